Source: an optimization exercise on an open RTL-to-GDS flow (aim: small area, a short achievable clock period and few clock cycles per item). Production flows keep margins and buffers that such runs may drop. Function was checked by simulation only, so behaviour that the tests miss may differ from the original. Runs are listed by start time; runs that overlapped did not see each other's results, and the first one shown may already differ from the original design. Some runs may be left out. An edit can pass the tests and still lose a function that they never use.

<file path="design.v">
module swg_fmul (
    input  wire [63:0] a,
    input  wire [63:0] b,
    output reg  [63:0] y
);
    wire        sign = a[63] ^ b[63];
    wire [52:0] ma   = {1'b1, a[51:0]};
    wire [52:0] mb   = {1'b1, b[51:0]};
    wire [105:0] prod = ma * mb;
    reg  [52:0] mant;
    reg         guard, sticky;
    reg  [12:0] exp;
    reg  [53:0] mant_r;
    always @* begin
        exp = {2'b00, a[62:52]} + {2'b00, b[62:52]} - 13'd1023;
        if (prod[105]) begin
            mant   = prod[105:53];
            guard  = prod[52];
            sticky = |prod[51:0];
            exp    = exp + 13'd1;
        end else begin
            mant   = prod[104:52];
            guard  = prod[51];
            sticky = |prod[50:0];
        end
        mant_r = {1'b0, mant} + {53'd0, guard & (sticky | mant[0])};
        if (mant_r[53]) begin
            mant_r = mant_r >> 1;
            exp    = exp + 13'd1;
        end
        if (a[62:52] == 11'd0 || b[62:52] == 11'd0)
            y = {sign, 63'd0};
        else
            y = {sign, exp[10:0], mant_r[51:0]};
    end
endmodule
module swg_fadd (
    input  wire [63:0] a,
    input  wire [63:0] b,
    output reg  [63:0] y
);
    reg  [63:0]  bg, sml;
    reg  [10:0]  d;
    reg  [107:0] bx, bsh, mask;
    reg          lost;
    reg  [108:0] sum;
    reg  [52:0]  mant;
    reg          guard, sticky;
    reg  [11:0]  exp;
    reg  [53:0]  mant_r;
    always @* begin
        if (a[62:0] >= b[62:0]) begin
            bg = a; sml = b;
        end else begin
            bg = b; sml = a;
        end
        d    = bg[62:52] - sml[62:52];
        bx   = {1'b1, sml[51:0], 55'd0};
        mask = 108'd0;
        if (d >= 11'd108) begin
            bsh  = 108'd0;
            lost = 1'b1;
        end else begin
            mask = (108'd1 << d) - 108'd1;
            bsh  = bx >> d;
            lost = |(bx & mask);
        end
        sum = {1'b0, 1'b1, bg[51:0], 55'd0} + {1'b0, bsh};
        exp = {1'b0, bg[62:52]};
        if (sum[108]) begin
            mant   = sum[108:56];
            guard  = sum[55];
            sticky = (|sum[54:0]) | lost;
            exp    = exp + 12'd1;
        end else begin
            mant   = sum[107:55];
            guard  = sum[54];
            sticky = (|sum[53:0]) | lost;
        end
        mant_r = {1'b0, mant} + {53'd0, guard & (sticky | mant[0])};
        if (mant_r[53]) begin
            mant_r = mant_r >> 1;
            exp    = exp + 12'd1;
        end
        if (sml[62:52] == 11'd0)
            y = {1'b0, bg[62:0]};
        else
            y = {1'b0, exp[10:0], mant_r[51:0]};
    end
endmodule
module swg_gen (
    input  wire        clk,
    input  wire        rst,
    input  wire        start,
    input  wire [63:0] phase,
    input  wire [63:0] phase_step,
    input  wire [63:0] amplitude,
    input  wire [15:0] count,
    output wire        ready,
    output reg         sample_valid,
    output reg  [63:0] sample
);
    localparam [66:0] TWO_PI_FX        = 67'h6487ed5110b4611a;
    localparam [63:0] PI_FX            = 64'h3243f6a8885a308d;
    localparam [63:0] HALF_PI_FX       = 64'h1921fb54442d1847;
    localparam [63:0] THREE_HALF_PI_FX = 64'h4b65f1fccc8748d4;
    localparam [63:0] CORDIC_K         = 64'h09b74eda8435e5a6;
    localparam [5:0]  LAST_ITER        = 6'd55;
    localparam [3:0] S_IDLE = 4'd0,
                     S_MUL  = 4'd1,
                     S_ADD  = 4'd2,
                     S_CONV = 4'd3,
                     S_RED  = 4'd4,
                     S_QUAD = 4'd5,
                     S_ROT  = 4'd6,
                     S_FLT  = 4'd7,
                     S_OUT  = 4'd8;
    reg [3:0]  state;
    reg [63:0] phase_r, step_r, amp_r;
    reg [15:0] count_r;
    reg [15:0] idx;
    reg [63:0] prod_r;       
    reg [63:0] arg_r;        
    reg [66:0] xfix;         
    reg [2:0]  red_k;
    reg        arg_zero;
    reg signed [63:0] cx, cy, cz;
    reg [5:0]  iter;
    reg [63:0] sin_r;
    assign ready = (state == S_IDLE);
    reg [63:0] idx_f;
    reg [3:0]  msb;
    integer    b;
    always @* begin
        msb = 4'd0;
        for (b = 0; b < 16; b = b + 1)
            if (idx[b]) msb = b[3:0];
        idx_f = {1'b0, 11'd1023 + {7'd0, msb}, 52'd0};
        idx_f[51:0] = {idx, 36'd0} << (5'd16 - {1'b0, msb});
        if (idx == 16'd0)
            idx_f = 64'd0;
    end
    wire [63:0] mul_step;
    wire [63:0] add_arg;
    wire [63:0] mul_amp;
    swg_fmul u_mul_step (.a(idx_f), .b(step_r), .y(mul_step));
    swg_fadd u_add_arg  (.a(phase_r), .b(prod_r), .y(add_arg));
    swg_fmul u_mul_amp  (.a(amp_r), .b(sin_r), .y(mul_amp));
    wire [10:0] rshift = 11'd1029 - arg_r[62:52];
    wire [66:0] arg_fix = (arg_r[62:52] == 11'd0 || rshift > 11'd66) ? 67'd0 :
                          ({1'b1, arg_r[51:0], 14'd0} >> rshift);
    wire [66:0] red_sub = TWO_PI_FX << red_k;
    reg signed [63:0] folded;
    always @* begin
        if (xfix[63:0] < HALF_PI_FX)
            folded = xfix[63:0];
        else if (xfix[63:0] < THREE_HALF_PI_FX)
            folded = PI_FX - xfix[63:0];
        else
            folded = xfix[63:0] - TWO_PI_FX[63:0];
    end
    reg [63:0] atan_lut;
    always @* begin
        case (iter)
      6'd0: atan_lut = 64'h0c90fdaa22168c23;
      6'd1: atan_lut = 64'h076b19c1586ed3da;
      6'd2: atan_lut = 64'h03eb6ebf25901bac;
      6'd3: atan_lut = 64'h01fd5ba9aac2f6dc;
      6'd4: atan_lut = 64'h00ffaaddb967ef4e;
      6'd5: atan_lut = 64'h007ff556eea5d893;
      6'd6: atan_lut = 64'h003ffeaab776e535;
      6'd7: atan_lut = 64'h001fffd555bbba97;
      6'd8: atan_lut = 64'h000ffffaaaaddddc;
      6'd9: atan_lut = 64'h0007ffff55556eef;
      6'd10: atan_lut = 64'h0003ffffeaaaab77;
      6'd11: atan_lut = 64'h0001fffffd55555c;
      6'd12: atan_lut = 64'h0000ffffffaaaaab;
      6'd13: atan_lut = 64'h00007ffffff55555;
      6'd14: atan_lut = 64'h00003ffffffeaaab;
      6'd15: atan_lut = 64'h00001fffffffd555;
      6'd16: atan_lut = 64'h00000ffffffffaab;
      6'd17: atan_lut = 64'h000007ffffffff55;
      6'd18: atan_lut = 64'h000003ffffffffeb;
      6'd19: atan_lut = 64'h000001fffffffffd;
      6'd20: atan_lut = 64'h0000010000000000;
      6'd21: atan_lut = 64'h0000008000000000;
      6'd22: atan_lut = 64'h0000004000000000;
      6'd23: atan_lut = 64'h0000002000000000;
      6'd24: atan_lut = 64'h0000001000000000;
      6'd25: atan_lut = 64'h0000000800000000;
      6'd26: atan_lut = 64'h0000000400000000;
      6'd27: atan_lut = 64'h0000000200000000;
      6'd28: atan_lut = 64'h0000000100000000;
      6'd29: atan_lut = 64'h0000000080000000;
      6'd30: atan_lut = 64'h0000000040000000;
      6'd31: atan_lut = 64'h0000000020000000;
      6'd32: atan_lut = 64'h0000000010000000;
      6'd33: atan_lut = 64'h0000000008000000;
      6'd34: atan_lut = 64'h0000000004000000;
      6'd35: atan_lut = 64'h0000000002000000;
      6'd36: atan_lut = 64'h0000000001000000;
      6'd37: atan_lut = 64'h0000000000800000;
      6'd38: atan_lut = 64'h0000000000400000;
      6'd39: atan_lut = 64'h0000000000200000;
      6'd40: atan_lut = 64'h0000000000100000;
      6'd41: atan_lut = 64'h0000000000080000;
      6'd42: atan_lut = 64'h0000000000040000;
      6'd43: atan_lut = 64'h0000000000020000;
      6'd44: atan_lut = 64'h0000000000010000;
      6'd45: atan_lut = 64'h0000000000008000;
      6'd46: atan_lut = 64'h0000000000004000;
      6'd47: atan_lut = 64'h0000000000002000;
      6'd48: atan_lut = 64'h0000000000001000;
      6'd49: atan_lut = 64'h0000000000000800;
      6'd50: atan_lut = 64'h0000000000000400;
      6'd51: atan_lut = 64'h0000000000000200;
      6'd52: atan_lut = 64'h0000000000000100;
      6'd53: atan_lut = 64'h0000000000000080;
      6'd54: atan_lut = 64'h0000000000000040;
      6'd55: atan_lut = 64'h0000000000000020;
      default: atan_lut = 64'd0;
        endcase
    end
    reg [63:0] mag;
    reg [63:0] norm;
    reg [5:0]  lead;
    reg [53:0] fm;
    reg [10:0] fe;
    reg [63:0] sin_f;
    integer    j;
    always @* begin
        mag = cy[63] ? (~cy + 64'd1) : cy;
        if (mag > 64'h1000000000000000)
            mag = 64'h1000000000000000;
        lead = 6'd0;
        for (j = 0; j < 61; j = j + 1)
            if (mag[j]) lead = j[5:0];
        norm = mag << (6'd63 - lead);
        fm = {1'b0, norm[63:11]} + {53'd0, norm[10] & ((|norm[9:0]) | norm[11])};
        fe = 11'd963 + {5'd0, lead};
        if (fm[53]) begin
            fm = fm >> 1;
            fe = fe + 11'd1;
        end
        sin_f = {cy[63], fe, fm[51:0]};
        if (mag == 64'd0 || arg_zero)
            sin_f = 64'd0;
    end
    always @(posedge clk) begin
        if (rst) begin
            state        <= S_IDLE;
            sample_valid <= 1'b0;
            sample       <= 64'd0;
        end else begin
            sample_valid <= 1'b0;
            case (state)
                S_IDLE: begin
                    if (start) begin
                        phase_r <= phase;
                        step_r  <= phase_step;
                        amp_r   <= amplitude;
                        count_r <= count;
                        idx     <= 16'd0;
                        if (count != 16'd0)
                            state <= S_MUL;
                    end
                end
                S_MUL: begin
                    prod_r <= mul_step;
                    state  <= S_ADD;
                end
                S_ADD: begin
                    arg_r <= add_arg;
                    state <= S_CONV;
                end
                S_CONV: begin
                    xfix  <= arg_fix;
                    red_k <= 3'd4;
                    state <= S_RED;
                end
                S_RED: begin
                    if (xfix >= red_sub)
                        xfix <= xfix - red_sub;
                    red_k <= red_k - 3'd1;
                    if (red_k == 3'd0)
                        state <= S_QUAD;
                end
                S_QUAD: begin
                    arg_zero <= (xfix == 67'd0);
                    cz    <= folded;
                    cx    <= CORDIC_K;
                    cy    <= 64'sd0;
                    iter  <= 6'd0;
                    state <= S_ROT;
                end
                S_ROT: begin
                    if (!cz[63]) begin
                        cx <= cx - (cy >>> iter);
                        cy <= cy + (cx >>> iter);
                        cz <= cz - atan_lut;
                    end else begin
                        cx <= cx + (cy >>> iter);
                        cy <= cy - (cx >>> iter);
                        cz <= cz + atan_lut;
                    end
                    iter <= iter + 6'd1;
                    if (iter == LAST_ITER)
                        state <= S_FLT;
                end
                S_FLT: begin
                    sin_r <= sin_f;
                    state <= S_OUT;
                end
                S_OUT: begin
                    sample       <= mul_amp;
                    sample_valid <= 1'b1;
                    idx          <= idx + 16'd1;
                    if (idx == count_r - 16'd1)
                        state <= S_IDLE;
                    else
                        state <= S_MUL;
                end
                default: state <= S_IDLE;
            endcase
        end
    end
endmodule
</file>
<file path="run.sh">
#!/bin/bash
# synth_recipe.tcl (not shown) runs the flow's synth.tcl, then flattens the netlist and writes it again
# the make line also repeats each setting of config.mk as NAME=value (left out here)
make -C /OpenROAD-flow-scripts/flow DESIGN_CONFIG=/design/flow/config.mk WORK_HOME=/design/flow/orfs CLKGATE_MAP_FILE= SYNTH_SCRIPT=/design/flow/synth_recipe.tcl finish
</file>
<file path="constraint.sdc">
create_clock -name core_clock -period 20.0 [get_ports {clk}]
set_input_delay 4.0000 -clock core_clock [delete_from_list [all_inputs] [get_ports {clk}]]
set_output_delay 4.0000 -clock core_clock [all_outputs]
set_load 0.01 [all_outputs]
</file>
<file path="config.mk">
export PLATFORM = sky130hd
export DESIGN_NAME = swg_gen
export DESIGN_NICKNAME = swg_gen
export VERILOG_FILES = /design/flow/design.v
export SDC_FILE = /design/flow/constraint.sdc
export NUM_CORES = 8
export LEC_CHECK = 0
export CAP_MARGIN = 20
export CORE_MARGIN = 2
export CORE_UTILIZATION = 40
export PLACE_DENSITY = 0.6
export SLEW_MARGIN = 20
</file>
==> results of run 1 <==
-- layer usage --
| metal | vias to the layer above | track usage |
|---|---|---|
| li1 | 79800 | - |
| met1 | 91300 | 0.374 |
| met2 | 8502 | 0.460 |
| met3 | 1785 | 0.0462 |
| met4 | 6 | 0.148 |
| met5 | - | 0 |
-- per-stage QoR --
stage / setup WS [ns] / area, µm² / cells / utilization / hold slack [ns]
after CTS: 2.00 / 224000 / 31300 / 0.427 / 0.462
after global routing: 0.869 / 224000 / 31300 / 0.427 / 0.489
after detailed placement: 2.09 / 220000 / 31100 / 0.420 / 0.447
final: 1.91 / 224000 / 31300 / 0.427 / 0.455
after global placement: 2.13 / 220000 / 31000 / 0.420 / 0.450
after floorplan: 3.64 / 211000 / 24900 / - / 0.476
-- worst max-delay path: cells and delay by family (launching register included) --
kind	cells	cell delay, ns
AOI/OAI and AO/OA	19	4.57
adders and majority gates	12	5.22
buffers and inverters	13	1.72
DFF	1	0.53
muxes	1	0.39
and+or+nand+nor	22	5.30
-- state kept, by name, summed over array words and instances, names as in the netlist --
name / count
arg_zero: 1
sin_r: 64
phase_r: 63
xfix: 67
sample_valid: 1
red_k: 3
arg_r: 63
iter: 6
atan_lut: 60
sample: 64
prod_r: 63
cz: 64
cy: 64
step_r: 63
idx: 16
cx: 64
state: 4
amp_r: 64
count_r: 16
-- how the worst max path moves through the flow --
stage               cells past startpoint  startpoint          to
floorplan                              74      idx[2]  prod_r[27]
global placement                       65      idx[2]  prod_r[41]
detailed placement                     65      idx[2]  prod_r[41]
CTS                                    65      idx[2]  prod_r[41]
global route                           65      idx[2]  prod_r[41]
finish                                 67      idx[2]  prod_r[41]
-- layout make-up --
class,instances,area [µm²],share of cell area
clock inverter,57,599,0.00267
clock buffer,149,3270,0.0146
antenna,15,37.5,0.000167
sequential,810,23000,0.103
tap,6968,8720,0.0389
timing repair buffer,707,6130,0.0274
multi-input combinational,18800,168000,0.751
inverter,3724,14000,0.0624
-- cell usage in the layout (no fill, tap or decap), drive strengths merged, types with 295 or more instances in the layout --
| cell type | instances |
|---|---|
| a21o | 295 |
| a21oi | 1064 |
| and2 | 746 |
| buf | 432 |
| edfxtp | 681 |
| fa | 3374 |
| ha | 1387 |
| inv | 3730 |
| mux2i | 381 |
| nand2 | 4233 |
| nand3 | 336 |
| nor2 | 1443 |
| nor3 | 385 |
| o21ai | 962 |
| xnor2 | 607 |
| xor2 | 466 |
-- kinds of logic after synthesis --
| group | after synthesis |
|---|---|
| flip-flops | 810 |
| buffers and inverters | 5264 |
| XOR/XNOR | 1073 |
| AND/OR/NAND/NOR | 8290 |
| multiplexers | 668 |
| AO/OA/AOI/OAI | 4052 |
| adder cells (fa/ha/maj) | 4761 |
==> flow_summary.json, run 1 <==
{
  "outcome": "complete, no violations",
  "wl_met3_um": 62300,
  "slowest_stage": "ha_1",
  "grt-ovfl-total": 0,
  "io_pins": 277,
  "grt_pass1_wl_um": 1160000,
  "drt_wl_total_um": 771000,
  "min_to": "sample[38]",
  "maxSlewHeadroom": 0.140,
  "top_layer": "met5",
  "routedWlPerCell_um": 24.6,
  "chipWidth_um": 730,
  "core_um2": 525000,
  "chipHeight_um": 730,
  "crit_fanout": 51,
  "fin_worst_skew_ns": 0.118,
  "rsz0062_at_grt": "false",
  "holdPathStages": 2,
  "htree_levels": 3,
  "drt_iter0_drc": 17300,
  "ys_top_cells_by_area": "fa_1 (32%), edfxtp_1 (9.7%), ha_1 (8.2%), nand2_1 (7.5%), inv_1 (6.6%)",
  "cts_tree": "built",
  "cp_common_cell": "inv_1",
  "ys_seq_area_frac": 0.109,
  "rows": 266,
  "synth_adder_area_share": 0.403,
  "setup_tns_ns": 0,
  "synthSimpleGateAreaFrac": 0.177,
  "fmax_mhz": 55.3,
  "synth_mux_area_frac": 0.0461,
  "synthToLayoutAreaGrowth_pct": 6.39,
  "cp_data_arrival_time_ns": 18.77,
  "start_kind": "flop",
  "cp-end-kind": "flop",
  "ys.flop_type": "edfxtp_1",
  "worstRegToRegCells": 67,
  "yosysMostFrequentCell": "nand2_1",
  "synth_edf_count": 681,
  "synth_area_per_cell_um2": 8.45,
  "netlist_area_um2": 211000,
  "max_stage_delay_ns": 0.92,
  "postCtsHoldBufs": 0,
  "clock_sinks": 810,
  "dp_hpwl_um": 595000,
  "final-setup-viol-count": 0,
  "vias": 181000,
  "synth_fp_nets": 29900,
  "gp_congestion": 1.00,
  "synth_top_area_cell": "fa_1",
  "clk_latency_ns": 0.92,
  "cts_buffers": 113,
  "grt_start_max_net_pins": 176,
  "dr.pass1.iters": 7,
  "nets": 29200,
  "synthArstFlopShare": 0,
  "synth_compound_area_frac": 0.125,
  "grt_usage": 0.287,
  "cts_resized": 0,
  "critical_path_class": "reg -> reg",
  "hold_path.class": "reg -> reg",
  "min_period_ns": 18.09,
  "die_area_um2": 532000,
  "m1WireLength_um": 310000,
  "synth_comb_area_leader": "adder cells",
  "yosysWarningCount": 3,
  "r2r_slack_ns": 1.91,
  "n_fill_cell": 52600,
  "timing.final.crit_share": 0.905,
  "clk_pin_slew_ns": 0.06,
  "r2r-start": "idx[2]",
  "cts_max_path_buffers": 4,
  "viasPerCell": 5.80,
  "hold_start": "sample[38]",
  "netlist.area_leader.share": 0.321,
  "ys_seq_elements": 810,
  "synth_cells": 24900,
  "tightest_slew_ns": 1.28,
  "required_ns": 20.68,
  "start_util": 0.402,
  "synth-xor-area-share": 0.0446,
  "max_cap_violations": 0,
  "yosysUniqueCellTypes": 127,
  "clock-root-buffer": "clkbuf_16",
  "wl_met2_um": 349000,
  "grt_pass1_vias": 183000,
  "antenna_found_initial": 26,
  "drc_errors": 0,
  "yosys-top-cells-count": "nand2_1 (4229), inv_1 (3712), fa_1 (3374)",
  "postCtsSetupBuffers": 0,
  "r2r-end": "prod_r[41]",
  "layout-drive-gt1-share": 0.0505,
  "port_buffers": 274,
  "final_antenna_net_count": 0,
  "finalMaxSlewViolations": 0,
  "hold_viol": 0
}
Testbench counts, summed over its fixed seeds: cycles 1,608,040, items 24,000.
Power of run 1 is not shown: default switching activity piles up to over one toggle a cycle in this logic, so the estimate is an artifact.
==> run 2: too many edits to list; what changed since run 1 <==
design.v: 327 -> 6269 lines; modules unchanged: 0
  swg_addsh: new, 17 lines
  swg_pand: new, 20 lines
  swg_mul53: new, 4453 lines, shown in part
  swg_gen: edited, 237 -> 1779 lines, not shown
  removed: swg_fmul, swg_fadd
==> module swg_addsh as of run 2 <==
module swg_addsh #(parameter W = 62, parameter S = 8, parameter LG = 3) (
    input  wire [W-1:0] a,
    input  wire [W-1:0] b,
    input  wire         neg,
    output wire [W-1:0] y
);
    localparam L = W - S;
    wire [L-1:0] op = b[W-1:S] ^ {L{neg}};
    wire         s  = op[L-1];
    wire [L:0]   lo = {1'b0, a[L-1:0]} + {1'b0, op} + {{L{1'b0}}, neg};
    wire         c  = lo[L];
    wire [S-1:0] ah = a[W-1:L];
    wire [S-1:0] q  = ah ^ {S{s}};
    wire [S-1:0] pre;
    swg_pand #(.N(S), .LG(LG)) u_p (.q(q), .pre(pre));
    assign y = {ah ^ (pre & {S{c ^ s}}), lo[L-1:0]};
endmodule
==> module swg_pand as of run 2 <==
module swg_pand #(parameter N = 8, parameter LG = 3) (
    input  wire [N-1:0] q,
    output wire [N-1:0] pre
);
    wire [(LG+1)*N-1:0] lv;
    assign lv[N-1:0] = q;
    genvar l, k;
    generate
        for (l = 0; l < LG; l = l + 1) begin : g_l
            for (k = 0; k < N; k = k + 1) begin : g_k
                if ((k >> l) & 1) begin : g_and
                    assign lv[(l+1)*N+k] = lv[l*N+k] & lv[l*N+((k >> l) << l)-1];
                end else begin : g_pass
                    assign lv[(l+1)*N+k] = lv[l*N+k];
                end
            end
        end
    endgenerate
    assign pre = {lv[LG*N+N-2:LG*N], 1'b1};
endmodule
==> module swg_mul53 as of run 2, first 29 of 4453 lines <==
module swg_mul53 (
    input  wire [26:0]  bo_one,
    input  wire [26:0]  bo_two,
    input  wire [26:0]  bo_neg,
    input  wire [52:0]  b,
    output wire [105:0] sa,
    output wire [105:0] sb
);
    wire pp_0_0 = ((bo_one[0] & b[0])) ^ bo_neg[0];
    wire pp_0_1 = ((bo_one[0] & b[1]) | (bo_two[0] & b[0])) ^ bo_neg[0];
    wire pp_0_2 = ((bo_one[0] & b[2]) | (bo_two[0] & b[1])) ^ bo_neg[0];
    wire pp_0_3 = ((bo_one[0] & b[3]) | (bo_two[0] & b[2])) ^ bo_neg[0];
    wire pp_0_4 = ((bo_one[0] & b[4]) | (bo_two[0] & b[3])) ^ bo_neg[0];
    wire pp_0_5 = ((bo_one[0] & b[5]) | (bo_two[0] & b[4])) ^ bo_neg[0];
    wire pp_0_6 = ((bo_one[0] & b[6]) | (bo_two[0] & b[5])) ^ bo_neg[0];
    wire pp_0_7 = ((bo_one[0] & b[7]) | (bo_two[0] & b[6])) ^ bo_neg[0];
    wire pp_0_8 = ((bo_one[0] & b[8]) | (bo_two[0] & b[7])) ^ bo_neg[0];
    wire pp_0_9 = ((bo_one[0] & b[9]) | (bo_two[0] & b[8])) ^ bo_neg[0];
    wire pp_0_10 = ((bo_one[0] & b[10]) | (bo_two[0] & b[9])) ^ bo_neg[0];
    wire pp_0_11 = ((bo_one[0] & b[11]) | (bo_two[0] & b[10])) ^ bo_neg[0];
    wire pp_0_12 = ((bo_one[0] & b[12]) | (bo_two[0] & b[11])) ^ bo_neg[0];
    wire pp_0_13 = ((bo_one[0] & b[13]) | (bo_two[0] & b[12])) ^ bo_neg[0];
    wire pp_0_14 = ((bo_one[0] & b[14]) | (bo_two[0] & b[13])) ^ bo_neg[0];
    wire pp_0_15 = ((bo_one[0] & b[15]) | (bo_two[0] & b[14])) ^ bo_neg[0];
    wire pp_0_16 = ((bo_one[0] & b[16]) | (bo_two[0] & b[15])) ^ bo_neg[0];
    wire pp_0_17 = ((bo_one[0] & b[17]) | (bo_two[0] & b[16])) ^ bo_neg[0];
    wire pp_0_18 = ((bo_one[0] & b[18]) | (bo_two[0] & b[17])) ^ bo_neg[0];
    wire pp_0_19 = ((bo_one[0] & b[19]) | (bo_two[0] & b[18])) ^ bo_neg[0];
    wire pp_0_20 = ((bo_one[0] & b[20]) | (bo_two[0] & b[19])) ^ bo_neg[0];
==> flow_summary.json, run 2 <==
{
  "outcome": "stopped before the end",
  "yosysWarningCount": 1,
  "stop_stage": "synthesis",
  "tool.error": "ERROR: TCL interpreter returned an error: Source files actually used in the design:"
}
Testbench counts for the RTL of run 2, summed over its fixed seeds: cycles 25,240, items 24,000.
==> run 3, diff against run 2 <==
--- a/config.mk
+++ b/config.mk
@@ -12 +12,2 @@
 export SLEW_MARGIN = 20
+export SYNTH_MEMORY_MAX_BITS = 16384
==> flow_summary.json, run 3 <==
{
  "ys_seq_elements": 7435,
  "largest_register_ffs": 106,
  "cts_max_path_buffers": 5,
  "ys_seq_area_frac": 0.263,
  "start_util": 0.401,
  "rsz0062_at_grt": "false",
  "yosysUniqueCellTypes": 128,
  "synthSimpleGateAreaFrac": 0.154,
  "synth_mux_area_frac": 0.0207,
  "clk_pin_slew_ns": 0.07,
  "critical_path_class": "reg -> reg",
  "synth_top_area_cell": "dfxtp_1",
  "cp_common_cell": "fa_1",
  "crit_fanout": 61,
  "outcome": "complete, no violations",
  "fmax_mhz": 73.3,
  "tightest_slew_ns": 1.36,
  "slowest_stage": "buf_4",
  "synth_edf_count": 286,
  "yosys-top-cells-count": "xnor2_1 (8283), dfxtp_1 (7149), nor2_1 (4827)",
  "synth_cells": 67700,
  "gp_congestion": 0.981,
  "netlist.area_leader.share": 0.248,
  "io_pins": 277,
  "r2r-start": "xf4[60]",
  "required_ns": 20.97,
  "finalMaxSlewViolations": 0,
  "synth_fp_nets": 74000,
  "ys_top_cells_by_area": "dfxtp_1 (25%), xnor2_1 (13%), ha_1 (10%), xor2_1 (6.5%), fa_1 (4.9%)",
  "port_buffers": 273,
  "antenna_found_initial": 75,
  "netlist_area_um2": 577000,
  "synthToLayoutAreaGrowth_pct": 8.95,
  "hold_viol": 0,
  "chipHeight_um": 1210,
  "htree_levels": 6,
  "use_met3": 0.0331,
  "cts_tree": "built",
  "grt-ovfl-total": 0,
  "clock_sinks": 7435,
  "grt_start_max_net_pins": 164,
  "timing.final.crit_share": 0.682,
  "dr.pass1.iters": 7,
  "synth_area_per_cell_um2": 8.53,
  "cp-end-kind": "flop",
  "final_antenna_net_count": 0,
  "fin_worst_skew_ns": 0.183,
  "chipWidth_um": 1210,
  "busiest_layer": "met2",
  "nets": 72900,
  "maxSlewHeadroom": 0.0913,
  "hold_start": "d16_16",
  "synthArstFlopShare": 0,
  "max_stage_delay_ns": 0.64,
  "regMostFlops": "mra",
  "yosysMostFrequentCell": "xnor2_1",
  "reg_top3": "mra x106, mrb x105",
  "core_um2": 1440000,
  "cts_resized": 0,
  "use_met2": 0.386,
  "n_fill_cell": 143000,
  "grt_use_met1": 0.307,
  "crit_family": "adder cells",
  "vias": 477000,
  "postCtsHoldBufs": 0,
  "startpoint": "xf4[60]",
  "synth_compound_area_frac": 0.181,
  "ys.flop_type": "dfxtp_1",
  "final_cell_mix": "xnor2_1 (8248), dfxtp_1 (7042), nor2_1 (4812)",
  "yosysWarningCount": 1,
  "grt_pass1_vias": 456000,
  "final_common_cell": "xnor2_1",
  "viasPerCell": 5.50,
  "grt_pass1_wl_um": 2710000,
  "rows": 441,
  "postCtsSetupBuffers": 0,
  "critPathBufInv": 9,
  "drt_iter0_drc": 38500,
  "synth_comb_area_leader": "XOR/XNOR gates",
  "grt_usage": 0.234,
  "synth-xor-area-share": 0.192,
  "drc_errors": 0,
  "min_period_ns": 13.63,
  "cts_buffers": 819,
  "layout-drive-gt1-share": 0.0487,
  "routedWlPerCell_um": 20.5,
  "synth_adder_area_share": 0.150,
  "setup_tns_ns": 0,
  "die_area_um2": 1450000,
  "dp_hpwl_um": 1370000,
  "clk_latency_ns": 1.28,
  "final-setup-viol-count": 0,
  "drt_wl_total_um": 1780000,
  "clock-root-buffer": "clkbuf_16",
  "hold_path.class": "reg -> reg",
  "max_cap_violations": 0,
  "cp_data_arrival_time_ns": 14.61,
  "start_kind": "flop"
}
[run 3: worst reg2reg max path, delay by kind of cell, from the launching register on]
| family | cells | cell delay, ns |
|---|---|---|
| AOI/OAI and AO/OA | 17 | 3.53 |
| buffers and inverters | 9 | 2.28 |
| and+or+nand+nor | 10 | 1.92 |
| DFF | 1 | 0.61 |
| adders and majority gates | 11 | 4.67 |
| xor gates and xnor gates | 2 | 0.49 |
[run 3: cell families (layout without fill, tap and decap cells)]
logic type	count (synthesis)	count (layout)
and+or+nand+nor	18300	18300
AOI/OAI and AO/OA	16200	16200
xor gates and xnor gates	12600	12600
DFF	7435	7435
adders and majority gates	6067	6067
buffers and inverters	6006	5681
muxes	1078	1078
other	0	62
[run 3: cell type report]
type,instances,area [µm²],share of cell area
sequential,7435,152000,0.242
timing repair buffer,950,7950,0.0126
inverter,3220,12100,0.0192
tap,19300,24100,0.0383
clock inverter,426,5590,0.00889
clock buffer,1085,23100,0.0368
antenna,62,155,0.000247
multi-input combinational,54200,404000,0.642
[run 3: metrics by stage]
stage | cell area, µm² | utilization | std cells | hold slack [ns] | setup WS [ns]
CTS | 629000 | 0.436 | 86600 | 0.230 | 6.48
floorplan | 577000 | - | 67700 | 0.310 | 8.37
global placement | 600000 | 0.416 | 85100 | 0.310 | 6.23
finish | 629000 | 0.437 | 86700 | 0.229 | 6.37
detailed placement | 600000 | 0.416 | 85100 | 0.312 | 6.59
global route | 629000 | 0.437 | 86700 | 0.244 | 5.51
[run 3: path summary, 6_finish.rpt]
| check | cells after the start | endpoint | slack (ns) |
|---|---|---|---|
| worst max-delay path | 49 | cmp[42] | 6.37 |
| worst min-delay path | 0 | d17_16 | 0.23 |
| worst max register to register | 49 | cmp[42] | 6.37 |
| worst min register to register | 0 | d17_16 | 0.23 |
[run 3: routing by layer]
layer / wire [µm] / part of all wire
met5: 462 / 0.00026
met4: 85300 / 0.048
met3: 110000 / 0.062
met2: 802000 / 0.45
met1: 780000 / 0.44
Power of run 3 is left out for the same reason.
==> run 4: too many edits to list; what changed since run 3 <==
design.v: 6269 -> 6306 lines; modules unchanged: 3
  swg_gen: edited, 1779 -> 1816 lines, shown in part
==> module swg_gen, changes in run 4, first 52 of 2200 lines <==
@@ -103,13 +103,25 @@
     wire        a_ge = {ph_e, ph_m} >= {pb_e, pb_m};
-    wire [10:0] bg_e_w = a_ge ? ph_e : pb_e;
-    wire [51:0] bg_m_w = a_ge ? ph_m : pb_m;
-    wire [10:0] sm_e_w = a_ge ? pb_e : ph_e;
-    wire [51:0] sm_m_w = a_ge ? pb_m : ph_m;
     wire [10:0] dpa = ph_e - pb_e;
     wire [10:0] dpb = pb_e - ph_e;
-    wire [10:0] dsh = a_ge ? dpa : dpb;
-    wire [54:0] smv = {1'b1, sm_m_w, 2'b00};
-    wire        dbig = (dsh > 11'd54);
-    wire [54:0] smsh = smv >> dsh[5:0];
-    wire [54:0] smmask = ~(55'h7fffffffffffff << dsh[5:0]);
+    wire [10:0] dsh_w = a_ge ? dpa : dpb;
+    reg  [10:0] bg_e2;
+    reg  [51:0] bg_m2, sm_m2;
+    reg  [5:0]  dsh2;
+    reg         dbig2, smz2;
+    always @(posedge clk) begin
+        bg_e2 <= a_ge ? ph_e : pb_e;
+        bg_m2 <= a_ge ? ph_m : pb_m;
+        sm_m2 <= a_ge ? pb_m : ph_m;
+        smz2  <= ((a_ge ? pb_e : ph_e) == 11'd0);
+        dsh2  <= dsh_w[5:0];
+        dbig2 <= (dsh_w > 11'd54);
+    end
+    reg r3_v, r3_l;
+    always @(posedge clk) begin
+        if (rst) r3_v <= 1'b0; else r3_v <= r2_v;
+        r3_l <= r2_l;
+    end
+    wire [54:0] smv = {1'b1, sm_m2, 2'b00};
+    wire [54:0] smsh = smv >> dsh2;
+    wire [54:0] smmask = ~(55'h7fffffffffffff << dsh2);
     wire        smst = |(smv & smmask);
@@ -120,14 +132,29 @@
     always @(posedge clk) begin
-        bg_e <= bg_e_w;
-        bg_m <= bg_m_w;
-        bx   <= dbig ? 55'd0 : smsh;
-        bst  <= dbig | smst;
-        smz  <= (sm_e_w == 11'd0);
+        bg_e <= bg_e2;
+        bg_m <= bg_m2;
+        bx   <= dbig2 ? 55'd0 : smsh;
+        bst  <= dbig2 | smst;
+        smz  <= smz2;
     end
-    reg r3_v, r3_l;
+    reg r4_v, r4_l;
     always @(posedge clk) begin
-        if (rst) r3_v <= 1'b0; else r3_v <= r2_v;
==> flow_summary.json, run 4 <==
{
  "vias": 476000,
  "final_common_cell": "dfxtp_1",
  "antenna_found_initial": 72,
  "synth_area_per_cell_um2": 9.03,
  "start_util": 0.401,
  "fin_worst_skew_ns": 0.114,
  "synth_top_area_cell": "dfxtp_1",
  "yosysMostFrequentCell": "dfxtp_1",
  "drc_errors": 0,
  "nets": 73300,
  "cp_data_arrival_time_ns": 8.84,
  "yosys-top-cells-count": "dfxtp_1 (9533), xnor2_1 (8040), ha_1 (4642)",
  "setup_ws_ns": 12.31,
  "rsz0062_at_grt": "false",
  "clock-root-buffer": "clkbuf_16",
  "die_area_um2": 1530000,
  "grt_pass1_wl_um": 2730000,
  "cts_max_path_buffers": 6,
  "synthToLayoutAreaGrowth_pct": 10.6,
  "ys_top_cells_by_area": "dfxtp_1 (31%), xnor2_1 (12%), ha_1 (9.5%), xor2_1 (6.5%), fa_1 (4.6%)",
  "final-setup-viol-count": 0,
  "gp_congestion": 0.965,
  "cts_tree": "built",
  "cp-end-kind": "flop",
  "port_buffers": 273,
  "synth_cells": 67400,
  "netlist_area_um2": 609000,
  "cp_cell_sequence": "buf_4, xor2_1, fa_1, a21o_1, a21oi_1, o21ai_0, a21oi_1, nor3_1, o21ai_1, o21ai_0, or4_1, a31oi_1, o211ai_1, a221oi_1, o21ai_1, mux2i_1, and4_1, o21a_1, nand3_1, xnor2_1",
  "dr.pass1.iters": 12,
  "final_antenna_net_count": 0,
  "netlist.area_leader.share": 0.313,
  "holdPathStages": 0,
  "io_pins": 277,
  "required_ns": 21.15,
  "rows": 453,
  "min_to": "r27_l",
  "synth_compound_area_frac": 0.155,
  "synth_edf_count": 286,
  "timing.final.crit_share": 0.385,
  "postCtsHoldBufs": 0,
  "placed_cells": 86100,
  "max_stage_delay_ns": 0.70,
  "hold_path.class": "reg -> reg",
  "fmax_mhz": 130,
  "reg_top3": "mra x106, mrb x105",
  "r2r-start": "d35_26",
  "worstRegToRegCells": 20,
  "clk_latency_ns": 1.33,
  "finalMaxSlewViolations": 0,
  "synthSimpleGateAreaFrac": 0.141,
  "yosysWarningCount": 1,
  "synth_mux_area_frac": 0.0191,
  "dp_hpwl_um": 1360000,
  "cts_resized": 0,
  "critical_path_class": "reg -> reg",
  "drt_iter0_drc": 35800,
  "grt_usage": 0.225,
  "synth-xor-area-share": 0.181,
  "ys_seq_area_frac": 0.327,
  "ys.flop_type": "dfxtp_1",
  "synth_fp_nets": 73700,
  "clk_pin_slew_ns": 0.06,
  "setup_tns_ns": 0,
  "synthArstFlopShare": 0,
  "hold_start": "r26_l",
  "r2r-end": "xr36[59]",
  "slowest_stage": "a221oi_1",
  "tightest_slew_ns": 1.30,
  "min_period_ns": 7.69,
  "max_cap_violations": 0,
  "finalNonFillerCells": 88200,
  "hold_viol": 0,
  "dp_slack_ns": 12.61,
  "cts_buffers": 1202,
  "start_kind": "flop",
  "chipHeight_um": 1240,
  "grt_pass1_vias": 461000,
  "synth_adder_area_share": 0.142,
  "grt-ovfl-total": 0,
  "crit_fanout": 44,
  "core_um2": 1520000,
  "largest_register_ffs": 106,
  "postCtsSetupBuffers": 0,
  "htree_levels": 7,
  "ys_seq_elements": 9819,
  "chipWidth_um": 1240,
  "maxSlewHeadroom": 0.133,
  "layout-drive-gt1-share": 0.0540,
  "yosysUniqueCellTypes": 125,
  "viasPerCell": 5.40,
  "outcome": "complete, no violations",
  "drt_wl_total_um": 1800000,
  "grt_start_max_net_pins": 183,
  "synth_comb_area_leader": "XOR/XNOR gates",
  "holdWs_ns": 0.252,
  "routedWlPerCell_um": 20.4,
  "r2r_slack_ns": 12.31,
  "regMostFlops": "mra",
  "clock_sinks": 9819,
  "final_cell_mix": "dfxtp_1 (9417), xnor2_1 (8003), ha_1 (4638)"
}
run 4: cell count changes in the layout (fill, tap and decap cells not counted), sizes merged, moves of 108 or more:
cell    change
dfxtp    +2384
clkbuf    +483
and2      -109
a21o      -215
a21oi     -286
nand2     -190
or3       +108
xnor2     -245
o211ai    -141
mux2i     -135
xor2      +272
o21ai     -179
inv       -140
nor2      -208
run 4: cell type report:
cell class                  count  area (µm²)
fill                       147000      846000
clock buffer                 1569       34000
clock inverter                492        6000
tap                         20200       25300
antenna                        55         138
timing repair buffer          880        7380
sequential                   9819      200000
inverter                     3104       11700
multi-input combinational   52000      389000
run 4: metal layers:
| metal | vias up | global-route usage | part of all wire |
|---|---|---|---|
| met5 | - | 0.00264 | 0.00029 |
| met3 | 4426 | 0.0444 | 0.070 |
| met2 | 14900 | 0.377 | 0.46 |
| li1 | 233000 | - | - |
| met1 | 223000 | 0.280 | 0.42 |
| met4 | 36 | 0.101 | 0.053 |
run 4: how the worst max path moves through the flow:
stage	from	end	slack, ns	cells after the start
after floorplan	start	pn[0]	5.44	5
after global placement	d35_26	xr36[59]	12.62	20
final	d35_26	xr36[59]	12.31	20
after CTS	d35_26	xr36[59]	12.51	20
after detailed placement	d35_26	xr36[60]	12.61	20
after global routing	d35_26	xr36[59]	11.97	20
run 4: through the flow:
| step | instance area [µm²] | util |
|---|---|---|
| after floorplan | 609000 | - |
| after global placement | 633000 | 0.417 |
| after detailed placement | 633000 | 0.417 |
| after CTS | 673000 | 0.443 |
| after global routing | 674000 | 0.443 |
| final | 674000 | 0.443 |
run 4: cell families after synthesis:
| logic type | after synthesis |
|---|---|
| flip-flops | 9819 |
| buffers and inverters | 5599 |
| multiplexers | 954 |
| AND/OR/NAND/NOR | 17700 |
| XOR/XNOR | 12600 |
| adder cells (fa/ha/maj) | 6060 |
| AO/OA/AOI/OAI | 14700 |
run 4: worst max-delay path, delay by kind of cell (launching register included):
kind | cells | cell delay, ns
AOI/OAI and AO/OA | 11 | 3.49
muxes | 1 | 0.56
xor gates and xnor gates | 2 | 0.52
adders and majority gates | 1 | 0.50
buffers and inverters | 1 | 0.69
and+or+nand+nor | 4 | 1.10
DFF | 1 | 0.66
Testbench counts for the RTL of run 4, summed over its fixed seeds: cycles 25,696, items 24,000.
Power of run 4 is left out for the same reason.
==> run 5, diff against run 4 <==
==> flow/run.sh (new file) <==
#!/bin/bash
# Standard ORFS layout (standard.sh, standard synthesis unchanged), with the
# resizer asked to keep more setup slack than the 20 ns constraint needs, so that it
# sizes and buffers the logic for a shorter achieved period.
set -euo pipefail
bash standard.sh SETUP_SLACK_MARGIN=13.5 finish > flow_make.log 2>&1
==> standard.sh (new file) <==
#!/bin/bash
# synth_recipe.tcl (not shown) runs the flow's synth.tcl, then flattens the netlist and writes it again
# the make line also repeats each setting of config.mk as NAME=value (left out here)
make -C /OpenROAD-flow-scripts/flow DESIGN_CONFIG=/design/flow/config.mk WORK_HOME=/design/flow/orfs CLKGATE_MAP_FILE= SYNTH_SCRIPT=/design/flow/synth_recipe.tcl "${@:-finish}"
removed: run.sh
==> flow_summary.json, run 5 <==
{
  "outcome": "complete, no violations",
  "nets": 73300,
  "postCtsHoldBufs": 0,
  "min_to": "az42",
  "core_um2": 1520000,
  "fmax_mhz": 156,
  "synth_area_per_cell_um2": 9.03,
  "layout-drive-gt1-share": 0.0556,
  "grt_usage": 0.225,
  "setup_ws_ns": 13.57,
  "hold_viol": 0,
  "chipWidth_um": 1240,
  "clk_pin_slew_ns": 0.06,
  "gp_congestion": 0.970,
  "clock-root-buffer": "clkbuf_16",
  "yosys-top-cells-count": "dfxtp_1 (9533), xnor2_1 (8040), ha_1 (4642)",
  "clk_latency_ns": 1.37,
  "synth_top_area_cell": "dfxtp_1",
  "r2r-end": "mrb[47]",
  "max_stage_delay_ns": 1.19,
  "grt-ovfl-total": 0,
  "antenna_found_initial": 76,
  "synthArstFlopShare": 0,
  "final_common_cell": "dfxtp_1",
  "r2r-start": "s_m[20]",
  "holdPathStages": 0,
  "hold_path.class": "reg -> reg",
  "start_kind": "flop",
  "viasPerCell": 5.40,
  "cp_data_arrival_time_ns": 7.52,
  "ys_seq_area_frac": 0.327,
  "synth_cells": 67400,
  "placed_cells": 86000,
  "routedWlPerCell_um": 20.5,
  "cts_buffers": 1200,
  "fin_worst_skew_ns": 0.184,
  "io_pins": 277,
  "chipHeight_um": 1240,
  "grt_pass1_wl_um": 2730000,
  "drt_iter0_drc": 36800,
  "clock_sinks": 9819,
  "hold_start": "az41",
  "maxSlewHeadroom": 0.0817,
  "finalMaxSlewViolations": 0,
  "drc_errors": 0,
  "grt_pass1_vias": 459000,
  "dp_slack_ns": 12.34,
  "netlist_area_um2": 609000,
  "rsz0062_at_grt": "true",
  "cp_common_cell": "fa_1",
  "dr.pass1.iters": 10,
  "n_fill_cell": 147000,
  "largest_register_ffs": 106,
  "regMostFlops": "mra",
  "cp-end-kind": "flop",
  "required_ns": 21.10,
  "port_buffers": 273,
  "timing.final.crit_share": 0.321,
  "yosysMostFrequentCell": "dfxtp_1",
  "vias": 476000,
  "htree_levels": 7,
  "grt_start_max_net_pins": 142,
  "yosysUniqueCellTypes": 125,
  "max_cap_violations": 0,
  "ys_seq_elements": 9819,
  "final-setup-viol-count": 0,
  "synth_fp_nets": 73700,
  "synthToLayoutAreaGrowth_pct": 10.8,
  "min_period_ns": 6.43,
  "drt_wl_total_um": 1810000,
  "cts_tree": "built",
  "rows": 453,
  "netlist.area_leader.share": 0.313,
  "final_antenna_net_count": 0,
  "ys.flop_type": "dfxtp_1",
  "ys_top_cells_by_area": "dfxtp_1 (31%), xnor2_1 (12%), ha_1 (9.5%), xor2_1 (6.5%), fa_1 (4.6%)",
  "tightest_slew_ns": 1.37,
  "worstRegToRegCells": 13,
  "holdWs_ns": 0.250,
  "final_cell_mix": "dfxtp_1 (9417), xnor2_1 (8003), ha_1 (4629)",
  "synth_edf_count": 286,
  "start_util": 0.401,
  "finalNonFillerCells": 88200,
  "yosysWarningCount": 1,
  "crit_fanout": 33,
  "slowest_stage": "dfxtp_2",
  "setup_tns_ns": 0,
  "cp_cell_sequence": "buf_4, a22oi_1, xnor2_1, fa_1, fa_1, inv_1, fa_1, fa_1, inv_1, fa_1, fa_1, inv_1, fa_1",
  "critical_path_class": "reg -> reg",
  "dp_hpwl_um": 1350000,
  "reg_top3": "mra x106, mrb x105",
  "die_area_um2": 1530000,
  "cts_max_path_buffers": 6,
  "r2r_slack_ns": 13.57
}
==> run 5: cell counts after synthesis <==
Identical to the previous run, type by type.
==> run 5: logic make-up after synthesis <==
kind of cell | count (synthesis) | synth area share
fa+ha+maj | 6060 | 0.142
simple gates | 17700 | 0.141
compound gates | 14700 | 0.155
flops | 9819 | 0.327
xor+xnor | 12600 | 0.181
buf+inv | 5599 | 0.0347
mux | 954 | 0.0191
==> run 5: per-layer routing <==
layer	global-route usage	part of all wire	up-vias
li1	-	-	233000
met1	0.279	0.42	223000
met2	0.378	0.46	15200
met3	0.0458	0.071	4597
met4	0.0983	0.051	34
met5	0.000184	0.00017	-
==> run 5: worst max path at each step <==
stage               startpoint          to  slack (ns)
finish                 s_m[20]     mrb[47]       13.57
global route            d35_26    yr36[56]       13.40
CTS                     d32_23    xr33[61]       13.45
detailed placement       start  bo_neg[23]       12.34
global placement         start  bo_one[20]       12.34
floorplan               d35_26    xr36[60]       13.50
==> run 5: area by class of cell <==
class | count | area (µm²) | area share
inverter | 3104 | 11700 | 0.0173
sequential | 9819 | 200000 | 0.296
multi-input combinational | 52000 | 390000 | 0.578
antenna | 64 | 160 | 0.000237
clock inverter | 478 | 6060 | 0.00897
clock buffer | 1568 | 33600 | 0.0499
tap | 20200 | 25300 | 0.0375
timing repair buffer | 900 | 8110 | 0.0120
==> run 5: metrics by stage <==
step,cell area [µm²],util
after floorplan,609000,-
after global placement,633000,0.417
after detailed placement,633000,0.417
after CTS,673000,0.443
after global routing,675000,0.444
final,675000,0.444
==> run 5: worst max-delay path, delay by kind of cell, from the launching register on <==
| kind | cells | cell delay (ns) |
|---|---|---|
| AOI/OAI and AO/OA | 1 | 0.22 |
| adders and majority gates | 7 | 3.53 |
| buffers and inverters | 4 | 0.93 |
| xor gates and xnor gates | 1 | 0.25 |
| DFF | 1 | 1.19 |
==> run 5: repair_timing <==
action                                  CTS  global route
endpoints found under the setup margin  383           595
pin swaps                                 2            11
setup buffers                             5            26
resized for setup                        74           208
cloned                                    0             3
Power of run 5 is left out for the same reason.
==> run 6, diff against run 5 <==
--- a/design.v
+++ b/design.v
@@ -4502,3 +4502,3 @@
 );
-    reg        busy;
+    reg        rdy;              
     reg [15:0] left;             
@@ -4513,7 +4513,12 @@
     wire r_last_out;
-    assign ready = ~busy;
-    wire accept  = start & ~busy;
+    assign ready = rdy;
+    wire accept  = start & rdy;
     wire issuing = (left != 16'd0);
     wire [69:0] pn_sum = {1'b0, pn} + {1'b0, mn};
-    wire [54:0] am_ext = {1'b0, 1'b1, amplitude[51:0], 1'b0};
+    wire        acc_q  = accept;
+    wire [62:0] ph_in  = phase[62:0];
+    wire [62:0] st_in  = phase_step[62:0];
+    wire [62:0] am_in  = amplitude[62:0];
+    wire [15:0] cnt_in = count;
+    wire [54:0] am_ext = {1'b0, 1'b1, am_in[51:0], 1'b0};
     reg  [26:0] bd_one, bd_two, bd_neg;
@@ -4530,8 +4535,8 @@
         if (rst) begin
-            busy <= 1'b0;
-            left <= 16'd0;
+            rdy   <= 1'b1;
+            left  <= 16'd0;
         end else begin
             if (accept) begin
-                busy <= (count != 16'd0);
-                left <= count;
+                left <= cnt_in;
+                rdy  <= (cnt_in == 16'd0);
             end else begin
@@ -4540,3 +4545,3 @@
                 if (r_last_out)
-                    busy <= 1'b0;
+                    rdy <= 1'b1;
             end
@@ -4545,6 +4550,6 @@
     always @(posedge clk) begin
-        if (accept) begin
-            ph_e   <= phase[62:52];
-            ph_m   <= phase[51:0];
-            am_e   <= amplitude[62:52];
+        if (acc_q) begin
+            ph_e   <= ph_in[62:52];
+            ph_m   <= ph_in[51:0];
+            am_e   <= am_in[62:52];
             bo_one <= bd_one;
@@ -4552,6 +4557,6 @@
             bo_neg <= bd_neg;
-            stz    <= (phase_step[62:52] == 11'd0);
+            stz    <= (st_in[62:52] == 11'd0);
             iz     <= 1'b1;
-            mn     <= {1'b1, phase_step[51:0], 16'd0};
-            qe     <= phase_step[62:52];
+            mn     <= {1'b1, st_in[51:0], 16'd0};
+            qe     <= st_in[62:52];
         end else if (issuing) begin
@@ -4569,7 +4574,2 @@
     end
-    reg r1_v, r1_l;
-    always @(posedge clk) begin
-        if (rst) r1_v <= 1'b0; else r1_v <= issuing & ~accept;
-        r1_l <= (left == 16'd1);
-    end
     reg        q_z;
@@ -4585,7 +4585,2 @@
     end
-    reg r2_v, r2_l;
-    always @(posedge clk) begin
-        if (rst) r2_v <= 1'b0; else r2_v <= r1_v;
-        r2_l <= r1_l;
-    end
     wire [10:0] pb_e = q_z ? 11'd0 : q_e;
@@ -4608,7 +4603,2 @@
     end
-    reg r3_v, r3_l;
-    always @(posedge clk) begin
-        if (rst) r3_v <= 1'b0; else r3_v <= r2_v;
-        r3_l <= r2_l;
-    end
     wire [54:0] smv = {1'b1, sm_m2, 2'b00};
@@ -4628,7 +4618,2 @@
     end
-    reg r4_v, r4_l;
-    always @(posedge clk) begin
-        if (rst) r4_v <= 1'b0; else r4_v <= r3_v;
-        r4_l <= r3_l;
-    end
     reg  [55:0] fs;
@@ -4644,7 +4629,2 @@
     end
-    reg r5_v, r5_l;
-    always @(posedge clk) begin
-        if (rst) r5_v <= 1'b0; else r5_v <= r4_v;
-        r5_l <= r4_l;
-    end
     wire        fc = fs[55];
@@ -4665,7 +4645,2 @@
     end
-    reg r6_v, r6_l;
-    always @(posedge clk) begin
-        if (rst) r6_v <= 1'b0; else r6_v <= r5_v;
-        r6_l <= r5_l;
-    end
     wire [10:0] fx_rs = 11'd1029 - a_e;
@@ -4675,7 +4650,2 @@
     always @(posedge clk) xf6 <= fx_w;
-    reg r7_v, r7_l;
-    always @(posedge clk) begin
-        if (rst) r7_v <= 1'b0; else r7_v <= r6_v;
-        r7_l <= r6_l;
-    end
     wire [10:0] xt = xf6[66:56];
@@ -4690,7 +4660,2 @@
     end
-    reg r8_v, r8_l;
-    always @(posedge clk) begin
-        if (rst) r8_v <= 1'b0; else r8_v <= r7_v;
-        r8_l <= r7_l;
-    end
     reg [66:0] bsel;
@@ -4733,7 +4698,2 @@
     end
-    reg r9_v, r9_l;
-    always @(posedge clk) begin
-        if (rst) r9_v <= 1'b0; else r9_v <= r8_v;
-        r9_l <= r8_l;
-    end
     reg [66:0] cm;      
@@ -4778,7 +4738,2 @@
     end
-    reg r10_v, r10_l;
-    always @(posedge clk) begin
-        if (rst) r10_v <= 1'b0; else r10_v <= r9_v;
-        r10_l <= r9_l;
-    end
     reg az10; always @(posedge clk) az10 <= az9;
@@ -4789,7 +4744,2 @@
     reg [60:0] zr10; always @(posedge clk) zr10 <= z10_1;
-    reg r11_v, r11_l;
-    always @(posedge clk) begin
-        if (rst) r11_v <= 1'b0; else r11_v <= r10_v;
-        r11_l <= r10_l;
-    end
     reg az11; always @(posedge clk) az11 <= az10;
@@ -4801,7 +4751,2 @@
     reg [59:0] zr11; always @(posedge clk) zr11 <= z11_2;
-    reg r12_v, r12_l;
-    always @(posedge clk) begin
-        if (rst) r12_v <= 1'b0; else r12_v <= r11_v;
-        r12_l <= r11_l;
-    end
     reg az12; always @(posedge clk) az12 <= az11;
@@ -4814,7 +4759,2 @@
     reg [58:0] zr12; always @(posedge clk) zr12 <= z12_3;
-    reg r13_v, r13_l;
-    always @(posedge clk) begin
-        if (rst) r13_v <= 1'b0; else r13_v <= r12_v;
-        r13_l <= r12_l;
-    end
     reg az13; always @(posedge clk) az13 <= az12;
@@ -4828,7 +4768,2 @@
     reg [57:0] zr13; always @(posedge clk) zr13 <= z13_4;
-    reg r14_v, r14_l;
-    always @(posedge clk) begin
-        if (rst) r14_v <= 1'b0; else r14_v <= r13_v;
-        r14_l <= r13_l;
-    end
     reg az14; always @(posedge clk) az14 <= az13;
@@ -4843,7 +4778,2 @@
     reg [56:0] zr14; always @(posedge clk) zr14 <= z14_5;
-    reg r15_v, r15_l;
-    always @(posedge clk) begin
-        if (rst) r15_v <= 1'b0; else r15_v <= r14_v;
-        r15_l <= r14_l;
-    end
     reg az15; always @(posedge clk) az15 <= az14;
@@ -4859,7 +4789,2 @@
     reg [55:0] zr15; always @(posedge clk) zr15 <= z15_6;
-    reg r16_v, r16_l;
-    always @(posedge clk) begin
-        if (rst) r16_v <= 1'b0; else r16_v <= r15_v;
-        r16_l <= r15_l;
-    end
     reg az16; always @(posedge clk) az16 <= az15;
@@ -4870,67 +4795,131 @@
     always @* begin
-        case ({d15_5, d15_4, d15_3, d15_2, d15_1, d15_0})
-            6'd0: begin tx = 62'h3dbf7d3f261f29f5; ty = 62'h302972b4080fec83; end
-            6'd1: begin tx = 62'hfd68d4bf7f0137e; ty = 62'h3dbf7d3f261f29f9; end
-            6'd2: begin tx = 62'hb51bc2f76d2c25f; ty = 62'h34b20f6b5688e2af; end
-            6'd3: begin tx = 62'hb4df094a9771d52; ty = 62'hb51bc2f76d2c263; end
-            6'd4: begin tx = 62'h57756a6c37d6a70; ty = 62'h30f727ad8277119b; end
-            6'd5: begin tx = 62'hf08d8527d88ee65; ty = 62'h57756a6c37d6a72; end
-            6'd6: begin tx = 62'hf4eadd9401f31c7; ty = 62'h3b5a29ed84455fb8; end
-            6'd7: begin tx = 62'h4a5d6127bbaa048; ty = 62'hf4eadd9401f31c9; end
-            6'd8: begin tx = 62'h1b745870b555cbb; ty = 62'h30184b0cce3e7d58; end
-            6'd9: begin tx = 62'hfe7b4f331c182a8; ty = 62'h1b745870b555cbd; end
-            6'd10: begin tx = 62'hdc0edad2e9ad35e; ty = 62'h37d464a6eb369565; end
-            6'd11: begin tx = 62'h82b9b5914c96a9b; ty = 62'hdc0edad2e9ad360; end
-            6'd12: begin tx = 62'h8ffb09e4e975314; ty = 62'h32c6089624b9a94b; end
-            6'd13: begin tx = 62'hd39f769db4656b4; ty = 62'h8ffb09e4e975314; end
-            6'd14: begin tx = 62'hffafcb3ab5fdd9d; ty = 62'h3f435f3f21b541a3; end
-            6'd15: begin tx = 62'hbca0c0de4abe5d; ty = 62'hffafcb3ab5fdd9c; end
-            6'd16: begin tx = 62'h3fbcd298cd29e359; ty = 62'h300137b187447d57; end
-            6'd17: begin tx = 62'hffec84e78bb82a8; ty = 62'h3fbcd298cd29e35b; end
-            6'd18: begin tx = 62'hca38500dbaf2424; ty = 62'h3631637e5bb10116; end
-            6'd19: begin tx = 62'h9ce9c81a44efeea; ty = 62'hca38500dbaf2426; end
-            6'd20: begin tx = 62'h74baeabc0aa6073; ty = 62'h31c35802aab98e48; end
-            6'd21: begin tx = 62'he3ca7fd554671b8; ty = 62'h74baeabc0aa6073; end
-            6'd22: begin tx = 62'hfc455981e382e70; ty = 62'h3d4b5a249a2ad5bb; end
-            6'd23: begin tx = 62'h2b4a5db65d52a45; ty = 62'hfc455981e382e70; end
-            6'd24: begin tx = 62'h3aed609e0a1961e; ty = 62'h306eacc5dcfdec85; end
-            6'd25: begin tx = 62'hf91533a2302137b; ty = 62'h3aed609e0a1961e; end
-            6'd26: begin tx = 62'hea9f6346f95d00f; ty = 62'h399b12e505199f9c; end
-            6'd27: begin tx = 62'h664ed1afae66064; ty = 62'hea9f6346f95d00f; end
-            6'd28: begin tx = 62'ha935c7e6d444256; ty = 62'h33ff3967f07762a1; end
-            6'd29: begin tx = 62'hc00c6980f889d5f; ty = 62'ha935c7e6d444254; end
-            6'd30: begin tx = 62'hff2a32be7963f4b; ty = 62'h142393d1ae4a371; end
-            6'd31: begin tx = 62'h3ebdc6c2e51b5c8f; ty = 62'hff2a32be7963f4a; end
-            6'd32: begin tx = 62'h3ebdc6c2e51b5c8d; ty = 62'h300d5cd41869c0b7; end
-            6'd33: begin tx = 62'hff2a32be7963f4a; ty = 62'h3ebdc6c2e51b5c8f; end
-            6'd34: begin tx = 62'hc00c6980f889d5d; ty = 62'h356ca38192bbbdab; end
-            6'd35: begin tx = 62'ha935c7e6d444254; ty = 62'hc00c6980f889d5f; end
-            6'd36: begin tx = 62'h664ed1afae66064; ty = 62'h315609cb906a2ff1; end
-            6'd37: begin tx = 62'hea9f6346f95d00f; ty = 62'h664ed1afae66064; end
-            6'd38: begin tx = 62'hf91533a2302137b; ty = 62'h3c5129f61f5e69e2; end
-            6'd39: begin tx = 62'h3aed609e0a1961e; ty = 62'hf91533a2302137b; end
-            6'd40: begin tx = 62'h2b4a5db65d52a45; ty = 62'h303baa67e1c7d190; end
-            6'd41: begin tx = 62'hfc455981e382e70; ty = 62'h2b4a5db65d52a45; end
-            6'd42: begin tx = 62'he3ca7fd554671b8; ty = 62'h38b451543f559f8d; end
-            6'd43: begin tx = 62'h74baeabc0aa6073; ty = 62'he3ca7fd554671b8; end
-            6'd44: begin tx = 62'h9ce9c81a44efeec; ty = 62'h335c7aff2450dbdb; end
-            6'd45: begin tx = 62'hca38500dbaf2426; ty = 62'h9ce9c81a44efeea; end
-            6'd46: begin tx = 62'hffec84e78bb82ab; ty = 62'h432d6732d61ca5; end
-            6'd47: begin tx = 62'h3fbcd298cd29e35b; ty = 62'hffec84e78bb82a8; end
-            6'd48: begin tx = 62'hbca0c0de4abe5d; ty = 62'h3005034c54a02263; end
-            6'd49: begin tx = 62'hffafcb3ab5fdd9c; ty = 62'hbca0c0de4abe5d; end
-            6'd50: begin tx = 62'hd39f769db4656b4; ty = 62'h37004f61b168acec; end
-            6'd51: begin tx = 62'h8ffb09e4e975314; ty = 62'hd39f769db4656b4; end
-            6'd52: begin tx = 62'h82b9b5914c96a9d; ty = 62'h323f1252d1652ca0; end
-            6'd53: begin tx = 62'hdc0edad2e9ad360; ty = 62'h82b9b5914c96a9b; end
-            6'd54: begin tx = 62'hfe7b4f331c182aa; ty = 62'h3e48ba78f4aaa343; end
-            6'd55: begin tx = 62'h1b745870b555cbd; ty = 62'hfe7b4f331c182a8; end
-            6'd56: begin tx = 62'h4a5d6127bbaa04a; ty = 62'h30b15226bfe0ce37; end
-            6'd57: begin tx = 62'hf4eadd9401f31c9; ty = 62'h4a5d6127bbaa048; end
-            6'd58: begin tx = 62'hf08d8527d88ee67; ty = 62'h3a88a9593c82958e; end
-            6'd59: begin tx = 62'h57756a6c37d6a72; ty = 62'hf08d8527d88ee65; end
-            6'd60: begin tx = 62'hb4df094a9771d56; ty = 62'h34ae43d0892d3d9d; end
-            6'd61: begin tx = 62'hb51bc2f76d2c263; ty = 62'hb4df094a9771d52; end
-            6'd62: begin tx = 62'hfd68d4bf7f01381; ty = 62'h24082c0d9e0d607; end
-            6'd63: begin tx = 62'h3dbf7d3f261f29f9; ty = 62'hfd68d4bf7f0137e; end
+        case ({~zr15[55], d15_5, d15_4, d15_3, d15_2, d15_1, d15_0})
+            7'd0: begin tx = 62'h3d802309f63f69a7; ty = 62'h303274bf0b776fdc; end
+            7'd1: begin tx = 62'hfcd8b40f4889025; ty = 62'h3d802309f63f69ac; end
+            7'd2: begin tx = 62'hb24846d242ce5e9; ty = 62'h3484c87a98ad97a6; end
+            7'd3: begin tx = 62'hb7b37856752685b; ty = 62'hb24846d242ce5ee; end
+            7'd4: begin tx = 62'h53b3345798746b6; ty = 62'h30e14a52e7691bf2; end
+            7'd5: begin tx = 62'hf1eb5ad1896e40e; ty = 62'h53b3345798746b9; end
+            7'd6: begin tx = 62'hf3c1680f6304745; ty = 62'h3b1cef361f44e2f1; end
+            7'd7: begin tx = 62'h4e310c9e0bb1d0f; ty = 62'hf3c1680f6304748; end
+            7'd8: begin tx = 62'h177a6b33e8e56b0; ty = 62'h30116df6b21127e6; end
+            7'd9: begin tx = 62'hfee92094deed81a; ty = 62'h177a6b33e8e56b3; end
+            7'd10: begin tx = 62'hda03f3fca47adb3; ty = 62'h379d60f0367c2a18; end
+            7'd11: begin tx = 62'h8629f0fc983d5e8; ty = 62'hda03f3fca47adb6; end
+            7'd12: begin tx = 62'h8cac8c0a72a39b9; ty = 62'h32a209d3ab7f4bff; end
+            7'd13: begin tx = 62'hd5df62c5480b400; ty = 62'h8cac8c0a72a39ba; end
+            7'd14: begin tx = 62'hff80a30a7e6b2a3; ty = 62'h3f03734c5307c22d; end
+            7'd15: begin tx = 62'hfc8cb3acf83dd3; ty = 62'hff80a30a7e6b2a3; end
+            7'd16: begin tx = 62'h3f7cd7779346f54e; ty = 62'h30024467240fd5ca; end
+            7'd17: begin tx = 62'hffdbb98dbf02a35; ty = 62'h3f7cd7779346f551; end
+            7'd18: begin tx = 62'hc7c4a8ed51de828; ty = 62'h35fed56a58424486; end
+            7'd19: begin tx = 62'ha012a95a7bdbb7a; ty = 62'hc7c4a8ed51de82b; end
+            7'd20: begin tx = 62'h712bc0bcb5546ac; ty = 62'h31a62947fbb6e4c7; end
+            7'd21: begin tx = 62'he59d6b804491b39; ty = 62'h712bc0bcb5546ad; end
+            7'd22: begin tx = 62'hfb98300b0a0d9c6; ty = 62'h3d0c48ce39b1f502; end
+            7'd23: begin tx = 62'h2f3b731c64e0afe; ty = 62'hfb98300b0a0d9c7; end
+            7'd24: begin tx = 62'h37090bcf8158dd0; ty = 62'h305ff16db57b662d; end
+            7'd25: begin tx = 62'hfa00e924a8499d3; ty = 62'h37090bcf8158dd1; end
+            7'd26: begin tx = 62'he90628003aa368d; ty = 62'h39606b0c335b485c; end
+            7'd27: begin tx = 62'h69f94f3cca4b7a4; ty = 62'he90628003aa368e; end
+            7'd28: begin tx = 62'ha6359640d061fe0; ty = 62'h33d4ebf5f6c25198; end
+            7'd29: begin tx = 62'hc2b140a093dae68; ty = 62'ha6359640d061fdf; end
+            7'd30: begin tx = 62'hff7ac10dc01d1d8; ty = 62'h1026eb06b464a74; end
+            7'd31: begin tx = 62'h3efd914f94b9b58c; ty = 62'hff7ac10dc01d1d8; end
+            7'd32: begin tx = 62'h3e7dfc36357d038f; ty = 62'h301265b90cd55345; end
+            7'd33: begin tx = 62'hfed9a46f32aacbc; ty = 62'h3e7dfc36357d0392; end
+            7'd34: begin tx = 62'hbd6792615d38c53; ty = 62'h353ca067327d9b36; end
+            7'd35: begin tx = 62'hac35f98cd8264c9; ty = 62'hbd6792615d38c56; end
+            7'd36: begin tx = 62'h62a454229280923; ty = 62'h313c7617247e9670; end
+            7'd37: begin tx = 62'hec389e8db816990; ty = 62'h62a454229280924; end
+            7'd38: begin tx = 62'hf8297e1fb7f8d22; ty = 62'h3c12e4a936d26195; end
+            7'd39: begin tx = 62'h3ed1b56c92d9e6b; ty = 62'hf8297e1fb7f8d23; end
+            7'd40: begin tx = 62'h2759485055c498b; ty = 62'h3030d7d074307ce7; end
+            7'd41: begin tx = 62'hfcf282f8bcf8319; ty = 62'h2759485055c498c; end
+            7'd42: begin tx = 62'he1f7942a643c836; ty = 62'h387b5eb44a0085c7; end
+            7'd43: begin tx = 62'h784a14bb5ff7a39; ty = 62'he1f7942a643c837; end
+            7'd44: begin tx = 62'h99c0e6da0e0425b; ty = 62'h3335408d1dbf9fe0; end
+            7'd45: begin tx = 62'hccabf72e2406021; ty = 62'h99c0e6da0e0425a; end
+            7'd46: begin tx = 62'hfffd5041586db1d; ty = 62'h33245f8f32e9b; end
+            7'd47: begin tx = 62'h3ffccdba070cd165; ty = 62'hfffd5041586db1b; end
+            7'd48: begin tx = 62'h7cb4ce0f9d3ee6; ty = 62'h300210c95126f76a; end
+            7'd49: begin tx = 62'hffdef36aed90895; ty = 62'h7cb4ce0f9d3ee7; end
+            7'd50: begin tx = 62'hd15f8a7620bf967; ty = 62'h36cb678409fb9392; end
+            7'd51: begin tx = 62'h934987bf6046c6e; ty = 62'hd15f8a7620bf968; end
+            7'd52: begin tx = 62'h7f497a2600eff4f; ty = 62'h321e63e56d1206f6; end
+            7'd53: begin tx = 62'hde19c1a92edf90a; ty = 62'h7f497a2600eff4e; end
+            7'd54: begin tx = 62'hfe0d7dd15942d37; ty = 62'h3e091ba527e39d39; end
+            7'd55: begin tx = 62'h1f6e45ad81c62c7; ty = 62'hfe0d7dd15942d36; end
+            7'd56: begin tx = 62'h4689b5b16ba2382; ty = 62'h309ebace75f1e3b6; end
+            7'd57: begin tx = 62'hf6145318a0e1c4a; ty = 62'h4689b5b16ba2381; end
+            7'd58: begin tx = 62'hef2faf7e27af8bd; ty = 62'h3a4c85f7f28c71d5; end
+            7'd59: begin tx = 62'h5b37a080d738e2b; ty = 62'hef2faf7e27af8bc; end
+            7'd60: begin tx = 62'hb20a9a3eb9bd24c; ty = 62'h34810c0e36876128; end
+            7'd61: begin tx = 62'hb7ef3f1c9789ed8; ty = 62'hb20a9a3eb9bd249; end
+            7'd62: begin tx = 62'hfdf8f56fb5796d9; ty = 62'h201288baa0115b9; end
+            7'd63: begin tx = 62'h3dfed77455feea46; ty = 62'hfdf8f56fb5796d7; end
+            7'd64: begin tx = 62'h3dfed77455feea43; ty = 62'h302070a904a8692a; end
+            7'd65: begin tx = 62'hfdf8f56fb5796d7; ty = 62'h3dfed77455feea46; end
+            7'd66: begin tx = 62'hb7ef3f1c9789ed5; ty = 62'h34df565c14642db8; end
+            7'd67: begin tx = 62'hb20a9a3eb9bd249; ty = 62'hb7ef3f1c9789ed8; end
+            7'd68: begin tx = 62'h5b37a080d738e2a; ty = 62'h310d05081d850744; end
+            7'd69: begin tx = 62'hef2faf7e27af8bc; ty = 62'h5b37a080d738e2b; end
+            7'd70: begin tx = 62'hf6145318a0e1c49; ty = 62'h3b9764a4e945dc7f; end
+            7'd71: begin tx = 62'h4689b5b16ba2381; ty = 62'hf6145318a0e1c4a; end
+            7'd72: begin tx = 62'h1f6e45ad81c62c6; ty = 62'h301f2822ea6bd2ca; end
+            7'd73: begin tx = 62'hfe0d7dd15942d36; ty = 62'h1f6e45ad81c62c7; end
+            7'd74: begin tx = 62'hde19c1a92edf909; ty = 62'h380b685d9ff100b2; end
+            7'd75: begin tx = 62'h7f497a2600eff4e; ty = 62'hde19c1a92edf90a; end
+            7'd76: begin tx = 62'h934987bf6046c6f; ty = 62'h32ea07589df40697; end
+            7'd77: begin tx = 62'hd15f8a7620bf968; ty = 62'h934987bf6046c6e; end
+            7'd78: begin tx = 62'hffdef36aed90897; ty = 62'h3f834b31f062c119; end
+            7'd79: begin tx = 62'h7cb4ce0f9d3ee7; ty = 62'hffdef36aed90895; end
+            7'd80: begin tx = 62'h3ffccdba070cd164; ty = 62'h30002afbea7924e4; end
+            7'd81: begin tx = 62'hfffd5041586db1b; ty = 62'h3ffccdba070cd165; end
+            7'd82: begin tx = 62'hccabf72e2406020; ty = 62'h3663f1925f1fbda6; end
+            7'd83: begin tx = 62'h99c0e6da0e0425a; ty = 62'hccabf72e2406021; end
+            7'd84: begin tx = 62'h784a14bb5ff7a3a; ty = 62'h31e086bd59bc37c9; end
+            7'd85: begin tx = 62'he1f7942a643c837; ty = 62'h784a14bb5ff7a39; end
+            7'd86: begin tx = 62'hfcf282f8bcf831a; ty = 62'h3d8a6b7afaa3b674; end
+            7'd87: begin tx = 62'h2759485055c498c; ty = 62'hfcf282f8bcf8319; end
+            7'd88: begin tx = 62'h3ed1b56c92d9e6c; ty = 62'h307d681e048072dd; end
+            7'd89: begin tx = 62'hf8297e1fb7f8d23; ty = 62'h3ed1b56c92d9e6b; end
+            7'd90: begin tx = 62'hec389e8db816991; ty = 62'h39d5babdd6d7f6dc; end
+            7'd91: begin tx = 62'h62a454229280924; ty = 62'hec389e8db816990; end
+            7'd92: begin tx = 62'hac35f98cd8264cc; ty = 62'h342986d9ea2c73aa; end
+            7'd93: begin tx = 62'hbd6792615d38c56; ty = 62'hac35f98cd8264c9; end
+            7'd94: begin tx = 62'hfed9a46f32aacbe; ty = 62'h18203c9ca82fc6e; end
+            7'd95: begin tx = 62'h3e7dfc36357d0392; ty = 62'hfed9a46f32aacbc; end
+            7'd96: begin tx = 62'h3efd914f94b9b58b; ty = 62'h300853ef23fe2e29; end
+            7'd97: begin tx = 62'hff7ac10dc01d1d8; ty = 62'h3efd914f94b9b58c; end
+            7'd98: begin tx = 62'hc2b140a093dae67; ty = 62'h359ca69bf2f9e020; end
+            7'd99: begin tx = 62'ha6359640d061fdf; ty = 62'hc2b140a093dae68; end
+            7'd100: begin tx = 62'h69f94f3cca4b7a5; ty = 62'h316f9d7ffc55c972; end
+            7'd101: begin tx = 62'he90628003aa368e; ty = 62'h69f94f3cca4b7a4; end
+            7'd102: begin tx = 62'hfa00e924a8499d4; ty = 62'h3c8f6f4307ea722f; end
+            7'd103: begin tx = 62'h37090bcf8158dd1; ty = 62'hfa00e924a8499d3; end
+            7'd104: begin tx = 62'h2f3b731c64e0aff; ty = 62'h30467cff4f5f2639; end
+            7'd105: begin tx = 62'hfb98300b0a0d9c7; ty = 62'h2f3b731c64e0afe; end
+            7'd106: begin tx = 62'he59d6b804491b3a; ty = 62'h38ed43f434aab953; end
+            7'd107: begin tx = 62'h712bc0bcb5546ad; ty = 62'he59d6b804491b39; end
+            7'd108: begin tx = 62'ha012a95a7bdbb7d; ty = 62'h3383b5712ae217d6; end
+            7'd109: begin tx = 62'hc7c4a8ed51de82b; ty = 62'ha012a95a7bdbb7a; end
+            7'd110: begin tx = 62'hffdbb98dbf02a39; ty = 62'h8328886cb90aaf; end
+            7'd111: begin tx = 62'h3f7cd7779346f551; ty = 62'hffdbb98dbf02a35; end
+            7'd112: begin tx = 62'hfc8cb3acf83dd4; ty = 62'h3007f5cf58194d5c; end
+            7'd113: begin tx = 62'hff80a30a7e6b2a3; ty = 62'hfc8cb3acf83dd3; end
+            7'd114: begin tx = 62'hd5df62c5480b401; ty = 62'h3735373f58d5c646; end
+            7'd115: begin tx = 62'h8cac8c0a72a39ba; ty = 62'hd5df62c5480b400; end
+            7'd116: begin tx = 62'h8629f0fc983d5eb; ty = 62'h325fc0c035b8524a; end
+            7'd117: begin tx = 62'hda03f3fca47adb6; ty = 62'h8629f0fc983d5e8; end
+            7'd118: begin tx = 62'hfee92094deed81d; ty = 62'h3e88594cc171a94d; end
+            7'd119: begin tx = 62'h177a6b33e8e56b3; ty = 62'hfee92094deed81a; end
+            7'd120: begin tx = 62'h4e310c9e0bb1d12; ty = 62'h30c3e97f09cfb8b8; end
+            7'd121: begin tx = 62'hf3c1680f6304748; ty = 62'h4e310c9e0bb1d0f; end
+            7'd122: begin tx = 62'hf1eb5ad1896e411; ty = 62'h3ac4ccba8678b947; end
+            7'd123: begin tx = 62'h53b3345798746b9; ty = 62'hf1eb5ad1896e40e; end
+            7'd124: begin tx = 62'hb7b378567526860; ty = 62'h34db7b92dbd31a12; end
+            7'd125: begin tx = 62'hb24846d242ce5ee; ty = 62'hb7b37856752685b; end
+            7'd126: begin tx = 62'hfcd8b40f4889029; ty = 62'h27fdcf609c09655; end
+            7'd127: begin tx = 62'h3d802309f63f69ac; ty = 62'hfcd8b40f4889025; end
             default: begin tx = 62'd0; ty = 62'd0; end
@@ -4938,14 +4927,7 @@
     end
-    wire [61:0] x16_7;
-    swg_addsh #(.W(62), .S(6), .LG(3)) u_x16_7 (.a(tx), .b(ty), .neg(~zr15[55]), .y(x16_7));
-    wire [61:0] y16_7;
-    swg_addsh #(.W(62), .S(6), .LG(3)) u_y16_7 (.a(ty), .b(tx), .neg(~(~zr15[55])), .y(y16_7));
     reg [54:0] zr16; always @(posedge clk) zr16 <= z16_7;
+    reg dp16_7, dn16_7;
+    always @(posedge clk) begin dp16_7 <= ~z16_7[54]; dn16_7 <= ~(~z16_7[54]); end
     reg [61:0] xr16, yr16;
-    always @(posedge clk) begin xr16 <= x16_7; yr16 <= y16_7; end
-    reg r17_v, r17_l;
-    always @(posedge clk) begin
-        if (rst) r17_v <= 1'b0; else r17_v <= r16_v;
-        r17_l <= r16_l;
-    end
+    always @(posedge clk) begin xr16 <= tx; yr16 <= ty; end
     reg az17; always @(posedge clk) az17 <= az16;
@@ -4955,13 +4937,10 @@
     wire [61:0] x17_8;
-    swg_addsh #(.W(62), .S(7), .LG(3)) u_x17_8 (.a(xr16), .b(yr16), .neg(~zr16[54]), .y(x17_8));
+    swg_addsh #(.W(62), .S(7), .LG(3)) u_x17_8 (.a(xr16), .b(yr16), .neg(dp16_7), .y(x17_8));
     wire [61:0] y17_8;
-    swg_addsh #(.W(62), .S(7), .LG(3)) u_y17_8 (.a(yr16), .b(xr16), .neg(~(~zr16[54])), .y(y17_8));
+    swg_addsh #(.W(62), .S(7), .LG(3)) u_y17_8 (.a(yr16), .b(xr16), .neg(dn16_7), .y(y17_8));
     reg [53:0] zr17; always @(posedge clk) zr17 <= z17_8;
+    reg dp17_8, dn17_8;
+    always @(posedge clk) begin dp17_8 <= ~z17_8[53]; dn17_8 <= ~(~z17_8[53]); end
     reg [61:0] xr17, yr17;
     always @(posedge clk) begin xr17 <= x17_8; yr17 <= y17_8; end
-    reg r18_v, r18_l;
-    always @(posedge clk) begin
-        if (rst) r18_v <= 1'b0; else r18_v <= r17_v;
-        r18_l <= r17_l;
-    end
     reg az18; always @(posedge clk) az18 <= az17;
@@ -4971,13 +4950,10 @@
     wire [61:0] x18_9;
-    swg_addsh #(.W(62), .S(8), .LG(3)) u_x18_9 (.a(xr17), .b(yr17), .neg(~zr17[53]), .y(x18_9));
+    swg_addsh #(.W(62), .S(8), .LG(3)) u_x18_9 (.a(xr17), .b(yr17), .neg(dp17_8), .y(x18_9));
     wire [61:0] y18_9;
-    swg_addsh #(.W(62), .S(8), .LG(3)) u_y18_9 (.a(yr17), .b(xr17), .neg(~(~zr17[53])), .y(y18_9));
+    swg_addsh #(.W(62), .S(8), .LG(3)) u_y18_9 (.a(yr17), .b(xr17), .neg(dn17_8), .y(y18_9));
     reg [52:0] zr18; always @(posedge clk) zr18 <= z18_9;
+    reg dp18_9, dn18_9;
+    always @(posedge clk) begin dp18_9 <= ~z18_9[52]; dn18_9 <= ~(~z18_9[52]); end
     reg [61:0] xr18, yr18;
     always @(posedge clk) begin xr18 <= x18_9; yr18 <= y18_9; end
-    reg r19_v, r19_l;
-    always @(posedge clk) begin
-        if (rst) r19_v <= 1'b0; else r19_v <= r18_v;
-        r19_l <= r18_l;
-    end
     reg az19; always @(posedge clk) az19 <= az18;
@@ -4987,13 +4963,10 @@
     wire [61:0] x19_10;
-    swg_addsh #(.W(62), .S(9), .LG(4)) u_x19_10 (.a(xr18), .b(yr18), .neg(~zr18[52]), .y(x19_10));
+    swg_addsh #(.W(62), .S(9), .LG(4)) u_x19_10 (.a(xr18), .b(yr18), .neg(dp18_9), .y(x19_10));
     wire [61:0] y19_10;
-    swg_addsh #(.W(62), .S(9), .LG(4)) u_y19_10 (.a(yr18), .b(xr18), .neg(~(~zr18[52])), .y(y19_10));
+    swg_addsh #(.W(62), .S(9), .LG(4)) u_y19_10 (.a(yr18), .b(xr18), .neg(dn18_9), .y(y19_10));
     reg [51:0] zr19; always @(posedge clk) zr19 <= z19_10;
+    reg dp19_10, dn19_10;
+    always @(posedge clk) begin dp19_10 <= ~z19_10[51]; dn19_10 <= ~(~z19_10[51]); end
     reg [61:0] xr19, yr19;
     always @(posedge clk) begin xr19 <= x19_10; yr19 <= y19_10; end
-    reg r20_v, r20_l;
-    always @(posedge clk) begin
-        if (rst) r20_v <= 1'b0; else r20_v <= r19_v;
-        r20_l <= r19_l;
-    end
     reg az20; always @(posedge clk) az20 <= az19;
@@ -5003,13 +4976,10 @@
     wire [61:0] x20_11;
-    swg_addsh #(.W(62), .S(10), .LG(4)) u_x20_11 (.a(xr19), .b(yr19), .neg(~zr19[51]), .y(x20_11));
+    swg_addsh #(.W(62), .S(10), .LG(4)) u_x20_11 (.a(xr19), .b(yr19), .neg(dp19_10), .y(x20_11));
     wire [61:0] y20_11;
-    swg_addsh #(.W(62), .S(10), .LG(4)) u_y20_11 (.a(yr19), .b(xr19), .neg(~(~zr19[51])), .y(y20_11));
+    swg_addsh #(.W(62), .S(10), .LG(4)) u_y20_11 (.a(yr19), .b(xr19), .neg(dn19_10), .y(y20_11));
     reg [50:0] zr20; always @(posedge clk) zr20 <= z20_11;
+    reg dp20_11, dn20_11;
+    always @(posedge clk) begin dp20_11 <= ~z20_11[50]; dn20_11 <= ~(~z20_11[50]); end
     reg [61:0] xr20, yr20;
     always @(posedge clk) begin xr20 <= x20_11; yr20 <= y20_11; end
-    reg r21_v, r21_l;
-    always @(posedge clk) begin
-        if (rst) r21_v <= 1'b0; else r21_v <= r20_v;
-        r21_l <= r20_l;
-    end
     reg az21; always @(posedge clk) az21 <= az20;
@@ -5019,13 +4989,10 @@
     wire [61:0] x21_12;
-    swg_addsh #(.W(62), .S(11), .LG(4)) u_x21_12 (.a(xr20), .b(yr20), .neg(~zr20[50]), .y(x21_12));
+    swg_addsh #(.W(62), .S(11), .LG(4)) u_x21_12 (.a(xr20), .b(yr20), .neg(dp20_11), .y(x21_12));
     wire [61:0] y21_12;
-    swg_addsh #(.W(62), .S(11), .LG(4)) u_y21_12 (.a(yr20), .b(xr20), .neg(~(~zr20[50])), .y(y21_12));
+    swg_addsh #(.W(62), .S(11), .LG(4)) u_y21_12 (.a(yr20), .b(xr20), .neg(dn20_11), .y(y21_12));
     reg [49:0] zr21; always @(posedge clk) zr21 <= z21_12;
+    reg dp21_12, dn21_12;
+    always @(posedge clk) begin dp21_12 <= ~z21_12[49]; dn21_12 <= ~(~z21_12[49]); end
     reg [61:0] xr21, yr21;
     always @(posedge clk) begin xr21 <= x21_12; yr21 <= y21_12; end
-    reg r22_v, r22_l;
-    always @(posedge clk) begin
-        if (rst) r22_v <= 1'b0; else r22_v <= r21_v;
-        r22_l <= r21_l;
-    end
     reg az22; always @(posedge clk) az22 <= az21;
@@ -5035,13 +5002,10 @@
     wire [61:0] x22_13;
-    swg_addsh #(.W(62), .S(12), .LG(4)) u_x22_13 (.a(xr21), .b(yr21), .neg(~zr21[49]), .y(x22_13));
+    swg_addsh #(.W(62), .S(12), .LG(4)) u_x22_13 (.a(xr21), .b(yr21), .neg(dp21_12), .y(x22_13));
     wire [61:0] y22_13;
-    swg_addsh #(.W(62), .S(12), .LG(4)) u_y22_13 (.a(yr21), .b(xr21), .neg(~(~zr21[49])), .y(y22_13));
+    swg_addsh #(.W(62), .S(12), .LG(4)) u_y22_13 (.a(yr21), .b(xr21), .neg(dn21_12), .y(y22_13));
     reg [48:0] zr22; always @(posedge clk) zr22 <= z22_13;
+    reg dp22_13, dn22_13;
+    always @(posedge clk) begin dp22_13 <= ~z22_13[48]; dn22_13 <= ~(~z22_13[48]); end
     reg [61:0] xr22, yr22;
     always @(posedge clk) begin xr22 <= x22_13; yr22 <= y22_13; end
-    reg r23_v, r23_l;
-    always @(posedge clk) begin
-        if (rst) r23_v <= 1'b0; else r23_v <= r22_v;
-        r23_l <= r22_l;
-    end
     reg az23; always @(posedge clk) az23 <= az22;
@@ -5051,13 +5015,10 @@
     wire [61:0] x23_14;
-    swg_addsh #(.W(62), .S(13), .LG(4)) u_x23_14 (.a(xr22), .b(yr22), .neg(~zr22[48]), .y(x23_14));
+    swg_addsh #(.W(62), .S(13), .LG(4)) u_x23_14 (.a(xr22), .b(yr22), .neg(dp22_13), .y(x23_14));
     wire [61:0] y23_14;
-    swg_addsh #(.W(62), .S(13), .LG(4)) u_y23_14 (.a(yr22), .b(xr22), .neg(~(~zr22[48])), .y(y23_14));
+    swg_addsh #(.W(62), .S(13), .LG(4)) u_y23_14 (.a(yr22), .b(xr22), .neg(dn22_13), .y(y23_14));
     reg [47:0] zr23; always @(posedge clk) zr23 <= z23_14;
+    reg dp23_14, dn23_14;
+    always @(posedge clk) begin dp23_14 <= ~z23_14[47]; dn23_14 <= ~(~z23_14[47]); end
     reg [61:0] xr23, yr23;
     always @(posedge clk) begin xr23 <= x23_14; yr23 <= y23_14; end
-    reg r24_v, r24_l;
-    always @(posedge clk) begin
-        if (rst) r24_v <= 1'b0; else r24_v <= r23_v;
-        r24_l <= r23_l;
-    end
     reg az24; always @(posedge clk) az24 <= az23;
@@ -5067,13 +5028,10 @@
     wire [61:0] x24_15;
-    swg_addsh #(.W(62), .S(14), .LG(4)) u_x24_15 (.a(xr23), .b(yr23), .neg(~zr23[47]), .y(x24_15));
+    swg_addsh #(.W(62), .S(14), .LG(4)) u_x24_15 (.a(xr23), .b(yr23), .neg(dp23_14), .y(x24_15));
     wire [61:0] y24_15;
-    swg_addsh #(.W(62), .S(14), .LG(4)) u_y24_15 (.a(yr23), .b(xr23), .neg(~(~zr23[47])), .y(y24_15));
+    swg_addsh #(.W(62), .S(14), .LG(4)) u_y24_15 (.a(yr23), .b(xr23), .neg(dn23_14), .y(y24_15));
     reg [46:0] zr24; always @(posedge clk) zr24 <= z24_15;
+    reg dp24_15, dn24_15;
+    always @(posedge clk) begin dp24_15 <= ~z24_15[46]; dn24_15 <= ~(~z24_15[46]); end
     reg [61:0] xr24, yr24;
     always @(posedge clk) begin xr24 <= x24_15; yr24 <= y24_15; end
-    reg r25_v, r25_l;
-    always @(posedge clk) begin
-        if (rst) r25_v <= 1'b0; else r25_v <= r24_v;
-        r25_l <= r24_l;
-    end
     reg az25; always @(posedge clk) az25 <= az24;
@@ -5083,13 +5041,10 @@
     wire [61:0] x25_16;
-    swg_addsh #(.W(62), .S(15), .LG(4)) u_x25_16 (.a(xr24), .b(yr24), .neg(~zr24[46]), .y(x25_16));
+    swg_addsh #(.W(62), .S(15), .LG(4)) u_x25_16 (.a(xr24), .b(yr24), .neg(dp24_15), .y(x25_16));
     wire [61:0] y25_16;
-    swg_addsh #(.W(62), .S(15), .LG(4)) u_y25_16 (.a(yr24), .b(xr24), .neg(~(~zr24[46])), .y(y25_16));
+    swg_addsh #(.W(62), .S(15), .LG(4)) u_y25_16 (.a(yr24), .b(xr24), .neg(dn24_15), .y(y25_16));
     reg [45:0] zr25; always @(posedge clk) zr25 <= z25_16;
+    reg dp25_16, dn25_16;
+    always @(posedge clk) begin dp25_16 <= ~z25_16[45]; dn25_16 <= ~(~z25_16[45]); end
     reg [61:0] xr25, yr25;
     always @(posedge clk) begin xr25 <= x25_16; yr25 <= y25_16; end
-    reg r26_v, r26_l;
-    always @(posedge clk) begin
-        if (rst) r26_v <= 1'b0; else r26_v <= r25_v;
-        r26_l <= r25_l;
-    end
     reg az26; always @(posedge clk) az26 <= az25;
@@ -5099,13 +5054,10 @@
     wire [61:0] x26_17;
-    swg_addsh #(.W(62), .S(16), .LG(4)) u_x26_17 (.a(xr25), .b(yr25), .neg(~zr25[45]), .y(x26_17));
+    swg_addsh #(.W(62), .S(16), .LG(4)) u_x26_17 (.a(xr25), .b(yr25), .neg(dp25_16), .y(x26_17));
     wire [61:0] y26_17;
-    swg_addsh #(.W(62), .S(16), .LG(4)) u_y26_17 (.a(yr25), .b(xr25), .neg(~(~zr25[45])), .y(y26_17));
+    swg_addsh #(.W(62), .S(16), .LG(4)) u_y26_17 (.a(yr25), .b(xr25), .neg(dn25_16), .y(y26_17));
     reg [44:0] zr26; always @(posedge clk) zr26 <= z26_17;
+    reg dp26_17, dn26_17;
+    always @(posedge clk) begin dp26_17 <= ~z26_17[44]; dn26_17 <= ~(~z26_17[44]); end
     reg [61:0] xr26, yr26;
     always @(posedge clk) begin xr26 <= x26_17; yr26 <= y26_17; end
-    reg r27_v, r27_l;
-    always @(posedge clk) begin
-        if (rst) r27_v <= 1'b0; else r27_v <= r26_v;
-        r27_l <= r26_l;
-    end
     reg az27; always @(posedge clk) az27 <= az26;
@@ -5115,13 +5067,10 @@
     wire [61:0] x27_18;
-    swg_addsh #(.W(62), .S(17), .LG(5)) u_x27_18 (.a(xr26), .b(yr26), .neg(~zr26[44]), .y(x27_18));
+    swg_addsh #(.W(62), .S(17), .LG(5)) u_x27_18 (.a(xr26), .b(yr26), .neg(dp26_17), .y(x27_18));
     wire [61:0] y27_18;
-    swg_addsh #(.W(62), .S(17), .LG(5)) u_y27_18 (.a(yr26), .b(xr26), .neg(~(~zr26[44])), .y(y27_18));
+    swg_addsh #(.W(62), .S(17), .LG(5)) u_y27_18 (.a(yr26), .b(xr26), .neg(dn26_17), .y(y27_18));
     reg [43:0] zr27; always @(posedge clk) zr27 <= z27_18;
+    reg dp27_18, dn27_18;
+    always @(posedge clk) begin dp27_18 <= ~z27_18[43]; dn27_18 <= ~(~z27_18[43]); end
     reg [61:0] xr27, yr27;
     always @(posedge clk) begin xr27 <= x27_18; yr27 <= y27_18; end
-    reg r28_v, r28_l;
-    always @(posedge clk) begin
-        if (rst) r28_v <= 1'b0; else r28_v <= r27_v;
-        r28_l <= r27_l;
-    end
     reg az28; always @(posedge clk) az28 <= az27;
@@ -5131,13 +5080,10 @@
     wire [61:0] x28_19;
-    swg_addsh #(.W(62), .S(18), .LG(5)) u_x28_19 (.a(xr27), .b(yr27), .neg(~zr27[43]), .y(x28_19));
+    swg_addsh #(.W(62), .S(18), .LG(5)) u_x28_19 (.a(xr27), .b(yr27), .neg(dp27_18), .y(x28_19));
     wire [61:0] y28_19;
-    swg_addsh #(.W(62), .S(18), .LG(5)) u_y28_19 (.a(yr27), .b(xr27), .neg(~(~zr27[43])), .y(y28_19));
+    swg_addsh #(.W(62), .S(18), .LG(5)) u_y28_19 (.a(yr27), .b(xr27), .neg(dn27_18), .y(y28_19));
     reg [42:0] zr28; always @(posedge clk) zr28 <= z28_19;
+    reg dp28_19, dn28_19;
+    always @(posedge clk) begin dp28_19 <= ~z28_19[42]; dn28_19 <= ~(~z28_19[42]); end
     reg [61:0] xr28, yr28;
     always @(posedge clk) begin xr28 <= x28_19; yr28 <= y28_19; end
-    reg r29_v, r29_l;
-    always @(posedge clk) begin
-        if (rst) r29_v <= 1'b0; else r29_v <= r28_v;
-        r29_l <= r28_l;
-    end
     reg az29; always @(posedge clk) az29 <= az28;
@@ -5147,18 +5093,15 @@
     wire [61:0] x29_20;
-    swg_addsh #(.W(62), .S(19), .LG(5)) u_x29_20 (.a(xr28), .b(yr28), .neg(~zr28[42]), .y(x29_20));
+    swg_addsh #(.W(62), .S(19), .LG(5)) u_x29_20 (.a(xr28), .b(yr28), .neg(dp28_19), .y(x29_20));
     wire [61:0] y29_20;
-    swg_addsh #(.W(62), .S(19), .LG(5)) u_y29_20 (.a(yr28), .b(xr28), .neg(~(~zr28[42])), .y(y29_20));
+    swg_addsh #(.W(62), .S(19), .LG(5)) u_y29_20 (.a(yr28), .b(xr28), .neg(dn28_19), .y(y29_20));
     reg [41:0] zr29; always @(posedge clk) zr29 <= z29_20;
+    reg dp29_20, dn29_20;
+    always @(posedge clk) begin dp29_20 <= ~z29_20[41]; dn29_20 <= ~(~z29_20[41]); end
     reg [61:0] xr29, yr29;
     always @(posedge clk) begin xr29 <= x29_20; yr29 <= y29_20; end
-    reg r30_v, r30_l;
-    always @(posedge clk) begin
-        if (rst) r30_v <= 1'b0; else r30_v <= r29_v;
-        r30_l <= r29_l;
-    end
     reg az30; always @(posedge clk) az30 <= az29;
     wire [61:0] x30_21;
-    swg_addsh #(.W(62), .S(20), .LG(5)) u_x30_21 (.a(xr29), .b(yr29), .neg(~zr29[41]), .y(x30_21));
+    swg_addsh #(.W(62), .S(20), .LG(5)) u_x30_21 (.a(xr29), .b(yr29), .neg(dp29_20), .y(x30_21));
     wire [61:0] y30_21;
-    swg_addsh #(.W(62), .S(20), .LG(5)) u_y30_21 (.a(yr29), .b(xr29), .neg(~(~zr29[41])), .y(y30_21));
+    swg_addsh #(.W(62), .S(20), .LG(5)) u_y30_21 (.a(yr29), .b(xr29), .neg(dn29_20), .y(y30_21));
     reg d30_21; always @(posedge clk) d30_21 <= zr29[40];
@@ -5198,14 +5141,11 @@
     reg d30_55; always @(posedge clk) d30_55 <= zr29[6];
+    reg dp30_21, dn30_21;
+    always @(posedge clk) begin dp30_21 <= zr29[40]; dn30_21 <= ~(zr29[40]); end
     reg [61:0] xr30, yr30;
     always @(posedge clk) begin xr30 <= x30_21; yr30 <= y30_21; end
-    reg r31_v, r31_l;
-    always @(posedge clk) begin
-        if (rst) r31_v <= 1'b0; else r31_v <= r30_v;
-        r31_l <= r30_l;
-    end
     reg az31; always @(posedge clk) az31 <= az30;
     wire [61:0] x31_22;
-    swg_addsh #(.W(62), .S(21), .LG(5)) u_x31_22 (.a(xr30), .b(yr30), .neg(d30_21), .y(x31_22));
+    swg_addsh #(.W(62), .S(21), .LG(5)) u_x31_22 (.a(xr30), .b(yr30), .neg(dp30_21), .y(x31_22));
     wire [61:0] y31_22;
-    swg_addsh #(.W(62), .S(21), .LG(5)) u_y31_22 (.a(yr30), .b(xr30), .neg(~(d30_21)), .y(y31_22));
+    swg_addsh #(.W(62), .S(21), .LG(5)) u_y31_22 (.a(yr30), .b(xr30), .neg(dn30_21), .y(y31_22));
     reg d31_22; always @(posedge clk) d31_22 <= d30_22;
@@ -5244,14 +5184,11 @@
     reg d31_55; always @(posedge clk) d31_55 <= d30_55;
+    reg dp31_22, dn31_22;
+    always @(posedge clk) begin dp31_22 <= d30_22; dn31_22 <= ~(d30_22); end
     reg [61:0] xr31, yr31;
     always @(posedge clk) begin xr31 <= x31_22; yr31 <= y31_22; end
-    reg r32_v, r32_l;
-    always @(posedge clk) begin
-        if (rst) r32_v <= 1'b0; else r32_v <= r31_v;
-        r32_l <= r31_l;
-    end
     reg az32; always @(posedge clk) az32 <= az31;
     wire [61:0] x32_23;
-    swg_addsh #(.W(62), .S(22), .LG(5)) u_x32_23 (.a(xr31), .b(yr31), .neg(d31_22), .y(x32_23));
+    swg_addsh #(.W(62), .S(22), .LG(5)) u_x32_23 (.a(xr31), .b(yr31), .neg(dp31_22), .y(x32_23));
     wire [61:0] y32_23;
-    swg_addsh #(.W(62), .S(22), .LG(5)) u_y32_23 (.a(yr31), .b(xr31), .neg(~(d31_22)), .y(y32_23));
+    swg_addsh #(.W(62), .S(22), .LG(5)) u_y32_23 (.a(yr31), .b(xr31), .neg(dn31_22), .y(y32_23));
     reg d32_23; always @(posedge clk) d32_23 <= d31_23;
@@ -5289,14 +5226,11 @@
     reg d32_55; always @(posedge clk) d32_55 <= d31_55;
+    reg dp32_23, dn32_23;
+    always @(posedge clk) begin dp32_23 <= d31_23; dn32_23 <= ~(d31_23); end
     reg [61:0] xr32, yr32;
     always @(posedge clk) begin xr32 <= x32_23; yr32 <= y32_23; end
-    reg r33_v, r33_l;
-    always @(posedge clk) begin
-        if (rst) r33_v <= 1'b0; else r33_v <= r32_v;
-        r33_l <= r32_l;
-    end
     reg az33; always @(posedge clk) az33 <= az32;
     wire [61:0] x33_24;
-    swg_addsh #(.W(62), .S(23), .LG(5)) u_x33_24 (.a(xr32), .b(yr32), .neg(d32_23), .y(x33_24));
+    swg_addsh #(.W(62), .S(23), .LG(5)) u_x33_24 (.a(xr32), .b(yr32), .neg(dp32_23), .y(x33_24));
     wire [61:0] y33_24;
-    swg_addsh #(.W(62), .S(23), .LG(5)) u_y33_24 (.a(yr32), .b(xr32), .neg(~(d32_23)), .y(y33_24));
+    swg_addsh #(.W(62), .S(23), .LG(5)) u_y33_24 (.a(yr32), .b(xr32), .neg(dn32_23), .y(y33_24));
     reg d33_24; always @(posedge clk) d33_24 <= d32_24;
@@ -5333,14 +5267,11 @@
     reg d33_55; always @(posedge clk) d33_55 <= d32_55;
+    reg dp33_24, dn33_24;
+    always @(posedge clk) begin dp33_24 <= d32_24; dn33_24 <= ~(d32_24); end
     reg [61:0] xr33, yr33;
     always @(posedge clk) begin xr33 <= x33_24; yr33 <= y33_24; end
-    reg r34_v, r34_l;
-    always @(posedge clk) begin
-        if (rst) r34_v <= 1'b0; else r34_v <= r33_v;
-        r34_l <= r33_l;
-    end
     reg az34; always @(posedge clk) az34 <= az33;
     wire [61:0] x34_25;
-    swg_addsh #(.W(62), .S(24), .LG(5)) u_x34_25 (.a(xr33), .b(yr33), .neg(d33_24), .y(x34_25));
+    swg_addsh #(.W(62), .S(24), .LG(5)) u_x34_25 (.a(xr33), .b(yr33), .neg(dp33_24), .y(x34_25));
     wire [61:0] y34_25;
-    swg_addsh #(.W(62), .S(24), .LG(5)) u_y34_25 (.a(yr33), .b(xr33), .neg(~(d33_24)), .y(y34_25));
+    swg_addsh #(.W(62), .S(24), .LG(5)) u_y34_25 (.a(yr33), .b(xr33), .neg(dn33_24), .y(y34_25));
     reg d34_25; always @(posedge clk) d34_25 <= d33_25;
@@ -5376,14 +5307,11 @@
     reg d34_55; always @(posedge clk) d34_55 <= d33_55;
+    reg dp34_25, dn34_25;
+    always @(posedge clk) begin dp34_25 <= d33_25; dn34_25 <= ~(d33_25); end
     reg [61:0] xr34, yr34;
     always @(posedge clk) begin xr34 <= x34_25; yr34 <= y34_25; end
-    reg r35_v, r35_l;
-    always @(posedge clk) begin
-        if (rst) r35_v <= 1'b0; else r35_v <= r34_v;
-        r35_l <= r34_l;
-    end
     reg az35; always @(posedge clk) az35 <= az34;
     wire [61:0] x35_26;
-    swg_addsh #(.W(62), .S(25), .LG(5)) u_x35_26 (.a(xr34), .b(yr34), .neg(d34_25), .y(x35_26));
+    swg_addsh #(.W(62), .S(25), .LG(5)) u_x35_26 (.a(xr34), .b(yr34), .neg(dp34_25), .y(x35_26));
     wire [61:0] y35_26;
-    swg_addsh #(.W(62), .S(25), .LG(5)) u_y35_26 (.a(yr34), .b(xr34), .neg(~(d34_25)), .y(y35_26));
+    swg_addsh #(.W(62), .S(25), .LG(5)) u_y35_26 (.a(yr34), .b(xr34), .neg(dn34_25), .y(y35_26));
     reg d35_26; always @(posedge clk) d35_26 <= d34_26;
@@ -5418,14 +5346,11 @@
     reg d35_55; always @(posedge clk) d35_55 <= d34_55;
+    reg dp35_26, dn35_26;
+    always @(posedge clk) begin dp35_26 <= d34_26; dn35_26 <= ~(d34_26); end
     reg [61:0] xr35, yr35;
     always @(posedge clk) begin xr35 <= x35_26; yr35 <= y35_26; end
-    reg r36_v, r36_l;
-    always @(posedge clk) begin
-        if (rst) r36_v <= 1'b0; else r36_v <= r35_v;
-        r36_l <= r35_l;
-    end
     reg az36; always @(posedge clk) az36 <= az35;
     wire [61:0] x36_27;
-    swg_addsh #(.W(62), .S(26), .LG(5)) u_x36_27 (.a(xr35), .b(yr35), .neg(d35_26), .y(x36_27));
+    swg_addsh #(.W(62), .S(26), .LG(5)) u_x36_27 (.a(xr35), .b(yr35), .neg(dp35_26), .y(x36_27));
     wire [61:0] y36_27;
-    swg_addsh #(.W(62), .S(26), .LG(5)) u_y36_27 (.a(yr35), .b(xr35), .neg(~(d35_26)), .y(y36_27));
+    swg_addsh #(.W(62), .S(26), .LG(5)) u_y36_27 (.a(yr35), .b(xr35), .neg(dn35_26), .y(y36_27));
     reg d36_27; always @(posedge clk) d36_27 <= d35_27;
@@ -5459,14 +5384,11 @@
     reg d36_55; always @(posedge clk) d36_55 <= d35_55;
+    reg dp36_27, dn36_27;
+    always @(posedge clk) begin dp36_27 <= d35_27; dn36_27 <= ~(d35_27); end
     reg [61:0] xr36, yr36;
     always @(posedge clk) begin xr36 <= x36_27; yr36 <= y36_27; end
-    reg r37_v, r37_l;
-    always @(posedge clk) begin
-        if (rst) r37_v <= 1'b0; else r37_v <= r36_v;
-        r37_l <= r36_l;
-    end
     reg az37; always @(posedge clk) az37 <= az36;
     wire [61:0] x37_28;
-    swg_addsh #(.W(62), .S(27), .LG(5)) u_x37_28 (.a(xr36), .b(yr36), .neg(d36_27), .y(x37_28));
+    swg_addsh #(.W(62), .S(27), .LG(5)) u_x37_28 (.a(xr36), .b(yr36), .neg(dp36_27), .y(x37_28));
     wire [61:0] y37_28;
-    swg_addsh #(.W(62), .S(27), .LG(5)) u_y37_28 (.a(yr36), .b(xr36), .neg(~(d36_27)), .y(y37_28));
+    swg_addsh #(.W(62), .S(27), .LG(5)) u_y37_28 (.a(yr36), .b(xr36), .neg(dn36_27), .y(y37_28));
     reg d37_28; always @(posedge clk) d37_28 <= d36_28;
@@ -5499,14 +5421,11 @@
     reg d37_55; always @(posedge clk) d37_55 <= d36_55;
+    reg dp37_28, dn37_28;
+    always @(posedge clk) begin dp37_28 <= d36_28; dn37_28 <= ~(d36_28); end
     reg [61:0] xr37, yr37;
     always @(posedge clk) begin xr37 <= x37_28; yr37 <= y37_28; end
-    reg r38_v, r38_l;
-    always @(posedge clk) begin
-        if (rst) r38_v <= 1'b0; else r38_v <= r37_v;
-        r38_l <= r37_l;
-    end
     reg az38; always @(posedge clk) az38 <= az37;
     wire [61:0] x38_29;
-    swg_addsh #(.W(62), .S(28), .LG(5)) u_x38_29 (.a(xr37), .b(yr37), .neg(d37_28), .y(x38_29));
+    swg_addsh #(.W(62), .S(28), .LG(5)) u_x38_29 (.a(xr37), .b(yr37), .neg(dp37_28), .y(x38_29));
     wire [61:0] y38_29;
-    swg_addsh #(.W(62), .S(28), .LG(5)) u_y38_29 (.a(yr37), .b(xr37), .neg(~(d37_28)), .y(y38_29));
+    swg_addsh #(.W(62), .S(28), .LG(5)) u_y38_29 (.a(yr37), .b(xr37), .neg(dn37_28), .y(y38_29));
     reg d38_29; always @(posedge clk) d38_29 <= d37_29;
@@ -5538,14 +5457,11 @@
     reg d38_55; always @(posedge clk) d38_55 <= d37_55;
+    reg dp38_29, dn38_29;
+    always @(posedge clk) begin dp38_29 <= d37_29; dn38_29 <= ~(d37_29); end
     reg [61:0] xr38, yr38;
     always @(posedge clk) begin xr38 <= x38_29; yr38 <= y38_29; end
-    reg r39_v, r39_l;
-    always @(posedge clk) begin
-        if (rst) r39_v <= 1'b0; else r39_v <= r38_v;
-        r39_l <= r38_l;
-    end
     reg az39; always @(posedge clk) az39 <= az38;
     wire [61:0] x39_30;
-    swg_addsh #(.W(62), .S(29), .LG(5)) u_x39_30 (.a(xr38), .b(yr38), .neg(d38_29), .y(x39_30));
+    swg_addsh #(.W(62), .S(29), .LG(5)) u_x39_30 (.a(xr38), .b(yr38), .neg(dp38_29), .y(x39_30));
     wire [61:0] y39_30;
-    swg_addsh #(.W(62), .S(29), .LG(5)) u_y39_30 (.a(yr38), .b(xr38), .neg(~(d38_29)), .y(y39_30));
+    swg_addsh #(.W(62), .S(29), .LG(5)) u_y39_30 (.a(yr38), .b(xr38), .neg(dn38_29), .y(y39_30));
     reg d39_30; always @(posedge clk) d39_30 <= d38_30;
@@ -5576,14 +5492,11 @@
     reg d39_55; always @(posedge clk) d39_55 <= d38_55;
+    reg dp39_30, dn39_30;
+    always @(posedge clk) begin dp39_30 <= d38_30; dn39_30 <= ~(d38_30); end
     reg [61:0] xr39, yr39;
     always @(posedge clk) begin xr39 <= x39_30; yr39 <= y39_30; end
-    reg r40_v, r40_l;
-    always @(posedge clk) begin
-        if (rst) r40_v <= 1'b0; else r40_v <= r39_v;
-        r40_l <= r39_l;
-    end
     reg az40; always @(posedge clk) az40 <= az39;
     wire [61:0] x40_31;
-    swg_addsh #(.W(62), .S(30), .LG(5)) u_x40_31 (.a(xr39), .b(yr39), .neg(d39_30), .y(x40_31));
+    swg_addsh #(.W(62), .S(30), .LG(5)) u_x40_31 (.a(xr39), .b(yr39), .neg(dp39_30), .y(x40_31));
     wire [61:0] y40_31;
-    swg_addsh #(.W(62), .S(30), .LG(5)) u_y40_31 (.a(yr39), .b(xr39), .neg(~(d39_30)), .y(y40_31));
+    swg_addsh #(.W(62), .S(30), .LG(5)) u_y40_31 (.a(yr39), .b(xr39), .neg(dn39_30), .y(y40_31));
     reg d40_31; always @(posedge clk) d40_31 <= d39_31;
@@ -5613,14 +5526,11 @@
     reg d40_55; always @(posedge clk) d40_55 <= d39_55;
+    reg dp40_31, dn40_31;
+    always @(posedge clk) begin dp40_31 <= d39_31; dn40_31 <= ~(d39_31); end
     reg [61:0] xr40, yr40;
     always @(posedge clk) begin xr40 <= x40_31; yr40 <= y40_31; end
-    reg r41_v, r41_l;
-    always @(posedge clk) begin
-        if (rst) r41_v <= 1'b0; else r41_v <= r40_v;
-        r41_l <= r40_l;
-    end
     reg az41; always @(posedge clk) az41 <= az40;
     wire [61:0] x41_32;
-    swg_addsh #(.W(62), .S(31), .LG(5)) u_x41_32 (.a(xr40), .b(yr40), .neg(d40_31), .y(x41_32));
+    swg_addsh #(.W(62), .S(31), .LG(5)) u_x41_32 (.a(xr40), .b(yr40), .neg(dp40_31), .y(x41_32));
     wire [61:0] y41_32;
-    swg_addsh #(.W(62), .S(31), .LG(5)) u_y41_32 (.a(yr40), .b(xr40), .neg(~(d40_31)), .y(y41_32));
+    swg_addsh #(.W(62), .S(31), .LG(5)) u_y41_32 (.a(yr40), .b(xr40), .neg(dn40_31), .y(y41_32));
     reg d41_32; always @(posedge clk) d41_32 <= d40_32;
@@ -5649,14 +5559,11 @@
     reg d41_55; always @(posedge clk) d41_55 <= d40_55;
+    reg dp41_32, dn41_32;
+    always @(posedge clk) begin dp41_32 <= d40_32; dn41_32 <= ~(d40_32); end
     reg [61:0] xr41, yr41;
     always @(posedge clk) begin xr41 <= x41_32; yr41 <= y41_32; end
-    reg r42_v, r42_l;
-    always @(posedge clk) begin
-        if (rst) r42_v <= 1'b0; else r42_v <= r41_v;
-        r42_l <= r41_l;
-    end
     reg az42; always @(posedge clk) az42 <= az41;
     wire [61:0] x42_33;
-    swg_addsh #(.W(62), .S(32), .LG(5)) u_x42_33 (.a(xr41), .b(yr41), .neg(d41_32), .y(x42_33));
+    swg_addsh #(.W(62), .S(32), .LG(5)) u_x42_33 (.a(xr41), .b(yr41), .neg(dp41_32), .y(x42_33));
     wire [61:0] y42_33;
-    swg_addsh #(.W(62), .S(32), .LG(5)) u_y42_33 (.a(yr41), .b(xr41), .neg(~(d41_32)), .y(y42_33));
+    swg_addsh #(.W(62), .S(32), .LG(5)) u_y42_33 (.a(yr41), .b(xr41), .neg(dn41_32), .y(y42_33));
     reg d42_33; always @(posedge clk) d42_33 <= d41_33;
@@ -5684,14 +5591,11 @@
     reg d42_55; always @(posedge clk) d42_55 <= d41_55;
+    reg dp42_33, dn42_33;
+    always @(posedge clk) begin dp42_33 <= d41_33; dn42_33 <= ~(d41_33); end
     reg [61:0] xr42, yr42;
     always @(posedge clk) begin xr42 <= x42_33; yr42 <= y42_33; end
-    reg r43_v, r43_l;
-    always @(posedge clk) begin
-        if (rst) r43_v <= 1'b0; else r43_v <= r42_v;
-        r43_l <= r42_l;
-    end
     reg az43; always @(posedge clk) az43 <= az42;
     wire [61:0] x43_34;
-    swg_addsh #(.W(62), .S(33), .LG(6)) u_x43_34 (.a(xr42), .b(yr42), .neg(d42_33), .y(x43_34));
+    swg_addsh #(.W(62), .S(33), .LG(6)) u_x43_34 (.a(xr42), .b(yr42), .neg(dp42_33), .y(x43_34));
     wire [61:0] y43_34;
-    swg_addsh #(.W(62), .S(33), .LG(6)) u_y43_34 (.a(yr42), .b(xr42), .neg(~(d42_33)), .y(y43_34));
+    swg_addsh #(.W(62), .S(33), .LG(6)) u_y43_34 (.a(yr42), .b(xr42), .neg(dn42_33), .y(y43_34));
     reg d43_34; always @(posedge clk) d43_34 <= d42_34;
@@ -5718,14 +5622,11 @@
     reg d43_55; always @(posedge clk) d43_55 <= d42_55;
+    reg dp43_34, dn43_34;
+    always @(posedge clk) begin dp43_34 <= d42_34; dn43_34 <= ~(d42_34); end
     reg [61:0] xr43, yr43;
     always @(posedge clk) begin xr43 <= x43_34; yr43 <= y43_34; end
-    reg r44_v, r44_l;
-    always @(posedge clk) begin
-        if (rst) r44_v <= 1'b0; else r44_v <= r43_v;
-        r44_l <= r43_l;
-    end
     reg az44; always @(posedge clk) az44 <= az43;
     wire [61:0] x44_35;
-    swg_addsh #(.W(62), .S(34), .LG(6)) u_x44_35 (.a(xr43), .b(yr43), .neg(d43_34), .y(x44_35));
+    swg_addsh #(.W(62), .S(34), .LG(6)) u_x44_35 (.a(xr43), .b(yr43), .neg(dp43_34), .y(x44_35));
     wire [61:0] y44_35;
-    swg_addsh #(.W(62), .S(34), .LG(6)) u_y44_35 (.a(yr43), .b(xr43), .neg(~(d43_34)), .y(y44_35));
+    swg_addsh #(.W(62), .S(34), .LG(6)) u_y44_35 (.a(yr43), .b(xr43), .neg(dn43_34), .y(y44_35));
     reg d44_35; always @(posedge clk) d44_35 <= d43_35;
@@ -5751,14 +5652,11 @@
     reg d44_55; always @(posedge clk) d44_55 <= d43_55;
+    reg dp44_35, dn44_35;
+    always @(posedge clk) begin dp44_35 <= d43_35; dn44_35 <= ~(d43_35); end
     reg [61:0] xr44, yr44;
     always @(posedge clk) begin xr44 <= x44_35; yr44 <= y44_35; end
-    reg r45_v, r45_l;
-    always @(posedge clk) begin
-        if (rst) r45_v <= 1'b0; else r45_v <= r44_v;
-        r45_l <= r44_l;
-    end
     reg az45; always @(posedge clk) az45 <= az44;
     wire [61:0] x45_36;
-    swg_addsh #(.W(62), .S(35), .LG(6)) u_x45_36 (.a(xr44), .b(yr44), .neg(d44_35), .y(x45_36));
+    swg_addsh #(.W(62), .S(35), .LG(6)) u_x45_36 (.a(xr44), .b(yr44), .neg(dp44_35), .y(x45_36));
     wire [61:0] y45_36;
-    swg_addsh #(.W(62), .S(35), .LG(6)) u_y45_36 (.a(yr44), .b(xr44), .neg(~(d44_35)), .y(y45_36));
+    swg_addsh #(.W(62), .S(35), .LG(6)) u_y45_36 (.a(yr44), .b(xr44), .neg(dn44_35), .y(y45_36));
     reg d45_36; always @(posedge clk) d45_36 <= d44_36;
@@ -5783,14 +5681,11 @@
     reg d45_55; always @(posedge clk) d45_55 <= d44_55;
+    reg dp45_36, dn45_36;
+    always @(posedge clk) begin dp45_36 <= d44_36; dn45_36 <= ~(d44_36); end
     reg [61:0] xr45, yr45;
     always @(posedge clk) begin xr45 <= x45_36; yr45 <= y45_36; end
-    reg r46_v, r46_l;
-    always @(posedge clk) begin
-        if (rst) r46_v <= 1'b0; else r46_v <= r45_v;
-        r46_l <= r45_l;
-    end
     reg az46; always @(posedge clk) az46 <= az45;
     wire [61:0] x46_37;
-    swg_addsh #(.W(62), .S(36), .LG(6)) u_x46_37 (.a(xr45), .b(yr45), .neg(d45_36), .y(x46_37));
+    swg_addsh #(.W(62), .S(36), .LG(6)) u_x46_37 (.a(xr45), .b(yr45), .neg(dp45_36), .y(x46_37));
     wire [61:0] y46_37;
-    swg_addsh #(.W(62), .S(36), .LG(6)) u_y46_37 (.a(yr45), .b(xr45), .neg(~(d45_36)), .y(y46_37));
+    swg_addsh #(.W(62), .S(36), .LG(6)) u_y46_37 (.a(yr45), .b(xr45), .neg(dn45_36), .y(y46_37));
     reg d46_37; always @(posedge clk) d46_37 <= d45_37;
@@ -5814,14 +5709,11 @@
     reg d46_55; always @(posedge clk) d46_55 <= d45_55;
+    reg dp46_37, dn46_37;
+    always @(posedge clk) begin dp46_37 <= d45_37; dn46_37 <= ~(d45_37); end
     reg [61:0] xr46, yr46;
     always @(posedge clk) begin xr46 <= x46_37; yr46 <= y46_37; end
-    reg r47_v, r47_l;
-    always @(posedge clk) begin
-        if (rst) r47_v <= 1'b0; else r47_v <= r46_v;
-        r47_l <= r46_l;
-    end
     reg az47; always @(posedge clk) az47 <= az46;
     wire [61:0] x47_38;
-    swg_addsh #(.W(62), .S(37), .LG(6)) u_x47_38 (.a(xr46), .b(yr46), .neg(d46_37), .y(x47_38));
+    swg_addsh #(.W(62), .S(37), .LG(6)) u_x47_38 (.a(xr46), .b(yr46), .neg(dp46_37), .y(x47_38));
     wire [61:0] y47_38;
-    swg_addsh #(.W(62), .S(37), .LG(6)) u_y47_38 (.a(yr46), .b(xr46), .neg(~(d46_37)), .y(y47_38));
+    swg_addsh #(.W(62), .S(37), .LG(6)) u_y47_38 (.a(yr46), .b(xr46), .neg(dn46_37), .y(y47_38));
     reg d47_38; always @(posedge clk) d47_38 <= d46_38;
@@ -5844,14 +5736,11 @@
     reg d47_55; always @(posedge clk) d47_55 <= d46_55;
+    reg dp47_38, dn47_38;
+    always @(posedge clk) begin dp47_38 <= d46_38; dn47_38 <= ~(d46_38); end
     reg [61:0] xr47, yr47;
     always @(posedge clk) begin xr47 <= x47_38; yr47 <= y47_38; end
-    reg r48_v, r48_l;
-    always @(posedge clk) begin
-        if (rst) r48_v <= 1'b0; else r48_v <= r47_v;
-        r48_l <= r47_l;
-    end
     reg az48; always @(posedge clk) az48 <= az47;
     wire [61:0] x48_39;
-    swg_addsh #(.W(62), .S(38), .LG(6)) u_x48_39 (.a(xr47), .b(yr47), .neg(d47_38), .y(x48_39));
+    swg_addsh #(.W(62), .S(38), .LG(6)) u_x48_39 (.a(xr47), .b(yr47), .neg(dp47_38), .y(x48_39));
     wire [61:0] y48_39;
-    swg_addsh #(.W(62), .S(38), .LG(6)) u_y48_39 (.a(yr47), .b(xr47), .neg(~(d47_38)), .y(y48_39));
+    swg_addsh #(.W(62), .S(38), .LG(6)) u_y48_39 (.a(yr47), .b(xr47), .neg(dn47_38), .y(y48_39));
     reg d48_39; always @(posedge clk) d48_39 <= d47_39;
@@ -5873,14 +5762,11 @@
     reg d48_55; always @(posedge clk) d48_55 <= d47_55;
+    reg dp48_39, dn48_39;
+    always @(posedge clk) begin dp48_39 <= d47_39; dn48_39 <= ~(d47_39); end
     reg [61:0] xr48, yr48;
     always @(posedge clk) begin xr48 <= x48_39; yr48 <= y48_39; end
-    reg r49_v, r49_l;
-    always @(posedge clk) begin
-        if (rst) r49_v <= 1'b0; else r49_v <= r48_v;
-        r49_l <= r48_l;
-    end
     reg az49; always @(posedge clk) az49 <= az48;
     wire [61:0] x49_40;
-    swg_addsh #(.W(62), .S(39), .LG(6)) u_x49_40 (.a(xr48), .b(yr48), .neg(d48_39), .y(x49_40));
+    swg_addsh #(.W(62), .S(39), .LG(6)) u_x49_40 (.a(xr48), .b(yr48), .neg(dp48_39), .y(x49_40));
     wire [61:0] y49_40;
-    swg_addsh #(.W(62), .S(39), .LG(6)) u_y49_40 (.a(yr48), .b(xr48), .neg(~(d48_39)), .y(y49_40));
+    swg_addsh #(.W(62), .S(39), .LG(6)) u_y49_40 (.a(yr48), .b(xr48), .neg(dn48_39), .y(y49_40));
     reg d49_40; always @(posedge clk) d49_40 <= d48_40;
@@ -5901,14 +5787,11 @@
     reg d49_55; always @(posedge clk) d49_55 <= d48_55;
+    reg dp49_40, dn49_40;
+    always @(posedge clk) begin dp49_40 <= d48_40; dn49_40 <= ~(d48_40); end
     reg [61:0] xr49, yr49;
     always @(posedge clk) begin xr49 <= x49_40; yr49 <= y49_40; end
-    reg r50_v, r50_l;
-    always @(posedge clk) begin
-        if (rst) r50_v <= 1'b0; else r50_v <= r49_v;
-        r50_l <= r49_l;
-    end
     reg az50; always @(posedge clk) az50 <= az49;
     wire [61:0] x50_41;
-    swg_addsh #(.W(62), .S(40), .LG(6)) u_x50_41 (.a(xr49), .b(yr49), .neg(d49_40), .y(x50_41));
+    swg_addsh #(.W(62), .S(40), .LG(6)) u_x50_41 (.a(xr49), .b(yr49), .neg(dp49_40), .y(x50_41));
     wire [61:0] y50_41;
-    swg_addsh #(.W(62), .S(40), .LG(6)) u_y50_41 (.a(yr49), .b(xr49), .neg(~(d49_40)), .y(y50_41));
+    swg_addsh #(.W(62), .S(40), .LG(6)) u_y50_41 (.a(yr49), .b(xr49), .neg(dn49_40), .y(y50_41));
     reg d50_41; always @(posedge clk) d50_41 <= d49_41;
@@ -5928,14 +5811,11 @@
     reg d50_55; always @(posedge clk) d50_55 <= d49_55;
+    reg dp50_41, dn50_41;
+    always @(posedge clk) begin dp50_41 <= d49_41; dn50_41 <= ~(d49_41); end
     reg [61:0] xr50, yr50;
     always @(posedge clk) begin xr50 <= x50_41; yr50 <= y50_41; end
-    reg r51_v, r51_l;
-    always @(posedge clk) begin
-        if (rst) r51_v <= 1'b0; else r51_v <= r50_v;
-        r51_l <= r50_l;
-    end
     reg az51; always @(posedge clk) az51 <= az50;
     wire [61:0] x51_42;
-    swg_addsh #(.W(62), .S(41), .LG(6)) u_x51_42 (.a(xr50), .b(yr50), .neg(d50_41), .y(x51_42));
+    swg_addsh #(.W(62), .S(41), .LG(6)) u_x51_42 (.a(xr50), .b(yr50), .neg(dp50_41), .y(x51_42));
     wire [61:0] y51_42;
-    swg_addsh #(.W(62), .S(41), .LG(6)) u_y51_42 (.a(yr50), .b(xr50), .neg(~(d50_41)), .y(y51_42));
+    swg_addsh #(.W(62), .S(41), .LG(6)) u_y51_42 (.a(yr50), .b(xr50), .neg(dn50_41), .y(y51_42));
     reg d51_42; always @(posedge clk) d51_42 <= d50_42;
@@ -5954,14 +5834,11 @@
     reg d51_55; always @(posedge clk) d51_55 <= d50_55;
+    reg dp51_42, dn51_42;
+    always @(posedge clk) begin dp51_42 <= d50_42; dn51_42 <= ~(d50_42); end
     reg [61:0] xr51, yr51;
     always @(posedge clk) begin xr51 <= x51_42; yr51 <= y51_42; end
-    reg r52_v, r52_l;
-    always @(posedge clk) begin
-        if (rst) r52_v <= 1'b0; else r52_v <= r51_v;
-        r52_l <= r51_l;
-    end
     reg az52; always @(posedge clk) az52 <= az51;
     wire [61:0] x52_43;
-    swg_addsh #(.W(62), .S(42), .LG(6)) u_x52_43 (.a(xr51), .b(yr51), .neg(d51_42), .y(x52_43));
+    swg_addsh #(.W(62), .S(42), .LG(6)) u_x52_43 (.a(xr51), .b(yr51), .neg(dp51_42), .y(x52_43));
     wire [61:0] y52_43;
-    swg_addsh #(.W(62), .S(42), .LG(6)) u_y52_43 (.a(yr51), .b(xr51), .neg(~(d51_42)), .y(y52_43));
+    swg_addsh #(.W(62), .S(42), .LG(6)) u_y52_43 (.a(yr51), .b(xr51), .neg(dn51_42), .y(y52_43));
     reg d52_43; always @(posedge clk) d52_43 <= d51_43;
@@ -5979,14 +5856,11 @@
     reg d52_55; always @(posedge clk) d52_55 <= d51_55;
+    reg dp52_43, dn52_43;
+    always @(posedge clk) begin dp52_43 <= d51_43; dn52_43 <= ~(d51_43); end
     reg [61:0] xr52, yr52;
     always @(posedge clk) begin xr52 <= x52_43; yr52 <= y52_43; end
-    reg r53_v, r53_l;
-    always @(posedge clk) begin
-        if (rst) r53_v <= 1'b0; else r53_v <= r52_v;
-        r53_l <= r52_l;
-    end
     reg az53; always @(posedge clk) az53 <= az52;
     wire [61:0] x53_44;
-    swg_addsh #(.W(62), .S(43), .LG(6)) u_x53_44 (.a(xr52), .b(yr52), .neg(d52_43), .y(x53_44));
+    swg_addsh #(.W(62), .S(43), .LG(6)) u_x53_44 (.a(xr52), .b(yr52), .neg(dp52_43), .y(x53_44));
     wire [61:0] y53_44;
-    swg_addsh #(.W(62), .S(43), .LG(6)) u_y53_44 (.a(yr52), .b(xr52), .neg(~(d52_43)), .y(y53_44));
+    swg_addsh #(.W(62), .S(43), .LG(6)) u_y53_44 (.a(yr52), .b(xr52), .neg(dn52_43), .y(y53_44));
     reg d53_44; always @(posedge clk) d53_44 <= d52_44;
@@ -6003,14 +5877,11 @@
     reg d53_55; always @(posedge clk) d53_55 <= d52_55;
+    reg dp53_44, dn53_44;
+    always @(posedge clk) begin dp53_44 <= d52_44; dn53_44 <= ~(d52_44); end
     reg [61:0] xr53, yr53;
     always @(posedge clk) begin xr53 <= x53_44; yr53 <= y53_44; end
-    reg r54_v, r54_l;
-    always @(posedge clk) begin
-        if (rst) r54_v <= 1'b0; else r54_v <= r53_v;
-        r54_l <= r53_l;
-    end
     reg az54; always @(posedge clk) az54 <= az53;
     wire [61:0] x54_45;
-    swg_addsh #(.W(62), .S(44), .LG(6)) u_x54_45 (.a(xr53), .b(yr53), .neg(d53_44), .y(x54_45));
+    swg_addsh #(.W(62), .S(44), .LG(6)) u_x54_45 (.a(xr53), .b(yr53), .neg(dp53_44), .y(x54_45));
     wire [61:0] y54_45;
-    swg_addsh #(.W(62), .S(44), .LG(6)) u_y54_45 (.a(yr53), .b(xr53), .neg(~(d53_44)), .y(y54_45));
+    swg_addsh #(.W(62), .S(44), .LG(6)) u_y54_45 (.a(yr53), .b(xr53), .neg(dn53_44), .y(y54_45));
     reg d54_45; always @(posedge clk) d54_45 <= d53_45;
@@ -6026,14 +5897,11 @@
     reg d54_55; always @(posedge clk) d54_55 <= d53_55;
+    reg dp54_45, dn54_45;
+    always @(posedge clk) begin dp54_45 <= d53_45; dn54_45 <= ~(d53_45); end
     reg [61:0] xr54, yr54;
     always @(posedge clk) begin xr54 <= x54_45; yr54 <= y54_45; end
-    reg r55_v, r55_l;
-    always @(posedge clk) begin
-        if (rst) r55_v <= 1'b0; else r55_v <= r54_v;
-        r55_l <= r54_l;
-    end
     reg az55; always @(posedge clk) az55 <= az54;
     wire [61:0] x55_46;
-    swg_addsh #(.W(62), .S(45), .LG(6)) u_x55_46 (.a(xr54), .b(yr54), .neg(d54_45), .y(x55_46));
+    swg_addsh #(.W(62), .S(45), .LG(6)) u_x55_46 (.a(xr54), .b(yr54), .neg(dp54_45), .y(x55_46));
     wire [61:0] y55_46;
-    swg_addsh #(.W(62), .S(45), .LG(6)) u_y55_46 (.a(yr54), .b(xr54), .neg(~(d54_45)), .y(y55_46));
+    swg_addsh #(.W(62), .S(45), .LG(6)) u_y55_46 (.a(yr54), .b(xr54), .neg(dn54_45), .y(y55_46));
     reg d55_46; always @(posedge clk) d55_46 <= d54_46;
@@ -6048,14 +5916,11 @@
     reg d55_55; always @(posedge clk) d55_55 <= d54_55;
+    reg dp55_46, dn55_46;
+    always @(posedge clk) begin dp55_46 <= d54_46; dn55_46 <= ~(d54_46); end
     reg [61:0] xr55, yr55;
     always @(posedge clk) begin xr55 <= x55_46; yr55 <= y55_46; end
-    reg r56_v, r56_l;
-    always @(posedge clk) begin
-        if (rst) r56_v <= 1'b0; else r56_v <= r55_v;
-        r56_l <= r55_l;
-    end
     reg az56; always @(posedge clk) az56 <= az55;
     wire [61:0] x56_47;
-    swg_addsh #(.W(62), .S(46), .LG(6)) u_x56_47 (.a(xr55), .b(yr55), .neg(d55_46), .y(x56_47));
+    swg_addsh #(.W(62), .S(46), .LG(6)) u_x56_47 (.a(xr55), .b(yr55), .neg(dp55_46), .y(x56_47));
     wire [61:0] y56_47;
-    swg_addsh #(.W(62), .S(46), .LG(6)) u_y56_47 (.a(yr55), .b(xr55), .neg(~(d55_46)), .y(y56_47));
+    swg_addsh #(.W(62), .S(46), .LG(6)) u_y56_47 (.a(yr55), .b(xr55), .neg(dn55_46), .y(y56_47));
     reg d56_47; always @(posedge clk) d56_47 <= d55_47;
@@ -6069,14 +5934,11 @@
     reg d56_55; always @(posedge clk) d56_55 <= d55_55;
+    reg dp56_47, dn56_47;
+    always @(posedge clk) begin dp56_47 <= d55_47; dn56_47 <= ~(d55_47); end
     reg [61:0] xr56, yr56;
     always @(posedge clk) begin xr56 <= x56_47; yr56 <= y56_47; end
-    reg r57_v, r57_l;
-    always @(posedge clk) begin
-        if (rst) r57_v <= 1'b0; else r57_v <= r56_v;
-        r57_l <= r56_l;
-    end
     reg az57; always @(posedge clk) az57 <= az56;
     wire [61:0] x57_48;
-    swg_addsh #(.W(62), .S(47), .LG(6)) u_x57_48 (.a(xr56), .b(yr56), .neg(d56_47), .y(x57_48));
+    swg_addsh #(.W(62), .S(47), .LG(6)) u_x57_48 (.a(xr56), .b(yr56), .neg(dp56_47), .y(x57_48));
     wire [61:0] y57_48;
-    swg_addsh #(.W(62), .S(47), .LG(6)) u_y57_48 (.a(yr56), .b(xr56), .neg(~(d56_47)), .y(y57_48));
+    swg_addsh #(.W(62), .S(47), .LG(6)) u_y57_48 (.a(yr56), .b(xr56), .neg(dn56_47), .y(y57_48));
     reg d57_48; always @(posedge clk) d57_48 <= d56_48;
@@ -6089,14 +5951,11 @@
     reg d57_55; always @(posedge clk) d57_55 <= d56_55;
+    reg dp57_48, dn57_48;
+    always @(posedge clk) begin dp57_48 <= d56_48; dn57_48 <= ~(d56_48); end
     reg [61:0] xr57, yr57;
     always @(posedge clk) begin xr57 <= x57_48; yr57 <= y57_48; end
-    reg r58_v, r58_l;
-    always @(posedge clk) begin
-        if (rst) r58_v <= 1'b0; else r58_v <= r57_v;
-        r58_l <= r57_l;
-    end
     reg az58; always @(posedge clk) az58 <= az57;
     wire [61:0] x58_49;
-    swg_addsh #(.W(62), .S(48), .LG(6)) u_x58_49 (.a(xr57), .b(yr57), .neg(d57_48), .y(x58_49));
+    swg_addsh #(.W(62), .S(48), .LG(6)) u_x58_49 (.a(xr57), .b(yr57), .neg(dp57_48), .y(x58_49));
     wire [61:0] y58_49;
-    swg_addsh #(.W(62), .S(48), .LG(6)) u_y58_49 (.a(yr57), .b(xr57), .neg(~(d57_48)), .y(y58_49));
+    swg_addsh #(.W(62), .S(48), .LG(6)) u_y58_49 (.a(yr57), .b(xr57), .neg(dn57_48), .y(y58_49));
     reg d58_49; always @(posedge clk) d58_49 <= d57_49;
@@ -6108,14 +5967,11 @@
     reg d58_55; always @(posedge clk) d58_55 <= d57_55;
+    reg dp58_49, dn58_49;
+    always @(posedge clk) begin dp58_49 <= d57_49; dn58_49 <= ~(d57_49); end
     reg [61:0] xr58, yr58;
     always @(posedge clk) begin xr58 <= x58_49; yr58 <= y58_49; end
-    reg r59_v, r59_l;
-    always @(posedge clk) begin
-        if (rst) r59_v <= 1'b0; else r59_v <= r58_v;
-        r59_l <= r58_l;
-    end
     reg az59; always @(posedge clk) az59 <= az58;
     wire [61:0] x59_50;
-    swg_addsh #(.W(62), .S(49), .LG(6)) u_x59_50 (.a(xr58), .b(yr58), .neg(d58_49), .y(x59_50));
+    swg_addsh #(.W(62), .S(49), .LG(6)) u_x59_50 (.a(xr58), .b(yr58), .neg(dp58_49), .y(x59_50));
     wire [61:0] y59_50;
-    swg_addsh #(.W(62), .S(49), .LG(6)) u_y59_50 (.a(yr58), .b(xr58), .neg(~(d58_49)), .y(y59_50));
+    swg_addsh #(.W(62), .S(49), .LG(6)) u_y59_50 (.a(yr58), .b(xr58), .neg(dn58_49), .y(y59_50));
     reg d59_50; always @(posedge clk) d59_50 <= d58_50;
@@ -6126,14 +5982,11 @@
     reg d59_55; always @(posedge clk) d59_55 <= d58_55;
+    reg dp59_50, dn59_50;
+    always @(posedge clk) begin dp59_50 <= d58_50; dn59_50 <= ~(d58_50); end
     reg [61:0] xr59, yr59;
     always @(posedge clk) begin xr59 <= x59_50; yr59 <= y59_50; end
-    reg r60_v, r60_l;
-    always @(posedge clk) begin
-        if (rst) r60_v <= 1'b0; else r60_v <= r59_v;
-        r60_l <= r59_l;
-    end
     reg az60; always @(posedge clk) az60 <= az59;
     wire [61:0] x60_51;
-    swg_addsh #(.W(62), .S(50), .LG(6)) u_x60_51 (.a(xr59), .b(yr59), .neg(d59_50), .y(x60_51));
+    swg_addsh #(.W(62), .S(50), .LG(6)) u_x60_51 (.a(xr59), .b(yr59), .neg(dp59_50), .y(x60_51));
     wire [61:0] y60_51;
-    swg_addsh #(.W(62), .S(50), .LG(6)) u_y60_51 (.a(yr59), .b(xr59), .neg(~(d59_50)), .y(y60_51));
+    swg_addsh #(.W(62), .S(50), .LG(6)) u_y60_51 (.a(yr59), .b(xr59), .neg(dn59_50), .y(y60_51));
     reg d60_51; always @(posedge clk) d60_51 <= d59_51;
@@ -6143,14 +5996,11 @@
     reg d60_55; always @(posedge clk) d60_55 <= d59_55;
+    reg dp60_51, dn60_51;
+    always @(posedge clk) begin dp60_51 <= d59_51; dn60_51 <= ~(d59_51); end
     reg [61:0] xr60, yr60;
     always @(posedge clk) begin xr60 <= x60_51; yr60 <= y60_51; end
-    reg r61_v, r61_l;
-    always @(posedge clk) begin
-        if (rst) r61_v <= 1'b0; else r61_v <= r60_v;
-        r61_l <= r60_l;
-    end
     reg az61; always @(posedge clk) az61 <= az60;
     wire [61:0] x61_52;
-    swg_addsh #(.W(62), .S(51), .LG(6)) u_x61_52 (.a(xr60), .b(yr60), .neg(d60_51), .y(x61_52));
+    swg_addsh #(.W(62), .S(51), .LG(6)) u_x61_52 (.a(xr60), .b(yr60), .neg(dp60_51), .y(x61_52));
     wire [61:0] y61_52;
-    swg_addsh #(.W(62), .S(51), .LG(6)) u_y61_52 (.a(yr60), .b(xr60), .neg(~(d60_51)), .y(y61_52));
+    swg_addsh #(.W(62), .S(51), .LG(6)) u_y61_52 (.a(yr60), .b(xr60), .neg(dn60_51), .y(y61_52));
     reg d61_52; always @(posedge clk) d61_52 <= d60_52;
@@ -6159,14 +6009,11 @@
     reg d61_55; always @(posedge clk) d61_55 <= d60_55;
+    reg dp61_52, dn61_52;
+    always @(posedge clk) begin dp61_52 <= d60_52; dn61_52 <= ~(d60_52); end
     reg [61:0] xr61, yr61;
     always @(posedge clk) begin xr61 <= x61_52; yr61 <= y61_52; end
-    reg r62_v, r62_l;
-    always @(posedge clk) begin
-        if (rst) r62_v <= 1'b0; else r62_v <= r61_v;
-        r62_l <= r61_l;
-    end
     reg az62; always @(posedge clk) az62 <= az61;
     wire [61:0] x62_53;
-    swg_addsh #(.W(62), .S(52), .LG(6)) u_x62_53 (.a(xr61), .b(yr61), .neg(d61_52), .y(x62_53));
+    swg_addsh #(.W(62), .S(52), .LG(6)) u_x62_53 (.a(xr61), .b(yr61), .neg(dp61_52), .y(x62_53));
     wire [61:0] y62_53;
-    swg_addsh #(.W(62), .S(52), .LG(6)) u_y62_53 (.a(yr61), .b(xr61), .neg(~(d61_52)), .y(y62_53));
+    swg_addsh #(.W(62), .S(52), .LG(6)) u_y62_53 (.a(yr61), .b(xr61), .neg(dn61_52), .y(y62_53));
     reg d62_53; always @(posedge clk) d62_53 <= d61_53;
@@ -6174,45 +6021,31 @@
     reg d62_55; always @(posedge clk) d62_55 <= d61_55;
+    reg dp62_53, dn62_53;
+    always @(posedge clk) begin dp62_53 <= d61_53; dn62_53 <= ~(d61_53); end
     reg [61:0] xr62, yr62;
     always @(posedge clk) begin xr62 <= x62_53; yr62 <= y62_53; end
-    reg r63_v, r63_l;
-    always @(posedge clk) begin
-        if (rst) r63_v <= 1'b0; else r63_v <= r62_v;
-        r63_l <= r62_l;
-    end
     reg az63; always @(posedge clk) az63 <= az62;
     wire [61:0] x63_54;
-    swg_addsh #(.W(62), .S(53), .LG(6)) u_x63_54 (.a(xr62), .b(yr62), .neg(d62_53), .y(x63_54));
+    swg_addsh #(.W(62), .S(53), .LG(6)) u_x63_54 (.a(xr62), .b(yr62), .neg(dp62_53), .y(x63_54));
     wire [61:0] y63_54;
-    swg_addsh #(.W(62), .S(53), .LG(6)) u_y63_54 (.a(yr62), .b(xr62), .neg(~(d62_53)), .y(y63_54));
+    swg_addsh #(.W(62), .S(53), .LG(6)) u_y63_54 (.a(yr62), .b(xr62), .neg(dn62_53), .y(y63_54));
     reg d63_54; always @(posedge clk) d63_54 <= d62_54;
     reg d63_55; always @(posedge clk) d63_55 <= d62_55;
+    reg dp63_54, dn63_54;
+    always @(posedge clk) begin dp63_54 <= d62_54; dn63_54 <= ~(d62_54); end
     reg [61:0] xr63, yr63;
     always @(posedge clk) begin xr63 <= x63_54; yr63 <= y63_54; end
-    reg r64_v, r64_l;
-    always @(posedge clk) begin
-        if (rst) r64_v <= 1'b0; else r64_v <= r63_v;
-        r64_l <= r63_l;
-    end
     reg az64; always @(posedge clk) az64 <= az63;
     wire [61:0] x64_55;
-    swg_addsh #(.W(62), .S(54), .LG(6)) u_x64_55 (.a(xr63), .b(yr63), .neg(d63_54), .y(x64_55));
+    swg_addsh #(.W(62), .S(54), .LG(6)) u_x64_55 (.a(xr63), .b(yr63), .neg(dp63_54), .y(x64_55));
     wire [61:0] y64_55;
-    swg_addsh #(.W(62), .S(54), .LG(6)) u_y64_55 (.a(yr63), .b(xr63), .neg(~(d63_54)), .y(y64_55));
+    swg_addsh #(.W(62), .S(54), .LG(6)) u_y64_55 (.a(yr63), .b(xr63), .neg(dn63_54), .y(y64_55));
     reg d64_55; always @(posedge clk) d64_55 <= d63_55;
+    reg dp64_55, dn64_55;
+    always @(posedge clk) begin dp64_55 <= d63_55; dn64_55 <= ~(d63_55); end
     reg [61:0] xr64, yr64;
     always @(posedge clk) begin xr64 <= x64_55; yr64 <= y64_55; end
-    reg r65_v, r65_l;
-    always @(posedge clk) begin
-        if (rst) r65_v <= 1'b0; else r65_v <= r64_v;
-        r65_l <= r64_l;
-    end
     reg az65; always @(posedge clk) az65 <= az64;
     wire [61:0] y65_56;
-    swg_addsh #(.W(62), .S(55), .LG(6)) u_y65_56 (.a(yr64), .b(xr64), .neg(~(d64_55)), .y(y65_56));
+    swg_addsh #(.W(62), .S(55), .LG(6)) u_y65_56 (.a(yr64), .b(xr64), .neg(dn64_55), .y(y65_56));
     reg [61:0] yfin; always @(posedge clk) yfin <= y65_56;
-    reg r66_v, r66_l;
-    always @(posedge clk) begin
-        if (rst) r66_v <= 1'b0; else r66_v <= r65_v;
-        r66_l <= r65_l;
-    end
     wire        sg_w  = yfin[61];
@@ -6236,7 +6069,2 @@
     end
-    reg r67_v, r67_l;
-    always @(posedge clk) begin
-        if (rst) r67_v <= 1'b0; else r67_v <= r66_v;
-        r67_l <= r66_l;
-    end
     wire [60:0] nrm  = mag << (6'd60 - ld);            
@@ -6254,7 +6082,2 @@
     end
-    reg r68_v, r68_l;
-    always @(posedge clk) begin
-        if (rst) r68_v <= 1'b0; else r68_v <= r67_v;
-        r68_l <= r67_l;
-    end
     wire [105:0] mp_a, mp_b;
@@ -6271,7 +6094,2 @@
     end
-    reg r69_v, r69_l;
-    always @(posedge clk) begin
-        if (rst) r69_v <= 1'b0; else r69_v <= r68_v;
-        r69_l <= r68_l;
-    end
     wire [105:0] mprod = mra + mrb;
@@ -6294,3 +6112,20 @@
     wire [12:0] mexp = me2 + {12'd0, mc} + {12'd0, mmr[53]};
-    assign r_last_out = r69_v & r69_l;
+    reg  [6:0]  otm;
+    reg  [15:0] ocnt;
+    wire        oout = (otm == 7'd0) & (ocnt != 16'd0);
+    assign r_last_out = oout & (ocnt == 16'd1);
+    always @(posedge clk) begin
+        if (rst) begin
+            otm  <= 7'd0;
+            ocnt <= 16'd0;
+        end else if (acc_q) begin
+            otm  <= 7'd69;
+            ocnt <= cnt_in;
+        end else begin
+            if (otm != 7'd0)
+                otm <= otm - 7'd1;
+            else if (ocnt != 16'd0)
+                ocnt <= ocnt - 16'd1;
+        end
+    end
     always @(posedge clk) begin
@@ -6299,3 +6134,3 @@
         else
-            sample_valid <= r69_v;
+            sample_valid <= oout;
         if (mz2)
--- a/flow/run.sh
+++ b/flow/run.sh
@@ -5,2 +5,2 @@
 set -euo pipefail
-bash standard.sh SETUP_SLACK_MARGIN=13.5 finish > flow_make.log 2>&1
+bash standard.sh SETUP_SLACK_MARGIN=14.3 finish > flow_make.log 2>&1
--- a/config.mk
+++ b/config.mk
@@ -7,6 +7,6 @@
 export LEC_CHECK = 0
-export CAP_MARGIN = 20
+export CAP_MARGIN = 30
 export CORE_MARGIN = 2
-export CORE_UTILIZATION = 40
-export PLACE_DENSITY = 0.6
+export CORE_UTILIZATION = 55
+export PLACE_DENSITY = 0.7
 export SLEW_MARGIN = 20
==> flow_summary.json, run 6 <==
{
  "chipWidth_um": 1060,
  "synth_edf_count": 286,
  "max_cap_violations": 0,
  "ys_seq_elements": 9634,
  "r2r-start": "d15_2",
  "cp_common_cell": "buf_4",
  "netlist.area_leader.share": 0.307,
  "netlist_area_um2": 609000,
  "clock-root-buffer": "clkbuf_16",
  "yosysWarningCount": 1,
  "maxSlewHeadroom": 0.170,
  "crit_fanout": 28,
  "gp_congestion": 1.09,
  "drt_wl_total_um": 1970000,
  "outcome": "complete, no violations",
  "setup_tns_ns": 0,
  "fmax_mhz": 162,
  "yosysMostFrequentCell": "dfxtp_1",
  "rows": 386,
  "layout-drive-gt1-share": 0.0630,
  "min_period_ns": 6.18,
  "drc_errors": 0,
  "required_ns": 20.97,
  "worstRegToRegCells": 10,
  "max_stage_delay_ns": 1.13,
  "critical_path_class": "reg -> reg",
  "nets": 74200,
  "routedWlPerCell_um": 23.5,
  "placed_cells": 81500,
  "htree_levels": 7,
  "cp_data_arrival_time_ns": 7.15,
  "fin_worst_skew_ns": 0.114,
  "yosys-top-cells-count": "dfxtp_1 (9348), xnor2_1 (6614), xor2_1 (5811)",
  "rsz0062_at_grt": "true",
  "viasPerCell": 5.99,
  "chipHeight_um": 1060,
  "r2r-end": "xr16[54]",
  "n_fill_cell": 96100,
  "ys.flop_type": "dfxtp_1",
  "yosysUniqueCellTypes": 114,
  "finalNonFillerCells": 83700,
  "grt_start_max_net_pins": 121,
  "drt_iter0_drc": 45700,
  "core_um2": 1100000,
  "synthArstFlopShare": 0,
  "multi_input_area_um2": 394000,
  "hold_viol": 0,
  "cts_tree": "built",
  "final_common_cell": "dfxtp_1",
  "regMostFlops": "mra",
  "die_area_um2": 1120000,
  "slowest_stage": "a2111oi_2",
  "start_util": 0.552,
  "synth_cells": 68500,
  "io_pins": 277,
  "synth_area_per_cell_um2": 8.89,
  "r2r_slack_ns": 13.82,
  "synth_fp_nets": 74600,
  "synthToLayoutAreaGrowth_pct": 10.1,
  "cts_max_path_buffers": 6,
  "final_antenna_net_count": 0,
  "crit_end": "xr16[54]",
  "clock_sinks": 9634,
  "ys_top_cells_by_area": "dfxtp_1 (31%), xnor2_1 (9.5%), ha_1 (9.3%), xor2_1 (8.4%), fa_1 (4.6%)",
  "vias": 501000,
  "largest_register_ffs": 106,
  "grt_usage": 0.339,
  "clk_latency_ns": 1.28,
  "antenna_found_initial": 170,
  "timing.final.crit_share": 0.309,
  "grt-ovfl-total": 0,
  "finalMaxSlewViolations": 0,
  "regArea_um2": 196000,
  "cts_buffers": 1134,
  "clk_pin_slew_ns": 0.08,
  "dr.pass1.iters": 10,
  "dp_hpwl_um": 1480000,
  "port_buffers": 273,
  "hold_path.class": "reg -> reg",
  "grt_pass1_wl_um": 2940000,
  "startpoint": "d15_2",
  "tightest_slew_ns": 1.25,
  "synth_top_area_cell": "dfxtp_1",
  "reg_top3": "mra x106, mrb x105",
  "cp_cell_sequence": "buf_4, clkinv_2, buf_4, buf_4, nor2_4, nor2_1, nand2_1, o21ai_0, a2111oi_2, a31oi_1",
  "final-setup-viol-count": 0,
  "start_kind": "flop",
  "grt_pass1_vias": 477000,
  "final_cell_mix": "dfxtp_1 (9179), xnor2_1 (6541), xor2_1 (5786)",
  "cp-end-kind": "flop",
  "postCtsHoldBufs": 0,
  "ys_seq_area_frac": 0.321
}
[run 6: cell count changes in the layout (fill, tap and decap cells not counted), moves of 192 or more]
cell	delta
a21oi_1	+322
buf_4	+195
dfxtp_1	-238
nand2_1	+308
o21ai_0	+192
xnor2_1	-1462
xor2_1	+1274
[run 6: timing repair]
| item | in CTS | in global routing |
|---|---|---|
| setup endpoints to repair | 1052 | 1181 |
| setup buffers | 33 | 96 |
| pin swaps | 8 | 32 |
| gates cloned | 2 | 6 |
| resized for setup | 582 | 466 |
[run 6: cell type report]
class / instances / area share
Timing Repair Buffer: 1278 / 0.0176
Inverter: 3076 / 0.0174
Antenna cell: 133 / 0.000496
Tap cell: 14700 / 0.0275
Multi-Input combinational cell: 52900 / 0.588
Clock inverter: 470 / 0.00919
Clock buffer: 1459 / 0.0473
Sequential cell: 9634 / 0.292
[run 6: cells by family (layout without fill, tap and decap cells)]
family                     count (synthesis)  in the layout  share of synthesized area
xor gates and xnor gates               12400          12400                      0.179
AOI/OAI and AO/OA                      15600          15600                      0.163
other                                      0            133                          0
DFF                                     9634           9634                      0.321
buffers and inverters                   5886           6283                     0.0365
adders and majority gates               5952           5952                      0.140
and+or+nand+nor                        18000          18000                      0.142
muxes                                    924            924                     0.0185
[run 6: worst min path at each step]
stage	end	slack (ns)	cells after the start	start
floorplan	az10	0.31	0	az9
global placement	d42_41	0.31	0	d41_41
detailed placement	smz4	0.31	0	smz
CTS	d46_43	0.25	0	d45_43
global route	d46_43	0.26	0	d45_43
finish	az28	0.25	0	az27
[run 6: worst max-delay path, delay by kind of cell, from the launching register on]
kind	cells	cell delay (ns)
compound gates	3	2.03
simple gates	3	1.82
buf+inv	4	1.35
flops	1	0.60
[run 6: stage by stage]
stage	setup slack, ns	util	instance area (µm²)	hold slack (ns)
finish	13.82	0.607	671000	0.253
global route	14.22	0.607	670000	0.258
CTS	14.20	0.604	667000	0.250
detailed placement	12.73	0.568	627000	0.312
global placement	12.65	0.568	627000	0.310
floorplan	14.22	-	609000	0.310
[run 6: per-layer routing]
metal | global-route usage | part of all wire | up-vias
met5 | 0.00238 | 0.00032 | -
met3 | 0.0786 | 0.084 | 6590
met4 | 0.195 | 0.071 | 56
li1 | - | - | 238000
met2 | 0.538 | 0.44 | 20300
met1 | 0.423 | 0.40 | 237000
Testbench counts for the RTL of run 6, summed over its fixed seeds: cycles 25,696, items 24,000.
Power of run 6 is left out for the same reason.
==> run 7, diff against run 6 <==
--- a/flow/run.sh
+++ b/flow/run.sh
@@ -5,2 +5,2 @@
 set -euo pipefail
-bash standard.sh SETUP_SLACK_MARGIN=14.3 finish > flow_make.log 2>&1
+bash standard.sh SETUP_SLACK_MARGIN=14.5 finish > flow_make.log 2>&1
--- a/config.mk
+++ b/config.mk
@@ -10,2 +10,4 @@
 export CORE_UTILIZATION = 55
+export CTS_CLUSTER_DIAMETER = 60
+export CTS_CLUSTER_SIZE = 24
 export PLACE_DENSITY = 0.7
==> flow_summary.json, run 7 <==
{
  "regMostFlops": "mra",
  "largest_register_ffs": 106,
  "grt-ovfl-total": 0,
  "final-setup-viol-count": 0,
  "regArea_um2": 196000,
  "final_common_cell": "dfxtp_1",
  "hold_path.class": "reg -> reg",
  "m1WireLength_um": 800000,
  "viasPerCell": 5.98,
  "netlist_area_um2": 609000,
  "timing.final.crit_share": 0.290,
  "core_um2": 1100000,
  "cp_data_arrival_time_ns": 6.79,
  "hold_viol": 0,
  "start_kind": "flop",
  "start_util": 0.552,
  "yosysUniqueCellTypes": 114,
  "grt_pass1_vias": 469000,
  "reg_top3": "mra x106, mrb x105",
  "worstRegToRegCells": 13,
  "grt_pass1_wl_um": 2890000,
  "antenna_found_initial": 157,
  "drt_wl_total_um": 1950000,
  "synthToLayoutAreaGrowth_pct": 9.14,
  "clk_latency_ns": 1.25,
  "drt_iter0_drc": 46600,
  "required_ns": 20.99,
  "multi_input_area_um2": 396000,
  "wl_met3_um": 165000,
  "cts_buffers": 785,
  "final_cell_mix": "dfxtp_1 (9164), xnor2_1 (6526), xor2_1 (5785)",
  "setup_tns_ns": 0,
  "finalMaxSlewViolations": 0,
  "cp-end-kind": "flop",
  "ys.flop_type": "dfxtp_1",
  "holdPathStages": 0,
  "dp_hpwl_um": 1470000,
  "chipWidth_um": 1060,
  "routedWlPerCell_um": 23.4,
  "yosys-top-cells-count": "dfxtp_1 (9348), xnor2_1 (6614), xor2_1 (5811)",
  "maxSlewHeadroom": 0.134,
  "dp_slack_ns": 12.20,
  "crit_fanout": 15,
  "synth_top_area_cell": "dfxtp_1",
  "wl_met2_um": 856000,
  "synth_area_per_cell_um2": 8.89,
  "synth_fp_nets": 74600,
  "port_buffers": 273,
  "grt_usage": 0.334,
  "tightest_slew_ns": 1.29,
  "drc_errors": 0,
  "min_to": "az42",
  "fmax_mhz": 172,
  "grt_start_max_net_pins": 114,
  "layout-drive-gt1-share": 0.0623,
  "synth_edf_count": 286,
  "dr.pass1.iters": 15,
  "final_antenna_net_count": 1,
  "ys_seq_elements": 9634,
  "n_fill_cell": 96800,
  "gp_congestion": 1.09,
  "setup_ws_ns": 14.20,
  "min_period_ns": 5.80,
  "yosysMostFrequentCell": "dfxtp_1",
  "r2r-start": "d15_1",
  "r2r-end": "yr16[48]",
  "outcome": "finished with violations",
  "r2r_slack_ns": 14.20,
  "critical_path_class": "reg -> reg",
  "top_layer": "met5",
  "synth_cells": 68500,
  "clock-root-buffer": "clkbuf_16",
  "chipHeight_um": 1060,
  "clk_pin_slew_ns": 0.09,
  "final_util": 0.602,
  "yosysWarningCount": 1,
  "max_cap_violations": 0,
  "die_area_um2": 1120000,
  "fin_worst_skew_ns": 0.109,
  "hold_start": "az41",
  "ys_top_cells_by_area": "dfxtp_1 (31%), xnor2_1 (9.5%), ha_1 (9.3%), xor2_1 (8.4%), fa_1 (4.6%)",
  "cts_tree": "built",
  "cts_max_path_buffers": 5,
  "ys_seq_area_frac": 0.321,
  "so_faults": "antenna violations",
  "htree_levels": 6,
  "vias": 499000,
  "clock_sinks": 9634,
  "netlist.area_leader.share": 0.307,
  "synthArstFlopShare": 0,
  "rows": 386,
  "nets": 74000,
  "rsz0062_at_grt": "true",
  "io_pins": 277
}
[run 7: cell count changes in the layout (fill, tap and decap cells not counted), moves of 43 or more]
| cell | previous run | this run |
|---|---|---|
| inv_16 | 1 | 49 |
| clkbuf_8 | 167 | 30 |
| inv_8 | 5 | 98 |
| clkinv_8 | 5 | 107 |
| inv_6 | 49 | 107 |
| bufinv_16 | 128 | 38 |
| clkbuf_16 | 1165 | 809 |
| clkbuf_1 | 141 | 22 |
| inv_12 | 1 | 79 |
| buf_8 | 29 | 72 |
| clkinv_2 | 165 | 46 |
[run 7: how the worst max path moves through the flow]
stage / start / endpoint / slack (ns) / depth (start not counted)
6_report: d15_1 / yr16[48] / 14.20 / 13
4_1_cts: sample[51] / sample[51] / 14.22 / 1
5_1_grt: sample[8] / sample[8] / 14.24 / 1
2_1_floorplan: ld[0] / s_e[4] / 14.22 / 32
3_3_place_gp: start / pn[25] / 12.20 / 5
3_5_place_dp: start / pn[25] / 12.20 / 5
[run 7: timing repair]
item                                    in CTS  in global routing
pin swaps                                   18                 67
cloned                                       1                 18
hold buffers                                 0                  0
gates resized for setup                    804                768
setup buffers                               57                155
endpoints found under the setup margin    1546               1608
[run 7: kinds of logic after synthesis]
logic type	after synthesis	synth area share
muxes	924	0.0185
adders and majority gates	5952	0.140
xor gates and xnor gates	12400	0.179
and+or+nand+nor	18000	0.142
AOI/OAI and AO/OA	15600	0.163
buffers and inverters	5886	0.0365
DFF	9634	0.321
[run 7: per-stage QoR]
stage | instance area (µm²) | hold slack (ns) | std cells
2_1_floorplan | 609000 | 0.310 | 68500
3_3_place_gp | 627000 | 0.310 | 81500
3_5_place_dp | 628000 | 0.312 | 81500
4_1_cts | 659000 | 0.271 | 83000
5_1_grt | 664000 | 0.252 | 83300
6_report | 665000 | 0.247 | 83400
[run 7: cell type report]
class | instances | area share
multi-input combinational | 53000 | 0.595
inverter | 3076 | 0.0177
antenna | 144 | 0.000542
clock inverter | 620 | 0.0129
clock buffer | 835 | 0.0304
tap | 14700 | 0.0278
timing repair buffer | 1369 | 0.0204
sequential | 9634 | 0.295
[run 7: layer usage]
layer	vias to the layer above	global-route usage
li1	237000	-
met1	236000	0.422
met2	19800	0.529
met3	6113	0.0793
met4	54	0.177
met5	-	0.00204
[run 7: critical path: stages, from the launching register on]
cell and delay (ns):
dfxtp_1 0.32, buf_4 0.42, inv_2 0.13, buf_4 0.25, buf_4 0.31, ha_1 0.28
buf_4 0.27, nor2b_2 0.21, buf_4 0.30, nor2_1 0.84, nand2_1 0.82, a311oi_1 0.50
nor4_1 0.13, a41oi_1 0.67
Power of run 7 is left out for the same reason.
==> run 8, diff against run 7 <==
--- a/design.v
+++ b/design.v
@@ -4782,144 +4782,69 @@
     assign z15_6 = z15_6_f[55:0];
-    reg d15_0; always @(posedge clk) d15_0 <= d14_0;
-    reg d15_1; always @(posedge clk) d15_1 <= d14_1;
-    reg d15_2; always @(posedge clk) d15_2 <= d14_2;
-    reg d15_3; always @(posedge clk) d15_3 <= d14_3;
-    reg d15_4; always @(posedge clk) d15_4 <= d14_4;
-    reg d15_5; always @(posedge clk) d15_5 <= ~zr14[56];
-    reg [55:0] zr15; always @(posedge clk) zr15 <= z15_6;
-    reg az16; always @(posedge clk) az16 <= az15;
-    wire [54:0] z16_7;
-    wire [55:0] z16_7_f = zr15 + (~zr15[55] ? 56'hc0015548891acb : 56'h3ffeaab776e535);
-    assign z16_7 = z16_7_f[54:0];
     reg [61:0] tx, ty;
     always @* begin
-        case ({~zr15[55], d15_5, d15_4, d15_3, d15_2, d15_1, d15_0})
-            7'd0: begin tx = 62'h3d802309f63f69a7; ty = 62'h303274bf0b776fdc; end
-            7'd1: begin tx = 62'hfcd8b40f4889025; ty = 62'h3d802309f63f69ac; end
-            7'd2: begin tx = 62'hb24846d242ce5e9; ty = 62'h3484c87a98ad97a6; end
-            7'd3: begin tx = 62'hb7b37856752685b; ty = 62'hb24846d242ce5ee; end
-            7'd4: begin tx = 62'h53b3345798746b6; ty = 62'h30e14a52e7691bf2; end
-            7'd5: begin tx = 62'hf1eb5ad1896e40e; ty = 62'h53b3345798746b9; end
-            7'd6: begin tx = 62'hf3c1680f6304745; ty = 62'h3b1cef361f44e2f1; end
-            7'd7: begin tx = 62'h4e310c9e0bb1d0f; ty = 62'hf3c1680f6304748; end
-            7'd8: begin tx = 62'h177a6b33e8e56b0; ty = 62'h30116df6b21127e6; end
-            7'd9: begin tx = 62'hfee92094deed81a; ty = 62'h177a6b33e8e56b3; end
-            7'd10: begin tx = 62'hda03f3fca47adb3; ty = 62'h379d60f0367c2a18; end
-            7'd11: begin tx = 62'h8629f0fc983d5e8; ty = 62'hda03f3fca47adb6; end
-            7'd12: begin tx = 62'h8cac8c0a72a39b9; ty = 62'h32a209d3ab7f4bff; end
-            7'd13: begin tx = 62'hd5df62c5480b400; ty = 62'h8cac8c0a72a39ba; end
-            7'd14: begin tx = 62'hff80a30a7e6b2a3; ty = 62'h3f03734c5307c22d; end
-            7'd15: begin tx = 62'hfc8cb3acf83dd3; ty = 62'hff80a30a7e6b2a3; end
-            7'd16: begin tx = 62'h3f7cd7779346f54e; ty = 62'h30024467240fd5ca; end
-            7'd17: begin tx = 62'hffdbb98dbf02a35; ty = 62'h3f7cd7779346f551; end
-            7'd18: begin tx = 62'hc7c4a8ed51de828; ty = 62'h35fed56a58424486; end
-            7'd19: begin tx = 62'ha012a95a7bdbb7a; ty = 62'hc7c4a8ed51de82b; end
-            7'd20: begin tx = 62'h712bc0bcb5546ac; ty = 62'h31a62947fbb6e4c7; end
-            7'd21: begin tx = 62'he59d6b804491b39; ty = 62'h712bc0bcb5546ad; end
-            7'd22: begin tx = 62'hfb98300b0a0d9c6; ty = 62'h3d0c48ce39b1f502; end
-            7'd23: begin tx = 62'h2f3b731c64e0afe; ty = 62'hfb98300b0a0d9c7; end
-            7'd24: begin tx = 62'h37090bcf8158dd0; ty = 62'h305ff16db57b662d; end
-            7'd25: begin tx = 62'hfa00e924a8499d3; ty = 62'h37090bcf8158dd1; end
-            7'd26: begin tx = 62'he90628003aa368d; ty = 62'h39606b0c335b485c; end
-            7'd27: begin tx = 62'h69f94f3cca4b7a4; ty = 62'he90628003aa368e; end
-            7'd28: begin tx = 62'ha6359640d061fe0; ty = 62'h33d4ebf5f6c25198; end
-            7'd29: begin tx = 62'hc2b140a093dae68; ty = 62'ha6359640d061fdf; end
-            7'd30: begin tx = 62'hff7ac10dc01d1d8; ty = 62'h1026eb06b464a74; end
-            7'd31: begin tx = 62'h3efd914f94b9b58c; ty = 62'hff7ac10dc01d1d8; end
-            7'd32: begin tx = 62'h3e7dfc36357d038f; ty = 62'h301265b90cd55345; end
-            7'd33: begin tx = 62'hfed9a46f32aacbc; ty = 62'h3e7dfc36357d0392; end
-            7'd34: begin tx = 62'hbd6792615d38c53; ty = 62'h353ca067327d9b36; end
-            7'd35: begin tx = 62'hac35f98cd8264c9; ty = 62'hbd6792615d38c56; end
-            7'd36: begin tx = 62'h62a454229280923; ty = 62'h313c7617247e9670; end
-            7'd37: begin tx = 62'hec389e8db816990; ty = 62'h62a454229280924; end
-            7'd38: begin tx = 62'hf8297e1fb7f8d22; ty = 62'h3c12e4a936d26195; end
-            7'd39: begin tx = 62'h3ed1b56c92d9e6b; ty = 62'hf8297e1fb7f8d23; end
-            7'd40: begin tx = 62'h2759485055c498b; ty = 62'h3030d7d074307ce7; end
-            7'd41: begin tx = 62'hfcf282f8bcf8319; ty = 62'h2759485055c498c; end
-            7'd42: begin tx = 62'he1f7942a643c836; ty = 62'h387b5eb44a0085c7; end
-            7'd43: begin tx = 62'h784a14bb5ff7a39; ty = 62'he1f7942a643c837; end
-            7'd44: begin tx = 62'h99c0e6da0e0425b; ty = 62'h3335408d1dbf9fe0; end
-            7'd45: begin tx = 62'hccabf72e2406021; ty = 62'h99c0e6da0e0425a; end
-            7'd46: begin tx = 62'hfffd5041586db1d; ty = 62'h33245f8f32e9b; end
-            7'd47: begin tx = 62'h3ffccdba070cd165; ty = 62'hfffd5041586db1b; end
-            7'd48: begin tx = 62'h7cb4ce0f9d3ee6; ty = 62'h300210c95126f76a; end
-            7'd49: begin tx = 62'hffdef36aed90895; ty = 62'h7cb4ce0f9d3ee7; end
-            7'd50: begin tx = 62'hd15f8a7620bf967; ty = 62'h36cb678409fb9392; end
-            7'd51: begin tx = 62'h934987bf6046c6e; ty = 62'hd15f8a7620bf968; end
-            7'd52: begin tx = 62'h7f497a2600eff4f; ty = 62'h321e63e56d1206f6; end
-            7'd53: begin tx = 62'hde19c1a92edf90a; ty = 62'h7f497a2600eff4e; end
-            7'd54: begin tx = 62'hfe0d7dd15942d37; ty = 62'h3e091ba527e39d39; end
-            7'd55: begin tx = 62'h1f6e45ad81c62c7; ty = 62'hfe0d7dd15942d36; end
-            7'd56: begin tx = 62'h4689b5b16ba2382; ty = 62'h309ebace75f1e3b6; end
-            7'd57: begin tx = 62'hf6145318a0e1c4a; ty = 62'h4689b5b16ba2381; end
-            7'd58: begin tx = 62'hef2faf7e27af8bd; ty = 62'h3a4c85f7f28c71d5; end
-            7'd59: begin tx = 62'h5b37a080d738e2b; ty = 62'hef2faf7e27af8bc; end
-            7'd60: begin tx = 62'hb20a9a3eb9bd24c; ty = 62'h34810c0e36876128; end
-            7'd61: begin tx = 62'hb7ef3f1c9789ed8; ty = 62'hb20a9a3eb9bd249; end
-            7'd62: begin tx = 62'hfdf8f56fb5796d9; ty = 62'h201288baa0115b9; end
-            7'd63: begin tx = 62'h3dfed77455feea46; ty = 62'hfdf8f56fb5796d7; end
-            7'd64: begin tx = 62'h3dfed77455feea43; ty = 62'h302070a904a8692a; end
-            7'd65: begin tx = 62'hfdf8f56fb5796d7; ty = 62'h3dfed77455feea46; end
-            7'd66: begin tx = 62'hb7ef3f1c9789ed5; ty = 62'h34df565c14642db8; end
-            7'd67: begin tx = 62'hb20a9a3eb9bd249; ty = 62'hb7ef3f1c9789ed8; end
-            7'd68: begin tx = 62'h5b37a080d738e2a; ty = 62'h310d05081d850744; end
-            7'd69: begin tx = 62'hef2faf7e27af8bc; ty = 62'h5b37a080d738e2b; end
-            7'd70: begin tx = 62'hf6145318a0e1c49; ty = 62'h3b9764a4e945dc7f; end
-            7'd71: begin tx = 62'h4689b5b16ba2381; ty = 62'hf6145318a0e1c4a; end
-            7'd72: begin tx = 62'h1f6e45ad81c62c6; ty = 62'h301f2822ea6bd2ca; end
-            7'd73: begin tx = 62'hfe0d7dd15942d36; ty = 62'h1f6e45ad81c62c7; end
-            7'd74: begin tx = 62'hde19c1a92edf909; ty = 62'h380b685d9ff100b2; end
-            7'd75: begin tx = 62'h7f497a2600eff4e; ty = 62'hde19c1a92edf90a; end
-            7'd76: begin tx = 62'h934987bf6046c6f; ty = 62'h32ea07589df40697; end
-            7'd77: begin tx = 62'hd15f8a7620bf968; ty = 62'h934987bf6046c6e; end
-            7'd78: begin tx = 62'hffdef36aed90897; ty = 62'h3f834b31f062c119; end
-            7'd79: begin tx = 62'h7cb4ce0f9d3ee7; ty = 62'hffdef36aed90895; end
-            7'd80: begin tx = 62'h3ffccdba070cd164; ty = 62'h30002afbea7924e4; end
-            7'd81: begin tx = 62'hfffd5041586db1b; ty = 62'h3ffccdba070cd165; end
-            7'd82: begin tx = 62'hccabf72e2406020; ty = 62'h3663f1925f1fbda6; end
-            7'd83: begin tx = 62'h99c0e6da0e0425a; ty = 62'hccabf72e2406021; end
-            7'd84: begin tx = 62'h784a14bb5ff7a3a; ty = 62'h31e086bd59bc37c9; end
-            7'd85: begin tx = 62'he1f7942a643c837; ty = 62'h784a14bb5ff7a39; end
-            7'd86: begin tx = 62'hfcf282f8bcf831a; ty = 62'h3d8a6b7afaa3b674; end
-            7'd87: begin tx = 62'h2759485055c498c; ty = 62'hfcf282f8bcf8319; end
-            7'd88: begin tx = 62'h3ed1b56c92d9e6c; ty = 62'h307d681e048072dd; end
-            7'd89: begin tx = 62'hf8297e1fb7f8d23; ty = 62'h3ed1b56c92d9e6b; end
-            7'd90: begin tx = 62'hec389e8db816991; ty = 62'h39d5babdd6d7f6dc; end
-            7'd91: begin tx = 62'h62a454229280924; ty = 62'hec389e8db816990; end
-            7'd92: begin tx = 62'hac35f98cd8264cc; ty = 62'h342986d9ea2c73aa; end
-            7'd93: begin tx = 62'hbd6792615d38c56; ty = 62'hac35f98cd8264c9; end
-            7'd94: begin tx = 62'hfed9a46f32aacbe; ty = 62'h18203c9ca82fc6e; end
-            7'd95: begin tx = 62'h3e7dfc36357d0392; ty = 62'hfed9a46f32aacbc; end
-            7'd96: begin tx = 62'h3efd914f94b9b58b; ty = 62'h300853ef23fe2e29; end
-            7'd97: begin tx = 62'hff7ac10dc01d1d8; ty = 62'h3efd914f94b9b58c; end
-            7'd98: begin tx = 62'hc2b140a093dae67; ty = 62'h359ca69bf2f9e020; end
-            7'd99: begin tx = 62'ha6359640d061fdf; ty = 62'hc2b140a093dae68; end
-            7'd100: begin tx = 62'h69f94f3cca4b7a5; ty = 62'h316f9d7ffc55c972; end
-            7'd101: begin tx = 62'he90628003aa368e; ty = 62'h69f94f3cca4b7a4; end
-            7'd102: begin tx = 62'hfa00e924a8499d4; ty = 62'h3c8f6f4307ea722f; end
-            7'd103: begin tx = 62'h37090bcf8158dd1; ty = 62'hfa00e924a8499d3; end
-            7'd104: begin tx = 62'h2f3b731c64e0aff; ty = 62'h30467cff4f5f2639; end
-            7'd105: begin tx = 62'hfb98300b0a0d9c7; ty = 62'h2f3b731c64e0afe; end
-            7'd106: begin tx = 62'he59d6b804491b3a; ty = 62'h38ed43f434aab953; end
-            7'd107: begin tx = 62'h712bc0bcb5546ad; ty = 62'he59d6b804491b39; end
-            7'd108: begin tx = 62'ha012a95a7bdbb7d; ty = 62'h3383b5712ae217d6; end
-            7'd109: begin tx = 62'hc7c4a8ed51de82b; ty = 62'ha012a95a7bdbb7a; end
-            7'd110: begin tx = 62'hffdbb98dbf02a39; ty = 62'h8328886cb90aaf; end
-            7'd111: begin tx = 62'h3f7cd7779346f551; ty = 62'hffdbb98dbf02a35; end
-            7'd112: begin tx = 62'hfc8cb3acf83dd4; ty = 62'h3007f5cf58194d5c; end
-            7'd113: begin tx = 62'hff80a30a7e6b2a3; ty = 62'hfc8cb3acf83dd3; end
-            7'd114: begin tx = 62'hd5df62c5480b401; ty = 62'h3735373f58d5c646; end
-            7'd115: begin tx = 62'h8cac8c0a72a39ba; ty = 62'hd5df62c5480b400; end
-            7'd116: begin tx = 62'h8629f0fc983d5eb; ty = 62'h325fc0c035b8524a; end
-            7'd117: begin tx = 62'hda03f3fca47adb6; ty = 62'h8629f0fc983d5e8; end
-            7'd118: begin tx = 62'hfee92094deed81d; ty = 62'h3e88594cc171a94d; end
-            7'd119: begin tx = 62'h177a6b33e8e56b3; ty = 62'hfee92094deed81a; end
-            7'd120: begin tx = 62'h4e310c9e0bb1d12; ty = 62'h30c3e97f09cfb8b8; end
-            7'd121: begin tx = 62'hf3c1680f6304748; ty = 62'h4e310c9e0bb1d0f; end
-            7'd122: begin tx = 62'hf1eb5ad1896e411; ty = 62'h3ac4ccba8678b947; end
-            7'd123: begin tx = 62'h53b3345798746b9; ty = 62'hf1eb5ad1896e40e; end
-            7'd124: begin tx = 62'hb7b378567526860; ty = 62'h34db7b92dbd31a12; end
-            7'd125: begin tx = 62'hb24846d242ce5ee; ty = 62'hb7b37856752685b; end
-            7'd126: begin tx = 62'hfcd8b40f4889029; ty = 62'h27fdcf609c09655; end
-            7'd127: begin tx = 62'h3d802309f63f69ac; ty = 62'hfcd8b40f4889025; end
+        case ({~zr14[56], d14_4, d14_3, d14_2, d14_1, d14_0})
+            6'd0: begin tx = 62'h3dbf7d3f261f29f5; ty = 62'h302972b4080fec83; end
+            6'd1: begin tx = 62'hfd68d4bf7f0137e; ty = 62'h3dbf7d3f261f29f9; end
+            6'd2: begin tx = 62'hb51bc2f76d2c25f; ty = 62'h34b20f6b5688e2af; end
+            6'd3: begin tx = 62'hb4df094a9771d52; ty = 62'hb51bc2f76d2c263; end
+            6'd4: begin tx = 62'h57756a6c37d6a70; ty = 62'h30f727ad8277119b; end
+            6'd5: begin tx = 62'hf08d8527d88ee65; ty = 62'h57756a6c37d6a72; end
+            6'd6: begin tx = 62'hf4eadd9401f31c7; ty = 62'h3b5a29ed84455fb8; end
+            6'd7: begin tx = 62'h4a5d6127bbaa048; ty = 62'hf4eadd9401f31c9; end
+            6'd8: begin tx = 62'h1b745870b555cbb; ty = 62'h30184b0cce3e7d58; end
+            6'd9: begin tx = 62'hfe7b4f331c182a8; ty = 62'h1b745870b555cbd; end
+            6'd10: begin tx = 62'hdc0edad2e9ad35e; ty = 62'h37d464a6eb369565; end
+            6'd11: begin tx = 62'h82b9b5914c96a9b; ty = 62'hdc0edad2e9ad360; end
+            6'd12: begin tx = 62'h8ffb09e4e975314; ty = 62'h32c6089624b9a94b; end
+            6'd13: begin tx = 62'hd39f769db4656b4; ty = 62'h8ffb09e4e975314; end
+            6'd14: begin tx = 62'hffafcb3ab5fdd9d; ty = 62'h3f435f3f21b541a3; end
+            6'd15: begin tx = 62'hbca0c0de4abe5d; ty = 62'hffafcb3ab5fdd9c; end
+            6'd16: begin tx = 62'h3fbcd298cd29e359; ty = 62'h300137b187447d57; end
+            6'd17: begin tx = 62'hffec84e78bb82a8; ty = 62'h3fbcd298cd29e35b; end
+            6'd18: begin tx = 62'hca38500dbaf2424; ty = 62'h3631637e5bb10116; end
+            6'd19: begin tx = 62'h9ce9c81a44efeea; ty = 62'hca38500dbaf2426; end
+            6'd20: begin tx = 62'h74baeabc0aa6073; ty = 62'h31c35802aab98e48; end
+            6'd21: begin tx = 62'he3ca7fd554671b8; ty = 62'h74baeabc0aa6073; end
+            6'd22: begin tx = 62'hfc455981e382e70; ty = 62'h3d4b5a249a2ad5bb; end
+            6'd23: begin tx = 62'h2b4a5db65d52a45; ty = 62'hfc455981e382e70; end
+            6'd24: begin tx = 62'h3aed609e0a1961e; ty = 62'h306eacc5dcfdec85; end
+            6'd25: begin tx = 62'hf91533a2302137b; ty = 62'h3aed609e0a1961e; end
+            6'd26: begin tx = 62'hea9f6346f95d00f; ty = 62'h399b12e505199f9c; end
+            6'd27: begin tx = 62'h664ed1afae66064; ty = 62'hea9f6346f95d00f; end
+            6'd28: begin tx = 62'ha935c7e6d444256; ty = 62'h33ff3967f07762a1; end
+            6'd29: begin tx = 62'hc00c6980f889d5f; ty = 62'ha935c7e6d444254; end
+            6'd30: begin tx = 62'hff2a32be7963f4b; ty = 62'h142393d1ae4a371; end
+            6'd31: begin tx = 62'h3ebdc6c2e51b5c8f; ty = 62'hff2a32be7963f4a; end
+            6'd32: begin tx = 62'h3ebdc6c2e51b5c8d; ty = 62'h300d5cd41869c0b7; end
+            6'd33: begin tx = 62'hff2a32be7963f4a; ty = 62'h3ebdc6c2e51b5c8f; end
+            6'd34: begin tx = 62'hc00c6980f889d5d; ty = 62'h356ca38192bbbdab; end
+            6'd35: begin tx = 62'ha935c7e6d444254; ty = 62'hc00c6980f889d5f; end
+            6'd36: begin tx = 62'h664ed1afae66064; ty = 62'h315609cb906a2ff1; end
+            6'd37: begin tx = 62'hea9f6346f95d00f; ty = 62'h664ed1afae66064; end
+            6'd38: begin tx = 62'hf91533a2302137b; ty = 62'h3c5129f61f5e69e2; end
+            6'd39: begin tx = 62'h3aed609e0a1961e; ty = 62'hf91533a2302137b; end
+            6'd40: begin tx = 62'h2b4a5db65d52a45; ty = 62'h303baa67e1c7d190; end
+            6'd41: begin tx = 62'hfc455981e382e70; ty = 62'h2b4a5db65d52a45; end
+            6'd42: begin tx = 62'he3ca7fd554671b8; ty = 62'h38b451543f559f8d; end
+            6'd43: begin tx = 62'h74baeabc0aa6073; ty = 62'he3ca7fd554671b8; end
+            6'd44: begin tx = 62'h9ce9c81a44efeec; ty = 62'h335c7aff2450dbdb; end
+            6'd45: begin tx = 62'hca38500dbaf2426; ty = 62'h9ce9c81a44efeea; end
+            6'd46: begin tx = 62'hffec84e78bb82ab; ty = 62'h432d6732d61ca5; end
+            6'd47: begin tx = 62'h3fbcd298cd29e35b; ty = 62'hffec84e78bb82a8; end
+            6'd48: begin tx = 62'hbca0c0de4abe5d; ty = 62'h3005034c54a02263; end
+            6'd49: begin tx = 62'hffafcb3ab5fdd9c; ty = 62'hbca0c0de4abe5d; end
+            6'd50: begin tx = 62'hd39f769db4656b4; ty = 62'h37004f61b168acec; end
+            6'd51: begin tx = 62'h8ffb09e4e975314; ty = 62'hd39f769db4656b4; end
+            6'd52: begin tx = 62'h82b9b5914c96a9d; ty = 62'h323f1252d1652ca0; end
+            6'd53: begin tx = 62'hdc0edad2e9ad360; ty = 62'h82b9b5914c96a9b; end
+            6'd54: begin tx = 62'hfe7b4f331c182aa; ty = 62'h3e48ba78f4aaa343; end
+            6'd55: begin tx = 62'h1b745870b555cbd; ty = 62'hfe7b4f331c182a8; end
+            6'd56: begin tx = 62'h4a5d6127bbaa04a; ty = 62'h30b15226bfe0ce37; end
+            6'd57: begin tx = 62'hf4eadd9401f31c9; ty = 62'h4a5d6127bbaa048; end
+            6'd58: begin tx = 62'hf08d8527d88ee67; ty = 62'h3a88a9593c82958e; end
+            6'd59: begin tx = 62'h57756a6c37d6a72; ty = 62'hf08d8527d88ee65; end
+            6'd60: begin tx = 62'hb4df094a9771d56; ty = 62'h34ae43d0892d3d9d; end
+            6'd61: begin tx = 62'hb51bc2f76d2c263; ty = 62'hb4df094a9771d52; end
+            6'd62: begin tx = 62'hfd68d4bf7f01381; ty = 62'h24082c0d9e0d607; end
+            6'd63: begin tx = 62'h3dbf7d3f261f29f9; ty = 62'hfd68d4bf7f0137e; end
             default: begin tx = 62'd0; ty = 62'd0; end
@@ -4927,2 +4852,15 @@
     end
+    reg [55:0] zr15; always @(posedge clk) zr15 <= z15_6;
+    reg dp15_6, dn15_6;
+    always @(posedge clk) begin dp15_6 <= ~z15_6[55]; dn15_6 <= ~(~z15_6[55]); end
+    reg [61:0] xr15, yr15;
+    always @(posedge clk) begin xr15 <= tx; yr15 <= ty; end
+    reg az16; always @(posedge clk) az16 <= az15;
+    wire [54:0] z16_7;
+    wire [55:0] z16_7_f = zr15 + (~zr15[55] ? 56'hc0015548891acb : 56'h3ffeaab776e535);
+    assign z16_7 = z16_7_f[54:0];
+    wire [61:0] x16_7;
+    swg_addsh #(.W(62), .S(6), .LG(3)) u_x16_7 (.a(xr15), .b(yr15), .neg(dp15_6), .y(x16_7));
+    wire [61:0] y16_7;
+    swg_addsh #(.W(62), .S(6), .LG(3)) u_y16_7 (.a(yr15), .b(xr15), .neg(dn15_6), .y(y16_7));
     reg [54:0] zr16; always @(posedge clk) zr16 <= z16_7;
@@ -4931,3 +4869,3 @@
     reg [61:0] xr16, yr16;
-    always @(posedge clk) begin xr16 <= tx; yr16 <= ty; end
+    always @(posedge clk) begin xr16 <= x16_7; yr16 <= y16_7; end
     reg az17; always @(posedge clk) az17 <= az16;
--- a/config.mk
+++ b/config.mk
@@ -10,4 +10,2 @@
 export CORE_UTILIZATION = 55
-export CTS_CLUSTER_DIAMETER = 60
-export CTS_CLUSTER_SIZE = 24
 export PLACE_DENSITY = 0.7
==> flow_summary.json, run 8 <==
{
  "cp_cell_sequence": "buf_6",
  "setup_ws_ns": 14.27,
  "crit_fanout": 2,
  "final-setup-viol-count": 0,
  "final_antenna_net_count": 0,
  "grt_pass1_wl_um": 2690000,
  "yosysMostFrequentCell": "dfxtp_1",
  "cp_data_arrival_time_ns": 1.73,
  "postCtsHoldBufs": 0,
  "grt_start_max_net_pins": 158,
  "ys.flop_type": "dfxtp_1",
  "synth_fp_nets": 74400,
  "start_util": 0.551,
  "dp_slack_ns": 12.66,
  "max_stage_delay_ns": 0.35,
  "routedWlPerCell_um": 21.2,
  "fmax_mhz": 175,
  "critical_path_class": "reg -> out",
  "netlist.area_leader.share": 0.310,
  "required_ns": 16.00,
  "clock_sinks": 9753,
  "final_cell_mix": "dfxtp_1 (9280), xnor2_1 (6781), xor2_1 (5705)",
  "yosysUniqueCellTypes": 113,
  "chipHeight_um": 1060,
  "rows": 387,
  "cts_buffers": 1160,
  "io_pins": 277,
  "nets": 74200,
  "vias": 493000,
  "synth_top_area_cell": "dfxtp_1",
  "antenna_found_initial": 85,
  "drt_iter0_drc": 43200,
  "hold_viol": 0,
  "core_um2": 1110000,
  "rsz0062_at_grt": "true",
  "placed_cells": 81100,
  "viasPerCell": 5.90,
  "die_area_um2": 1120000,
  "cts_max_path_buffers": 6,
  "netlist_area_um2": 610000,
  "gp_congestion": 1.01,
  "start_kind": "flop",
  "grt_usage": 0.301,
  "cp-end-kind": "output port",
  "clock-root-buffer": "clkbuf_16",
  "reg_top3": "mra x106, mrb x105",
  "outcome": "complete, no violations",
  "maxSlewHeadroom": 0.193,
  "fin_worst_skew_ns": 0.138,
  "ys_seq_area_frac": 0.325,
  "port_buffers": 273,
  "yosysWarningCount": 1,
  "dr.pass1.iters": 14,
  "dp_hpwl_um": 1310000,
  "ys_seq_elements": 9753,
  "finalMaxSlewViolations": 0,
  "htree_levels": 7,
  "yosys-top-cells-count": "dfxtp_1 (9467), xnor2_1 (6871), xor2_1 (5733)",
  "synthToLayoutAreaGrowth_pct": 11.3,
  "crit_family": "flip-flops",
  "min_period_ns": 5.73,
  "synth_edf_count": 286,
  "slowest_stage": "dfxtp_4",
  "max_cap_violations": 0,
  "tightest_slew_ns": 1.21,
  "layout-drive-gt1-share": 0.0716,
  "grt_pass1_vias": 467000,
  "largest_register_ffs": 106,
  "regMostFlops": "mra",
  "synthArstFlopShare": 0,
  "synth_area_per_cell_um2": 8.96,
  "synth_cells": 68200,
  "ys_top_cells_by_area": "dfxtp_1 (31%), xnor2_1 (9.9%), ha_1 (9.5%), xor2_1 (8.2%), fa_1 (4.6%)",
  "clk_latency_ns": 1.28,
  "grt-ovfl-total": 0,
  "finalNonFillerCells": 83600,
  "drt_wl_total_um": 1780000,
  "setup_tns_ns": 0,
  "hold_path.class": "reg -> reg",
  "clk_pin_slew_ns": 0.06,
  "timing.final.crit_share": 0.286,
  "chipWidth_um": 1060,
  "critPathBufInv": 1,
  "cts_tree": "built",
  "drc_errors": 0,
  "final_common_cell": "dfxtp_1"
}
-- run 8: final timing paths --
check	from	endpoint	slack [ns]	depth (start not counted)
min	d41_41	d42_41	0.29	0
max	rdy	ready	14.27	1
max reg2reg	bsel[1]	cm[1]	14.47	29
min reg2reg	d41_41	d42_41	0.29	0
-- run 8: kinds of logic (layout without fill, tap and decap cells) --
family | count (synthesis) | in the layout | share of synthesized area
buf+inv | 5711 | 6334 | 0.0352
fa+ha+maj | 6062 | 6062 | 0.142
mux | 909 | 910 | 0.0182
xor+xnor | 12600 | 12600 | 0.181
compound gates | 15200 | 15200 | 0.159
flops | 9753 | 9753 | 0.325
other cells | 0 | 69 | 0
simple gates | 17900 | 17900 | 0.140
-- run 8: routing by layer --
metal  global-route usage  vias up  share of wire
met5              0.00225        -        0.00047
met4                0.140       56          0.057
met3               0.0635     5549          0.084
met2                0.484    18900           0.44
met1                0.388   232000           0.42
li1                     -   237000              -
-- run 8: final cells by class --
type	count	area (µm²)
Fill cell	94500	429000
Multi-Input combinational cell	52700	397000
Sequential cell	9753	199000
Clock buffer	1539	32900
Tap cell	14800	18500
Timing Repair Buffer	1379	14500
Inverter	2983	11300
Clock inverter	433	5770
Antenna cell	69	173
-- run 8: repair_timing --
item / 4_1_cts / 5_1_grt
endpoints found under the setup margin: 1870 / 1991
resized for setup: 1089 / 1081
cloned: 26 / 29
setup buffers: 154 / 250
hold endpoints to repair: 0 / 0
pin swaps: 57 / 231
-- run 8: metrics by stage --
stage / utilization / hold WS [ns] / cell area, µm²
6_report: 0.613 / 0.293 / 679000
5_1_grt: 0.613 / 0.298 / 679000
4_1_cts: 0.606 / 0.294 / 672000
3_5_place_dp: 0.566 / 0.312 / 627000
3_3_place_gp: 0.566 / 0.310 / 627000
2_1_floorplan: - / 0.310 / 611000
Testbench counts for the RTL of run 8, summed over its fixed seeds: cycles 25,696, items 24,000.
Power of run 8 is left out for the same reason.

==> separate check: timing with driven ports <==
Ports are ideal in the flow. The routed layouts listed here were re-timed in OpenROAD. Step 1, drivers: a clkbuf_16 drives clk and a buf_2 each remaining input, both assumed. Step 2 moves the port delays by t, midway between the first and last clock arrival at a register: inputs arrive t later, outputs are due t later. That takes back most of the time a late clock gives input paths. Three values: ideal, step 1, step 2; two values: the first two.
run | shift t [ns] | setup WS [ns] | hold slack, ns | worst setup path after step 2 | worst register clock-pin slew, ns
run 1 | 1.026 | 1.905 / 1.905 / 1.905 | 0.455 / 0.455 / 0.455 | register to register | 0.07 / 0.07
run 3 | 1.357 | 6.365 / 6.365 / 6.365 | 0.229 / 0.229 / 0.229 | register to register | 0.08 / 0.08
run 4 | 1.405 | 12.307 / 12.307 / 12.307 | 0.252 / 0.252 / 0.252 | register to register | 0.08 / 0.08
run 5 | 1.435 | 13.574 / 13.574 / 12.415 | 0.250 / 0.250 / 0.250 | input to register | 0.08 / 0.08
run 6 | 1.410 | 13.819 / 13.819 / 13.116 | 0.253 / 0.253 / 0.253 | input to register | 0.08 / 0.08
run 7 | 1.361 | 14.200 / 14.141 / 13.311 | 0.247 / 0.247 / 0.247 | input to register | 0.09 / 0.09
run 8 | 1.383 | 14.272 / 14.106 / 13.399 | 0.293 / 0.293 / 0.293 | input to register | 0.09 / 0.09
The setup slack of run 5, which loses most, moves by 0.000 ns with the drivers and by -1.159 ns with both steps.
